This design comes from an exercise in tuning for small area on the open sky130 flow, not from production work. At most, simulation tests tie the RTL to the original design; equivalence was not proved. Order is by start time. A run may have started before the one above it ended, and the first run may already hold edits. Not every run is shown, and edits may drop behaviour that the tests do not exercise. The RTL of run 7 was laid out without a check of its function.

`flow/run.sh`:
```
#!/bin/bash
# synth_recipe.tcl (not shown) runs the flow's synth.tcl, then flattens the netlist and writes it again
# the make line also repeats each setting of config.mk as NAME=value (left out here)
make -C /OpenROAD-flow-scripts/flow DESIGN_CONFIG=/design/flow/config.mk WORK_HOME=/design/flow/orfs CLKGATE_MAP_FILE= SYNTH_SCRIPT=/design/flow/synth_recipe.tcl finish
```
`flow/config.mk`:
```
export PLATFORM = sky130hd
export DESIGN_NAME = tfac_core
export DESIGN_NICKNAME = tfac_core
export VERILOG_FILES = /design/flow/design.v
export SDC_FILE = /design/flow/constraint.sdc
export NUM_CORES = 4
export LEC_CHECK = 0
export CAP_MARGIN = 20
export CORE_MARGIN = 2
export CORE_UTILIZATION = 40
export PLACE_DENSITY = 0.6
export SLEW_MARGIN = 20
```
`flow/constraint.sdc`:
```
create_clock -name core_clock -period 10.0 [get_ports {clk}]
set_input_delay 2.0000 -clock core_clock [delete_from_list [all_inputs] [get_ports {clk}]]
set_output_delay 2.0000 -clock core_clock [all_outputs]
set_load 0.01 [all_outputs]
```
`flow/design.v`:
```
module tfac_alu (
    input  wire [1:0]  op,     
    input  wire [15:0] a,
    input  wire [15:0] b,
    output reg  [15:0] res,
    output wire        c       
);
    wire        sub = (op == 2'd1);
    wire [16:0] sum = {1'b0, a} + {1'b0, b ^ {16{sub}}} + {16'd0, sub};
    always @* begin
        case (op)
            2'd0, 2'd1: res = sum[15:0];
            2'd2:       res = a & b;
            default:    res = a | b;
        endcase
    end
    assign c = sum[16] ^ sub;
endmodule
module tfac_core (
    input  wire        clk,
    input  wire        rst,               
    input  wire        cfg_decode_halt,   
    input  wire        cfg_mem_halt,      
    input  wire [3:0]  bp_en,
    input  wire [63:0] bp_addr,           
    input  wire        resume,            
    output wire        paused,
    output wire        halted,
    output reg         ram_req,
    output reg         ram_we,
    output reg  [12:0] ram_addr,
    output reg  [15:0] ram_wdata,
    input  wire        ram_gnt,
    input  wire [15:0] ram_rdata,         
    output reg         cin_req,
    output reg         cin_int,           
    input  wire        cin_valid,
    input  wire        cin_eof,
    input  wire [15:0] cin_data,
    output reg         cout_valid,
    output reg         cout_int,          
    output reg  [15:0] cout_data,
    input  wire        cout_ready,
    output reg         diag_valid,
    output reg  [2:0]  diag_code,
    output reg  [15:0] diag_addr,
    output reg  [15:0] diag_data,
    input  wire [3:0]  dbg_sel,
    output wire [15:0] dbg_data,
    output wire        flag_z,
    output wire        flag_c,
    output wire [15:0] ir
);
    localparam S_FETCH  = 4'd0;    
    localparam S_INCPC  = 4'd1;    
    localparam S_ACCF   = 4'd2;    
    localparam S_RDF    = 4'd3;    
    localparam S_EX1    = 4'd4;    
    localparam S_EX2    = 4'd5;    
    localparam S_SHIFT  = 4'd6;    
    localparam S_ACCD   = 4'd7;    
    localparam S_RDD    = 4'd8;    
    localparam S_POP2   = 4'd9;    
    localparam S_END    = 4'd10;   
    localparam S_PAUSED = 4'd11;
    localparam S_HALTED = 4'd12;
    localparam A_ADD = 2'd0, A_SUB = 2'd1, A_AND = 2'd2, A_OR = 2'd3;
    localparam B_T = 3'd0, B_I6 = 3'd1, B_I8 = 3'd2, B_ZERO = 3'd3, B_ONE = 3'd4;
    reg [15:0] regs [0:15];
    reg        z_q, c_q;
    reg [15:0] ir_q;
    reg [15:0] t_q;
    reg [3:0]  state;
    reg [4:0]  cnt;
    reg        kill;
    reg        bp_hit;
    reg        mem_diag;
    assign paused = (state == S_PAUSED);
    assign halted = (state == S_HALTED);
    assign flag_z = z_q;
    assign flag_c = c_q;
    assign ir     = ir_q;
    wire [3:0]  op    = ir_q[3:0];
    wire [3:0]  f74   = ir_q[7:4];
    wire [3:0]  f118  = ir_q[11:8];
    wire [3:0]  f1512 = ir_q[15:12];
    wire [3:0]  rd3   = {1'b0, ir_q[6:4]};
    wire [3:0]  rn3   = {1'b0, ir_q[9:7]};
    wire [15:0] imm6  = {{10{ir_q[15]}}, ir_q[15:10]};
    wire [15:0] imm8  = {{8{ir_q[15]}}, ir_q[15:8]};
    wire is_sys   = (op == 4'h0);
    wire is_halt  = is_sys && (f74 == 4'h0);
    wire is_cmpr  = is_sys && (f74 == 4'h1);
    wire is_push  = is_sys && (f74 == 4'h2);
    wire is_pop   = is_sys && (f74 == 4'h3);
    wire is_jump  = (op == 4'h1);
    wire is_mov   = (op == 4'h2);
    wire is_ldr   = (op == 4'h3);
    wire is_str   = (op == 4'h4);
    wire is_alu4  = (op >= 4'h5) && (op <= 4'h8);
    wire is_shift = (op == 4'h9) || (op == 4'hA);
    wire is_aluI  = (op == 4'hB) || (op == 4'hC);
    wire is_cmpi  = (op == 4'hD);
    wire illegal  = (is_sys && (f74 > 4'h3)) || (is_jump && (f74 > 4'h4)) ||
                    (op == 4'hE) || (op == 4'hF);
    reg jump_taken;
    always @* begin
        case (f74[2:0])
            3'd0:    jump_taken = 1'b1;
            3'd1:    jump_taken = z_q;
            3'd2:    jump_taken = !z_q;
            3'd3:    jump_taken = c_q;
            default: jump_taken = !c_q;
        endcase
    end
    wire acc_we   = (state == S_ACCD) && (is_str || is_push);
    wire in_acc   = (state == S_ACCF) || (state == S_ACCD);
    wire acc_ram  = (t_q[15:13] == 3'b000);
    wire io_page  = (t_q[15:2] == 14'h3C00);
    wire acc_cin  = io_page && !acc_we && !t_q[0];
    wire acc_cout = io_page &&  acc_we &&  t_q[0];
    wire acc_bad  = !acc_ram && !acc_cin && !acc_cout;
    reg  [3:0]  rsel;
    reg         a_t;
    reg  [2:0]  bsel;
    reg  [1:0]  aop;
    reg         t_we, t_shr;
    reg         r_we;
    reg  [3:0]  wsel;
    reg         w_mem;
    reg         z_we, c_we;
    reg  [3:0]  nstate;
    wire [15:0] rp = regs[rsel];
    assign dbg_data = rp;
    reg  [15:0] bval;
    always @* begin
        case (bsel)
            B_T:     bval = t_q;
            B_I6:    bval = imm6;
            B_I8:    bval = imm8;
            B_ONE:   bval = 16'd1;
            default: bval = 16'd0;
        endcase
    end
    wire [15:0] aval = a_t ? t_q : rp;
    wire [15:0] alu_res;
    wire        alu_c;
    tfac_alu u_alu (.op(aop), .a(aval), .b(bval), .res(alu_res), .c(alu_c));
    wire        alu_z = (alu_res == 16'h0000);
    wire        rd_ram   = (state == S_RDF) || (state == S_RDD);
    wire [15:0] cin_word = cin_eof ? 16'h0000 :
                           (t_q[1] ? cin_data : {8'h00, cin_data[7:0]});
    wire [15:0] memval   = rd_ram ? ram_rdata : ((acc_cin && cin_valid) ? cin_word : 16'h0000);
    wire        acc_done_rd = in_acc && !acc_we &&
                              ((acc_cin && cin_valid) || acc_bad);
    wire [15:0] wbus = w_mem ? memval : alu_res;
    always @* begin
        rsel   = 4'd15;
        a_t    = 1'b0;
        bsel   = B_ZERO;
        aop    = A_OR;
        t_we   = 1'b0;
        t_shr  = 1'b0;
        r_we   = 1'b0;
        wsel   = f74;
        w_mem  = 1'b0;
        z_we   = 1'b0;
        c_we   = 1'b0;
        nstate = state;
        case (state)
            S_FETCH: begin
                t_we   = 1'b1;
                nstate = S_INCPC;
            end
            S_INCPC: begin
                bsel   = B_ONE;
                aop    = A_ADD;
                r_we   = 1'b1;
                wsel   = 4'd15;
                nstate = S_ACCF;
            end
            S_ACCF: begin
                if (acc_ram) begin
                    if (ram_gnt) nstate = S_RDF;
                end else if (acc_done_rd)
                    nstate = S_EX1;
            end
            S_RDF: nstate = S_EX1;
            S_EX1: begin
                nstate = S_END;
                if (illegal) begin
                    if (cfg_decode_halt) nstate = S_HALTED;
                end else if (is_halt) begin
                    nstate = S_HALTED;
                end else if (is_alu4 || is_cmpr) begin
                    rsel   = f1512;
                    t_we   = 1'b1;
                    nstate = S_EX2;
                end else if (is_shift) begin
                    rsel   = f1512;
                    nstate = S_EX2;
                end else if (is_aluI) begin
                    rsel   = rn3;
                    bsel   = B_I6;
                    aop    = op[0] ? A_ADD : A_SUB;
                    r_we   = 1'b1;
                    wsel   = rd3;
                    z_we   = 1'b1;
                    c_we   = 1'b1;
                end else if (is_cmpi) begin
                    rsel   = f74;
                    bsel   = B_I8;
                    aop    = A_SUB;
                    z_we   = 1'b1;
                    c_we   = 1'b1;
                end else if (is_mov) begin
                    aop    = A_AND;
                    t_we   = 1'b1;
                    nstate = S_EX2;
                end else if (is_jump) begin
                    bsel   = B_I8;
                    aop    = A_ADD;
                    r_we   = jump_taken;
                    wsel   = 4'd15;
                end else if (is_ldr || is_str) begin
                    rsel   = rn3;
                    bsel   = B_I6;
                    aop    = A_ADD;
                    t_we   = 1'b1;
                    nstate = S_ACCD;
                end else if (is_push) begin
                    rsel   = 4'd14;
                    bsel   = B_ONE;
                    aop    = A_SUB;
                    t_we   = 1'b1;
                    r_we   = 1'b1;
                    wsel   = 4'd14;
                    nstate = S_ACCD;
                end else begin  
                    rsel   = 4'd14;
                    t_we   = 1'b1;
                    nstate = S_ACCD;
                end
            end
            S_EX2: begin
                nstate = S_END;
                rsel   = f118;
                if (is_shift) begin
                    t_we   = 1'b1;
                    nstate = S_SHIFT;
                end else if (is_mov) begin
                    a_t    = 1'b1;
                    bsel   = B_I8;
                    r_we   = 1'b1;
                end else begin
                    bsel   = B_T;
                    aop    = is_cmpr ? A_SUB : (op - 4'h5);
                    r_we   = !is_cmpr;
                    z_we   = 1'b1;
                    c_we   = 1'b1;
                end
            end
            S_SHIFT: begin
                a_t = 1'b1;
                if (cnt != 5'd0 && !kill) begin
                    if (op[0]) begin
                        bsel = B_T;
                        aop  = A_ADD;
                        t_we = 1'b1;
                    end else
                        t_shr = 1'b1;
                end else begin
                    aop    = kill ? A_AND : A_OR;
                    r_we   = 1'b1;
                    z_we   = 1'b1;
                    nstate = S_END;
                end
            end
            S_ACCD: begin
                rsel = is_str ? rd3 : f118;
                wsel = is_ldr ? rd3 : f118;
                w_mem = 1'b1;
                if (acc_ram) begin
                    if (ram_gnt) nstate = acc_we ? S_END : S_RDD;
                end else if (acc_cout) begin
                    if (cout_ready) nstate = S_END;
                end else if (acc_we) begin
                    nstate = S_END;         
                end else if (acc_done_rd) begin
                    r_we   = 1'b1;
                    nstate = is_pop ? S_POP2 : S_END;
                end
            end
            S_RDD: begin
                wsel   = is_ldr ? rd3 : f118;
                w_mem  = 1'b1;
                r_we   = 1'b1;
                nstate = is_pop ? S_POP2 : S_END;
            end
            S_POP2: begin
                rsel   = 4'd14;
                bsel   = B_ONE;
                aop    = A_ADD;
                r_we   = 1'b1;
                wsel   = 4'd14;
                nstate = S_END;
            end
            S_END: begin
                if (cfg_mem_halt && mem_diag) nstate = S_HALTED;
                else if (bp_hit)              nstate = S_PAUSED;
                else                          nstate = S_FETCH;
            end
            S_PAUSED: begin
                rsel = dbg_sel;
                if (resume) nstate = S_FETCH;
            end
            S_HALTED: rsel = dbg_sel;
            default:  nstate = S_HALTED;
        endcase
    end
    always @* begin
        ram_req    = in_acc && acc_ram;
        ram_we     = acc_we;
        ram_addr   = t_q[12:0];
        ram_wdata  = rp;
        cin_req    = in_acc && acc_cin;
        cin_int    = t_q[1];
        cout_valid = in_acc && acc_cout;
        cout_int   = t_q[1];
        cout_data  = t_q[1] ? rp : {8'h00, rp[7:0]};
        diag_addr  = t_q;
        diag_valid = 1'b0;
        diag_code  = 3'd2;
        diag_data  = 16'h0000;
        if (state == S_EX1) begin
            diag_valid = illegal;
            diag_code  = 3'd1;
            diag_data  = ir_q;
        end else if (in_acc) begin
            if (acc_bad) begin
                diag_valid = 1'b1;
                diag_code  = acc_we ? 3'd3 : 3'd2;
                diag_data  = acc_we ? rp : 16'h0000;
            end else if (acc_cin && cin_valid && cin_eof) begin
                diag_valid = 1'b1;
                diag_code  = 3'd4;
            end
        end
    end
    reg bp_m;
    integer k;
    always @* begin
        bp_m = 1'b0;
        for (k = 0; k < 4; k = k + 1)
            if (bp_en[k] && (bp_addr[16*k +: 16] == t_q))
                bp_m = 1'b1;
    end
    integer i;
    always @(posedge clk) begin
        for (i = 0; i < 16; i = i + 1)
            if (rst || (r_we && wsel == i))
                regs[i] <= rst ? ((i == 14) ? 16'h2000 : 16'h0000) : wbus;
    end
    always @(posedge clk) begin
        if (t_we)
            t_q <= alu_res;
        else if (t_shr)
            t_q <= {1'b0, t_q[15:1]};
    end
    always @(posedge clk) begin
        if ((state == S_RDF) || ((state == S_ACCF) && acc_done_rd))
            ir_q <= memval;
    end
    always @(posedge clk) begin
        if (state == S_ACCF)
            bp_hit <= bp_m;
        if (state == S_EX1) begin
            cnt  <= rp[4:0];
            kill <= (rp[15:5] != 11'd0) || (rp[4] && (rp[3:0] != 4'd0));
        end else if (state == S_SHIFT)
            cnt  <= cnt - 5'd1;
    end
    always @(posedge clk) begin
        if (rst) begin
            state    <= S_FETCH;
            z_q      <= 1'b0;
            c_q      <= 1'b0;
            mem_diag <= 1'b0;
        end else begin
            state <= nstate;
            if (z_we)
                z_q <= alu_z;
            if (c_we)
                c_q <= alu_c && !aop[1];
            else if (state == S_EX2 && is_shift)
                c_q <= 1'b0;
            else if (state == S_SHIFT)
                c_q <= (cnt != 5'd0 && !kill) ? (op[0] ? t_q[15] : t_q[0]) : (c_q && !kill);
            if (state == S_FETCH)
                mem_diag <= 1'b0;
            else if (diag_valid && in_acc)
                mem_diag <= 1'b1;
        end
    end
endmodule
```
==> results of run 1 <==
[registers in the layout, summed over array words and instances, names as in the netlist, 4 cells and up]
name,count
regs,256
ir_q,16
t_q,16
cnt,5
state,4
[cells by family (layout without fill, tap and decap cells)]
group / count (synthesis) / in the layout / share of synthesized area [%]
DFF: 302 / 302 / 49.8
muxes: 53 / 53 / 3.26
and+or+nand+nor: 589 / 589 / 16.9
AOI/OAI and AO/OA: 472 / 472 / 18.9
xor gates and xnor gates: 89 / 89 / 4.32
adders and majority gates: 24 / 24 / 1.68
buffers and inverters: 182 / 404 / 5.12
[metal layers]
metal	vias up	wire, um	track usage [%]
met3	163	6880	5.73
met1	7885	28700	40.0
met2	1006	34300	50.4
met5	-	0	0
met4	0	2970	12.4
li1	6957	-	-
[layout make-up]
cell class,count,area [sq um],share of cell area [%]
clock inverters,19,213,0.961
multi-input cells,1227,8240,37.2
repair buffers,311,2920,13.2
inverters,32,120,0.543
clock buffers,42,902,4.07
flip-flops and latches,302,9000,40.6
well taps,592,741,3.35
[worst paths after layout]
kind                         startpoint                     to  slack, ns  cells past startpoint
setup / recovery      ir_q[0]$_DFFE_PP_          diag_data[11]       1.29                     13
hold / removal    mem_diag$_SDFFE_PP0P_  mem_diag$_SDFFE_PP0P_       0.55                      2
setup reg to reg      ir_q[0]$_DFFE_PP_  regs[4][14]$_DFFE_PP_       1.62                     27
hold reg to reg   mem_diag$_SDFFE_PP0P_  mem_diag$_SDFFE_PP0P_       0.55                      2
[through the flow]
step / instance area (sq um) / utilization (%) / setup slack [ns] / hold WS [ns]
final: 22100 / 49.8 / 1.29 / 0.547
after global routing: 22100 / 49.8 / 1.07 / 0.609
after CTS: 22100 / 49.8 / 1.45 / 0.530
after detailed placement: 21000 / 47.3 / 1.36 / 0.518
after global placement: 21000 / 47.3 / 1.43 / 0.515
after floorplan: 18100 / - / 2.71 / 0.482
[placed cells by master (no fill, tap or decap), types with 15 or more instances in the layout]
master	Yosys	layout
nand3_1	58	58
inv_1	32	32
nor2_1	102	102
and2_1	22	21
nor3_1	53	52
nand2_1	181	179
a22o_1	32	32
nor4_1	20	19
a22oi_1	24	24
buf_4	49	76
ha_1	21	21
edfxtp_1	295	295
mux2_2	24	24
a211oi_1	32	32
o22ai_1	20	20
nand4_1	36	36
xnor2_1	75	75
mux2i_1	22	22
clkdlybuf4s50_1	0	235
o21ai_0	83	77
a21oi_1	86	83
clkbuf_16	0	35
nand2b_1	16	16
and3_1	15	15
[tightest hold or removal path, stage by stage, from the launching register on]
cell     delay, ns
dfxtp_1       0.32
nor2_1        0.13
nor3_1        0.06
==> notes.md, run 1 <==
initial core utilization 40.6%; ys async rst share 0%; Yosys reg bits 302; number of buffers created by CTS 35; initial antenna violation count 0; CP dominant cell by count a21oi_1; Slew headroom 24.5%; EDFF count, synth 295; Crit. End Element output pin; Yosys cell types 115; DR pass1 iterations 5; first-pass GRT wire length 106000 um; RePlAce Congestion 0.948; fillcell total 4036; number of global-route vias before repair 15408; Top FF cell, synth edfxtp_1; most frequent cell after synthesis edfxtp_1; actual slew at the worst max-slew pin 1.13 ns; cts repair resizes 0; H-tree depth 2; Die ar. 0.0468 sq mm; leading area contributor after synthesis edfxtp_1; Worst path slowest cell a22oi_1; io pins 236; Inserted Diodes 0; Post-CTS Setup Bufs 0; Clock Tree Buf Depth 3; PortBufs 235; CP arrival 6.71 ns; total number of yosys warnings 3; Synth Net Count 1846; Area Overhead vs Synth 22.6%; period utilization 87.1%; Wirelength per Cell 28.8 um; Achievable Freq 115 MHz; status finished clean; Top Family by Delay on Critical Path compound AO/OA/AOI/OAI gates; final wirelength 72800 um; Rows 77; share of cells above drive strength 1 11.3%; Max Cap Violations 0; Final Setup Violations 0; post-detail-place hpwl 51900 um; Num Clock Sinks 302; vias 16011; Buf/Inv on CP 2; top cells by area, synth edfxtp_1 49%, nand2_1 3.8%, xnor2_1 3.6%, a21oi_1 2.4%, o21ai_0 2.3%; crit-path cells inv_1 > ha_1 > nor2_1 > nor2_2 > nor3_2 > o211ai_2 > a22oi_1 > nand3_1 > a21oi_1 > a221oi_1 > a21oi_1 > a22o_1 > clkdlybuf4s50_1; NumNets Final 2044; mapped cell area 0.0181 sq mm; max-slew violation count 0; Crit path largest cell delay 0.94 ns; maximum fanout along the worst path 11; DRC violation count after routing 0; critical setup path kind flip-flop to output pin; part of the Yosys area used for sequential elements 49.8%; cts hold-fix bufs 0; Clock Latency Late Sink 0.56 ns; Reg clk slew, reported paths 0.06 ns; pin count of the biggest net entering global routing 38; Total GRT Usage 30.7%; Required @ worst endpoint 8.00 ns; Final Hold Viols 0; top cells by count, synth 295 x edfxtp_1, 181 x nand2_1, 102 x nor2_1; Yosys top cell area share 49.1%; Hold WC Path Type flip-flop to flip-flop; crit path launch type flip-flop; core area 0.0444 sq mm; root buf cell clkbuf_16; clk_skew 0.0244 ns; Post-Syn Area per Cell 10.6 sq um; DRT iter0 DRCs 1974; Routed Antenna Nets 0; Die Span Y 216 um; unrepaired setup endpoints after global routing no; CTS tree done; Die W 216 um; Vias/cell 6.34; Cell Count, Final, Fillers Out 2525; placed insts 2464; Mapped Cells 1711; Setup TNS 0 ns; minimum clock period 8.71 ns; GRT Residual Overflow 0
Power of run 1 is not shown: the default activity estimate is doubtful for this run.
==> inputs of run 2 (changes only) <==
==> flow/design.v (replaced) <==
module tfac_alu (
    input  wire [1:0] op,     
    input  wire [1:0] a,
    input  wire [1:0] b,
    input  wire       cin,
    output reg  [1:0] res,
    output wire       cout
);
    wire [1:0] bx = b ^ {2{op == 2'd1}};
    wire [2:0] s  = {1'b0, a} + {1'b0, bx} + {2'b00, cin};
    always @* begin
        case (op)
            2'd0, 2'd1: res = s[1:0];
            2'd2:       res = a & b;
            default:    res = a | b;
        endcase
    end
    assign cout = s[2];
endmodule
module tfac_core (
    input  wire        clk,
    input  wire        rst,               
    input  wire        cfg_decode_halt,   
    input  wire        cfg_mem_halt,      
    input  wire [3:0]  bp_en,
    input  wire [63:0] bp_addr,           
    input  wire        resume,            
    output wire        paused,
    output wire        halted,
    output reg         ram_req,
    output reg         ram_we,
    output reg  [12:0] ram_addr,
    output reg  [15:0] ram_wdata,
    input  wire        ram_gnt,
    input  wire [15:0] ram_rdata,         
    output reg         cin_req,
    output reg         cin_int,           
    input  wire        cin_valid,
    input  wire        cin_eof,
    input  wire [15:0] cin_data,
    output reg         cout_valid,
    output reg         cout_int,          
    output reg  [15:0] cout_data,
    input  wire        cout_ready,
    output reg         diag_valid,
    output reg  [2:0]  diag_code,
    output reg  [15:0] diag_addr,
    output reg  [15:0] diag_data,
    input  wire [3:0]  dbg_sel,
    output wire [15:0] dbg_data,
    output wire        flag_z,
    output wire        flag_c,
    output wire [15:0] ir
);
    localparam S_CLR    = 4'd0;    
    localparam S_FETCH  = 4'd1;    
    localparam S_EX     = 4'd2;    
    localparam S_SH     = 4'd3;    
    localparam S_WB     = 4'd4;    
    localparam S_ACCF   = 4'd5;    
    localparam S_RDF    = 4'd6;    
    localparam S_DEC    = 4'd7;    
    localparam S_ACCD   = 4'd8;    
    localparam S_RDD    = 4'd9;    
    localparam S_END    = 4'd10;   
    localparam S_PAUSED = 4'd11;
    localparam S_HALTED = 4'd12;
    localparam A_ADD = 2'd0, A_SUB = 2'd1, A_AND = 2'd2, A_OR = 2'd3;
    localparam B_PORT = 3'd0, B_I6 = 3'd1, B_I8 = 3'd2, B_ZERO = 3'd3, B_ONE = 3'd4;
    localparam SA_PORT = 2'd0, SA_DATA = 2'd1, SA_ZERO = 2'd2;
    reg [15:0] ring [0:15];
    reg        z_q, c_q;
    reg [15:0] ir_q;
    reg [15:0] addr_q;
    reg [15:0] data_q;
    reg [3:0]  state;
    reg [2:0]  ph;
    reg        run;
    reg        cy;
    reg        bp_hit;
    reg        mem_diag;
    assign paused = (state == S_PAUSED);
    assign halted = (state == S_HALTED);
    assign flag_z = z_q;
    assign flag_c = c_q;
    assign ir     = ir_q;
    wire in_pass = (state <= S_WB);
    wire active  = in_pass && (run || ph == 3'd0);
    wire last    = (ph == 3'd7);
    wire [15:0] qs = ring[dbg_sel];
    wire [31:0] qq = {qs, qs} << {ph, 1'b0};
    assign dbg_data = qq[31:16];
    wire [3:0]  op    = ir_q[3:0];
    wire [3:0]  f74   = ir_q[7:4];
    wire [3:0]  f118  = ir_q[11:8];
    wire [3:0]  f1512 = ir_q[15:12];
    wire [3:0]  rd3   = {1'b0, ir_q[6:4]};
    wire [3:0]  rn3   = {1'b0, ir_q[9:7]};
    wire is_sys   = (op == 4'h0);
    wire is_halt  = is_sys && (f74 == 4'h0);
    wire is_cmpr  = is_sys && (f74 == 4'h1);
    wire is_push  = is_sys && (f74 == 4'h2);
    wire is_pop   = is_sys && (f74 == 4'h3);
    wire is_jump  = (op == 4'h1);
    wire is_mov   = (op == 4'h2);
    wire is_ldr   = (op == 4'h3);
    wire is_str   = (op == 4'h4);
    wire is_alu4  = (op >= 4'h5) && (op <= 4'h8);
    wire is_shift = (op == 4'h9) || (op == 4'hA);
    wire is_aluI  = (op == 4'hB) || (op == 4'hC);
    wire is_cmpi  = (op == 4'hD);
    wire illegal  = (is_sys && (f74 > 4'h3)) || (is_jump && (f74 > 4'h4)) ||
                    (op == 4'hE) || (op == 4'hF);
    reg jump_taken;
    always @* begin
        case (f74[2:0])
            3'd0:    jump_taken = 1'b1;
            3'd1:    jump_taken = z_q;
            3'd2:    jump_taken = !z_q;
            3'd3:    jump_taken = c_q;
            default: jump_taken = !c_q;
        endcase
    end
    wire [15:0] imm6 = {{10{ir_q[15]}}, ir_q[15:10]};
    wire [15:0] imm8 = {{8{ir_q[15]}}, ir_q[15:8]};
    wire [1:0]  imm6_b = imm6[{ph, 1'b0} +: 2];
    wire [1:0]  imm8_b = imm8[{ph, 1'b0} +: 2];
    wire [1:0]  data_b = data_q[{ph, 1'b0} +: 2];
    wire acc_we   = (state == S_ACCD) && (is_str || is_push);
    wire in_acc   = (state == S_ACCF) || (state == S_ACCD);
    wire acc_ram  = (addr_q[15:13] == 3'b000);
    wire io_page  = (addr_q[15:2] == 14'h3C00);
    wire acc_cin  = io_page && !acc_we && !addr_q[0];
    wire acc_cout = io_page &&  acc_we &&  addr_q[0];
    wire acc_bad  = !acc_ram && !acc_cin && !acc_cout;
    wire        rd_ram   = (state == S_RDF) || (state == S_RDD);
    wire [15:0] cin_word = cin_eof ? 16'h0000 :
                           (addr_q[1] ? cin_data : {8'h00, cin_data[7:0]});
    wire [15:0] memval   = rd_ram ? ram_rdata : ((in_acc && acc_cin && cin_valid) ? cin_word : 16'h0000);
    wire        acc_done_rd = in_acc && !acc_we && ((acc_cin && cin_valid) || acc_bad);
    reg  [3:0]  pa_sel, pb_sel, wsel;
    reg  [1:0]  a_src;
    reg  [2:0]  b_src;
    reg  [1:0]  aop;
    reg         r_we;
    reg         addr_ld, addr_res;
    reg         data_ser, data_res, data_par, data_shift;
    reg         z_acc, c_upd;
    reg  [3:0]  nstate;
    always @* begin
        pa_sel     = 4'd15;
        pb_sel     = f118;
        wsel       = f74;
        a_src      = SA_PORT;
        b_src      = B_ZERO;
        aop        = A_ADD;
        r_we       = 1'b0;
        addr_ld    = 1'b0;
        addr_res   = 1'b0;
        data_ser   = 1'b0;
        data_res   = 1'b0;
        data_par   = 1'b0;
        data_shift = 1'b0;
        z_acc      = 1'b0;
        c_upd      = 1'b0;
        nstate     = state;
        case (state)
            S_CLR: begin
                if (last) nstate = S_FETCH;
            end
            S_FETCH: begin
                b_src   = B_ONE;
                r_we    = 1'b1;
                wsel    = 4'd15;
                addr_ld = 1'b1;
                if (last) nstate = S_ACCF;
            end
            S_ACCF: begin
                if (acc_ram) begin
                    if (ram_gnt) nstate = S_RDF;
                end else if (acc_done_rd)
                    nstate = S_DEC;
            end
            S_RDF: nstate = S_DEC;
            S_DEC: begin
                nstate = S_EX;
                data_par = is_shift;
                if (illegal)
                    nstate = cfg_decode_halt ? S_HALTED : S_END;
                else if (is_halt)
                    nstate = S_HALTED;
            end
            S_EX: begin
                if (last) nstate = S_END;
                if (is_alu4 || is_cmpr) begin
                    pa_sel = f118;
                    pb_sel = f1512;
                    b_src  = B_PORT;
                    aop    = is_cmpr ? A_SUB : (op - 4'h5);
                    r_we   = !is_cmpr;
                    z_acc  = 1'b1;
                    c_upd  = 1'b1;
                end else if (is_shift) begin
                    pa_sel  = f1512;
                    addr_ld = 1'b1;
                    if (last) nstate = S_SH;
                end else if (is_aluI) begin
                    pa_sel = rn3;
                    b_src  = B_I6;
                    aop    = op[0] ? A_ADD : A_SUB;
                    r_we   = 1'b1;
                    wsel   = rd3;
                    z_acc  = 1'b1;
                    c_upd  = 1'b1;
                end else if (is_cmpi) begin
                    pa_sel = f74;
                    b_src  = B_I8;
                    aop    = A_SUB;
                    z_acc  = 1'b1;
                    c_upd  = 1'b1;
                end else if (is_mov) begin
                    a_src  = SA_ZERO;
                    b_src  = B_I8;
                    r_we   = 1'b1;
                end else if (is_jump) begin
                    b_src  = B_I8;
                    r_we   = jump_taken;
                    wsel   = 4'd15;
                end else if (is_ldr || is_str) begin
                    pa_sel   = rn3;
                    pb_sel   = rd3;
                    b_src    = B_I6;
                    addr_ld  = 1'b1;
                    addr_res = 1'b1;
                    data_ser = is_str;
                    if (last) nstate = S_ACCD;
                end else if (is_push) begin
                    pa_sel   = 4'd14;
                    b_src    = B_ONE;
                    aop      = A_SUB;
                    r_we     = 1'b1;
                    wsel     = 4'd14;
                    addr_ld  = 1'b1;
                    addr_res = 1'b1;
                    data_ser = 1'b1;
                    data_res = (f118 == 4'd14);
                    if (last) nstate = S_ACCD;
                end else begin  
                    pa_sel   = 4'd14;
                    b_src    = B_ONE;
                    r_we     = 1'b1;
                    wsel     = 4'd14;
                    addr_ld  = 1'b1;
                    if (last) nstate = S_ACCD;
                end
            end
            S_SH: begin
                pb_sel     = f118;
                data_ser   = 1'b1;
                data_shift = 1'b1;
                if (last) nstate = S_WB;
            end
            S_ACCD: begin
                if (acc_ram) begin
                    if (ram_gnt) nstate = acc_we ? S_END : S_RDD;
                end else if (acc_cout) begin
                    if (cout_ready) nstate = S_END;
                end else if (acc_we) begin
                    nstate = S_END;         
                end else if (acc_done_rd) begin
                    data_par = 1'b1;
                    nstate   = S_WB;
                end
            end
            S_RDD: begin
                data_par = 1'b1;
                nstate   = S_WB;
            end
            S_WB: begin
                a_src = SA_DATA;
                b_src = (is_pop && f118 == 4'd14) ? B_ONE : B_ZERO;
                r_we  = 1'b1;
                wsel  = is_ldr ? rd3 : is_pop ? f118 : f74;
                z_acc = is_shift;
                if (last) nstate = S_END;
            end
            S_END: begin
                if (cfg_mem_halt && mem_diag) nstate = S_HALTED;
                else if (bp_hit)              nstate = S_PAUSED;
                else                          nstate = S_FETCH;
            end
            S_PAUSED: begin
                if (resume) nstate = S_FETCH;
            end
            S_HALTED: ;
            default:  nstate = S_HALTED;
        endcase
        if (in_pass && !active)
            nstate = state;
    end
    reg  [1:0] pa_b, pb_b;
    always @* begin
        pa_b = ring[pa_sel][1:0];
        pb_b = ring[pb_sel][1:0];
    end
    reg [1:0] a_b, b_b;
    always @* begin
        case (a_src)
            SA_PORT: a_b = pa_b;
            SA_DATA: a_b = data_b;
            default: a_b = 2'b00;
        endcase
        case (b_src)
            B_PORT:  b_b = pb_b;
            B_I6:    b_b = imm6_b;
            B_I8:    b_b = imm8_b;
            B_ONE:   b_b = {1'b0, ph == 3'd0};
            default: b_b = 2'b00;
        endcase
    end
    wire       cin = (ph == 3'd0) ? (aop == A_SUB) : cy;
    wire [1:0] res;
    wire       cout;
    tfac_alu u_alu (.op(aop), .a(a_b), .b(b_b), .cin(cin), .res(res), .cout(cout));
    wire       clr   = (state == S_CLR);
    wire [1:0] ins   = res & {2{!clr}};
    wire       ins14 = clr ? (ph == 3'd6) : res[1];    
    integer r;
    always @(posedge clk) begin
        for (r = 0; r < 16; r = r + 1) begin
            if (active && (clr || (r_we && wsel == r)))
                ring[r] <= {(r == 14) ? ins14 : ins[1], ins[0], ring[r][15:2]};
            else
                ring[r] <= {ring[r][1:0], ring[r][15:2]};
        end
    end
    wire [1:0] addr_in = addr_res ? res : pa_b;
    integer j;
    always @(posedge clk) begin
        for (j = 0; j < 16; j = j + 1)
            if (active && addr_ld && (ph == (j >> 1)))
                addr_q[j] <= addr_in[j & 1];
    end
    wire [1:0]        data_in = data_res ? res : pb_b;
    wire [4:0]        sh_n    = addr_q[4:0];
    wire              sh_kill = (addr_q[15:5] != 11'd0) || (sh_n > 5'd16);
    wire [6:0]        sh_n7   = {2'b00, sh_n};
    wire [6:0]        sh_off  = !data_shift ? 7'd0 : op[0] ? sh_n7 : (7'd0 - sh_n7);
    wire [6:0]        p0      = {3'b000, ph, 1'b0} + sh_off;
    wire              p0_odd  = p0[0];
    wire [1:0]        s_in    = p0_odd ? {data_in[0], data_in[1]} : data_in;
    wire              ser_en  = active && data_ser && !(data_shift && sh_kill);
    always @(posedge clk) begin
        for (j = 0; j < 16; j = j + 1)
            if (data_par)
                data_q[j] <= memval[j];
            else if (ser_en && ((p0 == j) || (p0 == ((j - 1) & 127))))
                data_q[j] <= s_in[j & 1];
    end
    always @* begin
        ram_req    = in_acc && acc_ram;
        ram_we     = acc_we;
        ram_addr   = addr_q[12:0];
        ram_wdata  = data_q;
        cin_req    = in_acc && acc_cin;
        cin_int    = addr_q[1];
        cout_valid = in_acc && acc_cout;
        cout_int   = addr_q[1];
        cout_data  = addr_q[1] ? data_q : {8'h00, data_q[7:0]};
        diag_addr  = addr_q;
        diag_valid = 1'b0;
        diag_code  = 3'd2;
        diag_data  = 16'h0000;
        if (state == S_DEC) begin
            diag_valid = illegal;
            diag_code  = 3'd1;
            diag_data  = ir_q;
        end else if (in_acc) begin
            if (acc_bad) begin
                diag_valid = 1'b1;
                diag_code  = acc_we ? 3'd3 : 3'd2;
                diag_data  = acc_we ? data_q : 16'h0000;
            end else if (acc_cin && cin_valid && cin_eof) begin
                diag_valid = 1'b1;
                diag_code  = 3'd4;
            end
        end
    end
    reg bp_m;
    integer k;
    always @* begin
        bp_m = 1'b0;
        for (k = 0; k < 4; k = k + 1)
            if (bp_en[k] && (bp_addr[16*k +: 16] == addr_q))
                bp_m = 1'b1;
    end
    always @(posedge clk) begin
        if ((state == S_RDF) || ((state == S_ACCF) && acc_done_rd))
            ir_q <= memval;
        if (state == S_ACCF)
            bp_hit <= bp_m;
        if (active)
            cy <= cout;
    end
    always @(posedge clk) begin
        if (rst) begin
            state    <= S_CLR;
            ph       <= 3'd0;
            run      <= 1'b0;
            z_q      <= 1'b0;
            c_q      <= 1'b0;
            mem_diag <= 1'b0;
        end else begin
            state <= nstate;
            ph    <= ph + 3'd1;
            run   <= active && !last;
            if (active && z_acc)
                z_q <= ((ph == 3'd0) || z_q) && (res == 2'b00);
            if (active && c_upd)
                c_q <= (aop == A_ADD) ? cout : (aop == A_SUB) ? !cout : 1'b0;
            else if (state == S_DEC)
                c_q <= is_shift ? 1'b0 : c_q;
            else if (ser_en && data_shift) begin
                if (op[0] ? (p0 == 7'd16) : (p0 == 7'h7F))
                    c_q <= data_in[0];
                else if (op[0] ? (p0 == 7'd15) : (p0 == 7'h7E))
                    c_q <= data_in[1];
            end
            if (state == S_FETCH)
                mem_diag <= 1'b0;
            else if (diag_valid && in_acc)
                mem_diag <= 1'b1;
        end
    end
endmodule
--- a/flow/config.mk
+++ b/flow/config.mk
@@ -7,2 +7,3 @@
 export LEC_CHECK = 0
+export ABC_AREA = 1
 export CAP_MARGIN = 20
==> notes.md, run 2 <==
Synth Net Count 2091 (+13%); Final Hold Viols 0 (unchanged); DP Worst Slack 2.26 ns (+0.904 ns); cts hold-fix bufs 0 (unchanged); vias 14753 (-7.9%); Yosys reg bits 317 (+5.0%); Wirelength per Cell 20.8 um (-28%); minimum clock period 7.84 ns (-0.866 ns); share of cells above drive strength 1 8.19% (-3.1 points); Crit. End Element output pin; Required @ worst endpoint 8.00 ns (about the same); GRT Residual Overflow 0 (unchanged); post-detail-place hpwl 43800 um (-16%); RePlAce Congestion 0.985 (+3.9%); DR pass1 iterations 7 (+2); unrepaired setup endpoints after global routing no; initial antenna violation count 1 (+1); setup slack, reg-to-reg 4.19 ns (+2.57 ns); Mapped Cells 1960 (+15%); Num Clock Sinks 317 (+5.0%); Clock Latency Late Sink 0.59 ns (+0.03 ns); final hold slack 0.332 ns (-0.215 ns); max reg flops 256 (unchanged); most frequent cells in the layout 474 x nand2_1, 267 x dfxtp_1, 235 x clkdlybuf4s50_1; worst reg-to-reg path cell count 25 (-7.4%); max-slew violation count 0 (unchanged); Clock Tree Buf Depth 3 (unchanged); period utilization 78.4% (-8.7 points); Yosys cell types 66 (-43%); Total GRT Usage 28.0% (-2.7 points); PortBufs 235 (unchanged); Setup TNS 0 ns (unchanged); ys async rst share 0% (unchanged); first-pass GRT wire length 84000 um (-21%); pin count of the biggest net entering global routing 40 (+5.3%); min-delay src ring[13][8]$_DFF_P_; critical setup path kind primary input to output pin; CP arrival 5.84 ns (-0.87 ns); top cells by area, synth dfxtp_1 35%, nand2_1 12%, edfxtp_1 9.9%, o21ai_0 5.0%, inv_1 4.4%; Vias/cell 5.47 (-14%); slack of the critical path 2.16 ns (+0.866 ns); maximum fanout along the worst path 16 (+5); number of buffers created by CTS 31 (-11%); Die W 199 um (-8.3%); RR Startpoint ir_q[0]$_DFFE_PP_; total number of yosys warnings 3 (unchanged); Hold WC Path Type flip-flop to flip-flop; DRT iter0 DRCs 1241 (-37%); most frequent cell after synthesis nand2_1; WHS Endpoint ring[13][6]$_DFF_P_; DRC violation count after routing 0 (unchanged); part of the Yosys area used for sequential elements 45.2% (-4.6 points); Post-Syn Area per Cell 7.72 sq um (-27%); io pins 236 (unchanged); actual slew at the worst max-slew pin 1.10 ns (-0.0281 ns); Top FF cell, synth dfxtp_1; H-tree depth 1 (-1); Area Overhead vs Synth 24.9%; Reg clk slew, reported paths 0.06 ns (about the same); root buf cell clkbuf_16; clk_skew 0.0249 ns (+0.000458 ns); Final Setup Violations 0 (unchanged); top cells by count, synth 474 x nand2_1, 267 x dfxtp_1, 176 x inv_1, 176 x nor2_1, 151 x o21ai_0; CTS tree done; Achievable Freq 128 MHz (+11%); leading area contributor after synthesis dfxtp_1; Rows 71 (-7.8%); number of global-route vias before repair 13839 (-10%); Die ar. 0.0394 sq mm (-16%); commonest non-fill, non-tap cell in the layout nand2_1; NumNets Final 2292 (+12%); Slew headroom 26.1% (+1.7 points); Max Cap Violations 0 (unchanged); R2R Path End addr_q[15]$_DFFE_PP_; final wirelength 56100 um (-23%); crit path launch type primary input; Yosys top cell area share 35.3% (-14 points); EDFF count, synth 50 (-83%); status finished clean; mapped cell area 0.0151 sq mm (-16%); initial core utilization 40.4% (-0.26 points); Largest Register ring; Hold Path Stages 0 (-2); Die Span Y 199 um (-8.3%); Routed Antenna Nets 0 (unchanged); Post-CTS Setup Bufs 0 (unchanged); core area 0.0375 sq mm (-16%); cts repair resizes 0 (unchanged)
## run 2: layer usage
layer	wire, um	share of wire, %	vias to the layer above	GRT usage [%]
li1	-	-	7016	-
met1	25800	46	7038	40.2
met2	24200	43	611	43.2
met3	4730	8.4	88	5.26
met4	1320	2.4	0	6.94
met5	0	0	-	0
## run 2: critical path: stages
cell             delay (ns)
clkdlybuf4s50_1        0.50
inv_1                  0.06
nand2_1                0.13
nor2_1                 0.09
buf_4                  0.21
a22o_1                 0.19
a221oi_1               0.73
nand4_1                0.45
nor2_1                 0.21
a31oi_1                0.18
mux2i_1                0.22
o21ai_0                0.15
nand2_1                0.08
o21ai_0                0.11
clkdlybuf4s50_1        0.52
## run 2: kinds of logic (layout without fill, tap and decap cells)
group / count (synthesis) / after routing / synth area share, %
muxes: 4 / 4 / 0.264
and+or+nand+nor: 933 / 933 / 27.4
DFF: 317 / 317 / 45.2
adders and majority gates: 18 / 18 / 1.64
buffers and inverters: 288 / 514 / 8.05
xor gates and xnor gates: 23 / 23 / 1.33
AOI/OAI and AO/OA: 377 / 377 / 16.1
other: 0 / 1 / 0
## run 2: stage by stage
| stage | util [%] | cell area (sq um) | std cells |
|---|---|---|---|
| 2_1_floorplan | - | 15100 | 1960 |
| 3_3_place_gp | 47.5 | 17800 | 2638 |
| 3_5_place_dp | 47.6 | 17800 | 2639 |
| 4_1_cts | 50.4 | 18900 | 2697 |
| 5_1_grt | 50.4 | 18900 | 2697 |
| 6_report | 50.4 | 18900 | 2698 |
## run 2: worst max path at each step
stage,endpoint,slack [ns],depth (start not counted),from
after floorplan,dbg_data[0],4.31,13,dbg_sel[2]
after global placement,dbg_data[13],2.31,15,dbg_sel[0]
after detailed placement,dbg_data[15],2.26,17,dbg_sel[0]
after CTS,dbg_data[15],2.25,17,dbg_sel[0]
after global routing,dbg_data[15],1.99,17,dbg_sel[0]
final,dbg_data[13],2.16,15,dbg_sel[0]
## run 2: final cells by class
class,count,area (sq um)
clock inverter,11,109
multi-input combinational,1355,7090
timing repair buffer,255,2500
fill,3686,18600
antenna,1,2.50
clock buffer,47,968
inverter,201,757
sequential,317,6850
tap,511,639
Power of run 2 is not shown: the default activity estimate is doubtful for this run.
==> inputs of run 3 (changes only) <==
==> flow/flow/run.sh (new file) <==
#!/bin/bash
# The standard layout, with the smallest plain buffer (buf_1) as the
# buffer that ORFS puts on every input and output port.
set -euo pipefail
export BUFFER_PORTS_ARGS="-buffer_cell sky130_fd_sc_hd__buf_1"
bash standard.sh > standard.log 2>&1
==> flow/standard.sh (new file) <==
#!/bin/bash
# synth_recipe.tcl (not shown) runs the flow's synth.tcl, then flattens the netlist and writes it again
# the make line also repeats each setting of config.mk as NAME=value (left out here)
make -C /OpenROAD-flow-scripts/flow DESIGN_CONFIG=/design/flow/config.mk WORK_HOME=/design/flow/orfs CLKGATE_MAP_FILE= SYNTH_SCRIPT=/design/flow/synth_recipe.tcl "${@:-finish}"
removed: flow/run.sh
==> notes.md, run 3 <==
gr busiest metal met2; number of buffers created by CTS 31 (unchanged); EDFF count, synth 50 (unchanged); RePlAce Congestion 0.992 (+0.77%); met1 usage 38.5% (-1.7 points); Clock Tree Buf Depth 3 (unchanged); Clock Latency Late Sink 0.59 ns (about the same); commonest non-fill, non-tap cell in the layout nand2_1; maximum fanout along the worst path 16 (unchanged); CP arrival 4.88 ns (-0.96 ns); Final Setup Violations 0 (unchanged); Largest Register ring; io pins 236 (unchanged); Mapped Cells 1960 (unchanged); met2 Use GR 40.8% (-2.4 points); NumNets Final 2293 (+0.044%); DRC violation count after routing 0 (unchanged); max reg flops 256 (unchanged); most frequent cell after synthesis nand2_1; Hold WC Path Type flip-flop to flip-flop; Slew headroom 30.2% (+4.1 points); first-pass GRT wire length 79700 um (-5.2%); Yosys cell types 66 (unchanged); initial antenna violation count 0 (-1); crit path launch type primary input; Total GRT Usage 26.4% (-1.5 points); Die W 199 um (unchanged); CP dominant cell by count nand2_1; Setup TNS 0 ns (unchanged); Routed Antenna Nets 0 (unchanged); DR pass1 iterations 5 (-2); GRT Residual Overflow 0 (unchanged); Die Span Y 199 um (unchanged); Synth Net Count 2091 (unchanged); Buf/Inv on CP 4 (unchanged); Post-CTS Setup Bufs 0 (unchanged); ys async rst share 0% (unchanged); post-detail-place hpwl 41500 um (-5.2%); CTS tree done; share of cells above drive strength 1 8.41% (+0.22 points); Rows 71 (unchanged); Num Clock Sinks 317 (unchanged); Post-Syn Area per Cell 7.72 sq um (unchanged); Top FF cell, synth dfxtp_1; Achievable Freq 145 MHz (+14%); crit-path cells buf_1 > inv_1 > nand2_1 > nor2_1 > buf_4 > a22o_1 > a221oi_1 > nand4_1 > nor2_1 > a31oi_1 > nand2_1 > nand2_1 > nand2_1 > o21ai_0 > nand2_1 > o21ai_0 > buf_1; Final Hold Viols 0 (unchanged); root buf cell clkbuf_16; Yosys top cell area share 35.3% (unchanged); Reg clk slew, reported paths 0.06 ns (about the same); final wirelength 53300 um (-4.9%); Crit. End Element output pin; status finished clean; minimum clock period 6.88 ns (-0.959 ns); top cells by area, synth dfxtp_1 35%, nand2_1 12%, edfxtp_1 9.9%, o21ai_0 5.0%, inv_1 4.4%; Worst path slowest cell a221oi_1; period utilization 68.8% (-9.6 points); number of global-route vias before repair 13418 (-3.0%); clk_skew 0.0188 ns (-0.00604 ns); Crit path largest cell delay 0.58 ns (-0.15 ns); unrepaired setup endpoints after global routing no; max-slew violation count 0 (unchanged); pin count of the biggest net entering global routing 40 (unchanged); GR Util met3 3.97% (-1.3 points); Max Cap Violations 0 (unchanged); Required @ worst endpoint 8.00 ns (about the same); critical setup path kind primary input to output pin; Die ar. 0.0394 sq mm (unchanged); top cells by count, synth 474 x nand2_1, 267 x dfxtp_1, 176 x inv_1, 176 x nor2_1, 151 x o21ai_0; cts repair resizes 0 (unchanged); most frequent cells in the layout 474 x nand2_1, 267 x dfxtp_1, 235 x buf_1; leading area contributor after synthesis dfxtp_1; actual slew at the worst max-slew pin 1.04 ns (-0.0605 ns); Area Overhead vs Synth 15.8%; Yosys reg bits 317 (unchanged); DRT iter0 DRCs 1421 (+15%); H-tree depth 1 (unchanged); part of the Yosys area used for sequential elements 45.2% (unchanged); PortBufs 235 (unchanged); Vias/cell 5.48 (+0.27%); vias 14799 (+0.31%); initial core utilization 40.4% (unchanged); Wirelength per Cell 19.7 um (-5.0%); core area 0.0375 sq mm (unchanged); mapped cell area 0.0151 sq mm (unchanged); total number of yosys warnings 3 (unchanged); Top Family by Delay on Critical Path compound AO/OA/AOI/OAI gates; cts hold-fix bufs 0 (unchanged)
run 3: cell counts after synthesis:
No cell type changed its count.
run 3: kinds of logic (layout without fill, tap and decap cells):
| logic type | count (synthesis) | after routing | share of synthesized area [%] |
|---|---|---|---|
| AOI/OAI and AO/OA | 377 | 377 | 16.1 |
| xor gates and xnor gates | 23 | 23 | 1.33 |
| adders and majority gates | 18 | 18 | 1.64 |
| buffers and inverters | 288 | 515 | 8.05 |
| DFF | 317 | 317 | 45.2 |
| muxes | 4 | 4 | 0.264 |
| other | 0 | 1 | 0 |
| and+or+nand+nor | 933 | 933 | 27.4 |
run 3: stage by stage:
stage,worst slack (ns),cell area [sq um],hold slack (ns),std cells,util (%)
2_1_floorplan,4.31,15100,0.326,1960,-
4_1_cts,3.16,17500,0.347,2697,46.7
3_3_place_gp,3.13,16300,0.332,2638,43.6
6_report,3.12,17500,0.345,2699,46.8
3_5_place_dp,3.18,16400,0.335,2639,43.6
5_1_grt,2.88,17500,0.350,2698,46.7
run 3: cell type report:
class / instances / area (sq um)
diodes: 1 / 2.50
clock buffers: 42 / 941
clock inverters: 16 / 211
fillers: 3774 / 20000
inverters: 201 / 757
multi-input cells: 1355 / 7090
flip-flops and latches: 317 / 6850
well taps: 511 / 639
repair buffers: 256 / 1040
run 3: layer usage:
metal,vias up,wire [um]
li1,7006,-
met1,7014,24200
met2,690,23200
met3,89,4820
met4,0,1130
met5,-,0
run 3: final timing paths:
check                       startpoint                   end  slack, ns  depth (start not counted)
setup reg to reg     ir_q[0]$_DFFE_PP_   addr_q[5]$_DFFE_PP_       4.22                         25
hold / removal    ring[12][13]$_DFF_P_  ring[12][11]$_DFF_P_       0.35                          0
hold reg to reg   ring[12][13]$_DFF_P_  ring[12][11]$_DFF_P_       0.35                          0
setup / recovery            dbg_sel[0]          dbg_data[15]       3.12                         17
run 3: worst register-to-register path, cell delays in order, from the launching register on:
cell and delay (ns):
edfxtp_1 0.74, inv_1 0.41, ha_1 0.40, nand2_2 0.14, nor2_2 0.06, nor2_2 0.39
nand2_1 0.10, nand2_1 0.16, nand2_1 0.08, nand2_1 0.10, inv_1 0.09, nor2_2 0.30
nand3_1 0.12, nand2_1 0.09, inv_1 0.04, nand2_1 0.08, nor2_1 0.05, nand3_2 0.08
nand2_1 0.06, nand2_1 0.13, xnor2_1 0.16, fa_1 0.20, inv_1 0.06, fa_1 0.54
nand2_1 0.11, a31oi_1 0.76
Power of run 3 is not shown: the default activity estimate is doubtful for this run.
==> inputs of run 4 (changes only) <==
--- a/flow/config.mk
+++ b/flow/config.mk
@@ -11,2 +11,3 @@
 export CORE_UTILIZATION = 40
+export CTS_BUF_LIST = sky130_fd_sc_hd__clkbuf_4
 export PLACE_DENSITY = 0.6
==> notes.md, run 4 <==
first-pass GRT wire length 80700 um (+1.3%); Mapped Cells 1960 (unchanged); part of the Yosys area used for sequential elements 45.2% (unchanged); EDFF count, synth 50 (unchanged); Yosys cell types 66 (unchanged); Die Span Y 199 um (unchanged); Vias/cell 5.44 (-0.87%); DR pass1 iterations 6 (+1); Cell Count, Final, Fillers Out 2758 (+2.2%); Post-Syn Area per Cell 7.72 sq um (unchanged); clk_skew 0.0686 ns (+0.0498 ns); Yosys reg bits 317 (unchanged); share of cells above drive strength 1 10.5% (+2.0 points); Max Cap Violations 0 (unchanged); PortBufs 235 (unchanged); period utilization 68.7% (-0.16 points); NumNets Final 2340 (+2.0%); fillcell total 3855 (+2.1%); FF+latch area 0.00685 sq mm (unchanged); CTS tree done; Hold Path Stages 0 (unchanged); number of buffers created by CTS 78 (+150%); initial core utilization 40.4% (unchanged); Routed Antenna Nets 0 (unchanged); Largest Register ring; top cells by area, synth dfxtp_1 35%, nand2_1 12%, edfxtp_1 9.9%, o21ai_0 5.0%, inv_1 4.4%; pin count of the biggest net entering global routing 40 (unchanged); Total GRT Usage 27.0% (+0.58 points); Top FF cell, synth dfxtp_1; max-slew violation count 0 (unchanged); io pins 236 (unchanged); maximum fanout along the worst path 11 (-5); Reg clk slew, reported paths 0.06 ns (about the same); leading area contributor after synthesis dfxtp_1; max reg flops 256 (unchanged); commonest non-fill, non-tap cell in the layout nand2_1; DRT iter0 DRCs 1357 (-4.5%); core area 0.0375 sq mm (unchanged); critical setup path kind flip-flop to output pin; total number of yosys warnings 3 (unchanged); initial antenna violation count 3 (+3); Slew headroom 31.2% (+1.1 points); most frequent cell after synthesis nand2_1; Num Clock Sinks 317 (unchanged); Achievable Freq 146 MHz (+0.23%); min-delay src ring[12][13]$_DFF_P_; unrepaired setup endpoints after global routing no; Required @ worst endpoint 8.00 ns (about the same); post-detail-place hpwl 41500 um (unchanged); GRT Residual Overflow 0 (unchanged); WHS Endpoint ring[12][11]$_DFF_P_; multi-input logic area 0.00709 sq mm (unchanged); crit path launch type flip-flop; Clock Latency Late Sink 0.73 ns (+0.14 ns); H-tree depth 3 (+2); Area Overhead vs Synth 13.7%; Die ar. 0.0394 sq mm (unchanged); minimum clock period 6.87 ns (-0.0160 ns); Die W 199 um (unchanged); setup slack, reg-to-reg 4.14 ns (-0.08 ns); vias 14991 (+1.3%); top cells by count, synth 474 x nand2_1, 267 x dfxtp_1, 176 x inv_1, 176 x nor2_1, 151 x o21ai_0; Final Setup Violations 0 (unchanged); RePlAce Congestion 0.992 (unchanged); R2R Path End addr_q[9]$_DFFE_PP_; Rows 71 (unchanged); Post-CTS Setup Bufs 0 (unchanged); Wirelength per Cell 19.5 um (-1.1%); RR Startpoint ir_q[0]$_DFFE_PP_; root buf cell clkbuf_4; Clock Tree Buf Depth 3 (unchanged); cts repair resizes 0 (unchanged); worst reg-to-reg path cell count 25 (unchanged); cts hold-fix bufs 0 (unchanged); Hold WC Path Type flip-flop to flip-flop; DRC violation count after routing 0 (unchanged); status finished clean; CP arrival 4.87 ns (about the same); mapped cell area 0.0151 sq mm (unchanged); final wirelength 53900 um (+1.0%); number of global-route vias before repair 13905 (+3.6%); Crit. End Element output pin; most frequent cells in the layout 474 x nand2_1, 267 x dfxtp_1, 235 x buf_1; Final Hold Viols 0 (unchanged); ys async rst share 0% (unchanged); Synth Net Count 2091 (unchanged); Setup TNS 0 ns (unchanged); actual slew at the worst max-slew pin 1.03 ns (-0.0159 ns); placed insts 2639 (unchanged); Yosys top cell area share 35.3% (unchanged)
## run 4: cell type report
class                   instances  area share [%]
clock buffers                  96            4.19
diodes                          1          0.0145
inverters                     201            4.40
multi-input cells            1355            41.2
flip-flops and latches        317            39.8
clock inverters                21           0.719
well taps                     511            3.71
repair buffers                256            6.04
## run 4: cell families (layout without fill, tap and decap cells)
logic type               after synthesis  after routing  share of synthesized area (%)
other                                  0              1                              0
multiplexers                           4              4                          0.264
adder cells (fa/ha/maj)               18             18                           1.64
XOR/XNOR                              23             23                           1.33
flip-flops                           317            317                           45.2
buffers and inverters                288            574                           8.05
AO/OA/AOI/OAI                        377            377                           16.1
AND/OR/NAND/NOR                      933            933                           27.4
## run 4: per-stage QoR
stage | utilization, % | hold slack (ns) | cell area, sq um | setup slack, ns
6_report | 45.9 | 0.319 | 17200 | 3.13
5_1_grt | 45.9 | 0.327 | 17200 | 2.76
4_1_cts | 45.9 | 0.320 | 17200 | 3.15
3_5_place_dp | 43.6 | 0.335 | 16400 | 3.18
3_3_place_gp | 43.6 | 0.332 | 16300 | 3.13
2_1_floorplan | - | 0.326 | 15100 | 4.31
## run 4: worst max-delay path by stage
stage | from | endpoint | slack, ns | cells after the start
final | ir_q[0]$_DFFE_PP_ | diag_data[6] | 3.13 | 14
after global routing | dbg_sel[0] | dbg_data[15] | 2.76 | 17
after CTS | dbg_sel[2] | dbg_data[9] | 3.15 | 15
after detailed placement | dbg_sel[2] | dbg_data[9] | 3.18 | 15
after global placement | dbg_sel[2] | dbg_data[2] | 3.13 | 15
after floorplan | dbg_sel[2] | dbg_data[0] | 4.31 | 13
## run 4: worst max-delay path, cell delays in order (launching register included)
cell and delay (ns):
edfxtp_1 0.74, inv_1 0.41, ha_1 0.40, nand2_2 0.14
nor2_1 0.07, inv_2 0.06, nor3_2 0.04, inv_1 0.07
nand2_1 0.20, nand2_1 0.26, nor2_1 0.12, nor2_1 0.67
nand2_1 0.43, o22ai_1 0.32, buf_1 0.19
## run 4: routing by layer
| layer | up-vias | share of wire [%] | routed length [um] | GRT usage, % |
|---|---|---|---|---|
| li1 | 7133 | - | - | - |
| met1 | 7031 | 44 | 23600 | 37.1 |
| met2 | 743 | 44 | 23600 | 41.2 |
| met3 | 82 | 10 | 5630 | 7.26 |
| met4 | 2 | 2.0 | 1080 | 8.62 |
| met5 | - | 0.020 | 11 | 0 |
Power of run 4 is not shown: the default activity estimate is doubtful for this run.
==> inputs of run 5 (changes only) <==
--- a/flow/config.mk
+++ b/flow/config.mk
@@ -11,3 +11,3 @@
 export CORE_UTILIZATION = 40
-export CTS_BUF_LIST = sky130_fd_sc_hd__clkbuf_4
+export CTS_BUF_LIST = sky130_fd_sc_hd__clkbuf_8
 export PLACE_DENSITY = 0.6
==> notes.md, run 5 <==
status finished clean; max reg flops 256 (unchanged); Post-Syn Area per Cell 7.72 sq um (unchanged); DRC violation count after routing 0 (unchanged); DR pass1 iterations 6 (unchanged); Yosys cell types 66 (unchanged); Crit path largest cell delay 0.62 ns (-0.12 ns); NumNets Final 2311 (-1.2%); worst reg-to-reg path cell count 25 (unchanged); vias 14762 (-1.5%); Setup TNS 0 ns (unchanged); Worst path slowest cell a221oi_1; ys async rst share 0% (unchanged); setup slack, reg-to-reg 4.21 ns (+0.07 ns); Routed Antenna Nets 0 (unchanged); Clock Tree Buf Depth 3 (unchanged); crit-path cells buf_1 > inv_1 > nand2_1 > nor2_1 > buf_4 > a22o_1 > a221oi_1 > nand4_1 > nor2_1 > a31oi_1 > nand2_1 > nand2_1 > nand2_1 > o21ai_0 > nand2_1 > o21ai_0 > buf_1; largest family of logic cells by synthesized area simple AND/OR/NAND/NOR gates; mapped cell area 0.0151 sq mm (unchanged); initial antenna violation count 2 (-1); Inserted Diodes 0 (-1); Top FF cell, synth dfxtp_1; number of global-route vias before repair 13633 (-2.0%); met1 usage 37.1% (about the same); io pins 236 (unchanged); Reg clk slew, reported paths 0.06 ns (about the same); met2 Use GR 40.5% (-0.74 points); Wirelength per Cell 19.6 um (+0.55%); post-synthesis mux area share 0.264% (unchanged); Slew headroom 30.7% (-0.56 points); GRT Residual Overflow 0 (unchanged); Final Setup Violations 0 (unchanged); part of the Yosys area used for sequential elements 45.2% (unchanged); CTS tree done; Total GRT Usage 26.7% (-0.34 points); leading area contributor after synthesis dfxtp_1; Max Cap Violations 0 (unchanged); commonest non-fill, non-tap cell in the layout nand2_1; H-tree depth 2 (-1); Yosys top cell area share 35.3% (unchanged); Crit. End Element output pin; Die ar. 0.0394 sq mm (unchanged); initial core utilization 40.4% (unchanged); critical setup path kind primary input to output pin; CP arrival 4.97 ns (+0.10 ns); RR Startpoint ir_q[0]$_DFFE_PP_; max-slew violation count 0 (unchanged); core area 0.0375 sq mm (unchanged); RePlAce Congestion 0.992 (unchanged); top cells by count, synth 474 x nand2_1, 267 x dfxtp_1, 176 x inv_1, 176 x nor2_1, 151 x o21ai_0; Required @ worst endpoint 8.00 ns (about the same); Die Span Y 199 um (unchanged); Hold WC Path Type flip-flop to flip-flop; Synth Net Count 2091 (unchanged); cts hold-fix bufs 0 (unchanged); Clock Latency Late Sink 0.58 ns (-0.15 ns); compound-gate portion of the synthesized area 16.1% (unchanged); first-pass GRT wire length 79800 um (-1.1%); PortBufs 235 (unchanged); Mapped Cells 1960 (unchanged); synthesized-area fraction occupied by adder cells 1.64% (unchanged); cts repair resizes 0 (unchanged); clk_skew 0.0187 ns (-0.0499 ns); DRT iter0 DRCs 1459 (+7.5%); R2R Path End addr_q[7]$_DFFE_PP_; GR Util met3 6.88% (-0.37 points); Final Hold Viols 0 (unchanged); Num Clock Sinks 317 (unchanged); maximum fanout along the worst path 16 (+5); min-delay src ring[0][7]$_DFF_P_; WHS Endpoint ring[0][5]$_DFF_P_; Yosys reg bits 317 (unchanged); Hold Path Stages 0 (unchanged); period utilization 69.7% (+1.0 points); Vias/cell 5.41 (-0.41%); final wirelength 53500 um (-0.58%); Post-CTS Setup Bufs 0 (unchanged); Die W 199 um (unchanged); minimum clock period 6.97 ns (+0.101 ns); gr busiest metal met2; EDFF count, synth 50 (unchanged); Rows 71 (unchanged); share of cells above drive strength 1 8.84% (-1.6 points); post-detail-place hpwl 41500 um (unchanged); root buf cell clkbuf_8; actual slew at the worst max-slew pin 1.03 ns (+0.00840 ns); Largest Register ring; CP dominant cell by count nand2_1; crit path launch type primary input; unrepaired setup endpoints after global routing no; Achievable Freq 144 MHz (-1.4%); most frequent cell after synthesis nand2_1; top cells by area, synth dfxtp_1 35%, nand2_1 12%, edfxtp_1 9.9%, o21ai_0 5.0%, inv_1 4.4%; total number of yosys warnings 3 (unchanged); number of buffers created by CTS 49 (-37%); XOR/XNOR Fraction of Synth Area 1.33% (unchanged); post-synthesis simple-gate area fraction 27.4% (unchanged); pin count of the biggest net entering global routing 40 (unchanged); most frequent cells in the layout 474 x nand2_1, 267 x dfxtp_1, 235 x buf_1; Area Overhead vs Synth 14.4%
-- run 5: changes by cell type in the layout (fill, tap and decap cells not counted), sizes merged --
cell    before  now
clkbuf      96   56
inv        198  212
diode        1    0
clkinv      21   17
-- run 5: worst max path at each step --
stage                     from           end  slack, ns  depth (start not counted)
global route        dbg_sel[0]  dbg_data[15]       2.73                         17
CTS                 dbg_sel[2]   dbg_data[9]       3.18                         16
finish              dbg_sel[0]  dbg_data[15]       3.03                         17
detailed placement  dbg_sel[2]   dbg_data[9]       3.18                         15
global placement    dbg_sel[2]   dbg_data[2]       3.13                         15
floorplan           dbg_sel[2]   dbg_data[0]       4.31                         13
-- run 5: metrics by stage --
stage               std cells  hold WS, ns  utilization (%)  worst slack, ns  cell area (sq um)
global placement         2638        0.332             43.6             3.13              16300
CTS                      2726        0.347             46.2             3.18              17300
finish                   2727        0.347             46.2             3.03              17300
global route             2727        0.348             46.2             2.73              17300
floorplan                1960        0.326                -             4.31              15100
detailed placement       2639        0.335             43.6             3.18              16400
-- run 5: worst max-delay path, delay by kind of cell --
kind	cells	cell delay [ns]
and+or+nand+nor	8	1.18
AOI/OAI and AO/OA	5	1.22
buffers and inverters	4	0.56
-- run 5: routing by layer --
metal,vias up,part of all wire (%),routed length (um)
li1,7043,-,-
met1,6948,44,23500
met2,673,43,23200
met3,96,11,5630
met4,2,2.3,1240
met5,-,0.021,11
-- run 5: kinds of logic (layout without fill, tap and decap cells) --
kind of cell / after synthesis / in the layout
flip-flops: 317 / 317
buffers and inverters: 288 / 544
AO/OA/AOI/OAI: 377 / 377
adder cells (fa/ha/maj): 18 / 18
XOR/XNOR: 23 / 23
AND/OR/NAND/NOR: 933 / 933
multiplexers: 4 / 4
-- run 5: layout make-up --
cell class              count  area, sq um
clock buffers              56          771
clock inverters            31          176
fillers                  3829        20200
inverters                 201          757
multi-input cells        1355         7090
flip-flops and latches    317         6850
well taps                 511          639
repair buffers            256         1040
Power of run 5 is not shown: the default activity estimate is doubtful for this run.
==> inputs of run 6 (changes only) <==
--- a/flow/config.mk
+++ b/flow/config.mk
@@ -12,2 +12,4 @@
 export CTS_BUF_LIST = sky130_fd_sc_hd__clkbuf_8
+export CTS_CLUSTER_DIAMETER = 60
+export CTS_CLUSTER_SIZE = 20
 export PLACE_DENSITY = 0.6
==> notes.md, run 6 <==
total number of yosys warnings 3 (unchanged); mapped cell area 0.0151 sq mm (unchanged); Yosys cell types 66 (unchanged); final wirelength 53000 um (-1.0%); Num Clock Sinks 317 (unchanged); most frequent cells in the layout 474 x nand2_1, 267 x dfxtp_1, 235 x buf_1; worst reg-to-reg path cell count 25 (unchanged); CP arrival 4.93 ns (-0.04 ns); Die W 199 um (unchanged); top cells by count, synth 474 x nand2_1, 267 x dfxtp_1, 176 x inv_1, 176 x nor2_1, 151 x o21ai_0; Clock Latency Late Sink 0.59 ns (about the same); Hold WC Path Type flip-flop to flip-flop; minimum clock period 6.93 ns (-0.0352 ns); Final Setup Violations 0 (unchanged); Setup TNS 0 ns (unchanged); DR pass1 iterations 7 (+1); Total GRT Usage 26.2% (-0.49 points); part of the Yosys area used for sequential elements 45.2% (unchanged); pin count of the biggest net entering global routing 40 (unchanged); Wirelength per Cell 19.8 um (+0.85%); Post-Syn Area per Cell 7.72 sq um (unchanged); min-delay src ring[12][11]$_DFF_P_; Yosys reg bits 317 (unchanged); Largest Register ring; Reg clk slew, reported paths 0.11 ns (+0.05 ns); Routed Antenna Nets 0 (unchanged); top cells by area, synth dfxtp_1 35%, nand2_1 12%, edfxtp_1 9.9%, o21ai_0 5.0%, inv_1 4.4%; crit path launch type primary input; Achievable Freq 144 MHz (+0.51%); post-detail-place hpwl 41500 um (unchanged); most frequent cell after synthesis nand2_1; ys async rst share 0% (unchanged); initial antenna violation count 2 (unchanged); RR Startpoint ir_q[0]$_DFFE_PP_; setup slack, reg-to-reg 4.17 ns (-0.04 ns); clk_skew 0.0454 ns (+0.0267 ns); Required @ worst endpoint 8.00 ns (about the same); Max Cap Violations 0 (unchanged); Hold Path Stages 0 (unchanged); core area 0.0375 sq mm (unchanged); Top FF cell, synth dfxtp_1; Rows 71 (unchanged); number of buffers created by CTS 24 (-51%); Die Span Y 199 um (unchanged); initial core utilization 40.4% (unchanged); fillcell total 3856 (+0.71%); GRT Residual Overflow 0 (unchanged); WHS Endpoint ring[12][9]$_DFF_P_; NumNets Final 2286 (-1.1%); Crit. End Element output pin; Die ar. 0.0394 sq mm (unchanged); number of global-route vias before repair 13390 (-1.8%); critical setup path kind primary input to output pin; unrepaired setup endpoints after global routing no; Mapped Cells 1960 (unchanged); Synth Net Count 2091 (unchanged); H-tree depth 1 (-1); commonest non-fill, non-tap cell in the layout nand2_1; max reg flops 256 (unchanged); vias 14611 (-1.0%); root buf cell clkbuf_8; Slew headroom 29.7% (-0.99 points); io pins 236 (unchanged); actual slew at the worst max-slew pin 1.05 ns (+0.0147 ns); share of cells above drive strength 1 7.53% (-1.3 points); Inserted Diodes 0 (unchanged); RePlAce Congestion 0.992 (unchanged); Final Hold Viols 0 (unchanged); DRC violation count after routing 0 (unchanged); maximum fanout along the worst path 16 (unchanged); leading area contributor after synthesis dfxtp_1; R2R Path End addr_q[1]$_DFFE_PP_; Area Overhead vs Synth 11.4%; Vias/cell 5.46 (+0.86%); max-slew violation count 0 (unchanged); DRT iter0 DRCs 1326 (-9.1%); cts hold-fix bufs 0 (unchanged); CTS tree done; period utilization 69.3% (-0.35 points); Yosys top cell area share 35.3% (unchanged); Post-CTS Setup Bufs 0 (unchanged); PortBufs 235 (unchanged); Clock Tree Buf Depth 3 (unchanged); first-pass GRT wire length 78700 um (-1.4%); cts repair resizes 0 (unchanged); status finished clean; EDFF count, synth 50 (unchanged)
-- run 6: logic make-up (layout without fill, tap and decap cells) --
kind of cell	Yosys count	count (layout)	synth area share (%)
compound gates	377	377	16.1
xor+xnor	23	23	1.33
fa+ha+maj	18	18	1.64
buf+inv	288	493	8.05
flops	317	317	45.2
mux	4	4	0.264
simple gates	933	933	27.4
-- run 6: critical path, cell delays in order --
cell	delay [ns]
buf_1	0.11
inv_1	0.07
nand2_1	0.13
nor2_1	0.06
buf_4	0.21
a22o_1	0.21
a221oi_1	0.64
nand4_1	0.40
nor2_1	0.21
a31oi_1	0.17
nand2_1	0.13
nand2_1	0.06
nand2_1	0.05
o21ai_0	0.14
nand2_1	0.10
o21ai_0	0.09
buf_1	0.16
-- run 6: worst max-delay path by stage --
stage,to,cells past startpoint,slack [ns],from
6_report,dbg_data[15],17,3.07,dbg_sel[0]
5_1_grt,dbg_data[15],17,2.76,dbg_sel[0]
4_1_cts,dbg_data[9],15,3.15,dbg_sel[2]
3_5_place_dp,dbg_data[9],15,3.18,dbg_sel[2]
3_3_place_gp,dbg_data[2],15,3.13,dbg_sel[2]
2_1_floorplan,dbg_data[0],13,4.31,dbg_sel[2]
-- run 6: area by class of cell --
class	instances	area, sq um	share of cell area (%)
multi-input cells	1355	7090	42.0
flip-flops and latches	317	6850	40.6
repair buffers	256	1040	6.16
inverters	201	757	4.49
well taps	511	639	3.79
clock buffers	24	330	1.96
clock inverters	12	168	0.994
-- run 6: layer usage --
metal  GRT usage (%)  routed length, um
met5               0                 11
met4            7.16               1270
met3            5.53               5000
met2            40.5              23000
met1            37.0              23700
-- run 6: metrics by stage --
step	cell area (sq um)	util, %	setup WS, ns	hold WS, ns	instances
6_report	16900	45.0	3.07	0.339	2676
5_1_grt	16900	45.0	2.76	0.343	2676
4_1_cts	16900	45.0	3.15	0.328	2675
3_5_place_dp	16400	43.6	3.18	0.335	2639
3_3_place_gp	16300	43.6	3.13	0.332	2638
2_1_floorplan	15100	-	4.31	0.326	1960
Power of run 6 is not shown: the default activity estimate is doubtful for this run.
==> inputs of run 7 (changes only) <==
--- a/flow/design.v
+++ b/flow/design.v
@@ -62,10 +62,11 @@
     localparam S_DEC    = 4'd7;    
-    localparam S_ACCD   = 4'd8;    
-    localparam S_RDD    = 4'd9;    
-    localparam S_END    = 4'd10;   
-    localparam S_PAUSED = 4'd11;
-    localparam S_HALTED = 4'd12;
+    localparam S_LD     = 4'd8;    
+    localparam S_LDP    = 4'd9;    
+    localparam S_ACCD   = 4'd10;   
+    localparam S_RDD    = 4'd11;   
+    localparam S_END    = 4'd12;   
+    localparam S_PAUSED = 4'd13;
+    localparam S_HALTED = 4'd14;
     localparam A_ADD = 2'd0, A_SUB = 2'd1, A_AND = 2'd2, A_OR = 2'd3;
-    localparam B_PORT = 3'd0, B_I6 = 3'd1, B_I8 = 3'd2, B_ZERO = 3'd3, B_ONE = 3'd4;
-    localparam SA_PORT = 2'd0, SA_DATA = 2'd1, SA_ZERO = 2'd2;
+    localparam B_DATA = 3'd0, B_I6 = 3'd1, B_I8 = 3'd2, B_ZERO = 3'd3, B_ONE = 3'd4;
     reg [15:0] ring [0:15];
@@ -81,2 +82,3 @@
     reg        mem_diag;
+    wire stopped = (state == S_PAUSED) || (state == S_HALTED);
     assign paused = (state == S_PAUSED);
@@ -89,5 +91,2 @@
     wire last    = (ph == 3'd7);
-    wire [15:0] qs = ring[dbg_sel];
-    wire [31:0] qq = {qs, qs} << {ph, 1'b0};
-    assign dbg_data = qq[31:16];
     wire [3:0]  op    = ir_q[3:0];
@@ -127,3 +126,2 @@
     wire [1:0]  imm8_b = imm8[{ph, 1'b0} +: 2];
-    wire [1:0]  data_b = data_q[{ph, 1'b0} +: 2];
     wire acc_we   = (state == S_ACCD) && (is_str || is_push);
@@ -136,13 +134,14 @@
     wire        rd_ram   = (state == S_RDF) || (state == S_RDD);
-    wire [15:0] cin_word = cin_eof ? 16'h0000 :
-                           (addr_q[1] ? cin_data : {8'h00, cin_data[7:0]});
-    wire [15:0] memval   = rd_ram ? ram_rdata : ((in_acc && acc_cin && cin_valid) ? cin_word : 16'h0000);
+    wire        m_cin    = in_acc && acc_cin && cin_valid && !cin_eof;
+    wire [15:0] memval   = ({16{rd_ram}} & ram_rdata) |
+                           ({{8{m_cin && addr_q[1]}}, {8{m_cin}}} & cin_data);
     wire        acc_done_rd = in_acc && !acc_we && ((acc_cin && cin_valid) || acc_bad);
-    reg  [3:0]  pa_sel, pb_sel, wsel;
-    reg  [1:0]  a_src;
+    reg  [3:0]  isel, wsel;
+    reg         a_zero;
     reg  [2:0]  b_src;
     reg  [1:0]  aop;
+    reg         cin0;
     reg         r_we;
     reg         addr_ld, addr_res;
-    reg         data_ser, data_res, data_par, data_shift;
+    reg         data_reg, data_mem;
     reg         z_acc, c_upd;
@@ -150,18 +149,16 @@
     always @* begin
-        pa_sel     = 4'd15;
-        pb_sel     = f118;
-        wsel       = f74;
-        a_src      = SA_PORT;
-        b_src      = B_ZERO;
-        aop        = A_ADD;
-        r_we       = 1'b0;
-        addr_ld    = 1'b0;
-        addr_res   = 1'b0;
-        data_ser   = 1'b0;
-        data_res   = 1'b0;
-        data_par   = 1'b0;
-        data_shift = 1'b0;
-        z_acc      = 1'b0;
-        c_upd      = 1'b0;
-        nstate     = state;
+        isel     = 4'd15;
+        wsel     = f74;
+        a_zero   = 1'b0;
+        b_src    = B_ZERO;
+        aop      = A_ADD;
+        cin0     = 1'b0;
+        r_we     = 1'b0;
+        addr_ld  = 1'b0;
+        addr_res = 1'b0;
+        data_reg = 1'b0;
+        data_mem = 1'b0;
+        z_acc    = 1'b0;
+        c_upd    = 1'b0;
+        nstate   = state;
         case (state)
@@ -185,4 +182,3 @@
             S_DEC: begin
-                nstate = S_EX;
-                data_par = is_shift;
+                nstate   = S_LD;
                 if (illegal)
@@ -195,6 +191,6 @@
                 if (is_alu4 || is_cmpr) begin
-                    pa_sel = f118;
-                    pb_sel = f1512;
-                    b_src  = B_PORT;
+                    isel   = f118;
+                    b_src  = B_DATA;
                     aop    = is_cmpr ? A_SUB : (op - 4'h5);
+                    cin0   = is_cmpr || (op == 4'h6);
                     r_we   = !is_cmpr;
@@ -203,3 +199,3 @@
                 end else if (is_shift) begin
-                    pa_sel  = f1512;
+                    isel    = f1512;
                     addr_ld = 1'b1;
@@ -207,5 +203,6 @@
                 end else if (is_aluI) begin
-                    pa_sel = rn3;
+                    isel   = rn3;
                     b_src  = B_I6;
                     aop    = op[0] ? A_ADD : A_SUB;
+                    cin0   = !op[0];
                     r_we   = 1'b1;
@@ -215,5 +212,6 @@
                 end else if (is_cmpi) begin
-                    pa_sel = f74;
+                    isel   = f74;
                     b_src  = B_I8;
                     aop    = A_SUB;
+                    cin0   = 1'b1;
                     z_acc  = 1'b1;
@@ -221,3 +219,3 @@
                 end else if (is_mov) begin
-                    a_src  = SA_ZERO;
+                    a_zero = 1'b1;
                     b_src  = B_I8;
@@ -229,4 +227,3 @@
                 end else if (is_ldr || is_str) begin
-                    pa_sel   = rn3;
-                    pb_sel   = rd3;
+                    isel     = rn3;
                     b_src    = B_I6;
@@ -234,8 +231,8 @@
                     addr_res = 1'b1;
-                    data_ser = is_str;
                     if (last) nstate = S_ACCD;
                 end else if (is_push) begin
-                    pa_sel   = 4'd14;
+                    isel     = 4'd14;
                     b_src    = B_ONE;
                     aop      = A_SUB;
+                    cin0     = 1'b1;
                     r_we     = 1'b1;
@@ -244,7 +241,5 @@
                     addr_res = 1'b1;
-                    data_ser = 1'b1;
-                    data_res = (f118 == 4'd14);
-                    if (last) nstate = S_ACCD;
+                    if (last) nstate = S_LDP;
                 end else begin  
-                    pa_sel   = 4'd14;
+                    isel     = 4'd14;
                     b_src    = B_ONE;
@@ -257,6 +252,17 @@
             S_SH: begin
-                pb_sel     = f118;
-                data_ser   = 1'b1;
-                data_shift = 1'b1;
-                if (last) nstate = S_WB;
+                a_zero = 1'b1;
+                b_src  = B_DATA;
+                r_we   = 1'b1;
+                z_acc  = 1'b1;
+                if (last) nstate = S_END;
+            end
+            S_LD: begin
+                isel     = is_shift ? f118 : is_str ? rd3 : f1512;
+                data_reg = last;
+                if (last) nstate = S_EX;
+            end
+            S_LDP: begin
+                isel     = f118;
+                data_reg = last;
+                if (last) nstate = S_ACCD;
             end
@@ -270,3 +276,3 @@
                 end else if (acc_done_rd) begin
-                    data_par = 1'b1;
+                    data_mem = 1'b1;
                     nstate   = S_WB;
@@ -275,3 +281,3 @@
             S_RDD: begin
-                data_par = 1'b1;
+                data_mem = 1'b1;
                 nstate   = S_WB;
@@ -279,7 +285,7 @@
             S_WB: begin
-                a_src = SA_DATA;
-                b_src = (is_pop && f118 == 4'd14) ? B_ONE : B_ZERO;
-                r_we  = 1'b1;
-                wsel  = is_ldr ? rd3 : is_pop ? f118 : f74;
-                z_acc = is_shift;
+                a_zero = 1'b1;
+                b_src  = B_DATA;
+                cin0   = is_pop && (f118 == 4'd14);
+                r_we   = 1'b1;
+                wsel   = is_ldr ? rd3 : f118;
                 if (last) nstate = S_END;
@@ -300,16 +306,29 @@
     end
-    reg  [1:0] pa_b, pb_b;
+    wire [3:0] rsel = stopped ? dbg_sel : isel;
+    reg  [15:0] qs;
+    integer q;
     always @* begin
-        pa_b = ring[pa_sel][1:0];
-        pb_b = ring[pb_sel][1:0];
+        qs = 16'h0000;
+        for (q = 0; q < 16; q = q + 1)
+            qs = qs | (ring[q] & {16{rsel == q}});
     end
+    wire [31:0] qq = {qs, qs} << {ph, 1'b0};
+    wire [15:0] xv = qq[31:16];         
+    assign dbg_data = xv;
+    wire [4:0] sh_n    = addr_q[4:0];
+    wire       sh_kill = (addr_q[15:5] != 11'd0) || (sh_n > 5'd16);
+    wire       shl     = op[0];
+    wire       in_sh   = (state == S_SH);
+    wire [5:0] i0      = {2'b00, ph, 1'b0};
+    wire [5:0] pos0    = !in_sh ? i0 : shl ? i0 - {1'b0, sh_n} : i0 + {1'b0, sh_n};
+    wire [5:0] pos1    = !in_sh ? i0 + 6'd1 : shl ? i0 + 6'd1 - {1'b0, sh_n} : i0 + 6'd1 + {1'b0, sh_n};
+    wire [1:0] data_b  = {data_q[pos1[3:0]] && (pos1[5:4] == 2'b00),
+                          data_q[pos0[3:0]] && (pos0[5:4] == 2'b00)};
+    wire       sh_c    = (sh_n != 5'd0) && !sh_kill &&
+                         (shl ? data_q[pos0[3:0]] : data_q[pos1[3:0]]);
     reg [1:0] a_b, b_b;
     always @* begin
-        case (a_src)
-            SA_PORT: a_b = pa_b;
-            SA_DATA: a_b = data_b;
-            default: a_b = 2'b00;
-        endcase
+        a_b = a_zero ? 2'b00 : qs[1:0];
         case (b_src)
-            B_PORT:  b_b = pb_b;
+            B_DATA:  b_b = (in_sh && sh_kill) ? 2'b00 : data_b;
             B_I6:    b_b = imm6_b;
@@ -320,3 +339,3 @@
     end
-    wire       cin = (ph == 3'd0) ? (aop == A_SUB) : cy;
+    wire       cin = (ph == 3'd0) ? cin0 : cy;
     wire [1:0] res;
@@ -336,3 +355,3 @@
     end
-    wire [1:0] addr_in = addr_res ? res : pa_b;
+    wire [1:0] addr_in = addr_res ? res : qs[1:0];
     integer j;
@@ -343,17 +362,5 @@
     end
-    wire [1:0]        data_in = data_res ? res : pb_b;
-    wire [4:0]        sh_n    = addr_q[4:0];
-    wire              sh_kill = (addr_q[15:5] != 11'd0) || (sh_n > 5'd16);
-    wire [6:0]        sh_n7   = {2'b00, sh_n};
-    wire [6:0]        sh_off  = !data_shift ? 7'd0 : op[0] ? sh_n7 : (7'd0 - sh_n7);
-    wire [6:0]        p0      = {3'b000, ph, 1'b0} + sh_off;
-    wire              p0_odd  = p0[0];
-    wire [1:0]        s_in    = p0_odd ? {data_in[0], data_in[1]} : data_in;
-    wire              ser_en  = active && data_ser && !(data_shift && sh_kill);
     always @(posedge clk) begin
-        for (j = 0; j < 16; j = j + 1)
-            if (data_par)
-                data_q[j] <= memval[j];
-            else if (ser_en && ((p0 == j) || (p0 == ((j - 1) & 127))))
-                data_q[j] <= s_in[j & 1];
+        if (data_reg || data_mem)
+            data_q <= data_mem ? memval : {qs[1:0], qs[15:2]};
     end
@@ -420,10 +427,4 @@
                 c_q <= (aop == A_ADD) ? cout : (aop == A_SUB) ? !cout : 1'b0;
-            else if (state == S_DEC)
-                c_q <= is_shift ? 1'b0 : c_q;
-            else if (ser_en && data_shift) begin
-                if (op[0] ? (p0 == 7'd16) : (p0 == 7'h7F))
-                    c_q <= data_in[0];
-                else if (op[0] ? (p0 == 7'd15) : (p0 == 7'h7E))
-                    c_q <= data_in[1];
-            end
+            else if (active && in_sh && (shl ? (ph == 3'd0) : last))
+                c_q <= sh_c;
             if (state == S_FETCH)
--- a/flow/config.mk
+++ b/flow/config.mk
@@ -13,3 +13,3 @@
 export CTS_CLUSTER_DIAMETER = 60
-export CTS_CLUSTER_SIZE = 20
+export CTS_CLUSTER_SIZE = 16
 export PLACE_DENSITY = 0.6
==> notes.md, run 7 <==
ys async rst share 0% (unchanged); Die W 199 um (+0.32%); Num Clock Sinks 317 (unchanged); root buf cell clkbuf_8; Post-Syn Area per Cell 7.60 sq um (-1.7%); maximum fanout along the worst path 16 (unchanged); clk_skew 0.0488 ns (+0.00344 ns); Final Setup Violations 0 (unchanged); vias 14678 (+0.46%); Area Overhead vs Synth 10.9%; RePlAce Congestion 0.982 (-1.0%); Hold Path Stages 0 (unchanged); leading area contributor after synthesis dfxtp_1; Routed Antenna Nets 0 (unchanged); max reg flops 256 (unchanged); R2R Path End ring[3][15]$_DFF_P_; Die ar. 0.0397 sq mm (+0.64%); H-tree depth 1 (unchanged); Wirelength per Cell 21.3 um (+7.5%); most frequent cells in the layout 635 x nand2_1, 267 x dfxtp_1, 235 x buf_1; GRT Residual Overflow 0 (unchanged); RR Startpoint ir_q[0]$_DFFE_PP_; DRT iter0 DRCs 1276 (-3.8%); PortBufs 235 (unchanged); most frequent cell after synthesis nand2_1; Hold WC Path Type flip-flop to flip-flop; Required @ worst endpoint 8.00 ns (about the same); Clock Tree Buf Depth 3 (unchanged); Mapped Cells 2006 (+2.3%); setup slack, reg-to-reg 4.49 ns (+0.32 ns); minimum clock period 7.18 ns (+0.244 ns); Max Cap Violations 0 (unchanged); multi-input logic area 0.00710 sq mm (+0.12%); cts hold-fix bufs 0 (unchanged); min-delay src ring[12][10]$_DFF_P_; Yosys top cell area share 35.1% (-0.23 points); cts repair resizes 0 (unchanged); number of buffers created by CTS 28 (+17%); share of cells above drive strength 1 8.33% (+0.80 points); part of the Yosys area used for sequential elements 44.9% (-0.29 points); CTS tree done; top cells by area, synth dfxtp_1 35%, nand2_1 16%, edfxtp_1 9.9%, inv_1 4.3%, nand3_1 4.0%; Top FF cell, synth dfxtp_1; Yosys cell types 62 (-6.1%); NumNets Final 2334 (+2.1%); Die Span Y 199 um (+0.32%); post-detail-place hpwl 46300 um (+12%); commonest non-fill, non-tap cell in the layout nand2_1; core area 0.0376 sq mm (+0.24%); Achievable Freq 139 MHz (-3.4%); actual slew at the worst max-slew pin 1.11 ns (+0.0602 ns); Slew headroom 25.3% (-4.4 points); Yosys reg bits 317 (unchanged); crit path launch type flip-flop; Clock Latency Late Sink 0.65 ns (+0.06 ns); Reg clk slew, reported paths 0.11 ns (about the same); period utilization 71.8% (+2.4 points); fillcell total 3911 (+1.4%); WHS Endpoint ring[12][8]$_DFF_P_; initial core utilization 40.6% (+0.17 points); EDFF count, synth 50 (unchanged); Post-CTS Setup Bufs 0 (unchanged); Final Hold Viols 0 (unchanged); io pins 236 (unchanged); max-slew violation count 0 (unchanged); first-pass GRT wire length 83800 um (+6.5%); number of global-route vias before repair 13954 (+4.2%); CP arrival 5.18 ns (+0.25 ns); Setup TNS 0 ns (unchanged); DR pass1 iterations 7 (unchanged); DRC violation count after routing 0 (unchanged); unrepaired setup endpoints after global routing no; Rows 71 (unchanged); top cells by count, synth 635 x nand2_1, 267 x dfxtp_1, 174 x inv_1; Crit. End Element output pin; total number of yosys warnings 3 (unchanged); Vias/cell 5.39 (-1.3%); Synth Net Count 2142 (+2.4%); Largest Register ring; mapped cell area 0.0152 sq mm (+0.65%); initial antenna violation count 1 (-1); final wirelength 58000 um (+9.4%); FF+latch area 0.00685 sq mm (unchanged); critical setup path kind flip-flop to output pin; status finished clean; worst reg-to-reg path cell count 28 (+12%); pin count of the biggest net entering global routing 31 (-23%); Total GRT Usage 28.4% (+2.2 points)
[run 7: per-stage QoR]
| step | cells | setup slack (ns) | util [%] | cell area [sq um] | hold WS [ns] |
|---|---|---|---|---|---|
| 2_1_floorplan | 2006 | 4.36 | - | 15200 | 0.331 |
| 3_3_place_gp | 2678 | 3.40 | 43.3 | 16300 | 0.335 |
| 3_5_place_dp | 2679 | 3.42 | 43.4 | 16300 | 0.335 |
| 4_1_cts | 2721 | 2.82 | 45.0 | 16900 | 0.325 |
| 5_1_grt | 2721 | 2.33 | 45.0 | 16900 | 0.333 |
| 6_report | 2723 | 2.82 | 45.0 | 16900 | 0.334 |
[run 7: layout make-up]
| type | instances | area share (%) |
|---|---|---|
| timing repair buffer | 243 | 5.58 |
| tap | 511 | 3.78 |
| sequential | 317 | 40.5 |
| clock inverter | 13 | 1.18 |
| antenna | 2 | 0.0296 |
| clock buffer | 29 | 2.36 |
| multi-input combinational | 1403 | 42.0 |
| inverter | 205 | 4.55 |
[run 7: cell families after synthesis]
| logic type | share of synthesized area [%] |
|---|---|
| buffers and inverters | 8.50 |
| AO/OA/AOI/OAI | 12.7 |
| AND/OR/NAND/NOR | 30.6 |
| XOR/XNOR | 0.862 |
| multiplexers | 0.213 |
| flip-flops | 44.9 |
| adder cells (fa/ha/maj) | 2.18 |
[run 7: worst max-delay path, cell delays in order (launching register included)]
cell and delay, ns:
edfxtp_1 0.62, inv_1 0.38, ha_1 0.35, inv_1 0.09
nand2_1 0.10, nand2_2 0.22, inv_2 0.12, nand2_1 0.07
nand2_1 0.09, nand2_1 0.08, nand2_1 0.05, nor2_1 0.13
nand2_2 0.08, nand2_4 0.12, nand2_4 0.10, nor3_2 0.81
nand2_1 0.16, nand2_1 0.12, inv_1 0.06, nand4_1 0.10
nor2_2 0.09, nand2_1 0.09, nand3_1 0.12, nand2_1 0.10
nand2_1 0.05, nand2_1 0.09, buf_1 0.15
[run 7: how the worst max path moves through the flow]
| stage | startpoint | end | cells after the start |
|---|---|---|---|
| after floorplan | dbg_sel[2] | dbg_data[4] | 16 |
| after global placement | dbg_sel[2] | dbg_data[2] | 16 |
| after detailed placement | dbg_sel[2] | dbg_data[2] | 16 |
| after CTS | ir_q[0]$_DFFE_PP_ | dbg_data[2] | 26 |
| after global routing | ir_q[0]$_DFFE_PP_ | dbg_data[10] | 26 |
| final | ir_q[0]$_DFFE_PP_ | dbg_data[15] | 26 |
[run 7: layer usage]
| metal | wire [um] | part of all wire [%] | up-vias | track usage [%] |
|---|---|---|---|---|
| li1 | - | - | 6951 | - |
| met1 | 22000 | 38 | 6884 | 33.1 |
| met2 | 28800 | 50 | 671 | 51.0 |
| met3 | 3680 | 6.3 | 172 | 3.05 |
| met4 | 3490 | 6.0 | 0 | 15.7 |
| met5 | 0 | 0 | - | 0 |
Power of run 7 is not shown: the default activity estimate is doubtful for this run.
==> inputs of run 8 (changes only) <==
--- a/flow/design.v
+++ b/flow/design.v
@@ -63,8 +63,7 @@
     localparam S_LD     = 4'd8;    
-    localparam S_LDP    = 4'd9;    
+    localparam S_END    = 4'd9;    
     localparam S_ACCD   = 4'd10;   
     localparam S_RDD    = 4'd11;   
-    localparam S_END    = 4'd12;   
-    localparam S_PAUSED = 4'd13;
-    localparam S_HALTED = 4'd14;
+    localparam S_PAUSED = 4'd12;
+    localparam S_HALTED = 4'd13;
     localparam A_ADD = 2'd0, A_SUB = 2'd1, A_AND = 2'd2, A_OR = 2'd3;
@@ -74,4 +73,5 @@
     reg [15:0] ir_q;
-    reg [15:0] addr_q;
-    reg [15:0] data_q;
+    reg [15:0] t_q;
+    reg [5:0]  sh_q;       
+    reg        sh_hi;      
     reg [3:0]  state;
@@ -128,6 +128,6 @@
     wire in_acc   = (state == S_ACCF) || (state == S_ACCD);
-    wire acc_ram  = (addr_q[15:13] == 3'b000);
-    wire io_page  = (addr_q[15:2] == 14'h3C00);
-    wire acc_cin  = io_page && !acc_we && !addr_q[0];
-    wire acc_cout = io_page &&  acc_we &&  addr_q[0];
+    wire acc_ram  = (t_q[15:13] == 3'b000);
+    wire io_page  = (t_q[15:2] == 14'h3C00);
+    wire acc_cin  = io_page && !acc_we && !t_q[0];
+    wire acc_cout = io_page &&  acc_we &&  t_q[0];
     wire acc_bad  = !acc_ram && !acc_cin && !acc_cout;
@@ -136,3 +136,3 @@
     wire [15:0] memval   = ({16{rd_ram}} & ram_rdata) |
-                           ({{8{m_cin && addr_q[1]}}, {8{m_cin}}} & cin_data);
+                           ({{8{m_cin && t_q[1]}}, {8{m_cin}}} & cin_data);
     wire        acc_done_rd = in_acc && !acc_we && ((acc_cin && cin_valid) || acc_bad);
@@ -199,4 +199,3 @@
                 end else if (is_shift) begin
-                    isel    = f1512;
-                    addr_ld = 1'b1;
+                    isel    = f1512;           
                     if (last) nstate = S_SH;
@@ -241,3 +240,3 @@
                     addr_res = 1'b1;
-                    if (last) nstate = S_LDP;
+                    if (last) nstate = S_ACCD;
                 end else begin  
@@ -259,3 +258,3 @@
             S_LD: begin
-                isel     = is_shift ? f118 : is_str ? rd3 : f1512;
+                isel     = is_shift ? f118 : f1512;
                 data_reg = last;
@@ -263,8 +262,4 @@
             end
-            S_LDP: begin
-                isel     = f118;
-                data_reg = last;
-                if (last) nstate = S_ACCD;
-            end
             S_ACCD: begin
+                isel = is_str ? rd3 : f118;    
                 if (acc_ram) begin
@@ -317,4 +312,4 @@
     assign dbg_data = xv;
-    wire [4:0] sh_n    = addr_q[4:0];
-    wire       sh_kill = (addr_q[15:5] != 11'd0) || (sh_n > 5'd16);
+    wire [4:0] sh_n    = sh_q[4:0];
+    wire       sh_kill = sh_q[5] || sh_hi || (sh_n > 5'd16);
     wire       shl     = op[0];
@@ -324,6 +319,6 @@
     wire [5:0] pos1    = !in_sh ? i0 + 6'd1 : shl ? i0 + 6'd1 - {1'b0, sh_n} : i0 + 6'd1 + {1'b0, sh_n};
-    wire [1:0] data_b  = {data_q[pos1[3:0]] && (pos1[5:4] == 2'b00),
-                          data_q[pos0[3:0]] && (pos0[5:4] == 2'b00)};
+    wire [1:0] data_b  = {t_q[pos1[3:0]] && (pos1[5:4] == 2'b00),
+                          t_q[pos0[3:0]] && (pos0[5:4] == 2'b00)};
     wire       sh_c    = (sh_n != 5'd0) && !sh_kill &&
-                         (shl ? data_q[pos0[3:0]] : data_q[pos1[3:0]]);
+                         (shl ? t_q[pos0[3:0]] : t_q[pos1[3:0]]);
     reg [1:0] a_b, b_b;
@@ -355,3 +350,4 @@
     end
-    wire [1:0] addr_in = addr_res ? res : qs[1:0];
+    wire [1:0]  addr_in = addr_res ? res : qs[1:0];
+    wire [15:0] t_par   = data_mem ? memval : {qs[1:0], qs[15:2]};
     integer j;
@@ -359,8 +355,14 @@
         for (j = 0; j < 16; j = j + 1)
-            if (active && addr_ld && (ph == (j >> 1)))
-                addr_q[j] <= addr_in[j & 1];
+            if (data_reg || data_mem)
+                t_q[j] <= t_par[j];
+            else if (active && addr_ld && (ph == (j >> 1)))
+                t_q[j] <= addr_in[j & 1];
     end
+    wire ex_sh = active && (state == S_EX) && is_shift;
     always @(posedge clk) begin
-        if (data_reg || data_mem)
-            data_q <= data_mem ? memval : {qs[1:0], qs[15:2]};
+        if (ex_sh && ph == 3'd0) sh_q[1:0] <= qs[1:0];
+        if (ex_sh && ph == 3'd1) sh_q[3:2] <= qs[1:0];
+        if (ex_sh && ph == 3'd2) sh_q[5:4] <= qs[1:0];
+        if (ex_sh)
+            sh_hi <= (ph == 3'd3) ? (qs[1:0] != 2'b00) : (sh_hi || (qs[1:0] != 2'b00));
     end
@@ -369,10 +371,10 @@
         ram_we     = acc_we;
-        ram_addr   = addr_q[12:0];
-        ram_wdata  = data_q;
+        ram_addr   = t_q[12:0];
+        ram_wdata  = xv;
         cin_req    = in_acc && acc_cin;
-        cin_int    = addr_q[1];
+        cin_int    = t_q[1];
         cout_valid = in_acc && acc_cout;
-        cout_int   = addr_q[1];
-        cout_data  = addr_q[1] ? data_q : {8'h00, data_q[7:0]};
-        diag_addr  = addr_q;
+        cout_int   = t_q[1];
+        cout_data  = t_q[1] ? xv : {8'h00, xv[7:0]};
+        diag_addr  = t_q;
         diag_valid = 1'b0;
@@ -388,3 +390,3 @@
                 diag_code  = acc_we ? 3'd3 : 3'd2;
-                diag_data  = acc_we ? data_q : 16'h0000;
+                diag_data  = acc_we ? xv : 16'h0000;
             end else if (acc_cin && cin_valid && cin_eof) begin
@@ -400,3 +402,3 @@
         for (k = 0; k < 4; k = k + 1)
-            if (bp_en[k] && (bp_addr[16*k +: 16] == addr_q))
+            if (bp_en[k] && (bp_addr[16*k +: 16] == t_q))
                 bp_m = 1'b1;
==> notes.md, run 8 <==
Post-CTS Setup Bufs 0 (unchanged); met1 usage 35.0% (+1.9 points); max reg flops 256 (unchanged); Inserted Diodes 0 (-2); Rows 71 (unchanged); max-slew violation count 0 (unchanged); Hold WC Path Type flip-flop to flip-flop; Largest regs ring: 256 flops, ir_q: 16 flops, t_q: 16 flops; Achievable Freq 132 MHz (-5.2%); Post-Syn Area per Cell 7.38 sq um (-2.9%); Die ar. 0.0398 sq mm (+0.36%); pin count of the biggest net entering global routing 33 (+6.5%); met2 Use GR 47.1% (-3.9 points); status finished clean; Yosys reg bits 308 (-2.8%); Yosys cell types 57 (-8.1%); number of global-route vias before repair 13695 (-1.9%); maximum fanout along the worst path 22 (+6); Total GRT Usage 27.6% (-0.81 points); CP endpoint cout_data[11]; post-detail-place hpwl 44000 um (-4.9%); final core utilization 44.6% (-0.34 points); part of the Yosys area used for sequential elements 43.0% (-1.9 points); Max Cap Violations 0 (unchanged); unrepaired setup endpoints after global routing no; CTS tree done; final hold slack 0.303 ns (-0.0312 ns); Die W 200 um (+0.18%); Die Span Y 200 um (+0.18%); io pins 236 (unchanged); Final Hold Viols 0 (unchanged); final wirelength 56500 um (-2.5%); RePlAce Congestion 0.939 (-4.4%); Mapped Cells 2073 (+3.3%); GR Util met3 3.80% (+0.74 points); PortBufs 235 (unchanged); Crit. End Element output pin; top cells by count, synth 614 x nand2_1, 267 x dfxtp_1, 206 x nand3_1; H-tree depth 1 (unchanged); root buf cell clkbuf_8; vias 14676 (-0.014%); DRT iter0 DRCs 973 (-24%); Crit path largest cell delay 0.83 ns (+0.02 ns); Largest Register ring; number of buffers created by CTS 28 (unchanged); setup slack, reg-to-reg 4.31 ns (-0.18 ns); share of cells above drive strength 1 7.71% (-0.62 points); minimum clock period 7.57 ns (+0.395 ns); Top FF cell, synth dfxtp_1; Wirelength per Cell 20.4 um (-4.1%); CP Depth 26 (unchanged); core area 0.0377 sq mm (+0.24%); Clock Latency Late Sink 0.67 ns (+0.02 ns); R2R Path End t_q[5]$_DFFE_PP_; NumNets Final 2386 (+2.2%); crit path launch type flip-flop; Slew headroom 18.7% (-6.6 points); CP arrival 5.57 ns (+0.39 ns); initial antenna violation count 0 (-1); RR Startpoint ir_q[0]$_DFFE_PP_; Cell Count, Final, Fillers Out 2769 (+1.7%); Setup TNS 0 ns (unchanged); Final Setup Violations 0 (unchanged); total number of yosys warnings 3 (unchanged); critical setup path kind flip-flop to output pin; Top Family by Delay on Critical Path simple AND/OR/NAND/NOR gates; Setup crit start ir_q[0]$_DFFE_PP_; Routed Antenna Nets 0 (unchanged); top cells by area, synth dfxtp_1 35%, nand2_1 15%, edfxtp_1 8.0%, nand3_1 6.7%, nor2_1 4.0%; Num Clock Sinks 308 (-2.8%); Vias/cell 5.30 (-1.7%); DR pass1 iterations 6 (-1); cts hold-fix bufs 0 (unchanged); Yosys top cell area share 34.9% (-0.13 points); initial core utilization 40.6% (+0.054 points); first-pass GRT wire length 82300 um (-1.8%); Reg clk slew, reported paths 0.10 ns (about the same); actual slew at the worst max-slew pin 1.21 ns (+0.0976 ns); Required @ worst endpoint 8.00 ns (about the same); Synth Net Count 2209 (+3.1%); EDFF count, synth 41 (-18%); most frequent cell after synthesis nand2_1; cts repair resizes 0 (unchanged); gr busiest metal met2; worst reg-to-reg path cell count 25 (-11%); mapped cell area 0.0153 sq mm (+0.37%); CP dominant cell by count nand2_1; ys async rst share 0% (unchanged); placed insts 2731 (+1.9%); clk_skew 0.0865 ns (+0.0377 ns); Area Overhead vs Synth 9.90%; most frequent cells in the layout 614 x nand2_1, 267 x dfxtp_1, 235 x buf_1; Worst path slowest cell nor2_2; DRC violation count after routing 0 (unchanged); Buf/Inv on CP 6 (+1); Clock Tree Buf Depth 3 (unchanged); leading area contributor after synthesis dfxtp_1; period utilization 75.7% (+3.9 points); GRT Residual Overflow 0 (unchanged); commonest non-fill, non-tap cell in the layout nand2_1
[run 8: cell types whose count changed in the layout (fill, tap and decap cells not counted), moves of 9 or more]
cell	before	now
o21ai_1	15	32
a21oi_1	38	64
o22ai_1	25	15
o21ai_2	20	11
inv_1	175	152
nand4_1	47	22
edfxtp_1	50	41
nor2_1	138	160
nand2_1	635	614
nand3_1	123	206
a22o_1	22	12
nor2_2	10	21
[run 8: cell families (layout without fill, tap and decap cells)]
group | Yosys count | count (layout) | synth area share (%)
multiplexers | 1 | 1 | 0.0654
buffers and inverters | 288 | 473 | 8.94
XOR/XNOR | 20 | 20 | 1.15
AO/OA/AOI/OAI | 318 | 318 | 12.9
flip-flops | 308 | 308 | 43.0
AND/OR/NAND/NOR | 1115 | 1115 | 31.8
adder cells (fa/ha/maj) | 23 | 23 | 2.18
[run 8: how the worst min path moves through the flow]
stage	from	to	slack (ns)	cells past startpoint
6_report	ring[5][12]$_DFF_P_	ring[5][10]$_DFF_P_	0.30	0
5_1_grt	ring[14][7]$_DFF_P_	ring[14][5]$_DFF_P_	0.31	0
4_1_cts	ring[5][12]$_DFF_P_	ring[5][10]$_DFF_P_	0.31	0
3_5_place_dp	ring[0][9]$_DFF_P_	ring[0][7]$_DFF_P_	0.34	0
3_3_place_gp	ring[9][3]$_DFF_P_	ring[9][1]$_DFF_P_	0.33	0
2_1_floorplan	ring[13][4]$_DFF_P_	ring[13][2]$_DFF_P_	0.33	0
[run 8: per-layer routing]
layer	share of wire, %	routed length [um]
met5	0	0
met1	42	23600
met3	6.3	3560
met2	47	26800
met4	4.5	2520
[run 8: layout make-up]
type | count | area [sq um]
Inverter | 185 | 694
Clock buffer | 28 | 385
Clock inverter | 10 | 159
Tap cell | 511 | 639
Sequential cell | 308 | 6580
Fill cell | 3969 | 20900
Timing Repair Buffer | 250 | 995
Multi-Input combinational cell | 1477 | 7360
[run 8: worst register-to-register path, cell delays in order, from the launching register on]
cell	delay [ns]
edfxtp_1	0.37
buf_4	0.21
inv_1	0.41
ha_1	0.34
inv_1	0.11
nand2_1	0.15
nand2_2	0.21
inv_2	0.24
nor2_1	0.06
nor2_1	0.14
nor2_2	0.06
nand2_2	0.09
nand2_4	0.08
nor2_2	0.83
nand3_1	0.16
nand3_1	0.14
nor2_1	0.06
nand3_2	0.18
nand2_1	0.11
fa_1	0.37
inv_1	0.07
fa_1	0.40
nand2_1	0.16
nand3_4	0.14
o21ai_4	0.24
nand2_1	0.11
[run 8: through the flow]
step           cell area [sq um]  setup slack (ns)
6_report                   16800              2.43
5_1_grt                    16800              1.98
4_1_cts                    16800              2.43
3_5_place_dp               16300              3.10
3_3_place_gp               16300              3.14
2_1_floorplan              15300              4.13
Power of run 8 is not shown: the default activity estimate is doubtful for this run.
==> inputs of run 9 (changes only) <==
==> flow/flow/run.sh (replaced) <==
#!/bin/bash
# The standard layout (standard.sh) with two changes:
#  - ABC maps the logic with flow/area.abc (the &nf mapper with area
#    recovery) instead of ORFS's abc_area.script; the synthesis script is
#    otherwise synth_recipe.tcl unchanged, so the registers are the same;
#  - the buffer that ORFS puts on every input and output port is buf_1.
# Each tool's full output is in standard.log and in orfs/logs/.
set -euo pipefail
W=$PWD
{
  printf 'proc abc {args} { set i [lsearch $args -script]; if {$i >= 0} { lset args [expr {$i + 1}] %s }; yosys abc {*}$args }\n' "$W/flow/area.abc"
  cat "$W/synth_recipe.tcl"
} > "$W/area_synth.tcl"
sed "s#SYNTH_SCRIPT=[^ ]*synth_recipe\.tcl#SYNTH_SCRIPT=$W/area_synth.tcl#" "$W/standard.sh" > "$W/area_standard.sh"
grep -q "SYNTH_SCRIPT=$W/area_synth.tcl" "$W/area_standard.sh"
export BUFFER_PORTS_ARGS="-buffer_cell sky130_fd_sc_hd__buf_1"
bash "$W/area_standard.sh" > "$W/standard.log" 2>&1
==> flow/flow/area.abc (new file) <==
strash
dc2
dc2
&get -n
&dch -f
&nf -R 1000 -p
&put
&get -n
&dch -f
&nf -R 1000 -p
&put
topo
dnsize -c
==> notes.md, run 9 <==
status finished clean; total number of yosys warnings 3 (unchanged); Synth Net Count 1491 (-33%); period utilization 92.1% (+16 points); cts repair resizes 0 (unchanged); EDFF count, synth 41 (unchanged); post-detail-place hpwl 40200 um (-8.7%); PortBufs 235 (unchanged); maximum fanout along the worst path 13 (-41%); critical setup path kind flip-flop to output pin; slack of the critical path 0.786 ns (-1.64 ns); minimum clock period 9.21 ns (+1.64 ns); final hold slack 0.346 ns (+0.0433 ns); max reg flops 256 (unchanged); vias 12577 (-14%); first-pass GRT wire length 76400 um (-7.1%); Crit path largest cell delay 0.63 ns (-0.20 ns); most frequent cell after synthesis dfxtp_1; final wirelength 53300 um (-5.6%); Post-Syn Area per Cell 9.75 sq um (+32%); most frequent cells in the layout 267 x dfxtp_1, 235 x buf_1, 140 x nand2_1; worst reg-to-reg path cell count 21 (-16%); Mapped Cells 1355 (-35%); share of cells above drive strength 1 4.81% (-2.9 points); Top FF cell, synth dfxtp_1; Setup crit start ir_q[1]$_DFFE_PP_; io pins 236 (unchanged); Achievable Freq 109 MHz (-18%); final core utilization 46.6% (+2.0 points); Crit. End Element output pin; Max Cap Violations 0 (unchanged); root buf cell clkbuf_8; Yosys cell types 60 (+5.3%); unrepaired setup endpoints after global routing no; mapped cell area 0.0132 sq mm (-14%); Area Overhead vs Synth 14.7%; Die W 186 um (-6.9%); DRC violation count after routing 0 (unchanged); Setup TNS 0 ns (unchanged); Num Clock Sinks 308 (unchanged); crit-path cells clkinv_1 > ha_1 > nand2b_1 > a22oi_1 > and2_0 > nand2_1 > o221ai_1 > a31oi_1 > o22a_1 > or2_0 > nor2_1 > buf_4 > a22oi_1 > nand4_1 > or2_0 > nor2_1 > a21oi_1 > mux2i_1 > o21ai_0 > a32o_1 > buf_1; H-tree depth 1 (unchanged); Clock Latency Late Sink 0.61 ns (-0.06 ns); actual slew at the worst max-slew pin 1.09 ns (-0.121 ns); RR Startpoint ir_q[1]$_DFFE_PP_; Required @ worst endpoint 8.00 ns (about the same); met2 Use GR 48.7% (+1.6 points); Post-CTS Setup Bufs 0 (unchanged); clk_skew 0.0217 ns (-0.0648 ns); number of buffers created by CTS 27 (-3.6%); Vias/cell 6.09 (+15%); RePlAce Congestion 1.02 (+9.0%); R2R Path End t_q[7]$_DFFE_PP_; NumNets Final 1748 (-27%); top cells by count, synth 267 x dfxtp_1, 140 x nand2_1, 127 x nor2_1; GR Util met3 7.08% (+3.3 points); Final Setup Violations 0 (unchanged); Final Hold Viols 0 (unchanged); Largest Register ring; DP Worst Slack 1.65 ns (-1.46 ns); Worst path slowest cell and2_0; Rows 66 (-7.0%); CP arrival 7.21 ns (+1.64 ns); part of the Yosys area used for sequential elements 49.8% (+6.8 points); pin count of the biggest net entering global routing 42 (+27%); GRT Residual Overflow 0 (unchanged); max-slew violation count 0 (unchanged); Total GRT Usage 30.1% (+2.4 points); Routed Antenna Nets 0 (unchanged); top cells by area, synth dfxtp_1 40%, edfxtp_1 9.3%, a222oi_1 4.0%, nand2_1 4.0%, nor2_1 3.6%; Die ar. 0.0345 sq mm (-13%); Die Span Y 186 um (-6.9%); CTS tree done; Yosys reg bits 308 (unchanged); Yosys top cell area share 40.5% (+5.5 points); Slew headroom 27.6% (+8.9 points); crit path launch type flip-flop; ys async rst share 0% (unchanged); Clock Tree Buf Depth 3 (unchanged); initial antenna violation count 3 (+3); Hold WC Path Type flip-flop to flip-flop; initial core utilization 40.6% (about the same); cts hold-fix bufs 0 (unchanged); Wirelength per Cell 25.8 um (+27%); core area 0.0325 sq mm (-14%); Largest regs ring: 256 flops, ir_q: 16 flops, t_q: 16 flops; DR pass1 iterations 6 (unchanged); met1 usage 35.3% (+0.26 points); commonest non-fill, non-tap cell in the layout dfxtp_1; leading area contributor after synthesis dfxtp_1; number of global-route vias before repair 12246 (-11%); setup slack, reg-to-reg 2.06 ns (-2.25 ns); gr busiest metal met2; Reg clk slew, reported paths 0.10 ns (about the same); DRT iter0 DRCs 1561 (+60%); CP endpoint diag_data[1]
-- run 9: changes by cell type in the layout (fill, tap and decap cells not counted), moves of 28 or more --
cell and delta:
mux2_1 +28, clkinv_1 +49, inv_1 -150, nand3_1 -180
nor2_1 -33, a222oi_1 +53, a22oi_1 +53, o21ai_1 -31
nand2_1 -474
-- run 9: routing by layer --
layer / up-vias / wire (um)
met1: 5968 / 20200
li1: 5646 / -
met5: - / 13
met3: 189 / 5230
met4: 2 / 3850
met2: 772 / 24100
-- run 9: how the worst min path moves through the flow --
stage	from	endpoint	slack, ns	depth (start not counted)
floorplan	ring[6][5]$_DFF_P_	ring[6][3]$_DFF_P_	0.33	0
global placement	ring[4][11]$_DFF_P_	ring[4][9]$_DFF_P_	0.33	0
detailed placement	ring[6][5]$_DFF_P_	ring[6][3]$_DFF_P_	0.34	0
CTS	ring[11][10]$_DFF_P_	ring[11][8]$_DFF_P_	0.35	0
global route	ring[11][10]$_DFF_P_	ring[11][8]$_DFF_P_	0.35	0
finish	ring[1][8]$_DFF_P_	ring[1][6]$_DFF_P_	0.35	0
-- run 9: cell type report --
cell class                      count  area (sq um)
Fill cell                        3205         17400
Clock inverter                     12           168
Inverter                           57           214
Sequential cell                   308          6580
Timing Repair Buffer              268          1130
Tap cell                          442           553
Clock buffer                       27           372
Multi-Input combinational cell    950          6140
Antenna cell                        2          5.00
-- run 9: cells by family after synthesis --
kind of cell | share of synthesized area (%)
compound gates | 23.0
buf+inv | 3.89
xor+xnor | 1.39
mux | 4.74
fa+ha+maj | 2.59
flops | 49.8
simple gates | 14.6
-- run 9: critical path, delay by kind of cell (launching register included) --
kind	cells	cell delay, ns
multiplexers	1	0.13
flip-flops	1	0.53
AO/OA/AOI/OAI	8	1.87
AND/OR/NAND/NOR	8	2.82
buffers and inverters	3	0.78
adder cells (fa/ha/maj)	1	0.47
-- run 9: metrics by stage --
stage               area, sq um  cells
finish                    15200   2066
global route              15200   2066
CTS                       15200   2064
detailed placement        14600   2025
global placement          14600   2025
floorplan                 13200   1355
Power of run 9 is not shown: the default activity estimate is doubtful for this run.
==> inputs of run 10 (changes only) <==
--- a/flow/config.mk
+++ b/flow/config.mk
@@ -8,3 +8,3 @@
 export ABC_AREA = 1
-export CAP_MARGIN = 20
+export CAP_MARGIN = 5
 export CORE_MARGIN = 2
@@ -15,2 +15,2 @@
 export PLACE_DENSITY = 0.6
-export SLEW_MARGIN = 20
+export SLEW_MARGIN = 5
==> notes.md, run 10 <==
Synth Net Count 1491 (unchanged); Reg clk slew, reported paths 0.10 ns (about the same); post-detail-place hpwl 40200 um (unchanged); fillcell total 3205 (unchanged); most frequent cell after synthesis dfxtp_1; Mapped Cells 1355 (unchanged); initial antenna violation count 3 (unchanged); CTS tree done; gr busiest metal met2; GR Util met3 7.08% (unchanged); cts hold-fix bufs 0 (unchanged); Vias/cell 6.09 (unchanged); ys async rst share 0% (unchanged); GRT Residual Overflow 0 (unchanged); share of cells above drive strength 1 4.81% (unchanged); cts repair resizes 0 (unchanged); DRC violation count after routing 0 (unchanged); NumNets Final 1748 (unchanged); Clock Latency Late Sink 0.61 ns (about the same); status finished clean; Yosys cell types 60 (unchanged); met1 usage 35.3% (unchanged); worst reg-to-reg path cell count 21 (unchanged); number of buffers created by CTS 27 (unchanged); Die W 186 um (unchanged); Final Hold Viols 0 (unchanged); clk_skew 0.0217 ns (unchanged); max reg flops 256 (unchanged); actual slew at the worst max-slew pin 1.09 ns (unchanged); core area 0.0325 sq mm (unchanged); critical setup path kind flip-flop to output pin; PortBufs 235 (unchanged); Die Span Y 186 um (unchanged); total number of yosys warnings 3 (unchanged); Hold Path Stages 0 (unchanged); max-slew violation count 0 (unchanged); leading area contributor after synthesis dfxtp_1; FF+latch area 0.00658 sq mm (unchanged); Area Overhead vs Synth 14.7% (unchanged); CP arrival 7.21 ns (about the same); part of the Yosys area used for sequential elements 49.8% (unchanged); Die ar. 0.0345 sq mm (unchanged); Post-CTS Setup Bufs 0 (unchanged); Yosys reg bits 308 (unchanged); initial core utilization 40.6% (unchanged); io pins 236 (unchanged); Post-Syn Area per Cell 9.75 sq um (unchanged); final wirelength 53300 um (unchanged); unrepaired setup endpoints after global routing no; EDFF count, synth 41 (unchanged); period utilization 92.1% (unchanged); most frequent cells in the layout 267 x dfxtp_1, 235 x buf_1, 140 x nand2_1; Num Clock Sinks 308 (unchanged); DRT iter0 DRCs 1561 (unchanged); Final Setup Violations 0 (unchanged); top cells by count, synth 267 x dfxtp_1, 140 x nand2_1, 127 x nor2_1; Rows 66 (unchanged); Clock Tree Buf Depth 3 (unchanged); pin count of the biggest net entering global routing 42 (unchanged); number of global-route vias before repair 12246 (unchanged); Required @ worst endpoint 8.00 ns (about the same); H-tree depth 1 (unchanged); Max Cap Violations 0 (unchanged); Wirelength per Cell 25.8 um (unchanged); crit path launch type flip-flop; Largest Register ring; vias 12577 (unchanged); minimum clock period 9.21 ns (unchanged); Total GRT Usage 30.1% (unchanged); maximum fanout along the worst path 13 (unchanged); multi-input logic area 0.00614 sq mm (unchanged); root buf cell clkbuf_8; Yosys top cell area share 40.5% (unchanged); DR pass1 iterations 6 (unchanged); top cells by area, synth dfxtp_1 40%, edfxtp_1 9.3%, a222oi_1 4.0%, nand2_1 4.0%, nor2_1 3.6%; Crit. End Element output pin; mapped cell area 0.0132 sq mm (unchanged); first-pass GRT wire length 76400 um (unchanged); Routed Antenna Nets 0 (unchanged); Setup TNS 0 ns (unchanged); Slew headroom 27.6% (unchanged); RePlAce Congestion 1.02 (unchanged); Hold WC Path Type flip-flop to flip-flop; Largest regs ring: 256 flops, ir_q: 16 flops, t_q: 16 flops; Achievable Freq 109 MHz (unchanged); met2 Use GR 48.7% (unchanged); commonest non-fill, non-tap cell in the layout dfxtp_1; Top FF cell, synth dfxtp_1
run 10: area by class of cell:
cell class                 count  share of cell area, %
sequential                   308                   43.4
multi-input combinational    950                   40.5
timing repair buffer         268                   7.45
tap                          442                   3.65
clock buffer                  27                   2.45
inverter                      57                   1.41
clock inverter                12                   1.11
antenna                        2                 0.0330
run 10: stage by stage:
stage / hold slack (ns) / cell area (sq um) / utilization, % / cells / setup slack [ns]
after floorplan: 0.326 / 13200 / - / 1355 / 2.88
after global placement: 0.333 / 14600 / 44.9 / 2025 / 1.86
after detailed placement: 0.336 / 14600 / 44.9 / 2025 / 1.65
after CTS: 0.347 / 15200 / 46.6 / 2064 / 0.953
after global routing: 0.352 / 15200 / 46.6 / 2066 / 0.337
final: 0.346 / 15200 / 46.6 / 2066 / 0.786
run 10: metal layers:
layer / part of all wire [%] / vias to the layer above
met5: 0.024 / -
met4: 7.2 / 2
met3: 9.8 / 189
met2: 45 / 772
met1: 38 / 5968
li1: - / 5646
run 10: kinds of logic after synthesis:
group | after synthesis | share of synthesized area [%]
muxes | 54 | 4.74
xor gates and xnor gates | 21 | 1.39
adders and majority gates | 24 | 2.59
AOI/OAI and AO/OA | 432 | 23.0
DFF | 308 | 49.8
and+or+nand+nor | 419 | 14.6
buffers and inverters | 97 | 3.89
run 10: path summary, 6_finish.rpt:
check,start,to,slack (ns)
max,ir_q[1]$_DFFE_PP_,diag_data[1],0.79
min,ring[1][8]$_DFF_P_,ring[1][6]$_DFF_P_,0.35
max reg2reg,ir_q[1]$_DFFE_PP_,t_q[7]$_DFFE_PP_,2.06
min reg2reg,ring[1][8]$_DFF_P_,ring[1][6]$_DFF_P_,0.35
run 10: critical path, stage by stage (launching register included):
cell and delay [ns]:
edfxtp_1 0.53, clkinv_1 0.30, ha_1 0.47, nand2b_1 0.22, a22oi_1 0.36, and2_0 0.63
nand2_1 0.26, o221ai_1 0.24, a31oi_1 0.07, o22a_1 0.27, or2_0 0.29, nor2_1 0.63
buf_4 0.33, a22oi_1 0.11, nand4_1 0.10, or2_0 0.61, nor2_1 0.08, a21oi_1 0.20
mux2i_1 0.13, o21ai_0 0.39, a32o_1 0.23, buf_1 0.15
Power of run 10 is not shown: the default activity estimate is doubtful for this run.
==> inputs of run 11 (changes only) <==
--- a/flow/config.mk
+++ b/flow/config.mk
@@ -8,5 +8,5 @@
 export ABC_AREA = 1
-export CAP_MARGIN = 5
+export CAP_MARGIN = 20
 export CORE_MARGIN = 2
-export CORE_UTILIZATION = 40
+export CORE_UTILIZATION = 60
 export CTS_BUF_LIST = sky130_fd_sc_hd__clkbuf_8
@@ -14,3 +14,4 @@
 export CTS_CLUSTER_SIZE = 16
-export PLACE_DENSITY = 0.6
-export SLEW_MARGIN = 5
+export GPL_TIMING_DRIVEN = 0
+export PLACE_DENSITY = 0.75
+export SLEW_MARGIN = 20
==> notes.md, run 11 <==
crit-path cells clkinv_1 > ha_1 > and2_0 > nand4b_1 > and2_0 > nand2_1 > o221ai_1 > a31oi_1 > o22a_1 > or2_0 > nor2_2 > a222oi_1 > nand3_1 > or2_0 > nor2_1 > a21oi_1 > mux2i_1 > o21ai_0 > a32o_1 > buf_1; vias 12734 (+1.2%); Die W 152 um (-18%); DR pass1 iterations 6 (unchanged); Reg clk slew, reported paths 0.11 ns (about the same); top cells by area, synth dfxtp_1 40%, edfxtp_1 9.3%, a222oi_1 4.0%, nand2_1 4.0%, nor2_1 3.6%; post-detail-place hpwl 36900 um (-8.3%); number of global-route vias before repair 12045 (-1.6%); minimum clock period 9.67 ns (+0.457 ns); Buf/Inv on CP 2 (-1); Total GRT Usage 39.8% (+9.7 points); Top FF cell, synth dfxtp_1; DRT iter0 DRCs 1629 (+4.4%); Slew headroom 32.9% (+5.3 points); core area 0.0217 sq mm (-33%); Hold WC Path Type flip-flop to flip-flop; Rows 54 (-18%); Clock Latency Late Sink 0.58 ns (-0.03 ns); Wirelength per Cell 25.0 um (-3.2%); top cells by count, synth 267 x dfxtp_1, 140 x nand2_1, 127 x nor2_1; crit path launch type flip-flop; status finished clean; commonest non-fill, non-tap cell in the layout dfxtp_1; mapped cell area 0.0132 sq mm (unchanged); H-tree depth 1 (unchanged); Post-CTS Setup Bufs 0 (unchanged); most frequent cells in the layout 264 x dfxtp_1, 235 x buf_1, 140 x nand2_1; io pins 236 (unchanged); part of the Yosys area used for sequential elements 49.8% (unchanged); CTS tree done; Crit path largest cell delay 0.88 ns (+0.25 ns); Final Setup Violations 0 (unchanged); Num Clock Sinks 308 (unchanged); Setup TNS 0 ns (unchanged); Yosys reg bits 308 (unchanged); Top Family by Delay on Critical Path simple AND/OR/NAND/NOR gates; Vias/cell 6.63 (+8.9%); clk_skew 0.0357 ns (+0.0139 ns); cts hold-fix bufs 0 (unchanged); max-slew violation count 0 (unchanged); Cell Count, Final, Fillers Out 1920 (-7.1%); GRT Residual Overflow 0 (unchanged); maximum fanout along the worst path 22 (+9); Required @ worst endpoint 8.00 ns (about the same); EDFF count, synth 41 (unchanged); final core utilization 69.8% (+23 points); final hold slack 0.352 ns (+0.00623 ns); pin count of the biggest net entering global routing 43 (+2.4%); final wirelength 48000 um (-10%); Largest Register ring; NumNets Final 1770 (+1.3%); Clock Tree Buf Depth 3 (unchanged); cts repair resizes 0 (unchanged); root buf cell clkbuf_8; Achievable Freq 103 MHz (-4.7%); first-pass GRT wire length 71700 um (-6.2%); CP arrival 7.67 ns (+0.46 ns); Post-Syn Area per Cell 9.75 sq um (unchanged); unrepaired setup endpoints after global routing no; initial antenna violation count 0 (-3); Mapped Cells 1355 (unchanged); critical setup path kind flip-flop to output pin; period utilization 96.7% (+4.6 points); Yosys cell types 60 (unchanged); Final Hold Viols 0 (unchanged); Synth Net Count 1491 (unchanged); DRC violation count after routing 0 (unchanged); Worst path slowest cell edfxtp_1; leading area contributor after synthesis dfxtp_1; PortBufs 235 (unchanged); Inserted Diodes 0 (-2); most frequent cell after synthesis dfxtp_1; Largest regs ring: 256 flops, ir_q: 16 flops, t_q: 16 flops; Die Span Y 152 um (-18%); Routed Antenna Nets 0 (unchanged); placed insts 1887 (-6.8%); number of buffers created by CTS 25 (-7.4%); fillcell total 1706 (-47%); Die ar. 0.0232 sq mm (-33%); Crit. End Element output pin; Yosys top cell area share 40.5% (unchanged); ys async rst share 0% (unchanged); total number of yosys warnings 3 (unchanged); max reg flops 256 (unchanged); initial core utilization 60.9% (+20 points); share of cells above drive strength 1 7.26% (+2.4 points); Max Cap Violations 0 (unchanged); actual slew at the worst max-slew pin 1.01 ns (-0.0798 ns); RePlAce Congestion 1.03 (+0.57%); Area Overhead vs Synth 14.6%
==> run 11: changes by cell type in the layout (fill, tap and decap cells not counted), sizes merged, moves of 2 or more <==
cell    previous run  this run
buf              268       292
bufinv             2         0
clkbuf            27        25
clkinv            61        59
diode              2         0
==> run 11: cells by family after synthesis <==
group | after synthesis | share of synthesized area, %
compound gates | 432 | 23.0
simple gates | 419 | 14.6
flops | 308 | 49.8
buf+inv | 97 | 3.89
mux | 54 | 4.74
fa+ha+maj | 24 | 2.59
xor+xnor | 21 | 1.39
==> run 11: layout make-up <==
class	instances	area, sq um	share of cell area [%]
clock inverter	8	66.3	0.438
buffer	40	300	1.98
timing repair buffer	252	1080	7.17
clock buffer	25	344	2.27
multi-input combinational	950	6200	41.0
tap	280	350	2.31
sequential	308	6580	43.5
inverter	57	214	1.41
==> run 11: per-stage QoR <==
stage	cell area (sq um)	setup slack [ns]
after floorplan	13200	2.88
after global placement	14400	0.581
after detailed placement	14700	1.23
after CTS	15100	0.588
after global routing	15100	0.129
final	15100	0.329
==> run 11: worst paths after layout <==
kind / endpoint / cells past startpoint / start / slack, ns
hold reg to reg: ring[0][5]$_DFF_P_ / 0 / ring[0][7]$_DFF_P_ / 0.35
setup reg to reg: ring[7][15]$_DFF_P_ / 21 / ir_q[0]$_DFFE_PP_ / 1.93
setup / recovery: diag_data[1] / 20 / ir_q[0]$_DFFE_PP_ / 0.33
hold / removal: ring[0][5]$_DFF_P_ / 0 / ring[0][7]$_DFF_P_ / 0.35
==> run 11: metal layers <==
layer,GRT usage [%],vias to the layer above,share of wire [%]
li1,-,5705,-
met1,47.4,5915,36
met2,65.9,900,46
met3,8.25,214,10
met4,25.5,0,7.7
met5,0,-,0
Power of run 11 is not shown: the default activity estimate is doubtful for this run.
==> inputs of run 12 (changes only) <==
--- a/flow/config.mk
+++ b/flow/config.mk
@@ -8,3 +8,3 @@
 export ABC_AREA = 1
-export CAP_MARGIN = 20
+export CAP_MARGIN = 5
 export CORE_MARGIN = 2
@@ -14,4 +14,3 @@
 export CTS_CLUSTER_SIZE = 16
-export GPL_TIMING_DRIVEN = 0
 export PLACE_DENSITY = 0.75
-export SLEW_MARGIN = 20
+export SLEW_MARGIN = 5
==> notes.md, run 12 <==
status finished clean; Post-Syn Area per Cell 9.75 sq um (unchanged); Crit. End Element output pin; cts hold-fix bufs 0 (unchanged); part of the Yosys area used for sequential elements 49.8% (unchanged); Die W 152 um (unchanged); Worst path slowest cell edfxtp_1; mapped cell area 0.0132 sq mm (unchanged); crit path launch type flip-flop; final hold slack 0.341 ns (-0.0109 ns); Area Overhead vs Synth 12.0%; Reg clk slew, reported paths 0.10 ns (about the same); NumNets Final 1739 (-1.8%); Routed Antenna Nets 0 (unchanged); unrepaired setup endpoints after global routing no; maximum fanout along the worst path 22 (unchanged); Required @ worst endpoint 8.00 ns (about the same); Yosys top cell area share 40.5% (unchanged); root buf cell clkbuf_8; max-slew violation count 0 (unchanged); Largest regs ring: 256 flops, ir_q: 16 flops, t_q: 16 flops; initial core utilization 60.9% (unchanged); first-pass GRT wire length 74500 um (+4.0%); Synth Net Count 1491 (unchanged); Vias/cell 6.82 (+2.8%); PortBufs 235 (unchanged); core area 0.0217 sq mm (unchanged); RePlAce Congestion 0.993 (-3.5%); EDFF count, synth 41 (unchanged); max reg flops 256 (unchanged); Achievable Freq 107 MHz (+3.9%); actual slew at the worst max-slew pin 1.24 ns (+0.236 ns); Setup TNS 0 ns (unchanged); most frequent cell after synthesis dfxtp_1; DRC violation count after routing 0 (unchanged); post-detail-place hpwl 37300 um (+1.2%); crit-path cells clkinv_1 > ha_1 > and2_0 > nand4b_1 > and2_0 > nand2_1 > o221ai_1 > a31oi_1 > o22a_1 > or2_0 > nor2_1 > buf_4 > a22oi_1 > nand4_1 > or2_0 > nor2_1 > a21oi_1 > a21oi_1 > o21ai_0 > a32o_1 > buf_1; io pins 236 (unchanged); fillcell total 1771 (+3.8%); vias 12884 (+1.2%); Hold WC Path Type flip-flop to flip-flop; Largest Register ring; Inserted Diodes 0 (unchanged); Yosys reg bits 308 (unchanged); ys async rst share 0% (unchanged); minimum clock period 9.31 ns (-0.364 ns); top cells by area, synth dfxtp_1 40%, edfxtp_1 9.3%, a222oi_1 4.0%, nand2_1 4.0%, nor2_1 3.6%; pin count of the biggest net entering global routing 42 (-2.3%); GRT Residual Overflow 0 (unchanged); Rows 54 (unchanged); Die ar. 0.0232 sq mm (unchanged); CP arrival 7.31 ns (-0.36 ns); DR pass1 iterations 7 (+1); total number of yosys warnings 3 (unchanged); DRT iter0 DRCs 1829 (+12%); CTS tree done; Num Clock Sinks 308 (unchanged); Clock Latency Late Sink 0.58 ns (about the same); Top FF cell, synth dfxtp_1; number of global-route vias before repair 12519 (+3.9%); H-tree depth 1 (unchanged); share of cells above drive strength 1 4.16% (-3.1 points); number of buffers created by CTS 25 (unchanged); Final Hold Viols 0 (unchanged); critical setup path kind flip-flop to output pin; Clock Tree Buf Depth 3 (unchanged); cts repair resizes 0 (unchanged); commonest non-fill, non-tap cell in the layout dfxtp_1; Post-CTS Setup Bufs 0 (unchanged); Total GRT Usage 41.4% (+1.6 points); Crit path largest cell delay 0.85 ns (-0.03 ns); Wirelength per Cell 26.5 um (+5.9%); Yosys cell types 60 (unchanged); period utilization 93.1% (-3.6 points); top cells by count, synth 267 x dfxtp_1, 140 x nand2_1, 127 x nor2_1; most frequent cells in the layout 267 x dfxtp_1, 235 x buf_1, 140 x nand2_1; Die Span Y 152 um (unchanged); final wirelength 50100 um (+4.3%); Max Cap Violations 0 (unchanged); Slew headroom 16.6% (-16 points); Mapped Cells 1355 (unchanged); leading area contributor after synthesis dfxtp_1; Final Setup Violations 0 (unchanged); clk_skew 0.0355 ns (-0.000174 ns); initial antenna violation count 1 (+1)
## run 12: changes by cell type in the layout (fill, tap and decap cells not counted), moves of 2 or more
| cell | delta |
|---|---|
| nor2_2 | -14 |
| buf_4 | -16 |
| clkinv_8 | +2 |
| buf_6 | -10 |
| dfxtp_2 | -3 |
| o21ai_2 | -2 |
| buf_8 | -5 |
| inv_8 | -2 |
| nor2_1 | +14 |
| dfxtp_1 | +3 |
## run 12: critical path, delay by kind of cell (launching register included)
kind / cells / cell delay, ns
simple gates: 9 / 3.01
compound gates: 8 / 1.64
buf+inv: 3 / 0.91
flops: 1 / 0.85
fa+ha+maj: 1 / 0.36
## run 12: per-layer routing
metal  track usage [%]  vias up  share of wire, %
met4              27.4        0               7.5
met5                 0        -                 0
li1                  -     5629                 -
met3              10.6      238                11
met1              48.2     6046                35
met2              67.9      971                47
## run 12: kinds of logic (layout without fill, tap and decap cells)
family | after synthesis | after routing | share of synthesized area, %
buf+inv | 97 | 352 | 3.89
simple gates | 419 | 419 | 14.6
fa+ha+maj | 24 | 24 | 2.59
mux | 54 | 54 | 4.74
compound gates | 432 | 432 | 23.0
xor+xnor | 21 | 21 | 1.39
flops | 308 | 308 | 49.8
## run 12: final timing paths
check                startpoint                 end  slack (ns)  cells past startpoint
max           ir_q[0]$_DFFE_PP_        diag_data[5]        0.69                     21
min          ring[7][2]$_DFF_P_  ring[7][0]$_DFF_P_        0.34                      0
max reg2reg   ir_q[0]$_DFFE_PP_    t_q[3]$_DFFE_PP_        2.13                     21
min reg2reg  ring[7][2]$_DFF_P_  ring[7][0]$_DFF_P_        0.34                      0
## run 12: area by class of cell
class | instances | area [sq um] | share of cell area (%)
Clock inverter | 8 | 76.3 | 0.516
Sequential cell | 308 | 6580 | 44.5
Timing Repair Buffer | 261 | 1080 | 7.28
Inverter | 57 | 214 | 1.45
Multi-Input combinational cell | 950 | 6140 | 41.5
Tap cell | 280 | 350 | 2.37
Clock buffer | 26 | 358 | 2.42
## run 12: stage by stage
step	setup WS [ns]	cells	util, %	cell area, sq um
after floorplan	2.88	1355	-	13200
after global placement	1.90	1856	66.2	14400
after detailed placement	1.55	1856	66.2	14400
after CTS	0.927	1890	68.2	14800
after global routing	0.409	1890	68.2	14800
final	0.692	1890	68.2	14800
Power of run 12 is not shown: the default activity estimate is doubtful for this run.
==> inputs of run 13 (changes only) <==
--- a/flow/config.mk
+++ b/flow/config.mk
@@ -8,3 +8,3 @@
 export ABC_AREA = 1
-export CAP_MARGIN = 5
+export CAP_MARGIN = 20
 export CORE_MARGIN = 2
@@ -15,2 +15,2 @@
 export PLACE_DENSITY = 0.75
-export SLEW_MARGIN = 5
+export SLEW_MARGIN = 20
==> notes.md, run 13 <==
Setup TNS 0 ns (unchanged); Final Hold Viols 0 (unchanged); Post-Syn Area per Cell 9.75 sq um (unchanged); unrepaired setup endpoints after global routing no; final wirelength 49900 um (-0.34%); io pins 236 (unchanged); cts hold-fix bufs 0 (unchanged); DRT iter0 DRCs 1824 (-0.27%); maximum fanout along the worst path 22 (unchanged); top cells by area, synth dfxtp_1 40%, edfxtp_1 9.3%, a222oi_1 4.0%, nand2_1 4.0%, nor2_1 3.6%; PortBufs 235 (unchanged); ys async rst share 0% (unchanged); max reg flops 256 (unchanged); met1 usage 48.5% (+0.32 points); largest family of logic cells by synthesized area compound AO/OA/AOI/OAI gates; gr busiest metal met2; Die Span Y 152 um (unchanged); critical setup path kind flip-flop to output pin; CP arrival 7.27 ns (-0.04 ns); actual slew at the worst max-slew pin 1.12 ns (-0.126 ns); period utilization 92.7% (-0.35 points); DRC violation count after routing 0 (unchanged); initial antenna violation count 1 (unchanged); DR pass1 iterations 9 (+2); XOR/XNOR Fraction of Synth Area 1.39% (unchanged); share of cells above drive strength 1 4.22% (+0.062 points); crit path launch type flip-flop; Largest regs ring: 256 flops, ir_q: 16 flops, t_q: 16 flops; RePlAce Congestion 0.993 (unchanged); Clock Latency Late Sink 0.58 ns (about the same); GR Util met3 8.90% (-1.6 points); clk_skew 0.0277 ns (-0.00775 ns); Vias/cell 6.82 (about the same); Yosys cell types 60 (unchanged); cts repair resizes 0 (unchanged); Largest Register ring; number of buffers created by CTS 25 (unchanged); vias 12881 (-0.023%); Top FF cell, synth dfxtp_1; post-synthesis simple-gate area fraction 14.6% (unchanged); max-slew violation count 0 (unchanged); Wirelength per Cell 26.4 um (-0.34%); final hold slack 0.346 ns (+0.00501 ns); met2 Use GR 68.2% (+0.26 points); mapped cell area 0.0132 sq mm (unchanged); Area Overhead vs Synth 12.1% (about the same); H-tree depth 1 (unchanged); Hold WC Path Type flip-flop to flip-flop; post-synthesis mux area share 4.74% (unchanged); number of global-route vias before repair 12539 (+0.16%); Mapped Cells 1355 (unchanged); Rows 54 (unchanged); Synth Net Count 1491 (unchanged); Die W 152 um (unchanged); commonest non-fill, non-tap cell in the layout dfxtp_1; root buf cell clkbuf_8; core area 0.0217 sq mm (unchanged); fillcell total 1825 (+3.0%); Yosys reg bits 308 (unchanged); status finished clean; Slew headroom 25.5% (+9.0 points); Total GRT Usage 41.3% (-0.16 points); Post-CTS Setup Bufs 0 (unchanged); minimum clock period 9.27 ns (-0.0352 ns); part of the Yosys area used for sequential elements 49.8% (unchanged); compound-gate portion of the synthesized area 23.0% (unchanged); final core utilization 68.3% (about the same); top cells by count, synth 267 x dfxtp_1, 140 x nand2_1, 127 x nor2_1; GRT Residual Overflow 0 (unchanged); Die ar. 0.0232 sq mm (unchanged); CTS tree done; Yosys top cell area share 40.5% (unchanged); NumNets Final 1739 (unchanged); FF+latch area 0.00658 sq mm (unchanged); Max Cap Violations 0 (unchanged); Inserted Diodes 0 (unchanged); Required @ worst endpoint 8.00 ns (about the same); post-detail-place hpwl 37300 um (about the same); most frequent cells in the layout 267 x dfxtp_1, 235 x buf_1, 140 x nand2_1; Reg clk slew, reported paths 0.10 ns (about the same); first-pass GRT wire length 74300 um (-0.34%); initial core utilization 60.9% (unchanged); most frequent cell after synthesis dfxtp_1; total number of yosys warnings 3 (unchanged); Num Clock Sinks 308 (unchanged); Achievable Freq 108 MHz (+0.38%); pin count of the biggest net entering global routing 42 (unchanged); EDFF count, synth 41 (unchanged); multi-input logic area 0.00616 sq mm (+0.22%); Routed Antenna Nets 0 (unchanged); Final Setup Violations 0 (unchanged); leading area contributor after synthesis dfxtp_1; Crit. End Element output pin; synthesized-area fraction occupied by adder cells 2.59% (unchanged); Clock Tree Buf Depth 3 (unchanged)
==> run 13: layout make-up <==
class | count | area share, %
Multi-Input combinational cell | 950 | 41.6
Clock buffer | 26 | 2.42
Timing Repair Buffer | 261 | 7.27
Clock inverter | 8 | 0.515
Inverter | 57 | 1.44
Tap cell | 280 | 2.37
Sequential cell | 308 | 44.4
==> run 13: metrics by stage <==
stage / setup WS (ns) / cell area, sq um / instances
2_1_floorplan: 2.88 / 13200 / 1355
3_3_place_gp: 1.90 / 14400 / 1856
3_5_place_dp: 1.58 / 14400 / 1856
4_1_cts: 0.967 / 14800 / 1890
5_1_grt: 0.425 / 14800 / 1890
6_report: 0.728 / 14800 / 1890
==> run 13: cells by family after synthesis <==
kind of cell	Yosys count
simple gates	419
mux	54
xor+xnor	21
buf+inv	97
flops	308
fa+ha+maj	24
compound gates	432
==> run 13: worst paths after layout <==
path         cells after the start                    to  slack [ns]                from
max                             21          diag_data[5]        0.73   ir_q[0]$_DFFE_PP_
min                              0    ring[8][3]$_DFF_P_        0.35  ring[8][5]$_DFF_P_
max reg2reg                     20  ring[11][15]$_DFF_P_        2.13   ir_q[0]$_DFFE_PP_
min reg2reg                      0    ring[8][3]$_DFF_P_        0.35  ring[8][5]$_DFF_P_
==> run 13: critical path, cell delays in order, from the launching register on <==
cell	delay [ns]
edfxtp_1	0.86
clkinv_1	0.41
ha_1	0.36
and2_0	0.24
nand4b_1	0.20
and2_0	0.55
nand2_1	0.25
o221ai_1	0.22
a31oi_1	0.07
o22a_1	0.25
or2_0	0.28
nor2_1	0.81
buf_4	0.33
a22oi_1	0.11
nand4_1	0.10
or2_0	0.49
nor2_1	0.08
a21oi_1	0.19
a21oi_1	0.12
o21ai_0	0.38
a32o_1	0.23
buf_1	0.16
==> run 13: per-layer routing <==
layer,vias to the layer above,wire length [um]
li1,5638,-
met1,6010,17700
met2,991,23100
met3,242,5170
met4,0,3830
met5,-,0
Power of run 13 is not shown: the default activity estimate is doubtful for this run.
==> inputs of run 14 (changes only) <==
--- a/flow/config.mk
+++ b/flow/config.mk
@@ -8,3 +8,3 @@
 export ABC_AREA = 1
-export CAP_MARGIN = 20
+export CAP_MARGIN = 5
 export CORE_MARGIN = 2
@@ -13,4 +13,4 @@
 export CTS_CLUSTER_DIAMETER = 60
-export CTS_CLUSTER_SIZE = 16
+export CTS_CLUSTER_SIZE = 20
 export PLACE_DENSITY = 0.75
-export SLEW_MARGIN = 20
+export SLEW_MARGIN = 5
==> notes.md, run 14 <==
Yosys reg bits 308 (unchanged); root buf cell clkbuf_8; RePlAce Congestion 0.993 (unchanged); Mapped Cells 1355 (unchanged); initial antenna violation count 1 (unchanged); most frequent cells in the layout 267 x dfxtp_1, 235 x buf_1, 140 x nand2_1; met2 Use GR 68.0% (-0.17 points); Num Clock Sinks 308 (unchanged); fillcell total 1764 (-3.3%); final hold slack 0.348 ns (+0.00166 ns); final wirelength 50000 um (+0.19%); PortBufs 235 (unchanged); Area Overhead vs Synth 12.0%; cts hold-fix bufs 0 (unchanged); R2R Path End t_q[3]$_DFFE_PP_; first-pass GRT wire length 74200 um (-0.14%); most frequent cell after synthesis dfxtp_1; post-detail-place hpwl 37300 um (about the same); Top FF cell, synth dfxtp_1; worst reg-to-reg path cell count 21 (+5.0%); clk_skew 0.0315 ns (+0.00376 ns); Max Cap Violations 0 (unchanged); Wirelength per Cell 26.5 um (+0.24%); H-tree depth 1 (unchanged); GR Util met3 9.02% (+0.11 points); Post-Syn Area per Cell 9.75 sq um (unchanged); vias 12933 (+0.40%); Rows 54 (unchanged); max-slew violation count 0 (unchanged); Final Hold Viols 0 (unchanged); EDFF count, synth 41 (unchanged); Routed Antenna Nets 0 (unchanged); ys async rst share 0% (unchanged); Post-CTS Setup Bufs 0 (unchanged); mapped cell area 0.0132 sq mm (unchanged); Achievable Freq 109 MHz (+0.70%); CTS tree done; Clock Latency Late Sink 0.57 ns (about the same); top cells by count, synth 267 x dfxtp_1, 140 x nand2_1, 127 x nor2_1; minimum clock period 9.21 ns (-0.0641 ns); initial core utilization 60.9% (unchanged); Largest regs ring: 256 flops, ir_q: 16 flops, t_q: 16 flops; Required @ worst endpoint 8.00 ns (about the same); met1 usage 48.7% (+0.17 points); Setup TNS 0 ns (unchanged); crit path launch type flip-flop; part of the Yosys area used for sequential elements 49.8% (unchanged); Worst path slowest cell edfxtp_1; Reg clk slew, reported paths 0.12 ns (+0.02 ns); setup slack, reg-to-reg 2.17 ns (+0.04 ns); DRT iter0 DRCs 1910 (+4.7%); io pins 236 (unchanged); CP arrival 7.21 ns (-0.06 ns); number of buffers created by CTS 22 (-12%); actual slew at the worst max-slew pin 1.27 ns (+0.158 ns); leading area contributor after synthesis dfxtp_1; unrepaired setup endpoints after global routing no; CP endpoint diag_data[5]; Yosys top cell area share 40.5% (unchanged); core area 0.0217 sq mm (unchanged); Slew headroom 14.4% (-11 points); DP Worst Slack 1.55 ns (-0.0215 ns); commonest non-fill, non-tap cell in the layout dfxtp_1; cts repair resizes 0 (unchanged); critical setup path kind flip-flop to output pin; top cells by area, synth dfxtp_1 40%, edfxtp_1 9.3%, a222oi_1 4.0%, nand2_1 4.0%, nor2_1 3.6%; NumNets Final 1736 (-0.17%); DR pass1 iterations 8 (-1); Setup crit start ir_q[0]$_DFFE_PP_; GRT Residual Overflow 0 (unchanged); Hold WC Path Type flip-flop to flip-flop; slack of the critical path 0.792 ns (+0.0641 ns); total number of yosys warnings 3 (unchanged); Vias/cell 6.85 (+0.46%); Die W 152 um (unchanged); pin count of the biggest net entering global routing 42 (unchanged); Crit. End Element output pin; Die ar. 0.0232 sq mm (unchanged); share of cells above drive strength 1 4.23% (about the same); period utilization 92.1% (-0.64 points); Final Setup Violations 0 (unchanged); Crit path largest cell delay 0.86 ns (about the same); Total GRT Usage 41.2% (about the same); gr busiest metal met2; maximum fanout along the worst path 22 (unchanged); crit-path cells clkinv_1 > ha_1 > and2_0 > nand4b_1 > and2_0 > nand2_1 > o221ai_1 > a31oi_1 > o22a_1 > or2_0 > nor2_1 > buf_4 > a22oi_1 > nand4_1 > or2_0 > nor2_1 > a21oi_1 > a21oi_1 > o21ai_0 > a32o_1 > buf_1; number of global-route vias before repair 12373 (-1.3%); RR Startpoint ir_q[0]$_DFFE_PP_; Die Span Y 152 um (unchanged); DRC violation count after routing 0 (unchanged); Inserted Diodes 0 (unchanged); Clock Tree Buf Depth 3 (unchanged); final core utilization 68.2% (-0.075 points); Synth Net Count 1491 (unchanged); Yosys cell types 60 (unchanged); Largest Register ring; max reg flops 256 (unchanged); status finished clean
run 14: cell counts after synthesis:
No cell type changed its count.
run 14: stage by stage:
stage | instances | cell area [sq um]
after floorplan | 1355 | 13200
after global placement | 1856 | 14400
after detailed placement | 1856 | 14400
after CTS | 1889 | 14800
after global routing | 1889 | 14800
final | 1889 | 14800
run 14: layout make-up:
class	instances	area, sq um	area share, %
flip-flops and latches	308	6580	44.5
multi-input cells	950	6140	41.5
repair buffers	261	1080	7.28
well taps	280	350	2.37
clock buffers	24	330	2.23
inverters	57	214	1.45
clock inverters	9	101	0.685
run 14: worst min path at each step:
stage                                     from              endpoint  slack, ns  cells after the start
final                       ring[8][5]$_DFF_P_    ring[8][3]$_DFF_P_       0.35                      0
after floorplan             ring[6][5]$_DFF_P_    ring[6][3]$_DFF_P_       0.33                      0
after CTS                   ring[8][5]$_DFF_P_    ring[8][3]$_DFF_P_       0.35                      0
after detailed placement  ring[14][12]$_DFF_P_  ring[14][10]$_DFF_P_       0.34                      0
after global routing        ring[9][8]$_DFF_P_    ring[9][6]$_DFF_P_       0.35                      0
after global placement      ring[0][8]$_DFF_P_    ring[0][6]$_DFF_P_       0.33                      0
run 14: routing by layer:
| metal | routed length, um | up-vias |
|---|---|---|
| li1 | - | 5633 |
| met4 | 3640 | 0 |
| met1 | 17400 | 6041 |
| met5 | 0 | - |
| met3 | 5510 | 231 |
| met2 | 23400 | 1028 |
run 14: worst max-delay path: cells and delay by family, from the launching register on:
kind	cells	cell delay [ns]
flops	1	0.86
compound gates	8	1.60
simple gates	9	2.95
buf+inv	3	0.90
fa+ha+maj	1	0.36
run 14: cell families after synthesis:
logic type	after synthesis	synth area share (%)
simple gates	419	14.6
compound gates	432	23.0
mux	54	4.74
fa+ha+maj	24	2.59
flops	308	49.8
xor+xnor	21	1.39
buf+inv	97	3.89
Power of run 14 is not shown: the default activity estimate is doubtful for this run.
==> inputs of run 15 (changes only) <==
--- a/flow/design.v
+++ b/flow/design.v
@@ -59,6 +59,6 @@
     localparam S_WB     = 4'd4;    
-    localparam S_ACCF   = 4'd5;    
-    localparam S_RDF    = 4'd6;    
-    localparam S_DEC    = 4'd7;    
-    localparam S_LD     = 4'd8;    
+    localparam S_LD     = 4'd5;    
+    localparam S_ACCF   = 4'd6;    
+    localparam S_RDF    = 4'd7;    
+    localparam S_DEC    = 4'd8;    
     localparam S_END    = 4'd9;    
@@ -88,3 +88,3 @@
     assign ir     = ir_q;
-    wire in_pass = (state <= S_WB);
+    wire in_pass = (state <= S_LD);
     wire active  = in_pass && (run || ph == 3'd0);
@@ -145,3 +145,3 @@
     reg         addr_ld, addr_res;
-    reg         data_reg, data_mem;
+    reg         data_mem;
     reg         z_acc, c_upd;
@@ -158,3 +158,2 @@
         addr_res = 1'b0;
-        data_reg = 1'b0;
         data_mem = 1'b0;
@@ -182,3 +181,3 @@
             S_DEC: begin
-                nstate   = S_LD;
+                nstate   = (is_alu4 || is_cmpr || is_shift) ? S_LD : S_EX;
                 if (illegal)
@@ -258,4 +257,4 @@
             S_LD: begin
-                isel     = is_shift ? f118 : f1512;
-                data_reg = last;
+                isel    = is_shift ? f118 : f1512;
+                addr_ld = 1'b1;
                 if (last) nstate = S_EX;
@@ -351,3 +350,2 @@
     wire [1:0]  addr_in = addr_res ? res : qs[1:0];
-    wire [15:0] t_par   = data_mem ? memval : {qs[1:0], qs[15:2]};
     integer j;
@@ -355,4 +353,4 @@
         for (j = 0; j < 16; j = j + 1)
-            if (data_reg || data_mem)
-                t_q[j] <= t_par[j];
+            if (data_mem)
+                t_q[j] <= memval[j];
             else if (active && addr_ld && (ph == (j >> 1)))
--- a/flow/config.mk
+++ b/flow/config.mk
@@ -13,3 +13,3 @@
 export CTS_CLUSTER_DIAMETER = 60
-export CTS_CLUSTER_SIZE = 20
+export CTS_CLUSTER_SIZE = 16
 export PLACE_DENSITY = 0.75
==> notes.md, run 15 <==
status finished clean; Rows 54 (unchanged); cts hold-fix bufs 0 (unchanged); Crit path largest cell delay 0.83 ns (-0.03 ns); Inserted Diodes 0 (unchanged); final wirelength 47500 um (-5.0%); Required @ worst endpoint 8.00 ns (about the same); Slew headroom 25.8% (+11 points); Top FF cell, synth dfxtp_1; critical setup path kind flip-flop to output pin; unrepaired setup endpoints after global routing no; CP dominant cell by count nand2_1; DRC violation count after routing 0 (unchanged); Cell Count, Final, Fillers Out 1892 (+0.16%); WHS Endpoint ring[4][0]$_DFF_P_; Largest Register ring; Final Setup Violations 0 (unchanged); Final Cell Area 0.0148 sq mm (+0.15%); core area 0.0216 sq mm (-0.31%); CTS tree done; Die ar. 0.0231 sq mm (-0.69%); Synth Net Count 1480 (-0.74%); crit path launch type flip-flop; Top Family by Delay on Critical Path simple AND/OR/NAND/NOR gates; Achievable Freq 108 MHz (-0.93%); total number of yosys warnings 3 (unchanged); Worst path slowest cell edfxtp_1; Wirelength per Cell 25.1 um (-5.1%); Clock Tree Buf Depth 3 (unchanged); leading area contributor after synthesis dfxtp_1; minimum clock period 9.29 ns (+0.0865 ns); Crit. End Element output pin; vias 12739 (-1.5%); io pins 236 (unchanged); first-pass GRT wire length 71000 um (-4.2%); RR Startpoint ir_q[0]$_DFFE_PP_; Hold WC Path Type flip-flop to flip-flop; post-detail-place hpwl 35000 um (-6.1%); Post-CTS Setup Bufs 0 (unchanged); Yosys cell types 58 (-3.3%); max-slew violation count 0 (unchanged); Largest regs ring: 256 flops, ir_q: 16 flops, t_q: 16 flops; maximum fanout along the worst path 20 (-9.1%); Clock Latency Late Sink 0.60 ns (+0.03 ns); most frequent cell after synthesis dfxtp_1; actual slew at the worst max-slew pin 1.11 ns (-0.162 ns); R2R Path End t_q[15]$_DFFE_PP_; PortBufs 235 (unchanged); Vias/cell 6.73 (-1.7%); min-delay src ring[4][2]$_DFF_P_; Post-Syn Area per Cell 9.76 sq um (+0.11%); RePlAce Congestion 1.02 (+2.3%); Final Hold Viols 0 (unchanged); initial antenna violation count 0 (-1); ys async rst share 0% (unchanged); EDFF count, synth 41 (unchanged); commonest non-fill, non-tap cell in the layout dfxtp_1; initial core utilization 60.7% (-0.24 points); part of the Yosys area used for sequential elements 50.1% (+0.35 points); Reg clk slew, reported paths 0.11 ns (about the same); root buf cell clkbuf_8; top cells by area, synth dfxtp_1 41%, edfxtp_1 9.4%, a222oi_1 4.8%, nand2_1 3.9%, nor2_1 3.8%; Num Clock Sinks 308 (unchanged); FF+latch area 0.00658 sq mm (unchanged); Yosys top cell area share 40.7% (+0.29 points); Setup TNS 0 ns (unchanged); number of buffers created by CTS 27 (+23%); DR pass1 iterations 11 (+3); Area Overhead vs Synth 12.9%; share of cells above drive strength 1 4.84% (+0.61 points); multi-input logic area 0.00602 sq mm (-2.0%); number of global-route vias before repair 12046 (-2.6%); NumNets Final 1738 (+0.12%); fillcell total 1740 (-1.4%); Die Span Y 152 um (-0.34%); mapped cell area 0.0131 sq mm (-0.70%); Hold Path Stages 0 (unchanged); Post-DP Area 0.0143 sq mm (-0.28%); clk_skew 0.0279 ns (-0.00363 ns); max reg flops 256 (unchanged); Buf/Inv on CP 2 (-1); Setup crit start ir_q[0]$_DFFE_PP_; Total GRT Usage 39.3% (-1.9 points); CP arrival 7.29 ns (+0.08 ns); crit-path cells clkinv_1 > ha_1 > a22o_1 > a21oi_1 > nand2_1 > or3_1 > a31oi_1 > o32a_1 > nand2_1 > nor2_1 > a222oi_1 > nand4_1 > or2_0 > nor2_1 > a21oi_1 > mux2i_1 > o21ai_0 > nand2_1 > o21ai_0 > buf_1; DRT iter0 DRCs 1955 (+2.4%); Mapped Cells 1344 (-0.81%); DP Worst Slack 1.59 ns (+0.0399 ns); Max Cap Violations 0 (unchanged); top cells by count, synth 267 x dfxtp_1, 137 x nand2_1, 132 x nor2_1; GRT Residual Overflow 0 (unchanged); setup slack, reg-to-reg 2.36 ns (+0.19 ns); cts repair resizes 0 (unchanged); Die W 152 um (-0.34%); most frequent cells in the layout 267 x dfxtp_1, 235 x buf_1, 137 x nand2_1; H-tree depth 1 (unchanged); Yosys reg bits 308 (unchanged); Routed Antenna Nets 0 (unchanged); period utilization 92.9% (+0.86 points); pin count of the biggest net entering global routing 42 (unchanged); slack of the critical path 0.705 ns (-0.0865 ns); worst reg-to-reg path cell count 24 (+14%); placed insts 1853 (-0.16%)
==> run 15: cells by family (layout without fill, tap and decap cells) <==
family / after synthesis / after routing / synth area share (%)
buffers and inverters: 103 / 371 / 4.09
xor gates and xnor gates: 18 / 18 / 1.20
adders and majority gates: 23 / 23 / 2.54
and+or+nand+nor: 404 / 404 / 13.8
DFF: 308 / 308 / 50.1
AOI/OAI and AO/OA: 426 / 426 / 22.7
muxes: 62 / 62 / 5.51
==> run 15: how the worst max path moves through the flow <==
stage	to	slack (ns)	depth (start not counted)
global placement	diag_data[1]	1.74	20
global route	diag_data[5]	0.30	22
CTS	diag_data[1]	0.94	20
detailed placement	diag_data[1]	1.59	20
floorplan	cout_data[13]	2.90	18
finish	diag_data[1]	0.71	20
==> run 15: layout make-up <==
cell class	count	area share [%]
Tap cell	280	2.36
Sequential cell	308	44.4
Clock buffer	28	2.60
Timing Repair Buffer	269	7.68
Clock inverter	11	0.735
Multi-Input combinational cell	933	40.6
Inverter	63	1.60
==> run 15: stage by stage <==
| stage | utilization [%] | hold slack, ns |
|---|---|---|
| floorplan | - | 0.330 |
| global placement | 66.2 | 0.332 |
| detailed placement | 66.2 | 0.335 |
| CTS | 68.5 | 0.345 |
| global route | 68.5 | 0.342 |
| finish | 68.5 | 0.344 |
==> run 15: routing by layer <==
metal / global-route usage (%) / share of wire, % / vias to the layer above
li1: - / - / 5625
met1: 49.4 / 37 / 5977
met2: 63.9 / 47 / 923
met3: 7.13 / 9.6 / 214
met4: 22.7 / 6.5 / 0
met5: 0 / 0 / -
Power of run 15 is not shown: the default activity estimate is doubtful for this run.

-- port drivers added, routing unchanged --
The results above use ideal ports. As a check the final layouts listed here were re-extracted and re-timed, cells and wires unchanged.
Step 1 sets driving cells, clkbuf_16 on the clock port and buf_2 on the other inputs (assumed; they add their load-dependent delay and slew).
Step 2 adds t to the input delays and takes it off the output delays; t is the mean of the earliest and latest rising clock arrival at the registers after step 1. Input paths then give back, and output paths get back, about the clock's delay inside the block.
Slacks: ideal / step 1 / step 2; pairs: ideal / step 1.
| run | shift t [ns] | setup WS [ns] | cell pins on the clock port's net |
|---|---|---|---|
| run 1 | 0.605 | 1.292 / 1.237 / 1.207 | 1 |
| run 2 | 0.635 | 2.158 / 2.135 / 2.135 | 1 |
| run 3 | 0.629 | 3.117 / 3.093 / 3.093 | 1 |
| run 4 | 0.740 | 3.133 / 3.087 / 3.120 | 1 |
| run 5 | 0.619 | 3.032 / 3.008 / 3.008 | 1 |
| run 6 | 0.622 | 3.068 / 3.043 / 3.043 | 1 |
| run 7 | 0.663 | 2.823 / 2.779 / 3.396 | 1 |
| run 8 | 0.676 | 2.428 / 2.378 / 3.055 | 1 |
| run 9 | 0.641 | 0.786 / 0.741 / 1.382 | 1 |
| run 10 | 0.641 | 0.786 / 0.741 / 1.382 | 1 |
| run 11 | 0.602 | 0.329 / 0.285 / 0.887 | 1 |
| run 12 | 0.605 | 0.692 / 0.648 / 1.253 | 1 |
| run 13 | 0.611 | 0.728 / 0.681 / 1.292 | 1 |
| run 14 | 0.595 | 0.792 / 0.746 / 1.341 | 1 |
| run 15 | 0.628 | 0.705 / 0.661 / 1.289 | 1 |
After both steps every run listed still meets setup and hold. For run 1, which loses most, drivers alone change the setup slack by -0.055 ns; drivers and shift together by -0.085 ns.
